Background: an optimization exercise with open tools, aiming at a short achievable clock period and few clock cycles. Do not read the settings as production practice. At most, simulation tests tie the RTL to the original design; equivalence was not proved. Order is by start time. A run may have started before the one above it ended, and the first run may already hold edits. Not every run is shown, and edits may drop behaviour that the tests do not exercise. The RTL of runs 2, 3, 5, 8 to 10, 15 and 17 was laid out without a check of its function.

--- flow/run.sh ---
#!/bin/bash
# synth_recipe.tcl (not shown) runs the flow's synth.tcl, then flattens the netlist and writes it again
# the make line also repeats each setting of config.mk as NAME=value (left out here)
make -C /OpenROAD-flow-scripts/flow DESIGN_CONFIG=/design/flow/config.mk WORK_HOME=/design/flow/orfs CLKGATE_MAP_FILE= SYNTH_SCRIPT=/design/flow/synth_recipe.tcl finish
--- flow/config.mk ---
export PLATFORM = sky130hd
export DESIGN_NAME = tsb_report_engine
export DESIGN_NICKNAME = tsb_report_engine
export VERILOG_FILES = /design/flow/design.v
export SDC_FILE = /design/flow/constraint.sdc
export NUM_CORES = 4
export LEC_CHECK = 0
export CAP_MARGIN = 20
export CORE_MARGIN = 2
export CORE_UTILIZATION = 40
export SLEW_MARGIN = 20
--- flow/constraint.sdc ---
create_clock -name core_clock -period 7.5 [get_ports {clk}]
set_input_delay 1.5000 -clock core_clock [delete_from_list [all_inputs] [get_ports {clk}]]
set_output_delay 1.5000 -clock core_clock [all_outputs]
set_load 0.01 [all_outputs]
--- flow/design.v ---
module tsb_report_engine (
    input  wire       clk,
    input  wire       rst_n,        
    input  wire       fin_valid,
    output wire       fin_ready,
    input  wire [7:0] fin_data,
    input  wire       fin_req,      
    input  wire       fin_err,      
    output wire       out_valid,
    input  wire       out_ready,
    output wire [7:0] out_data,
    output wire       out_last
);
    localparam [7:0]  REPORT_ID = 8'd1;
    localparam [15:0] SCAN_STEP = 16'd125;
    localparam        FRAME_LEN = 41;    
    localparam        REPORT_LEN = 34;
    localparam [1:0] OUT_FRAME_OK  = 2'd0;
    localparam [1:0] OUT_NOT_READY = 2'd1;
    localparam [1:0] OUT_CORRUPT   = 2'd2;
    localparam [1:0] OUT_BUSFAIL   = 2'd3;
    localparam [2:0] S_HEAD   = 3'd0;    
    localparam [2:0] S_BODY   = 3'd1;    
    localparam [2:0] S_DECODE = 3'd2;    
    localparam [2:0] S_BUILD  = 3'd3;    
    localparam [2:0] S_SEND   = 3'd4;    
    reg  [2:0]  state;
    reg  [7:0]  frame [0:FRAME_LEN-1];
    reg  [5:0]  body_len;       
    reg  [5:0]  body_cnt;       
    reg  [1:0]  outcome;
    reg  [2:0]  touch_num;      
    reg         req_q;
    reg  [15:0] scan_time;
    reg         slot_tip [0:4];
    reg  [15:0] slot_x   [0:4];
    reg  [15:0] slot_y   [0:4];
    reg  [15:0] slot_w   [0:4];
    reg  [2:0]  dropped;
    reg         reported;
    reg  [7:0]  report [0:REPORT_LEN-1];
    reg  [5:0]  out_idx;        
    integer i, s;
    wire [3:0] hdr_count = fin_data[3:0];
    wire       hdr_rdy   = fin_data[7];
    reg  [1:0] hdr_outcome;
    always @(*) begin
        if (fin_err)
            hdr_outcome = OUT_BUSFAIL;
        else if (!hdr_rdy)
            hdr_outcome = OUT_NOT_READY;
        else if (hdr_count > 4'd5)
            hdr_outcome = OUT_CORRUPT;
        else
            hdr_outcome = OUT_FRAME_OK;
    end
    reg        dec_tip [0:4];
    reg [15:0] dec_x   [0:4];
    reg [15:0] dec_y   [0:4];
    reg [15:0] dec_w   [0:4];
    reg [2:0]  dec_dropped;
    reg [3:0]  rec_id;
    always @(*) begin
        for (s = 0; s < 5; s = s + 1) begin
            dec_tip[s] = 1'b0;
            dec_x[s]   = 16'd0;
            dec_y[s]   = 16'd0;
            dec_w[s]   = 16'd0;
        end
        dec_dropped = 3'd0;
        rec_id = 4'd0;
        for (i = 0; i < 5; i = i + 1) begin
            if (i < touch_num) begin
                rec_id = frame[1 + 8*i][3:0];
                if (rec_id >= 4'd5) begin
                    dec_dropped = dec_dropped + 3'd1;
                end else begin
                    for (s = 0; s < 5; s = s + 1) begin
                        if (rec_id == s) begin
                            dec_tip[s] = 1'b1;
                            dec_x[s]   = {frame[3 + 8*i], frame[2 + 8*i]};
                            dec_y[s]   = {frame[5 + 8*i], frame[4 + 8*i]};
                            dec_w[s]   = {frame[7 + 8*i], frame[6 + 8*i]};
                        end
                    end
                end
            end
        end
    end
    always @(posedge clk) begin
        if (!rst_n) begin
            state     <= S_HEAD;
            scan_time <= 16'd0;
            body_cnt  <= 6'd0;
            out_idx   <= 6'd0;
        end else begin
            case (state)
            S_HEAD: if (fin_valid) begin
                for (i = 1; i < FRAME_LEN; i = i + 1)
                    frame[i] <= 8'd0;
                frame[0]  <= fin_data;
                req_q     <= fin_req;
                outcome   <= hdr_outcome;
                body_cnt  <= 6'd0;
                if (hdr_outcome == OUT_FRAME_OK) begin
                    touch_num <= hdr_count[2:0];
                    body_len  <= {hdr_count[2:0], 3'b000};
                    state     <= (hdr_count == 4'd0) ? S_DECODE : S_BODY;
                end else begin
                    touch_num <= 3'd0;
                    body_len  <= 6'd0;
                    state     <= S_DECODE;
                end
            end
            S_BODY: if (fin_valid) begin
                frame[body_cnt + 6'd1] <= fin_data;
                body_cnt <= body_cnt + 6'd1;
                if (body_cnt + 6'd1 == body_len)
                    state <= S_DECODE;
            end
            S_DECODE: begin
                scan_time <= scan_time + SCAN_STEP;
                reported  <= req_q && (outcome != OUT_CORRUPT);
                if (req_q && (outcome != OUT_CORRUPT)) begin
                    for (s = 0; s < 5; s = s + 1) begin
                        slot_tip[s] <= dec_tip[s];
                        slot_x[s]   <= dec_x[s];
                        slot_y[s]   <= dec_y[s];
                        slot_w[s]   <= dec_w[s];
                    end
                    dropped <= dec_dropped;
                end
                state <= S_BUILD;
            end
            S_BUILD: begin
                report[0] <= REPORT_ID;
                report[1] <= scan_time[7:0];
                report[2] <= scan_time[15:8];
                report[3] <= {5'd0, touch_num};
                for (s = 0; s < 5; s = s + 1) begin
                    report[4 + 6*s] <= s;
                    report[5 + 6*s] <= {7'd0, slot_tip[s]};
                    report[6 + 6*s] <= slot_x[s][7:0];
                    report[7 + 6*s] <= slot_x[s][15:8];
                    report[8 + 6*s] <= slot_y[s][7:0];
                    report[9 + 6*s] <= slot_y[s][15:8];
                end
                out_idx <= 6'd0;
                state   <= S_SEND;
            end
            S_SEND: if (out_ready) begin
                if (out_last) begin
                    out_idx <= 6'd0;
                    state   <= S_HEAD;
                end else begin
                    out_idx <= out_idx + 6'd1;
                end
            end
            default: state <= S_HEAD;
            endcase
        end
    end
    wire [7:0] status_byte = {2'b00, (reported ? dropped : 3'd0), reported, outcome};
    assign fin_ready = (state == S_HEAD) || (state == S_BODY);
    assign out_valid = (state == S_SEND);
    assign out_data  = (out_idx == 6'd0) ? status_byte : report[out_idx - 6'd1];
    assign out_last  = reported ? (out_idx == REPORT_LEN) : (out_idx == 6'd0);
endmodule
==> impl_metrics.ini, run 1 <==
[sta]
max_clock_freq_mhz = 140
maxSlewHeadroom_pct = 25.9
hold_viol = 0
period_share_pct = 95.3
finalClockSkew_ns = 0.0385
worst_pin_slew_ns = 1.10
fin_crit_ns = 7.15
timing.final.max_slew_violations = 0
final.setup.tns_ns = 0
rsz0062_at_grt = no
final_critical_path_setup_slack_ns = 0.355
setup-violations-final = 0

[hold_path]
class_of_the_most_critical_hold_timing_path = flop to flop

[worst_setup_path]
cpLargestDelayFamily = simple AND/OR/NAND/NOR gates
critical_path.max_fanout = 31
critPathBufInv = 2
critical_path.startpoint_type = flop
timing.critical_path.cells = inv_1 -> ha_2 -> or3b_2 -> nor3_1 -> or3_1 -> and3_1 -> o22a_1 -> nor3_4 -> a2111oi_0 -> a21oi_1 -> clkdlybuf4s50_1
critical-path-max-stage-delay_ns = 0.65
worst-endpoint-arrival_ns = 5.65
cp.required_ns = 6.00
endpoint_kind = output pin
crit_slowest_cell = a2111oi_0
crit_type = flop to output pin

[grt]
gr-usage-all-layers_pct = 27.1
grt_overflow_total = 0
grt_start_max_net_pins = 169
global_route_wire_length_before_repair_um = 147000
number_of_antenna_violations_at_the_first_check_in_global_routing = 3
first_global_vias = 20561

[placed_design]
routabilityCongestion = 0.966
port_buffers = 24
dpl_worst_slack_ns = 0.946
place_area_sq_mm = 0.0301
hpwlAfterDp_um = 71400
dp.cells = 3606

[finish]
area_overhead_of_the_layout_relative_to_synthesis_pct = 10.8
antenna_cells_inserted = 0
commonest_cells_after_routing_fill_and_taps_aside = edfxtp_1 (539), a21oi_1 (339), nor2_1 (263)
layout_commonest_cell = edfxtp_1
share_of_cells_above_drive_strength_1_pct = 7.91
final_area_sq_mm = 0.0322
n_fill_cell = 6619
final_cells = 3720
layout.nets = 2745

[logic_synthesis]
synthesis.area_sq_mm = 0.0290
syn-num-nets = 2826
synth-seq-area-share_pct = 57.9
synth.top_cells.by_area = edfxtp_1 (56%), a21oi_1 (5.8%), and2_1 (4.4%)
postSynthAreaPerCell_sq_um = 10.4
syn_inst = 2800
postSynth.topFlopCell = edfxtp_1
synth.yosys.warnings = 10
share_of_async_settable_or_async_resettable_flops_after_synthesis_pct = 0
synthDominantCellAreaShare_pct = 55.8
ys_ff_latch = 570
number_of_synthesized_flops_with_an_enable_pin = 539
synth_top_cell_by_area = edfxtp_1
synthDistinctLibCells = 75

[floorplanning]
die_y_extent_um = 273
std_cell_rows = 98
boundaryPins = 25
placeableCoreArea_sq_mm = 0.0716
floorplan.initialDensity_pct = 40.5
fp.dieW_um = 273
die_area_sq_mm = 0.0747

[routing]
post_drt_via_cell_ratio = 6.16
drc = 0
drt_pass1_iterations = 7
dr_total_vias = 22909
route.final.wire_length_um = 103000
wl_per_cell_um = 27.7
detailedRoute.firstIterationViolations = 3665
route.antenna.remaining_nets = 0

[outcome]
outcome = complete, no violations

[clock_tree]
clk_transition_reported_paths_ns = 0.06
cts_repair_resize_count = 0
cts_buffers = 61
clock_sink_count = 570
tritoncts = done
htreeDepth = 2
post_cts_buffers = 0
clock_tree.buffer_depth = 3
clk_latency_ns = 0.66
post_cts_hold_buffer_count = 0
cts.root.buffer_cell = clkbuf_16

[job]
max_cap_viol_count = 0
==> logic make-up after synthesis <==
family	count (synthesis)	synth area share (%)
compound gates	888	18.9
xor+xnor	29	0.875
fa+ha+maj	12	0.517
buf+inv	244	3.22
flops	570	57.9
mux	44	1.57
simple gates	1013	17.1
==> layout make-up <==
type | count | area [sq um] | area share (%)
clock buffer | 72 | 1600 | 4.97
clock inverter | 42 | 443 | 1.38
inverter | 17 | 63.8 | 0.198
multi-input combinational | 1986 | 11400 | 35.3
sequential | 570 | 16800 | 52.2
tap | 950 | 1190 | 3.69
timing repair buffer | 83 | 706 | 2.19
==> cell usage after synthesis, types with 5 or more instances <==
cell and number:
o21ai_0 193, nor3b_1 7, a32oi_1 32, or2_2 7, nor2_1 267, ha_1 12, a22oi_1 34, nand2b_1 6
a21oi_1 339, a211oi_1 152, a222oi_1 12, a21boi_0 12, xnor2_1 17, and3_1 55, inv_1 16, or3_1 14
xor2_1 12, and2_1 205, mux2_2 13, nor4_1 12, buf_2 6, nand3b_1 7, dfxtp_1 31, nand2_1 243
o221ai_1 7, nand4_1 16, buf_1 22, clkbuf_1 196, o31ai_1 7, a31oi_1 14, a221oi_1 7, nor2b_1 14
o22ai_1 15, nand3_1 34, a32o_1 5, edfxtp_1 539, nor3_1 108, a22o_1 10, mux2i_1 31
==> registers in the layout, summed over array words and instances (netlist names) <==
| name | count |
|---|---|
| report | 184 |
| frame | 180 |
| slot_x | 80 |
| slot_y | 80 |
| scan_time | 16 |
| body_cnt | 6 |
| out_idx | 6 |
| slot_tip | 5 |
| body_len | 3 |
| dropped | 3 |
| state | 3 |
| outcome | 2 |
| reported | 1 |
| req_q | 1 |
==> path summary, 6_finish.rpt <==
check	from	to	slack, ns	cells after the start
max reg2reg	body_len[5]	slot_x[4][14]	3.21	9
min reg2reg	slot_y[3][1]	report[26][1]	0.41	0
max	out_idx[0]	out_data[3]	0.35	11
min	slot_y[3][1]	report[26][1]	0.41	0
==> stage by stage <==
stage	util, %	hold WS (ns)
6_report	44.9	0.413
5_1_grt	44.9	0.421
4_1_cts	44.9	0.416
3_5_place_dp	42.1	0.405
3_3_place_gp	42.0	0.402
2_1_floorplan	-	0.400
==> metal layers <==
metal	track usage, %	routed length [um]	vias to the layer above
met5	0	0	-
met4	9.63	4020	0
met3	4.49	9870	194
met2	40.3	44500	1460
met1	40.0	44700	10911
li1	-	-	10344
Testbench counts, summed over its fixed seeds: cycles 224,214.
Power of run 1 is not shown: the default activity estimate is doubtful for this run.
==> run 2: changes to the inputs <==
==> flow/design.v (replaced) <==
module tsb_report_engine (
    input  wire       clk,
    input  wire       rst_n,        
    input  wire       fin_valid,
    output wire       fin_ready,
    input  wire [7:0] fin_data,
    input  wire       fin_req,      
    input  wire       fin_err,      
    output wire       out_valid,
    input  wire       out_ready,
    output wire [7:0] out_data,
    output wire       out_last
);
    localparam        NE  = 4;      
    localparam        PW  = 2;      
    localparam        CW  = 3;      
    localparam        PKT = 35;     
    localparam [15:0] SCAN_STEP = 16'd125;
    localparam [1:0] OUT_FRAME_OK  = 2'd0;
    localparam [1:0] OUT_NOT_READY = 2'd1;
    localparam [1:0] OUT_CORRUPT   = 2'd2;
    localparam [1:0] OUT_BUSFAIL   = 2'd3;
    integer e, s, b;
    reg        rdy_q;               
    reg        in_v;                
    reg  [7:0] in_d;
    reg        in_req, in_err;
    always @(posedge clk) begin
        in_d   <= fin_data;
        in_req <= fin_req;
        in_err <= fin_err;
        if (!rst_n)
            in_v <= 1'b0;
        else
            in_v <= fin_valid && rdy_q;
    end
    reg          in_frame;          
    reg  [2:0]   bpos;              
    reg  [2:0]   rem;               
    reg  [4:0]   cur_sel;           
    reg  [PW-1:0] wp, rp;
    reg  [CW-1:0] cnt;              
    wire       hdr_ok   = !in_err && in_d[7] && (in_d[3:0] <= 4'd5);
    wire [1:0] hdr_outc = in_err ? OUT_BUSFAIL :
                          !in_d[7] ? OUT_NOT_READY :
                          (in_d[3:0] > 4'd5) ? OUT_CORRUPT : OUT_FRAME_OK;
    wire       hdr_body = hdr_ok && (in_d[2:0] != 3'd0);
    wire st_byte  = in_v && !in_frame;
    wire rec_byte = in_v && in_frame;
    wire commit   = (st_byte && !hdr_body) ||
                    (rec_byte && (bpos == 3'd7) && (rem == 3'd1));
    always @(posedge clk) begin
        if (!rst_n) begin
            in_frame <= 1'b0;
            bpos     <= 3'd0;
        end else if (st_byte) begin
            in_frame <= hdr_body;
            bpos     <= 3'd0;
            rem      <= in_d[2:0];
        end else if (rec_byte) begin
            bpos <= bpos + 3'd1;
            if (bpos == 3'd0)
                cur_sel <= (in_d[3:0] == 4'd0) ? 5'b00001 :
                           (in_d[3:0] == 4'd1) ? 5'b00010 :
                           (in_d[3:0] == 4'd2) ? 5'b00100 :
                           (in_d[3:0] == 4'd3) ? 5'b01000 :
                           (in_d[3:0] == 4'd4) ? 5'b10000 : 5'b00000;
            if (bpos == 3'd7) begin
                rem <= rem - 3'd1;
                if (rem == 3'd1)
                    in_frame <= 1'b0;
            end
        end
    end
    reg [2*NE-1:0]    ent_outc;
    reg [NE-1:0]      ent_rep;
    reg [3*NE-1:0]    ent_drop;
    reg [3*NE-1:0]    ent_tn;
    reg [5*NE-1:0]    ent_tip;
    reg [80*NE-1:0]   ent_x;        
    reg [80*NE-1:0]   ent_y;
    wire in_id_bad = (in_d[3:0] >= 4'd5);
    always @(posedge clk) begin
        for (e = 0; e < NE; e = e + 1) begin
            if (wp == e) begin
                if (st_byte) begin
                    ent_outc[2*e +: 2] <= hdr_outc;
                    ent_rep[e]         <= in_req && (hdr_outc != OUT_CORRUPT);
                    ent_tn[3*e +: 3]   <= hdr_ok ? in_d[2:0] : 3'd0;
                    ent_drop[3*e +: 3] <= 3'd0;
                    ent_tip[5*e +: 5]  <= 5'd0;
                end
                if (rec_byte && bpos == 3'd0) begin
                    if (in_id_bad)
                        ent_drop[3*e +: 3] <= ent_drop[3*e +: 3] + 3'd1;
                    for (s = 0; s < 5; s = s + 1)
                        if (in_d[3:0] == s)
                            ent_tip[5*e + s] <= 1'b1;
                end
                for (s = 0; s < 5; s = s + 1) begin
                    if (rec_byte && cur_sel[s]) begin
                        if (bpos == 3'd1) ent_x[80*e + 16*s +: 8]     <= in_d;
                        if (bpos == 3'd2) ent_x[80*e + 16*s + 8 +: 8] <= in_d;
                        if (bpos == 3'd3) ent_y[80*e + 16*s +: 8]     <= in_d;
                        if (bpos == 3'd4) ent_y[80*e + 16*s + 8 +: 8] <= in_d;
                    end
                end
            end
        end
    end
    reg  [8*PKT-1:0] sb;            
    reg  [PKT-1:0]   sl;            
    reg              ov;
    reg  [15:0]      scan_nx;       
    wire take = ov && out_ready;
    wire need = !ov || (take && sl[0]);
    wire load = need && (cnt != {CW{1'b0}});
    reg  [1:0]  h_outc;
    reg         h_rep;
    reg  [2:0]  h_drop, h_tn;
    reg  [4:0]  h_tip;
    reg  [79:0] h_x, h_y;
    always @(*) begin
        h_outc = 2'd0; h_rep = 1'b0; h_drop = 3'd0; h_tn = 3'd0;
        h_tip = 5'd0; h_x = 80'd0; h_y = 80'd0;
        for (e = 0; e < NE; e = e + 1) begin
            if (rp == e) begin
                h_outc = ent_outc[2*e +: 2];
                h_rep  = ent_rep[e];
                h_drop = ent_drop[3*e +: 3];
                h_tn   = ent_tn[3*e +: 3];
                h_tip  = ent_tip[5*e +: 5];
                h_x    = ent_x[80*e +: 80];
                h_y    = ent_y[80*e +: 80];
            end
        end
    end
    reg [8*PKT-1:0] pkt;
    always @(*) begin
        pkt = {8*PKT{1'b0}};
        pkt[7:0]   = {2'b00, (h_rep ? h_drop : 3'd0), h_rep, h_outc};
        pkt[15:8]  = 8'd1;
        pkt[31:16] = scan_nx;
        pkt[39:32] = {5'd0, h_tn};
        for (s = 0; s < 5; s = s + 1) begin
            pkt[8*(5+6*s) +: 8]  = s;
            pkt[8*(6+6*s) +: 8]  = {7'd0, h_tip[s]};
            pkt[8*(7+6*s) +: 16] = h_tip[s] ? h_x[16*s +: 16] : 16'd0;
            pkt[8*(9+6*s) +: 16] = h_tip[s] ? h_y[16*s +: 16] : 16'd0;
        end
    end
    always @(posedge clk) begin
        if (!rst_n) begin
            ov      <= 1'b0;
            scan_nx <= SCAN_STEP;
        end else if (load) begin
            ov      <= 1'b1;
            sb      <= pkt;
            sl      <= h_rep ? {1'b1, {PKT-1{1'b0}}} : {{PKT-1{1'b0}}, 1'b1};
            scan_nx <= scan_nx + SCAN_STEP;
        end else if (need) begin
            ov <= 1'b0;
        end else if (take) begin
            sb <= {8'd0, sb[8*PKT-1:8]};
            sl <= {1'b0, sl[PKT-1:1]};
        end
    end
    wire [CW-1:0] cnt_nx = cnt + {{CW-1{1'b0}}, commit} - {{CW-1{1'b0}}, load};
    always @(posedge clk) begin
        if (!rst_n) begin
            wp    <= {PW{1'b0}};
            rp    <= {PW{1'b0}};
            cnt   <= {CW{1'b0}};
            rdy_q <= 1'b1;
        end else begin
            if (commit) wp <= (wp == NE-1) ? {PW{1'b0}} : wp + 1'b1;
            if (load)   rp <= (rp == NE-1) ? {PW{1'b0}} : rp + 1'b1;
            cnt   <= cnt_nx;
            rdy_q <= (cnt_nx + {{CW-1{1'b0}}, (fin_valid && rdy_q)}) < NE;
        end
    end
    assign fin_ready = rdy_q;
    assign out_valid = ov;
    assign out_data  = sb[7:0];
    assign out_last  = sl[0];
endmodule
==> impl_metrics.ini, run 2 <==
[outcome]
outcome = complete, no violations

[worst_setup_path]
cpLargestDelayFamily = buffers and inverters
critical_path.startpoint_type = primary input
crit_type = primary input to flop
endpoint_kind = flop
critical_path_launch_point = out_ready
r2r-start = rp[0]
worst-endpoint-arrival_ns = 5.08
timing.critical_path.cells = clkdlybuf4s50_1 -> a21bo_4 -> nand2_8 -> inv_2 -> ha_1 -> inv_1 -> ha_1 -> fa_1 -> xnor2_1 -> xnor2_1 -> and2_1 -> a41oi_1
crit_slowest_cell = nand2_8
critical_path.max_fanout = 148
critical-path-max-stage-delay_ns = 0.57
cp.required_ns = 8.09
critPathBufInv = 3

[finish]
commonest_cells_after_routing_fill_and_taps_aside = edfxtp_1 (1,019), nand2_1 (473), a21oi_1 (353)
top_regs = ent_x x320, ent_y x320, sb x280
final_cells = 4605
n_fill_cell = 9472
layout.nets = 3168
layout_commonest_cell = edfxtp_1
share_of_cells_above_drive_strength_1_pct = 6.41
area_overhead_of_the_layout_relative_to_synthesis_pct = 11.1

[sta]
rsz0062_at_grt = no
finalClockSkew_ns = 0.0529
worst_pin_slew_ns = 1.13
timing.final.max_slew_violations = 0
maxSlewHeadroom_pct = 24.8
hold_viol = 0
setup-violations-final = 0
period_share_pct = 59.9
max_clock_freq_mhz = 223
final.setup.tns_ns = 0
fin_crit_ns = 4.49

[logic_synthesis]
synth-seq-area-share_pct = 74.1
postSynthAreaPerCell_sq_um = 13.3
share_of_async_settable_or_async_resettable_flops_after_synthesis_pct = 0
synth.yosys.warnings = 1
ys_ff_latch = 1059
yosysMostFrequentCell = edfxtp_1
synthDistinctLibCells = 58
synth_top_cell_by_area = edfxtp_1
postSynth.topFlopCell = edfxtp_1
number_of_synthesized_flops_with_an_enable_pin = 1019
synthTopCellsByCount = edfxtp_1 (1,019), nand2_1 (473), a21oi_1 (354)
synth.top_cells.by_area = edfxtp_1 (72%), nand2_1 (4.2%), a21oi_1 (4.2%)
syn_inst = 3187
synthesis.area_sq_mm = 0.0423
synthDominantCellAreaShare_pct = 72.3
syn-num-nets = 3225

[routing]
post_drt_via_cell_ratio = 5.28
dr_total_vias = 24298
detailedRoute.firstIterationViolations = 2067
route.antenna.remaining_nets = 0
route.final.wire_length_um = 92800
drc = 0
wl_per_cell_um = 20.2
drt_pass1_iterations = 5

[clock_tree]
cts.root.buffer_cell = clkbuf_16
htreeDepth = 3
cts_repair_resize_count = 0
post_cts_hold_buffer_count = 0
clock_tree.buffer_depth = 3
cts_buffers = 108
clk_latency_ns = 0.70
tritoncts = done
clock_sink_count = 1059
clk_transition_reported_paths_ns = 0.06
post_cts_buffers = 0

[floorplanning]
fp.dieW_um = 329
floorplan.initialDensity_pct = 40.3
std_cell_rows = 119
boundaryPins = 25
die_y_extent_um = 329
placeableCoreArea_sq_mm = 0.105
die_area_sq_mm = 0.108

[grt]
grt_start_max_net_pins = 259
first_global_vias = 23524
grt_overflow_total = 0
gr-usage-all-layers_pct = 17.0
met2_usage_pct = 27.1
global_route_wire_length_before_repair_um = 142000
grt-busiest-layer = met2
number_of_antenna_violations_at_the_first_check_in_global_routing = 2
grt.met3_usage_pct = 2.44
gr_util_met1_pct = 24.1

[hold_path]
min_from = scan_nx[15]
class_of_the_most_critical_hold_timing_path = flop to flop

[placed_design]
dp.cells = 4410
routabilityCongestion = 0.744
port_buffers = 24
hpwlAfterDp_um = 47900

[job]
max_cap_viol_count = 0
-- run 2: cell types whose count changed in the layout (fill, tap and decap cells not counted), sizes merged, moves of 103 or more --
cell    previous run  this run
a211oi           152         1
a22oi             34       163
edfxtp           539      1019
inv               21       197
nand2            243       474
nor2             269        34
nor3             110         7
o21ai            197       330
-- run 2: area by class of cell --
cell class                      count  area [sq um]  area share, %
Antenna cell                        1          2.50        0.00532
Clock buffer                      135          2800           5.96
Clock inverter                     58           547           1.16
Inverter                          193           724           1.54
Multi-Input combinational cell   1704          9200           19.5
Sequential cell                  1059         31400           66.8
Tap cell                         1391          1740           3.70
Timing Repair Buffer               64           603           1.28
-- run 2: cells by family after synthesis --
| family | count (synthesis) | share of synthesized area, % |
|---|---|---|
| muxes | 8 | 0.189 |
| DFF | 1059 | 74.1 |
| xor gates and xnor gates | 10 | 0.207 |
| buffers and inverters | 424 | 4.34 |
| adders and majority gates | 24 | 0.727 |
| AOI/OAI and AO/OA | 883 | 11.8 |
| and+or+nand+nor | 779 | 8.62 |
-- run 2: tightest hold or removal path: cells and delay by family, from the launching register on --
kind / cells / cell delay (ns)
AO/OA/AOI/OAI: 2 / 0.11
flip-flops: 1 / 0.32
-- run 2: per-layer routing --
| metal | vias to the layer above | wire length [um] | share of wire, % |
|---|---|---|---|
| met2 | 570 | 43500 | 47 |
| met5 | - | 0 | 0 |
| met1 | 12118 | 42300 | 46 |
| met3 | 135 | 4720 | 5.1 |
| met4 | 0 | 2290 | 2.5 |
| li1 | 11475 | - | - |
-- run 2: per-stage QoR --
step           worst slack (ns)  area [sq um]  hold slack (ns)  util [%]
2_1_floorplan          -0.00522         42400            0.452         -
3_3_place_gp               2.29         43700            0.462      41.5
3_5_place_dp               2.31         43700            0.478      41.5
4_1_cts                    3.03         47000            0.487      44.7
5_1_grt                    2.73         47000            0.518      44.8
6_report                   3.01         47000            0.485      44.8
-- run 2: path summary, 6_finish.rpt --
kind	to	slack (ns)	cells after the start
worst max-delay path	rdy_q	3.01	12
worst min-delay path	scan_nx[15]	0.48	2
worst max register to register	sb[127]	3.58	7
worst min register to register	scan_nx[15]	0.48	2
Power of run 2 is not shown: the default activity estimate is doubtful for this run.
==> run 3: changes to the inputs <==
--- a/flow/config.mk
+++ b/flow/config.mk
@@ -7,2 +7,3 @@
 export LEC_CHECK = 0
+export ABC_CLOCK_PERIOD_IN_PS = 2000
 export CAP_MARGIN = 20
@@ -10,2 +11,4 @@
 export CORE_UTILIZATION = 40
+export SETUP_SLACK_MARGIN = 5
 export SLEW_MARGIN = 20
+export TNS_END_PERCENT = 100
==> impl_metrics.ini, run 3 <==
[routing]
wl_met1_um = 46400
route.final.wire_length_um = 109000
detailedRoute.firstIterationViolations = 2709
wl_met3_um = 8980
dr_total_vias = 25557
route.antenna.remaining_nets = 0
post_drt_via_cell_ratio = 5.44
drt_pass1_iterations = 5
drc = 0
wl_met2_um = 51100
highest_layer_used_for_signal_routing = met5
wl_per_cell_um = 23.3

[sta]
maxSlewHeadroom_pct = 27.2
timing.final.max_slew_violations = 0
period_share_pct = 38.2
final_critical_path_setup_slack_ns = 4.64
setup-violations-final = 0
hold_viol = 0
max_clock_freq_mhz = 349
rsz0062_at_grt = yes
worst_pin_slew_ns = 1.09
finalClockSkew_ns = 0.0342
fin_crit_ns = 2.86

[logic_synthesis]
yosysMostFrequentCell = edfxtp_1
number_of_synthesized_flops_with_an_enable_pin = 1019
synth-seq-area-share_pct = 74.1
synthDominantCellAreaShare_pct = 72.3
synth_mux_area_share_pct = 0.189
share_of_async_settable_or_async_resettable_flops_after_synthesis_pct = 0
synth_simple_gate_area_share_pct = 8.62
synth_top_cell_by_area = edfxtp_1
synth.yosys.warnings = 1
syn-num-nets = 3225
synthXorXnorAreaFrac_pct = 0.207
adder_and_majority_cell_fraction_of_the_synthesized_area_pct = 0.727
postSynthAreaPerCell_sq_um = 13.3
synthesis.area_sq_mm = 0.0423
postSynth.topFlopCell = edfxtp_1
synth.top_cells.by_area = edfxtp_1 (72%), nand2_1 (4.2%), a21oi_1 (4.2%)
syn_inst = 3187
synth_compound_gate_area_share_pct = 11.8
synth_comb_area_leader = compound AO/OA/AOI/OAI gates
synthTopCellsByCount = edfxtp_1 (1,019), nand2_1 (473), a21oi_1 (354)
ys_ff_latch = 1059
synthDistinctLibCells = 58

[grt]
gr-usage-all-layers_pct = 19.6
number_of_antenna_violations_at_the_first_check_in_global_routing = 5
grt_overflow_total = 0
grt_start_max_net_pins = 117
first_global_vias = 24419
global_route_wire_length_before_repair_um = 159000

[floorplanning]
floorplan.initialDensity_pct = 40.3
fp.dieW_um = 329
placeableCoreArea_sq_mm = 0.105
std_cell_rows = 119
die_area_sq_mm = 0.108
boundaryPins = 25
die_y_extent_um = 329

[worst_setup_path]
worst-r2r-cell-count = 13
cpLargestDelayFamily = flip-flops
timing.critical_path.cells = buf_2
worst_r2r_endpoint = rdy_q
critical_path.max_fanout = 2
critical-path-max-stage-delay_ns = 0.49
crit_type = flop to output pin
endpoint_kind = output pin
critPathBufInv = 1
critical_path_launch_point = sl[0]
r2r-start = bpos[1]
worst-endpoint-arrival_ns = 1.36
critical_path.startpoint_type = flop
worst-path-stages = 1
crit_slowest_cell = edfxtp_1
timing.critical_path.to = out_last
setup.reg_to_reg.worst_slack_ns = 4.80
cp.required_ns = 6.00

[hold_path]
class_of_the_most_critical_hold_timing_path = flop to flop

[placed_design]
routabilityCongestion = 0.730
dpl_worst_slack_ns = 2.26
hpwlAfterDp_um = 48000
port_buffers = 24
place_area_sq_mm = 0.0437

[finish]
layout.nets = 3253
commonest_cells_after_routing_fill_and_taps_aside = edfxtp_1 (1,019), nand2_1 (473), a21oi_1 (352)
multi_input_comb_area_sq_mm = 0.00951
share_of_cells_above_drive_strength_1_pct = 10.4
top_regs = ent_x x320, ent_y x320, sb x280
area_overhead_of_the_layout_relative_to_synthesis_pct = 16.0
layout_commonest_cell = edfxtp_1
final_area_sq_mm = 0.0491
sequential_cell_area_sq_mm = 0.0314
antenna_cells_inserted = 0
n_fill_cell = 9255

[clock_tree]
clk_transition_reported_paths_ns = 0.06
cts.root.buffer_cell = clkbuf_16
clock_sink_count = 1059
htreeDepth = 3
tritoncts = done
cts_buffers = 106
post_cts_hold_buffer_count = 0
clk_latency_ns = 0.71
clock_tree.buffer_depth = 3

[outcome]
outcome = complete, no violations

[job]
max_cap_viol_count = 0
==> run 3: routing by layer <==
layer / global-route usage [%] / up-vias
met5: 0 / -
met4: 5.80 / 2
met3: 4.67 / 162
met2: 31.0 / 905
met1: 27.1 / 12808
li1: - / 11680
==> run 3: how the worst min path moves through the flow <==
stage,start,endpoint,cells after the start
floorplan,scan_nx[15],scan_nx[15],2
global placement,scan_nx[15],scan_nx[15],2
detailed placement,scan_nx[15],scan_nx[15],2
CTS,rdy_q,rdy_q,1
global route,rdy_q,rdy_q,1
finish,rdy_q,rdy_q,1
==> run 3: cell type report <==
class	count	area share, %
Clock inverter	68	1.52
Inverter	193	1.51
Clock buffer	130	5.63
Sequential cell	1059	64.0
Tap cell	1391	3.54
Timing Repair Buffer	142	4.41
Timing Repair inverter	1	0.0178
Multi-Input combinational cell	1712	19.4
==> run 3: per-stage QoR <==
step                      utilization, %  hold WS (ns)  instances  TNS (ns)
final                               46.7         0.480       4696         0
after global routing                46.7         0.492       4696         0
after floorplan                        -         0.452       3187     -1.64
after global placement              41.5         0.466       4400         0
after detailed placement            41.5         0.472       4400         0
after CTS                           46.1         0.478       4660         0
==> run 3: logic make-up after synthesis <==
| group | after synthesis |
|---|---|
| AO/OA/AOI/OAI | 883 |
| XOR/XNOR | 10 |
| adder cells (fa/ha/maj) | 24 |
| buffers and inverters | 424 |
| flip-flops | 1059 |
| multiplexers | 8 |
| AND/OR/NAND/NOR | 779 |
==> run 3: repair_timing <==
action | in CTS | in global routing
setup buffers | 42 | 23
setup endpoints to repair | 773 | 259
gates cloned | 20 | 13
resized for setup | 145 | 31
pin swaps | 18 | 12
==> run 3: worst reg2reg max path, cell delays in order (launching register included) <==
cell and delay, ns:
dfxtp_2 0.36, ha_4 0.14, ha_2 0.17, nand3b_1 0.12, a221oi_2 0.30, inv_1 0.12, ha_4 0.29, inv_4 0.04
ha_4 0.15, fa_2 0.38, xnor2_2 0.15, xnor2_1 0.12, and2_1 0.14, a41oi_1 0.15
Power of run 3 is not shown: the default activity estimate is doubtful for this run.
==> run 4: changes to the inputs <==
--- a/flow/design.v
+++ b/flow/design.v
@@ -112,7 +112,9 @@
     reg  [PKT-1:0]   sl;            
-    reg              ov;
+    reg              sv;            
     reg  [15:0]      scan_nx;       
-    wire take = ov && out_ready;
-    wire need = !ov || (take && sl[0]);
-    wire load = need && (cnt != {CW{1'b0}});
+    reg              ov, kv;        
+    reg  [7:0]       od, kd;
+    reg              ol, kl;
+    wire s_adv = sv && !kv;         
+    wire load  = (!sv || (s_adv && sl[0])) && (cnt != {CW{1'b0}});
     reg  [1:0]  h_outc;
@@ -153,6 +155,6 @@
         if (!rst_n) begin
-            ov      <= 1'b0;
+            sv      <= 1'b0;
             scan_nx <= SCAN_STEP;
         end else if (load) begin
-            ov      <= 1'b1;
+            sv      <= 1'b1;
             sb      <= pkt;
@@ -160,5 +162,5 @@
             scan_nx <= scan_nx + SCAN_STEP;
-        end else if (need) begin
-            ov <= 1'b0;
-        end else if (take) begin
+        end else if (s_adv) begin
+            if (sl[0])
+                sv <= 1'b0;
             sb <= {8'd0, sb[8*PKT-1:8]};
@@ -167,3 +169,26 @@
     end
+    always @(posedge clk) begin
+        if (!rst_n) begin
+            ov <= 1'b0;
+            kv <= 1'b0;
+        end else if (!ov || out_ready) begin
+            if (kv) begin
+                od <= kd;
+                ol <= kl;
+                ov <= 1'b1;
+                kv <= 1'b0;
+            end else begin
+                od <= sb[7:0];
+                ol <= sl[0];
+                ov <= s_adv;
+            end
+        end else if (s_adv) begin
+            kd <= sb[7:0];
+            kl <= sl[0];
+            kv <= 1'b1;
+        end
+    end
     wire [CW-1:0] cnt_nx = cnt + {{CW-1{1'b0}}, commit} - {{CW-1{1'b0}}, load};
+    wire cnt_lo = (cnt_nx <= NE-2);
+    wire cnt_hi = (cnt_nx == NE-1);
     always @(posedge clk) begin
@@ -178,3 +203,3 @@
             cnt   <= cnt_nx;
-            rdy_q <= (cnt_nx + {{CW-1{1'b0}}, (fin_valid && rdy_q)}) < NE;
+            rdy_q <= cnt_lo || (cnt_hi && !(fin_valid && rdy_q));
         end
@@ -183,4 +208,4 @@
     assign out_valid = ov;
-    assign out_data  = sb[7:0];
-    assign out_last  = sl[0];
+    assign out_data  = od;
+    assign out_last  = ol;
 endmodule
==> impl_metrics.ini, run 4 <==
[clock_tree]
cts.root.buffer_cell = clkbuf_16
clock_tree.buffer_depth = 3
clk_transition_reported_paths_ns = 0.06
htreeDepth = 3
cts_buffers = 106
tritoncts = done
clk_latency_ns = 0.68
clock_sink_count = 1079
post_cts_hold_buffer_count = 0

[routing]
route.antenna.remaining_nets = 0
wl_per_cell_um = 21.8
drt_pass1_iterations = 5
detailedRoute.firstIterationViolations = 2672
drc = 0
post_drt_via_cell_ratio = 5.39
route.final.wire_length_um = 103000
dr_total_vias = 25363

[sta]
hold_viol = 0
maxSlewHeadroom_pct = 28.0
rsz0062_at_grt = yes
worst_pin_slew_ns = 1.08
max_clock_freq_mhz = 365
finalClockSkew_ns = 0.0280
period_share_pct = 36.6
setup-violations-final = 0
timing.final.max_slew_violations = 0
fin_crit_ns = 2.74
final.setup.tns_ns = 0

[worst_setup_path]
crit_type = flop to output pin
critical-path-max-stage-delay_ns = 0.42
cpLargestDelayFamily = flip-flops
critical_path.max_fanout = 1
r2r-start = in_d[7]
worst_r2r_endpoint = rdy_q
timing.critical_path.to = out_data[5]
setup.reg_to_reg.worst_slack_ns = 4.93
worst-endpoint-arrival_ns = 1.24
critPathBufInv = 1
critical_path_launch_point = od[5]
critical_path.startpoint_type = flop
endpoint_kind = output pin
timing.critical_path.cells = buf_2
worst-path-stages = 1
cp.required_ns = 6.00
worst-r2r-cell-count = 13
crit_slowest_cell = edfxtp_1

[grt]
first_global_vias = 23969
grt_start_max_net_pins = 105
global_route_wire_length_before_repair_um = 153000
number_of_antenna_violations_at_the_first_check_in_global_routing = 7
gr-usage-all-layers_pct = 18.5
grt_overflow_total = 0

[placed_design]
routabilityCongestion = 0.745
hpwlAfterDp_um = 48700
port_buffers = 24

[logic_synthesis]
synthTopCellsByCount = edfxtp_1 (1,037), nand2_1 (470), a21oi_1 (356)
syn_inst = 3220
ys_ff_latch = 1079
synthDistinctLibCells = 55
synthesis.area_sq_mm = 0.0428
synth-seq-area-share_pct = 74.7
synthDominantCellAreaShare_pct = 72.8
syn-num-nets = 3258
postSynthAreaPerCell_sq_um = 13.3
yosysMostFrequentCell = edfxtp_1
synth.top_cells.by_area = edfxtp_1 (73%), a21oi_1 (4.2%), nand2_1 (4.1%)
share_of_async_settable_or_async_resettable_flops_after_synthesis_pct = 0
synth.yosys.warnings = 1
synth_top_cell_by_area = edfxtp_1
number_of_synthesized_flops_with_an_enable_pin = 1037
postSynth.topFlopCell = edfxtp_1

[finish]
n_fill_cell = 9367
multi_input_comb_area_sq_mm = 0.00947
share_of_cells_above_drive_strength_1_pct = 10.1
layout.nets = 3264
sequential_cell_area_sq_mm = 0.0320
top_regs = ent_x x320, ent_y x320, sb x280
commonest_cells_after_routing_fill_and_taps_aside = edfxtp_1 (1,037), nand2_1 (470), a21oi_1 (355)
layout_commonest_cell = edfxtp_1
area_overhead_of_the_layout_relative_to_synthesis_pct = 14.5

[hold_path]
class_of_the_most_critical_hold_timing_path = flop to flop

[floorplanning]
placeableCoreArea_sq_mm = 0.106
boundaryPins = 25
die_area_sq_mm = 0.110
fp.dieW_um = 331
die_y_extent_um = 331
std_cell_rows = 119
floorplan.initialDensity_pct = 40.5

[job]
max_cap_viol_count = 0

[outcome]
outcome = complete, no violations
[run 4: changes by cell type after synthesis, sizes merged, moves of 9 or more]
cell and change:
nor2 +11, buf -42, mux2 +9, clkbuf +37
edfxtp +18
[run 4: area by class of cell]
cell class / instances / area share (%)
multi-input combinational: 1729 / 19.3
inverter: 193 / 1.51
timing repair buffer: 117 / 3.32
clock buffer: 130 / 5.78
clock inverter: 68 / 1.16
tap: 1391 / 3.55
sequential: 1079 / 65.3
antenna: 1 / 0.00511
[run 4: repair_timing]
item,4_1_cts,5_1_grt
endpoints found under the setup margin,671,156
pin swaps,14,8
resized for setup,133,26
cloned,14,5
setup buffers,41,6
[run 4: per-stage QoR]
stage	util (%)	worst slack, ns	instances	hold slack, ns	instance area (sq um)
after CTS	46.1	4.68	4696	0.481	48800
after floorplan	-	0.781	3220	0.422	42800
after detailed placement	41.9	3.68	4443	0.465	44300
final	46.4	4.76	4708	0.470	49000
after global routing	46.4	4.69	4707	0.489	49000
after global placement	41.9	3.74	4443	0.452	44300
[run 4: layer usage]
metal / wire length [um] / global-route usage (%) / up-vias / share of wire (%)
met3: 6390 / 2.99 / 135 / 6.2
met4: 2090 / 4.52 / 0 / 2.0
met5: 0 / 0 / - / 0
met2: 49000 / 29.7 / 774 / 48
met1: 45300 / 26.4 / 12653 / 44
li1: - / - / 11801 / -
[run 4: worst min-delay path by stage]
stage,slack [ns],start,end,cells after the start
after floorplan,0.42,sb[0],kd[0],0
after global placement,0.45,sb[4],kd[4],0
after detailed placement,0.46,sb[4],kd[4],0
after CTS,0.48,sb[4],kd[4],0
after global routing,0.49,sb[4],kd[4],0
final,0.47,sb[4],kd[4],0
[run 4: cells by family (layout without fill, tap and decap cells)]
kind of cell | after synthesis | after routing | share of synthesized area (%)
flip-flops | 1079 | 1079 | 74.7
AO/OA/AOI/OAI | 891 | 898 | 11.6
AND/OR/NAND/NOR | 784 | 784 | 8.53
buffers and inverters | 419 | 508 | 3.84
adder cells (fa/ha/maj) | 24 | 24 | 0.719
multiplexers | 16 | 16 | 0.401
XOR/XNOR | 7 | 7 | 0.143
other | 0 | 1 | 0
Testbench counts for the RTL of run 4, summed over its fixed seeds: cycles 142,395.
Power of run 4 is not shown: the default activity estimate is doubtful for this run.
==> run 5: changes to the inputs <==
--- a/flow/design.v
+++ b/flow/design.v
@@ -169,21 +169,26 @@
     end
-    always @(posedge clk) begin
-        if (!rst_n) begin
+    wire       o_move = !ov || out_ready;
+    wire [7:0] o_nd   = kv ? kd : sb[7:0];
+    wire       o_nl   = kv ? kl : sl[0];
+    always @(posedge clk) begin
+        if (!rst_n) begin
+            od <= 8'd0;
+            ol <= 1'b0;
             ov <= 1'b0;
             kv <= 1'b0;
-        end else if (!ov || out_ready) begin
-            if (kv) begin
-                od <= kd;
-                ol <= kl;
-                ov <= 1'b1;
+        end else begin
+            od <= ({8{o_move}} & o_nd) | ({8{!o_move}} & od);
+            ol <= (o_move & o_nl) | (!o_move & ol);
+            if (o_move) begin
+                ov <= kv || s_adv;
                 kv <= 1'b0;
-            end else begin
-                od <= sb[7:0];
-                ol <= sl[0];
-                ov <= s_adv;
-            end
-        end else if (s_adv) begin
+            end else if (s_adv) begin
+                kv <= 1'b1;
+            end
+        end
+    end
+    always @(posedge clk) begin
+        if (!o_move && s_adv) begin
             kd <= sb[7:0];
             kl <= sl[0];
-            kv <= 1'b1;
         end
==> impl_metrics.ini, run 5 <==
[outcome]
outcome = complete, no violations

[sta]
rsz0062_at_grt = yes
maxSlewHeadroom_pct = 24.6
timing.final.max_slew_violations = 0
final.setup.tns_ns = 0
max_clock_freq_mhz = 376
finalClockSkew_ns = 0.0273
hold_viol = 0
period_share_pct = 35.4
setup-violations-final = 0
final_critical_path_setup_slack_ns = 4.84
holdWs_ns = 0.455
worst_pin_slew_ns = 1.13
fin_crit_ns = 2.66

[logic_synthesis]
synthTopCellsByCount = edfxtp_1 (1,028), nand2_1 (466), a21oi_1 (359)
share_of_async_settable_or_async_resettable_flops_after_synthesis_pct = 0
synth.top_cells.by_area = edfxtp_1 (72%), a21oi_1 (4.2%), nand2_1 (4.1%)
number_of_synthesized_flops_with_an_enable_pin = 1028
synthDistinctLibCells = 54
synthesis.area_sq_mm = 0.0428
postSynthAreaPerCell_sq_um = 13.2
synth.yosys.warnings = 1
ys_ff_latch = 1079
yosysMostFrequentCell = edfxtp_1
syn_inst = 3235
synthDominantCellAreaShare_pct = 72.1
synth-seq-area-share_pct = 74.5
postSynth.topFlopCell = edfxtp_1
syn-num-nets = 3273
synth_top_cell_by_area = edfxtp_1

[grt]
number_of_antenna_violations_at_the_first_check_in_global_routing = 7
grt_overflow_total = 0
grt_start_max_net_pins = 106
global_route_wire_length_before_repair_um = 161000
gr-usage-all-layers_pct = 19.6
first_global_vias = 25339

[finish]
sequential_cell_area_sq_mm = 0.0319
commonest_cells_after_routing_fill_and_taps_aside = edfxtp_1 (1,028), nand2_1 (466), a21oi_1 (358)
share_of_cells_above_drive_strength_1_pct = 10.3
final_area_sq_mm = 0.0496
layout_commonest_cell = edfxtp_1
top_regs = ent_x x320, ent_y x320, sb x280
layout.nets = 3304
multi_input_comb_area_sq_mm = 0.00951
area_overhead_of_the_layout_relative_to_synthesis_pct = 15.9
n_fill_cell = 9187

[worst_setup_path]
critical_path_launch_point = kv
critical_path.startpoint_type = flop
crit_type = flop to flop
r2r-start = kv
crit_slowest_cell = dfxtp_4
cp.required_ns = 8.04
critical_path.max_fanout = 26
critical-path-max-stage-delay_ns = 0.41
endpoint_kind = flop
worst-endpoint-arrival_ns = 3.20
timing.critical_path.cells = nand2b_4 -> a21o_4 -> inv_6 -> ha_1 -> inv_1 -> ha_2 -> inv_2 -> fa_2 -> xor2_1 -> xnor2_1 -> nor2_1 -> a21oi_1

[floorplanning]
floorplan.initialDensity_pct = 40.5
boundaryPins = 25
fp.dieW_um = 331
std_cell_rows = 119
placeableCoreArea_sq_mm = 0.106
die_y_extent_um = 331
die_area_sq_mm = 0.110

[hold_path]
class_of_the_most_critical_hold_timing_path = flop to flop
min_from = sb[5]

[clock_tree]
clk_latency_ns = 0.68
clk_transition_reported_paths_ns = 0.06
tritoncts = done
clock_tree.buffer_depth = 3
cts.root.buffer_cell = clkbuf_16
clock_sink_count = 1079
htreeDepth = 3
post_cts_hold_buffer_count = 0
cts_buffers = 112

[routing]
wl_per_cell_um = 22.8
drt_pass1_iterations = 5
detailedRoute.firstIterationViolations = 2887
drc = 0
post_drt_via_cell_ratio = 5.50
route.final.wire_length_um = 108000
dr_total_vias = 26121
route.antenna.remaining_nets = 0

[job]
max_cap_viol_count = 0

[placed_design]
port_buffers = 24
routabilityCongestion = 0.759
place_area_sq_mm = 0.0443
hpwlAfterDp_um = 48000
dpl_worst_slack_ns = 3.38
## run 5: logic make-up after synthesis
logic type / Yosys count / synth area share [%]
simple gates: 788 / 8.63
buf+inv: 421 / 3.82
fa+ha+maj: 24 / 0.719
xor+xnor: 6 / 0.123
flops: 1079 / 74.5
compound gates: 903 / 11.8
mux: 14 / 0.328
## run 5: through the flow
stage,instances,util (%)
floorplan,3235,-
global placement,4454,41.9
detailed placement,4455,41.9
CTS,4735,46.7
global route,4747,46.9
finish,4748,46.9
## run 5: layout make-up
type                       instances  area share (%)
clock inverter                    51           0.832
inverter                         193            1.50
multi-input combinational       1740            19.2
antenna                            1         0.00505
clock buffer                     153            6.30
tap                             1391            3.51
timing repair buffer             140            4.28
sequential                      1079            64.4
## run 5: worst paths after layout
check                             end  slack, ns  cells after the start
worst max-delay path            rdy_q       4.84                     12
worst min-delay path            kd[5]       0.46                      0
worst max register to register  rdy_q       4.84                     12
worst min register to register  kd[5]       0.46                      0
## run 5: repair_timing
item                                    in CTS  in global routing
hold endpoints to repair                     0                  0
pin swaps                                   14                  4
setup buffers                               51                 10
endpoints found under the setup margin     824                264
gates cloned                                25                  2
gates resized for setup                    149                 17
## run 5: routing by layer
| layer | share of wire [%] | routed length [um] | up-vias | global-route usage, % |
|---|---|---|---|---|
| li1 | - | - | 11903 | - |
| met1 | 42 | 45700 | 12998 | 27.1 |
| met2 | 47 | 51100 | 1034 | 31.7 |
| met3 | 8.3 | 8990 | 186 | 3.57 |
| met4 | 2.5 | 2720 | 0 | 5.71 |
| met5 | 0 | 0 | - | 0 |
## run 5: critical path, delay by kind of cell (launching register included)
family	cells	cell delay, ns
AOI/OAI and AO/OA	2	0.34
xor gates and xnor gates	2	0.30
adders and majority gates	3	0.77
buffers and inverters	3	0.29
DFF	1	0.41
and+or+nand+nor	2	0.41
Power of run 5 is not shown: the default activity estimate is doubtful for this run.
==> run 6: changes to the inputs <==
--- a/flow/design.v
+++ b/flow/design.v
@@ -14,3 +14,2 @@
     localparam        NE  = 4;      
-    localparam        PW  = 2;      
     localparam        CW  = 3;      
@@ -22,4 +21,31 @@
     localparam [1:0] OUT_BUSFAIL   = 2'd3;
-    integer e, s, b;
+    integer e, s;
     reg        rdy_q;               
+    wire       acc = fin_valid && rdy_q;
+    reg        x_st;                
+    reg  [2:0] x_pos;               
+    reg        x_lastrec;           
+    reg  [2:0] x_rem;               
+    wire       f_body = !fin_err && fin_data[7] && (fin_data[3:0] <= 4'd5) &&
+                        (fin_data[2:0] != 3'd0);
+    wire       f_fin  = x_st ? !f_body : (x_lastrec && x_pos == 3'd7);
+    always @(posedge clk) begin
+        if (!rst_n) begin
+            x_st <= 1'b1;
+        end else if (acc) begin
+            if (x_st) begin
+                x_st      <= !f_body;
+                x_pos     <= 3'd0;
+                x_rem     <= fin_data[2:0] - 3'd1;
+                x_lastrec <= (fin_data[2:0] == 3'd1);
+            end else begin
+                x_pos <= x_pos + 3'd1;
+                if (x_pos == 3'd7) begin
+                    x_st      <= x_lastrec;
+                    x_rem     <= x_rem - 3'd1;
+                    x_lastrec <= (x_rem == 3'd1);
+                end
+            end
+        end
+    end
     reg        in_v;                
@@ -27,2 +53,5 @@
     reg        in_req, in_err;
+    reg        in_st;               
+    reg        in_fin;              
+    reg  [4:0] in_k;                
     always @(posedge clk) begin
@@ -31,2 +60,5 @@
         in_err <= fin_err;
+        in_st  <= x_st;
+        in_fin <= f_fin;
+        in_k   <= x_st ? 5'd0 : (5'd1 << x_pos);
         if (!rst_n)
@@ -34,10 +66,9 @@
         else
-            in_v <= fin_valid && rdy_q;
-    end
-    reg          in_frame;          
-    reg  [2:0]   bpos;              
-    reg  [2:0]   rem;               
-    reg  [4:0]   cur_sel;           
-    reg  [PW-1:0] wp, rp;
+            in_v <= acc;
+    end
+    reg  [NE-1:0] wp, rp;           
     reg  [CW-1:0] cnt;              
+    reg  [4:0]    cur_sel;          
+    wire       st_byte  = in_v && in_st;
+    wire       commit   = in_v && in_fin;
     wire       hdr_ok   = !in_err && in_d[7] && (in_d[3:0] <= 4'd5);
@@ -46,29 +77,10 @@
                           (in_d[3:0] > 4'd5) ? OUT_CORRUPT : OUT_FRAME_OK;
-    wire       hdr_body = hdr_ok && (in_d[2:0] != 3'd0);
-    wire st_byte  = in_v && !in_frame;
-    wire rec_byte = in_v && in_frame;
-    wire commit   = (st_byte && !hdr_body) ||
-                    (rec_byte && (bpos == 3'd7) && (rem == 3'd1));
-    always @(posedge clk) begin
-        if (!rst_n) begin
-            in_frame <= 1'b0;
-            bpos     <= 3'd0;
-        end else if (st_byte) begin
-            in_frame <= hdr_body;
-            bpos     <= 3'd0;
-            rem      <= in_d[2:0];
-        end else if (rec_byte) begin
-            bpos <= bpos + 3'd1;
-            if (bpos == 3'd0)
-                cur_sel <= (in_d[3:0] == 4'd0) ? 5'b00001 :
-                           (in_d[3:0] == 4'd1) ? 5'b00010 :
-                           (in_d[3:0] == 4'd2) ? 5'b00100 :
-                           (in_d[3:0] == 4'd3) ? 5'b01000 :
-                           (in_d[3:0] == 4'd4) ? 5'b10000 : 5'b00000;
-            if (bpos == 3'd7) begin
-                rem <= rem - 3'd1;
-                if (rem == 3'd1)
-                    in_frame <= 1'b0;
-            end
-        end
+    reg  [4:0] id_sel;              
+    always @(*) begin
+        for (s = 0; s < 5; s = s + 1)
+            id_sel[s] = (in_d[3:0] == s);
+    end
+    always @(posedge clk) begin
+        if (in_v && in_k[0])
+            cur_sel <= id_sel;
     end
@@ -81,6 +93,5 @@
     reg [80*NE-1:0]   ent_y;
-    wire in_id_bad = (in_d[3:0] >= 4'd5);
     always @(posedge clk) begin
         for (e = 0; e < NE; e = e + 1) begin
-            if (wp == e) begin
+            if (wp[e]) begin
                 if (st_byte) begin
@@ -92,7 +103,7 @@
                 end
-                if (rec_byte && bpos == 3'd0) begin
-                    if (in_id_bad)
+                if (in_v && in_k[0]) begin
+                    if (id_sel == 5'd0)
                         ent_drop[3*e +: 3] <= ent_drop[3*e +: 3] + 3'd1;
                     for (s = 0; s < 5; s = s + 1)
-                        if (in_d[3:0] == s)
+                        if (id_sel[s])
                             ent_tip[5*e + s] <= 1'b1;
@@ -100,7 +111,7 @@
                 for (s = 0; s < 5; s = s + 1) begin
-                    if (rec_byte && cur_sel[s]) begin
-                        if (bpos == 3'd1) ent_x[80*e + 16*s +: 8]     <= in_d;
-                        if (bpos == 3'd2) ent_x[80*e + 16*s + 8 +: 8] <= in_d;
-                        if (bpos == 3'd3) ent_y[80*e + 16*s +: 8]     <= in_d;
-                        if (bpos == 3'd4) ent_y[80*e + 16*s + 8 +: 8] <= in_d;
+                    if (in_v && cur_sel[s]) begin
+                        if (in_k[1]) ent_x[80*e + 16*s +: 8]     <= in_d;
+                        if (in_k[2]) ent_x[80*e + 16*s + 8 +: 8] <= in_d;
+                        if (in_k[3]) ent_y[80*e + 16*s +: 8]     <= in_d;
+                        if (in_k[4]) ent_y[80*e + 16*s + 8 +: 8] <= in_d;
                     end
@@ -128,11 +139,9 @@
         for (e = 0; e < NE; e = e + 1) begin
-            if (rp == e) begin
-                h_outc = ent_outc[2*e +: 2];
-                h_rep  = ent_rep[e];
-                h_drop = ent_drop[3*e +: 3];
-                h_tn   = ent_tn[3*e +: 3];
-                h_tip  = ent_tip[5*e +: 5];
-                h_x    = ent_x[80*e +: 80];
-                h_y    = ent_y[80*e +: 80];
-            end
+            h_outc = h_outc | ({2{rp[e]}}  & ent_outc[2*e +: 2]);
+            h_rep  = h_rep  | (rp[e]       & ent_rep[e]);
+            h_drop = h_drop | ({3{rp[e]}}  & ent_drop[3*e +: 3]);
+            h_tn   = h_tn   | ({3{rp[e]}}  & ent_tn[3*e +: 3]);
+            h_tip  = h_tip  | ({5{rp[e]}}  & ent_tip[5*e +: 5]);
+            h_x    = h_x    | ({80{rp[e]}} & ent_x[80*e +: 80]);
+            h_y    = h_y    | ({80{rp[e]}} & ent_y[80*e +: 80]);
         end
@@ -154,2 +163,11 @@
     always @(posedge clk) begin
+        if (load) begin
+            sb <= pkt;
+            sl <= h_rep ? {1'b1, {PKT-1{1'b0}}} : {{PKT-1{1'b0}}, 1'b1};
+        end else if (s_adv) begin
+            sb <= {8'd0, sb[8*PKT-1:8]};
+            sl <= {1'b0, sl[PKT-1:1]};
+        end
+    end
+    always @(posedge clk) begin
         if (!rst_n) begin
@@ -159,10 +177,5 @@
             sv      <= 1'b1;
-            sb      <= pkt;
-            sl      <= h_rep ? {1'b1, {PKT-1{1'b0}}} : {{PKT-1{1'b0}}, 1'b1};
             scan_nx <= scan_nx + SCAN_STEP;
-        end else if (s_adv) begin
-            if (sl[0])
-                sv <= 1'b0;
-            sb <= {8'd0, sb[8*PKT-1:8]};
-            sl <= {1'b0, sl[PKT-1:1]};
+        end else if (s_adv && sl[0]) begin
+            sv      <= 1'b0;
         end
@@ -196,8 +209,8 @@
     wire [CW-1:0] cnt_nx = cnt + {{CW-1{1'b0}}, commit} - {{CW-1{1'b0}}, load};
-    wire cnt_lo = (cnt_nx <= NE-2);
-    wire cnt_hi = (cnt_nx == NE-1);
-    always @(posedge clk) begin
-        if (!rst_n) begin
-            wp    <= {PW{1'b0}};
-            rp    <= {PW{1'b0}};
+    wire          nx_full = (cnt_nx == NE);       
+    wire          nx_high = (cnt_nx >= NE-1);     
+    always @(posedge clk) begin
+        if (!rst_n) begin
+            wp    <= {{NE-1{1'b0}}, 1'b1};
+            rp    <= {{NE-1{1'b0}}, 1'b1};
             cnt   <= {CW{1'b0}};
@@ -205,6 +218,6 @@
         end else begin
-            if (commit) wp <= (wp == NE-1) ? {PW{1'b0}} : wp + 1'b1;
-            if (load)   rp <= (rp == NE-1) ? {PW{1'b0}} : rp + 1'b1;
+            if (commit) wp <= {wp[NE-2:0], wp[NE-1]};
+            if (load)   rp <= {rp[NE-2:0], rp[NE-1]};
             cnt   <= cnt_nx;
-            rdy_q <= cnt_lo || (cnt_hi && !(fin_valid && rdy_q));
+            rdy_q <= acc ? !(f_fin && nx_high) : !(x_st && nx_full);
         end
==> impl_metrics.ini, run 6 <==
[logic_synthesis]
syn-num-nets = 2732
ys_ff_latch = 1091
synthTopCellsByCount = edfxtp_1 (942), nand2_1 (443), a22o_1 (160)
synthDistinctLibCells = 50
postSynthAreaPerCell_sq_um = 14.9
postSynth.topFlopCell = edfxtp_1
synthDominantCellAreaShare_pct = 70.4
synth_top_cell_by_area = edfxtp_1
synth-seq-area-share_pct = 77.8
number_of_synthesized_flops_with_an_enable_pin = 942
synthesis.area_sq_mm = 0.0402
share_of_async_settable_or_async_resettable_flops_after_synthesis_pct = 0
synth.top_cells.by_area = edfxtp_1 (70%), dfxtp_1 (7.4%), nand2_1 (4.1%)
yosysMostFrequentCell = edfxtp_1
synth.yosys.warnings = 1
syn_inst = 2703

[sta]
timing.final.max_slew_violations = 0
max_clock_freq_mhz = 380
fin_crit_ns = 2.63
worst_pin_slew_ns = 1.10
maxSlewHeadroom_pct = 26.8
finalClockSkew_ns = 0.0419
setup-violations-final = 0
hold_viol = 0
final.setup.tns_ns = 0
period_share_pct = 35.1
rsz0062_at_grt = yes

[grt]
global_route_wire_length_before_repair_um = 140000
first_global_vias = 23174
gr-usage-all-layers_pct = 17.8
grt_overflow_total = 0
number_of_antenna_violations_at_the_first_check_in_global_routing = 1
grt_start_max_net_pins = 177

[floorplanning]
placeableCoreArea_sq_mm = 0.0999
std_cell_rows = 116
floorplan.initialDensity_pct = 40.3
boundaryPins = 25
die_area_sq_mm = 0.103
die_y_extent_um = 321
fp.dieW_um = 321

[hold_path]
worst_hold_path.num_cells = 2
class_of_the_most_critical_hold_timing_path = flop to flop

[routing]
drt_pass1_iterations = 9
route.antenna.remaining_nets = 0
dr_total_vias = 23171
wl_per_cell_um = 23.2
drc = 0
route.final.wire_length_um = 95100
detailedRoute.firstIterationViolations = 2410
post_drt_via_cell_ratio = 5.64

[outcome]
outcome = complete, no violations

[clock_tree]
clk_latency_ns = 0.69
cts.root.buffer_cell = clkbuf_16
clock_tree.buffer_depth = 3
clk_transition_reported_paths_ns = 0.06
clock_sink_count = 1091
cts_buffers = 107
htreeDepth = 3
tritoncts = done
post_cts_hold_buffer_count = 0

[worst_setup_path]
worst-r2r-cell-count = 2
cp.required_ns = 6.00
timing.critical_path.cells = buf_6
critical_path.startpoint_type = flop
endpoint_kind = output pin
cpLargestDelayFamily = flip-flops
worst-endpoint-arrival_ns = 1.13
crit_type = flop to output pin
worst-path-stages = 1
critical_path.max_fanout = 2
critPathBufInv = 1
critical-path-max-stage-delay_ns = 0.33
crit_slowest_cell = dfxtp_2

[finish]
share_of_cells_above_drive_strength_1_pct = 12.6
layout_commonest_cell = edfxtp_1
antenna_cells_inserted = 0
n_fill_cell = 8528
area_overhead_of_the_layout_relative_to_synthesis_pct = 14.1
sequential_cell_area_sq_mm = 0.0313
multi_input_comb_area_sq_mm = 0.00861
finalCoreUtilization_pct = 45.9
commonest_cells_after_routing_fill_and_taps_aside = edfxtp_1 (942), nand2_1 (431), a22o_1 (160)
top_regs = ent_x x320, ent_y x320, sb x280
layout.nets = 2749

[placed_design]
hpwlAfterDp_um = 50900
routabilityCongestion = 0.793
port_buffers = 24

[job]
max_cap_viol_count = 0
run 6: changes by cell type after synthesis, moves of 37 or more:
cell,delta
a21oi_1,-244
a221oi_1,+151
a22o_1,+160
a22oi_1,-129
and2_1,-84
and3_1,-77
clkbuf_1,-37
dfxtp_1,+98
edfxtp_1,-86
inv_1,-175
nand3_1,+37
nor2_1,+63
o21ai_0,-125
run 6: cells by family after synthesis:
kind of cell / Yosys count / synth area share (%)
flip-flops: 1091 / 77.8
AND/OR/NAND/NOR: 697 / 7.29
AO/OA/AOI/OAI: 686 / 12.1
buffers and inverters: 192 / 1.87
adder cells (fa/ha/maj): 15 / 0.485
XOR/XNOR: 12 / 0.261
multiplexers: 10 / 0.249
run 6: final cells by class:
class                           instances  area share, %
Multi-Input combinational cell       1424           18.8
Tap cell                             1298           3.54
Timing Repair Buffer                   78           2.01
Inverter                               18          0.186
Sequential cell                      1091           68.3
Clock buffer                          152           6.49
Clock inverter                         47          0.674
run 6: what timing repair did:
| item | CTS | global route |
|---|---|---|
| pin swaps | 3 | 3 |
| setup buffers | 10 | 12 |
| resized for setup | 160 | 42 |
| cloned | 5 | 5 |
| endpoints found under the setup margin | 1100 | 509 |
run 6: metal layers:
| metal | up-vias | GRT usage [%] | part of all wire (%) |
|---|---|---|---|
| met1 | 11834 | 23.1 | 42 |
| met2 | 749 | 29.8 | 49 |
| met4 | 0 | 6.75 | 3.2 |
| met3 | 171 | 3.42 | 6.3 |
| li1 | 10417 | - | - |
| met5 | - | 0 | 0 |
run 6: worst min-delay path, delay by kind of cell (launching register included):
family	cells	cell delay [ns]
flip-flops	1	0.31
AND/OR/NAND/NOR	1	0.05
AO/OA/AOI/OAI	1	0.05
run 6: stage by stage:
stage	hold slack, ns	instance area [sq um]	cells	setup WS [ns]
final	0.452	45900	4108	4.87
after global placement	0.438	41700	3875	3.70
after floorplan	0.406	40300	2703	4.95
after global routing	0.468	45900	4108	4.81
after CTS	0.452	45500	4090	4.82
after detailed placement	0.445	41700	3876	3.52
run 6: final timing paths:
path	start	endpoint	slack (ns)
max	ov	out_valid	4.87
min	sb[46]	sb[38]	0.45
max reg2reg	wp[3]	ent_x[291]	4.94
min reg2reg	sb[46]	sb[38]	0.45
Testbench counts for the RTL of run 6, summed over its fixed seeds: cycles 141,887.
Power of run 6 is not shown: the default activity estimate is doubtful for this run.
==> run 7: changes to the inputs <==
--- a/flow/design.v
+++ b/flow/design.v
@@ -13,4 +13,6 @@
 );
-    localparam        NE  = 4;      
-    localparam        CW  = 3;      
+    localparam        NT  = 8;      
+    localparam        TW  = 4;      
+    localparam        NB  = 3;      
+    localparam        BW  = 2;      
     localparam        PKT = 35;     
@@ -26,6 +28,9 @@
     reg  [2:0] x_pos;               
+    reg        x_first;             
     reg        x_lastrec;           
     reg  [2:0] x_rem;               
+    reg        x_tab;               
     wire       f_body = !fin_err && fin_data[7] && (fin_data[3:0] <= 4'd5) &&
                         (fin_data[2:0] != 3'd0);
+    wire       f_rep  = fin_req && !(!fin_err && fin_data[7] && (fin_data[3:0] > 4'd5));
     wire       f_fin  = x_st ? !f_body : (x_lastrec && x_pos == 3'd7);
@@ -38,4 +43,6 @@
                 x_pos     <= 3'd0;
+                x_first   <= 1'b1;
                 x_rem     <= fin_data[2:0] - 3'd1;
                 x_lastrec <= (fin_data[2:0] == 3'd1);
+                x_tab     <= f_rep;
             end else begin
@@ -44,2 +51,3 @@
                     x_st      <= x_lastrec;
+                    x_first   <= 1'b0;
                     x_rem     <= x_rem - 3'd1;
@@ -55,10 +63,14 @@
     reg        in_fin;              
+    reg        in_first;            
+    reg        in_tab;              
     reg  [4:0] in_k;                
     always @(posedge clk) begin
-        in_d   <= fin_data;
-        in_req <= fin_req;
-        in_err <= fin_err;
-        in_st  <= x_st;
-        in_fin <= f_fin;
-        in_k   <= x_st ? 5'd0 : (5'd1 << x_pos);
+        in_d     <= fin_data;
+        in_req   <= fin_req;
+        in_err   <= fin_err;
+        in_st    <= x_st;
+        in_fin   <= f_fin;
+        in_first <= x_first;
+        in_tab   <= x_tab;
+        in_k     <= x_st ? 5'd0 : (5'd1 << x_pos);
         if (!rst_n)
@@ -68,4 +80,6 @@
     end
-    reg  [NE-1:0] wp, rp;           
-    reg  [CW-1:0] cnt;              
+    reg  [NT-1:0] wt, rt;           
+    reg  [NB-1:0] wb, rb;           
+    reg  [TW-1:0] cnt_t;            
+    reg  [BW-1:0] cnt_b;            
     reg  [4:0]    cur_sel;          
@@ -73,2 +87,3 @@
     wire       commit   = in_v && in_fin;
+    wire       commit_b = commit && !in_st && in_tab;
     wire       hdr_ok   = !in_err && in_d[7] && (in_d[3:0] <= 4'd5);
@@ -86,32 +101,43 @@
     end
-    reg [2*NE-1:0]    ent_outc;
-    reg [NE-1:0]      ent_rep;
-    reg [3*NE-1:0]    ent_drop;
-    reg [3*NE-1:0]    ent_tn;
-    reg [5*NE-1:0]    ent_tip;
-    reg [80*NE-1:0]   ent_x;        
-    reg [80*NE-1:0]   ent_y;
-    always @(posedge clk) begin
-        for (e = 0; e < NE; e = e + 1) begin
-            if (wp[e]) begin
+    reg [2*NT-1:0]    tok_outc;
+    reg [NT-1:0]      tok_rep;
+    reg [NT-1:0]      tok_tab;      
+    reg [3*NT-1:0]    tok_drop;
+    reg [3*NT-1:0]    tok_tn;
+    always @(posedge clk) begin
+        for (e = 0; e < NT; e = e + 1) begin
+            if (wt[e]) begin
                 if (st_byte) begin
-                    ent_outc[2*e +: 2] <= hdr_outc;
-                    ent_rep[e]         <= in_req && (hdr_outc != OUT_CORRUPT);
-                    ent_tn[3*e +: 3]   <= hdr_ok ? in_d[2:0] : 3'd0;
-                    ent_drop[3*e +: 3] <= 3'd0;
-                    ent_tip[5*e +: 5]  <= 5'd0;
+                    tok_outc[2*e +: 2] <= hdr_outc;
+                    tok_rep[e]         <= in_req && (hdr_outc != OUT_CORRUPT);
+                    tok_tab[e]         <= 1'b0;
+                    tok_tn[3*e +: 3]   <= hdr_ok ? in_d[2:0] : 3'd0;
+                    tok_drop[3*e +: 3] <= 3'd0;
                 end
                 if (in_v && in_k[0]) begin
+                    tok_tab[e] <= in_tab;
                     if (id_sel == 5'd0)
-                        ent_drop[3*e +: 3] <= ent_drop[3*e +: 3] + 3'd1;
-                    for (s = 0; s < 5; s = s + 1)
-                        if (id_sel[s])
-                            ent_tip[5*e + s] <= 1'b1;
+                        tok_drop[3*e +: 3] <= tok_drop[3*e +: 3] + 3'd1;
+                end
+            end
+        end
+    end
+    reg [5*NB-1:0]    tab_tip;
+    reg [80*NB-1:0]   tab_x;        
+    reg [80*NB-1:0]   tab_y;
+    always @(posedge clk) begin
+        for (e = 0; e < NB; e = e + 1) begin
+            if (wb[e] && in_v && in_tab) begin
+                if (in_k[0]) begin
+                    if (in_first)
+                        tab_tip[5*e +: 5] <= id_sel;
+                    else
+                        tab_tip[5*e +: 5] <= tab_tip[5*e +: 5] | id_sel;
                 end
                 for (s = 0; s < 5; s = s + 1) begin
-                    if (in_v && cur_sel[s]) begin
-                        if (in_k[1]) ent_x[80*e + 16*s +: 8]     <= in_d;
-                        if (in_k[2]) ent_x[80*e + 16*s + 8 +: 8] <= in_d;
-                        if (in_k[3]) ent_y[80*e + 16*s +: 8]     <= in_d;
-                        if (in_k[4]) ent_y[80*e + 16*s + 8 +: 8] <= in_d;
+                    if (cur_sel[s]) begin
+                        if (in_k[1]) tab_x[80*e + 16*s +: 8]     <= in_d;
+                        if (in_k[2]) tab_x[80*e + 16*s + 8 +: 8] <= in_d;
+                        if (in_k[3]) tab_y[80*e + 16*s +: 8]     <= in_d;
+                        if (in_k[4]) tab_y[80*e + 16*s + 8 +: 8] <= in_d;
                     end
@@ -129,5 +155,5 @@
     wire s_adv = sv && !kv;         
-    wire load  = (!sv || (s_adv && sl[0])) && (cnt != {CW{1'b0}});
+    wire load  = (!sv || (s_adv && sl[0])) && (cnt_t != {TW{1'b0}});
     reg  [1:0]  h_outc;
-    reg         h_rep;
+    reg         h_rep, h_tab;
     reg  [2:0]  h_drop, h_tn;
@@ -136,14 +162,18 @@
     always @(*) begin
-        h_outc = 2'd0; h_rep = 1'b0; h_drop = 3'd0; h_tn = 3'd0;
+        h_outc = 2'd0; h_rep = 1'b0; h_tab = 1'b0; h_drop = 3'd0; h_tn = 3'd0;
         h_tip = 5'd0; h_x = 80'd0; h_y = 80'd0;
-        for (e = 0; e < NE; e = e + 1) begin
-            h_outc = h_outc | ({2{rp[e]}}  & ent_outc[2*e +: 2]);
-            h_rep  = h_rep  | (rp[e]       & ent_rep[e]);
-            h_drop = h_drop | ({3{rp[e]}}  & ent_drop[3*e +: 3]);
-            h_tn   = h_tn   | ({3{rp[e]}}  & ent_tn[3*e +: 3]);
-            h_tip  = h_tip  | ({5{rp[e]}}  & ent_tip[5*e +: 5]);
-            h_x    = h_x    | ({80{rp[e]}} & ent_x[80*e +: 80]);
-            h_y    = h_y    | ({80{rp[e]}} & ent_y[80*e +: 80]);
-        end
-    end
+        for (e = 0; e < NT; e = e + 1) begin
+            h_outc = h_outc | ({2{rt[e]}} & tok_outc[2*e +: 2]);
+            h_rep  = h_rep  | (rt[e]      & tok_rep[e]);
+            h_tab  = h_tab  | (rt[e]      & tok_tab[e]);
+            h_drop = h_drop | ({3{rt[e]}} & tok_drop[3*e +: 3]);
+            h_tn   = h_tn   | ({3{rt[e]}} & tok_tn[3*e +: 3]);
+        end
+        for (e = 0; e < NB; e = e + 1) begin
+            h_tip  = h_tip  | ({5{rb[e]}}  & tab_tip[5*e +: 5]);
+            h_x    = h_x    | ({80{rb[e]}} & tab_x[80*e +: 80]);
+            h_y    = h_y    | ({80{rb[e]}} & tab_y[80*e +: 80]);
+        end
+    end
+    wire [4:0] p_tip = h_tab ? h_tip : 5'd0;
     reg [8*PKT-1:0] pkt;
@@ -157,5 +187,5 @@
             pkt[8*(5+6*s) +: 8]  = s;
-            pkt[8*(6+6*s) +: 8]  = {7'd0, h_tip[s]};
-            pkt[8*(7+6*s) +: 16] = h_tip[s] ? h_x[16*s +: 16] : 16'd0;
-            pkt[8*(9+6*s) +: 16] = h_tip[s] ? h_y[16*s +: 16] : 16'd0;
+            pkt[8*(6+6*s) +: 8]  = {7'd0, p_tip[s]};
+            pkt[8*(7+6*s) +: 16] = p_tip[s] ? h_x[16*s +: 16] : 16'd0;
+            pkt[8*(9+6*s) +: 16] = p_tip[s] ? h_y[16*s +: 16] : 16'd0;
         end
@@ -208,16 +238,40 @@
     end
-    wire [CW-1:0] cnt_nx = cnt + {{CW-1{1'b0}}, commit} - {{CW-1{1'b0}}, load};
-    wire          nx_full = (cnt_nx == NE);       
-    wire          nx_high = (cnt_nx >= NE-1);     
-    always @(posedge clk) begin
-        if (!rst_n) begin
-            wp    <= {{NE-1{1'b0}}, 1'b1};
-            rp    <= {{NE-1{1'b0}}, 1'b1};
-            cnt   <= {CW{1'b0}};
+    wire          load_b  = load && h_tab;
+    wire [TW-1:0] cnt_t_nx = cnt_t + {{TW-1{1'b0}}, commit}   - {{TW-1{1'b0}}, load};
+    wire [BW-1:0] cnt_b_nx = cnt_b + {{BW-1{1'b0}}, commit_b} - {{BW-1{1'b0}}, load_b};
+    reg rdy_nx;
+    always @(*) begin
+        if (acc) begin
+            if (f_fin)
+                rdy_nx = !(cnt_t_nx >= NT-1);
+            else if (x_st)
+                rdy_nx = !(f_rep && cnt_b_nx == NB);
+            else
+                rdy_nx = 1'b1;
+        end else begin
+            if (x_st)
+                rdy_nx = !(cnt_t_nx == NT);
+            else if (x_first && x_pos == 3'd0)
+                rdy_nx = !(x_tab && cnt_b_nx == NB);
+            else
+                rdy_nx = 1'b1;
+        end
+    end
+    always @(posedge clk) begin
+        if (!rst_n) begin
+            wt    <= {{NT-1{1'b0}}, 1'b1};
+            rt    <= {{NT-1{1'b0}}, 1'b1};
+            wb    <= {{NB-1{1'b0}}, 1'b1};
+            rb    <= {{NB-1{1'b0}}, 1'b1};
+            cnt_t <= {TW{1'b0}};
+            cnt_b <= {BW{1'b0}};
             rdy_q <= 1'b1;
         end else begin
-            if (commit) wp <= {wp[NE-2:0], wp[NE-1]};
-            if (load)   rp <= {rp[NE-2:0], rp[NE-1]};
-            cnt   <= cnt_nx;
-            rdy_q <= acc ? !(f_fin && nx_high) : !(x_st && nx_full);
+            if (commit)   wt <= {wt[NT-2:0], wt[NT-1]};
+            if (load)     rt <= {rt[NT-2:0], rt[NT-1]};
+            if (commit_b) wb <= {wb[NB-2:0], wb[NB-1]};
+            if (load_b)   rb <= {rb[NB-2:0], rb[NB-1]};
+            cnt_t <= cnt_t_nx;
+            cnt_b <= cnt_b_nx;
+            rdy_q <= rdy_nx;
         end
==> impl_metrics.ini, run 7 <==
[outcome]
outcome = complete, no violations

[placed_design]
routabilityCongestion = 0.771
place_area_sq_mm = 0.0380
hpwlAfterDp_um = 43700
port_buffers = 24

[worst_setup_path]
worst-endpoint-arrival_ns = 3.40
endpoint_kind = flop
crit_type = flop to flop
critical_path.startpoint_type = flop
timing.critical_path.cells = inv_2 -> ha_2 -> nor3b_4 -> a21o_4 -> buf_16 -> inv_16 -> ha_4 -> inv_2 -> ha_4 -> fa_2 -> or4_1 -> o22ai_1 -> a32oi_1
crit_slowest_cell = or4_1
cp.required_ns = 8.01
critical-path-max-stage-delay_ns = 0.48
critical_path.max_fanout = 5
critPathBufInv = 4
cpLargestDelayFamily = adder cells

[floorplanning]
placeableCoreArea_sq_mm = 0.0904
die_area_sq_mm = 0.0940
boundaryPins = 25
die_y_extent_um = 307
fp.dieW_um = 307
std_cell_rows = 110
floorplan.initialDensity_pct = 40.5

[logic_synthesis]
syn_inst = 2555
postSynthAreaPerCell_sq_um = 14.3
synth.top_cells.by_area = edfxtp_1 (67%), dfxtp_1 (9.2%), nand2_1 (5.0%)
synthDistinctLibCells = 62
syn-num-nets = 2594
yosysMostFrequentCell = edfxtp_1
postSynth.topFlopCell = edfxtp_1
synth-seq-area-share_pct = 76.6
synth.yosys.warnings = 1
number_of_synthesized_flops_with_an_enable_pin = 823
synthDominantCellAreaShare_pct = 67.5
share_of_async_settable_or_async_resettable_flops_after_synthesis_pct = 0
synthTopCellsByCount = edfxtp_1 (823), nand2_1 (489), o21ai_0 (189)
synth_top_cell_by_area = edfxtp_1
synthesis.area_sq_mm = 0.0366
ys_ff_latch = 991

[sta]
final.setup.tns_ns = 0
finalClockSkew_ns = 0.0253
maxSlewHeadroom_pct = 43.1
hold_viol = 0
max_clock_freq_mhz = 346
fin_crit_ns = 2.89
worst_pin_slew_ns = 0.844
period_share_pct = 38.5
timing.final.max_slew_violations = 0
setup-violations-final = 0
rsz0062_at_grt = yes

[job]
max_cap_viol_count = 0

[clock_tree]
htreeDepth = 3
clock_tree.buffer_depth = 3
clock_sink_count = 991
cts_buffers = 99
tritoncts = done
clk_transition_reported_paths_ns = 0.06
cts.root.buffer_cell = clkbuf_16
clk_latency_ns = 0.65

[finish]
share_of_cells_above_drive_strength_1_pct = 13.2
register_with_the_most_flip_flops = sb
commonest_cells_after_routing_fill_and_taps_aside = edfxtp_1 (823), nand2_1 (488), o21ai_0 (187)
layout_commonest_cell = edfxtp_1
final_area_sq_mm = 0.0421
antenna_cells_inserted = 0
n_fill_cell = 7680
largest_register_ff_count = 280
area_overhead_of_the_layout_relative_to_synthesis_pct = 15.0
layout.nets = 2606
top_regs = sb x280, tab_x x240, tab_y x240

[grt]
grt_overflow_total = 0
met2_usage_pct = 29.6
grt-busiest-layer = met2
grt_start_max_net_pins = 89
gr_util_met1_pct = 23.4
global_route_wire_length_before_repair_um = 128000
grt.met3_usage_pct = 2.71
gr-usage-all-layers_pct = 17.5
first_global_vias = 21614
number_of_antenna_violations_at_the_first_check_in_global_routing = 0

[routing]
dr_total_vias = 21319
post_drt_via_cell_ratio = 5.57
drt_pass1_iterations = 8
detailedRoute.firstIterationViolations = 2639
route.final.wire_length_um = 83700
wl_per_cell_um = 21.9
drc = 0
route.antenna.remaining_nets = 0

[hold_path]
class_of_the_most_critical_hold_timing_path = flop to flop
==> run 7: kinds of logic after synthesis <==
family	count (synthesis)	synth area share (%)
fa+ha+maj	25	0.874
flops	991	76.6
compound gates	544	10.4
simple gates	757	9.00
mux	13	0.355
buf+inv	206	2.22
xor+xnor	19	0.454
==> run 7: final timing paths <==
check	from	end	slack [ns]	depth (start not counted)
worst max-delay path	cnt_t[3]	rdy_q	4.61	13
worst min register to register	x_tab	in_tab	0.40	0
worst min-delay path	x_tab	in_tab	0.40	0
worst max register to register	cnt_t[3]	rdy_q	4.61	13
==> run 7: metal layers <==
layer	up-vias	wire, um
met4	0	2240
li1	9734	-
met5	-	0
met1	10752	35700
met3	131	5030
met2	702	40700
==> run 7: area by class of cell <==
| cell class | count | area, sq um | area share [%] |
|---|---|---|---|
| well taps | 1176 | 1470 | 3.49 |
| multi-input cells | 1363 | 8180 | 19.4 |
| flip-flops and latches | 991 | 28100 | 66.8 |
| clock inverters | 52 | 529 | 1.26 |
| clock buffers | 135 | 2730 | 6.47 |
| inverters | 40 | 170 | 0.404 |
| repair buffers | 72 | 915 | 2.17 |
==> run 7: repair_timing <==
| item | 4_1_cts | 5_1_grt |
|---|---|---|
| setup buffers | 17 | 1 |
| pin swaps | 4 | 3 |
| hold buffers | 0 | 0 |
| endpoints found under the setup margin | 1041 | 712 |
| cloned | 7 | 2 |
| resized for setup | 183 | 35 |
==> run 7: per-stage QoR <==
stage	setup WS, ns	hold slack [ns]	cells	util (%)
2_1_floorplan	4.63	0.345	2555	-
3_3_place_gp	3.00	0.364	3615	42.0
3_5_place_dp	2.92	0.378	3615	42.0
4_1_cts	4.62	0.396	3826	46.4
5_1_grt	4.49	0.422	3829	46.6
6_report	4.61	0.397	3829	46.6
Testbench counts for the RTL of run 7, summed over its fixed seeds: cycles 141,069.
Power of run 7 is not shown: the default activity estimate is doubtful for this run.
==> run 8: changes to the inputs <==
--- a/flow/design.v
+++ b/flow/design.v
@@ -15,3 +15,3 @@
     localparam        TW  = 4;      
-    localparam        NB  = 3;      
+    localparam        NB  = 2;      
     localparam        BW  = 2;      
==> impl_metrics.ini, run 8 <==
[placed_design]
place_area_sq_mm = 0.0323
port_buffers = 24
routabilityCongestion = 0.759
hpwlAfterDp_um = 36500

[hold_path]
min_from = x_tab
class_of_the_most_critical_hold_timing_path = flop to flop

[routing]
detailedRoute.firstIterationViolations = 1673
post_drt_via_cell_ratio = 5.33
drc = 0
route.final.wire_length_um = 70100
drt_pass1_iterations = 6
dr_total_vias = 18413
wl_per_cell_um = 20.3
route.antenna.remaining_nets = 0

[finish]
largest_register_ff_count = 280
layout_commonest_cell = edfxtp_1
register_with_the_most_flip_flops = sb
multi_input_comb_area_sq_mm = 0.00762
area_overhead_of_the_layout_relative_to_synthesis_pct = 15.6
sequential_cell_area_sq_mm = 0.0231
n_fill_cell = 6833
top_regs = sb x280, tab_x x160, tab_y x160
commonest_cells_after_routing_fill_and_taps_aside = edfxtp_1 (658), nand2_1 (472), a22oi_1 (190)
final_area_sq_mm = 0.0360
layout.nets = 2384
finalCoreUtilization_pct = 46.6
share_of_cells_above_drive_strength_1_pct = 11.6

[clock_tree]
cts_buffers = 85
clock_sink_count = 824
cts.root.buffer_cell = clkbuf_16
clock_tree.buffer_depth = 3
tritoncts = done
clk_latency_ns = 0.64
htreeDepth = 3
clk_transition_reported_paths_ns = 0.06

[worst_setup_path]
critical-path-max-stage-delay_ns = 0.43
critical_path.max_fanout = 4
endpoint_kind = flop
crit_path_frequent_cell = ha_4
crit_type = flop to flop
cpLargestDelayFamily = adder cells
crit_slowest_cell = fa_1
critPathBufInv = 6
timing.critical_path.cells = inv_2 -> ha_4 -> nor3b_4 -> a21o_4 -> inv_16 -> buf_16 -> ha_4 -> inv_4 -> ha_4 -> inv_2 -> fa_1 -> buf_4 -> nand3b_1 -> nand3_1 -> a32oi_1
worst-endpoint-arrival_ns = 3.27
critical_path_launch_point = cnt_t[2]
cp.required_ns = 7.99
critical_path.startpoint_type = flop
r2r-start = cnt_t[2]

[logic_synthesis]
synthTopCellsByCount = edfxtp_1 (658), nand2_1 (473), a22oi_1 (190)
synth_top_cell_by_area = edfxtp_1
postSynthAreaPerCell_sq_um = 13.5
synthesis.area_sq_mm = 0.0312
synthDominantCellAreaShare_pct = 63.4
syn-num-nets = 2351
syn_inst = 2312
synth-seq-area-share_pct = 74.1
ys_ff_latch = 824
yosysMostFrequentCell = edfxtp_1
synth.yosys.warnings = 1
synth.top_cells.by_area = edfxtp_1 (63%), dfxtp_1 (11%), nand2_1 (5.7%)
share_of_async_settable_or_async_resettable_flops_after_synthesis_pct = 0
number_of_synthesized_flops_with_an_enable_pin = 658
postSynth.topFlopCell = edfxtp_1
synthDistinctLibCells = 62

[sta]
maxSlewHeadroom_pct = 31.6
finalClockSkew_ns = 0.0319
worst_pin_slew_ns = 1.03
setup-violations-final = 0
final.setup.tns_ns = 0
timing.final.max_slew_violations = 0
max_clock_freq_mhz = 360
fin_crit_ns = 2.78
period_share_pct = 37.0
rsz0062_at_grt = yes
hold_viol = 0

[floorplanning]
boundaryPins = 25
die_y_extent_um = 283
fp.dieW_um = 283
floorplan.initialDensity_pct = 40.3
std_cell_rows = 102
die_area_sq_mm = 0.0802
placeableCoreArea_sq_mm = 0.0773

[outcome]
outcome = complete, no violations

[job]
max_cap_viol_count = 0

[grt]
grt_start_max_net_pins = 99
number_of_antenna_violations_at_the_first_check_in_global_routing = 2
gr-usage-all-layers_pct = 17.3
first_global_vias = 18379
grt_overflow_total = 0
global_route_wire_length_before_repair_um = 108000
-- run 8: changes by cell type in the layout (fill, tap and decap cells not counted), sizes merged, moves of 10 or more --
cell / change
a222oi: -165
clkinv: -11
buf: +10
clkbuf: -15
a22oi: +158
nand3: -10
edfxtp: -165
and2: +41
nor2: -52
nand2: -13
-- run 8: kinds of logic (layout without fill, tap and decap cells) --
kind of cell,count (synthesis),in the layout,synth area share [%]
buf+inv,176,276,2.50
mux,14,14,0.450
fa+ha+maj,25,25,1.03
other cells,0,2,0
xor+xnor,19,19,0.534
compound gates,540,541,11.0
flops,824,824,74.1
simple gates,714,716,10.4
-- run 8: path summary, 6_finish.rpt --
check	endpoint	slack, ns	cells past startpoint
setup / recovery	rdy_q	4.72	15
hold / removal	in_tab	0.39	0
setup reg to reg	rdy_q	4.72	15
hold reg to reg	in_tab	0.39	0
-- run 8: final cells by class --
class / instances / area share [%]
timing repair inverter: 2 / 0.0486
inverter: 35 / 0.427
multi-input combinational: 1315 / 21.1
timing repair buffer: 82 / 2.71
clock inverter: 37 / 0.941
antenna: 2 / 0.0139
tap: 1040 / 3.61
clock buffer: 120 / 6.90
sequential: 824 / 64.2
-- run 8: stage by stage --
step,worst slack [ns],hold WS (ns),std cells
after floorplan,4.83,0.345,2312
final,4.72,0.393,3457
after CTS,4.65,0.398,3443
after detailed placement,3.43,0.369,3254
after global routing,4.63,0.411,3455
after global placement,3.55,0.383,3254
-- run 8: per-layer routing --
| layer | vias up | track usage, % | part of all wire (%) |
|---|---|---|---|
| met5 | - | 0 | 0 |
| met2 | 469 | 28.9 | 49 |
| li1 | 8559 | - | - |
| met1 | 9274 | 22.9 | 43 |
| met4 | 0 | 5.60 | 2.2 |
| met3 | 111 | 2.95 | 5.6 |
-- run 8: timing repair --
action	in CTS	in global routing
gates resized for setup	113	38
pin swaps	9	13
gates cloned	9	1
hold buffers	0	0
setup endpoints to repair	571	300
setup buffers	23	11
Power of run 8 is not shown: the default activity estimate is doubtful for this run.
==> run 9: changes to the inputs <==
--- a/flow/design.v
+++ b/flow/design.v
@@ -14,5 +14,3 @@
     localparam        NT  = 8;      
-    localparam        TW  = 4;      
-    localparam        NB  = 2;      
-    localparam        BW  = 2;      
+    localparam        NB  = 3;      
     localparam        PKT = 35;     
@@ -82,4 +80,4 @@
     reg  [NB-1:0] wb, rb;           
-    reg  [TW-1:0] cnt_t;            
-    reg  [BW-1:0] cnt_b;            
+    reg  [NT-1:0] cnt_t;            
+    reg  [NB-1:0] cnt_b;            
     reg  [4:0]    cur_sel;          
@@ -147,6 +145,4 @@
     end
-    reg  [8*PKT-1:0] sb;            
-    reg  [PKT-1:0]   sl;            
-    reg              sv;            
-    reg  [15:0]      scan_nx;       
+    reg  [PKT-1:0]   pos;           
+    reg  [15:0]      scan_cur;      
     reg              ov, kv;        
@@ -154,4 +150,2 @@
     reg              ol, kl;
-    wire s_adv = sv && !kv;         
-    wire load  = (!sv || (s_adv && sl[0])) && (cnt_t != {TW{1'b0}});
     reg  [1:0]  h_outc;
@@ -183,3 +177,3 @@
         pkt[15:8]  = 8'd1;
-        pkt[31:16] = scan_nx;
+        pkt[31:16] = scan_cur;
         pkt[39:32] = {5'd0, h_tn};
@@ -192,20 +186,23 @@
     end
-    always @(posedge clk) begin
-        if (load) begin
-            sb <= pkt;
-            sl <= h_rep ? {1'b1, {PKT-1{1'b0}}} : {{PKT-1{1'b0}}, 1'b1};
+    reg [7:0] p_byte;               
+    always @(*) begin
+        p_byte = 8'd0;
+        for (s = 0; s < PKT; s = s + 1)
+            p_byte = p_byte | ({8{pos[s]}} & pkt[8*s +: 8]);
+    end
+    wire p_last = h_rep ? pos[PKT-1] : pos[0];
+    wire s_v    = cnt_t[0];                 
+    wire s_adv  = s_v && !kv;               
+    wire load   = s_adv && p_last;          
+    always @(posedge clk) begin
+        if (!rst_n) begin
+            pos      <= {{PKT-1{1'b0}}, 1'b1};
+            scan_cur <= SCAN_STEP;
         end else if (s_adv) begin
-            sb <= {8'd0, sb[8*PKT-1:8]};
-            sl <= {1'b0, sl[PKT-1:1]};
-        end
-    end
-    always @(posedge clk) begin
-        if (!rst_n) begin
-            sv      <= 1'b0;
-            scan_nx <= SCAN_STEP;
-        end else if (load) begin
-            sv      <= 1'b1;
-            scan_nx <= scan_nx + SCAN_STEP;
-        end else if (s_adv && sl[0]) begin
-            sv      <= 1'b0;
+            if (p_last) begin
+                pos      <= {{PKT-1{1'b0}}, 1'b1};
+                scan_cur <= scan_cur + SCAN_STEP;
+            end else begin
+                pos <= {pos[PKT-2:0], 1'b0};
+            end
         end
@@ -213,4 +210,4 @@
     wire       o_move = !ov || out_ready;
-    wire [7:0] o_nd   = kv ? kd : sb[7:0];
-    wire       o_nl   = kv ? kl : sl[0];
+    wire [7:0] o_nd   = kv ? kd : p_byte;
+    wire       o_nl   = kv ? kl : p_last;
     always @(posedge clk) begin
@@ -234,4 +231,4 @@
         if (!o_move && s_adv) begin
-            kd <= sb[7:0];
-            kl <= sl[0];
+            kd <= p_byte;
+            kl <= p_last;
         end
@@ -239,4 +236,6 @@
     wire          load_b  = load && h_tab;
-    wire [TW-1:0] cnt_t_nx = cnt_t + {{TW-1{1'b0}}, commit}   - {{TW-1{1'b0}}, load};
-    wire [BW-1:0] cnt_b_nx = cnt_b + {{BW-1{1'b0}}, commit_b} - {{BW-1{1'b0}}, load_b};
+    wire [NT-1:0] cnt_t_nx = (commit && !load) ? {cnt_t[NT-2:0], 1'b1} :
+                             (load && !commit) ? {1'b0, cnt_t[NT-1:1]} : cnt_t;
+    wire [NB-1:0] cnt_b_nx = (commit_b && !load_b) ? {cnt_b[NB-2:0], 1'b1} :
+                             (load_b && !commit_b) ? {1'b0, cnt_b[NB-1:1]} : cnt_b;
     reg rdy_nx;
@@ -245,5 +244,5 @@
             if (f_fin)
-                rdy_nx = !(cnt_t_nx >= NT-1);
+                rdy_nx = !cnt_t_nx[NT-2];
             else if (x_st)
-                rdy_nx = !(f_rep && cnt_b_nx == NB);
+                rdy_nx = !(f_rep && cnt_b_nx[NB-1]);
             else
@@ -252,5 +251,5 @@
             if (x_st)
-                rdy_nx = !(cnt_t_nx == NT);
+                rdy_nx = !cnt_t_nx[NT-1];
             else if (x_first && x_pos == 3'd0)
-                rdy_nx = !(x_tab && cnt_b_nx == NB);
+                rdy_nx = !(x_tab && cnt_b_nx[NB-1]);
             else
@@ -265,4 +264,4 @@
             rb    <= {{NB-1{1'b0}}, 1'b1};
-            cnt_t <= {TW{1'b0}};
-            cnt_b <= {BW{1'b0}};
+            cnt_t <= {NT{1'b0}};
+            cnt_b <= {NB{1'b0}};
             rdy_q <= 1'b1;
==> impl_metrics.ini, run 9 <==
[routing]
dr_total_vias = 17660
post_drt_via_cell_ratio = 6.11
wl_per_cell_um = 26.6
drt_pass1_iterations = 6
drc = 0
route.antenna.remaining_nets = 0
route.final.wire_length_um = 76800
detailedRoute.firstIterationViolations = 2673

[clock_tree]
clock_tree.buffer_depth = 3
cts_buffers = 72
post_cts_hold_buffer_count = 0
cts.root.buffer_cell = clkbuf_16
clock_sink_count = 715
htreeDepth = 3
tritoncts = done
clk_latency_ns = 0.62
clk_transition_reported_paths_ns = 0.06

[logic_synthesis]
synthDistinctLibCells = 64
synthTopCellsByCount = edfxtp_1 (598), nand2_1 (223), a222oi_1 (160)
ys_ff_latch = 715
share_of_async_settable_or_async_resettable_flops_after_synthesis_pct = 0
syn-num-nets = 1922
synth.top_cells.by_area = edfxtp_1 (66%), dfxtp_1 (8.6%), a222oi_1 (5.9%)
synth.yosys.warnings = 1
postSynthAreaPerCell_sq_um = 14.5
syn_inst = 1887
yosysMostFrequentCell = edfxtp_1
number_of_synthesized_flops_with_an_enable_pin = 598
synth-seq-area-share_pct = 74.2
postSynth.topFlopCell = edfxtp_1
synth_top_cell_by_area = edfxtp_1
synthDominantCellAreaShare_pct = 65.7
synthesis.area_sq_mm = 0.0273

[hold_path]
worst_hold_path.num_cells = 0
class_of_the_most_critical_hold_timing_path = flop to flop
min_from = x_tab

[sta]
worst_pin_slew_ns = 0.906
hold_viol = 0
rsz0062_at_grt = yes
fin_crit_ns = 2.73
final.setup.tns_ns = 0
finalClockSkew_ns = 0.0278
max_clock_freq_mhz = 366
timing.final.max_slew_violations = 0
period_share_pct = 36.4
maxSlewHeadroom_pct = 38.8
setup-violations-final = 0

[outcome]
outcome = complete, no violations

[floorplanning]
die_y_extent_um = 265
std_cell_rows = 95
die_area_sq_mm = 0.0705
boundaryPins = 25
floorplan.initialDensity_pct = 40.6
placeableCoreArea_sq_mm = 0.0674
fp.dieW_um = 265

[placed_design]
hpwlAfterDp_um = 41400
routabilityCongestion = 0.857
port_buffers = 24

[worst_setup_path]
worst-endpoint-arrival_ns = 3.23
worst-r2r-cell-count = 9
setup.reg_to_reg.worst_slack_ns = 4.77
critical_path.startpoint_type = flop
endpoint_kind = flop
r2r-start = rb[0]
cp.required_ns = 8.00
critical_path.max_fanout = 17
critical_path_launch_point = rb[0]
crit_type = flop to flop

[finish]
multi_input_comb_area_sq_mm = 0.00680
commonest_cells_after_routing_fill_and_taps_aside = edfxtp_1 (598), nand2_1 (216), a222oi_1 (160)
n_fill_cell = 5628
layout_commonest_cell = edfxtp_1
share_of_cells_above_drive_strength_1_pct = 17.7
area_overhead_of_the_layout_relative_to_synthesis_pct = 18.1
layout.nets = 1998
top_regs = tab_x x240, tab_y x240, pos x35
sequential_cell_area_sq_mm = 0.0204

[grt]
grt_start_max_net_pins = 81
gr-usage-all-layers_pct = 21.3
number_of_antenna_violations_at_the_first_check_in_global_routing = 1
first_global_vias = 17016
grt_overflow_total = 0
global_route_wire_length_before_repair_um = 112000

[job]
max_cap_viol_count = 0
[run 9: cell types whose count changed after synthesis, sizes merged, moves of 62 or more]
cell,previous run,this run
nand2,478,223
and2,91,5
a222oi,0,160
o22ai,0,73
a22oi,190,50
o21ai,190,94
nor2,38,100
[run 9: worst min-delay path by stage]
| stage | endpoint | slack, ns |
|---|---|---|
| after global routing | in_tab | 0.39 |
| after global placement | in_tab | 0.39 |
| after CTS | in_tab | 0.39 |
| after detailed placement | in_tab | 0.39 |
| after floorplan | in_st | 0.34 |
| final | in_tab | 0.39 |
[run 9: timing repair]
item	CTS	global route
resized for setup	208	60
cloned	11	2
setup buffers	19	39
endpoints found under the setup margin	613	80
pin swaps	46	50
[run 9: kinds of logic (layout without fill, tap and decap cells)]
kind of cell / after synthesis / after routing / share of synthesized area (%)
compound gates: 523 / 523 / 14.5
xor+xnor: 6 / 6 / 0.192
fa+ha+maj: 21 / 21 / 0.961
buf+inv: 176 / 307 / 2.75
flops: 715 / 715 / 74.2
mux: 9 / 9 / 0.334
other cells: 0 / 1 / 0
simple gates: 437 / 437 / 7.03
[run 9: final cells by class]
class                           instances  area share, %
Multi-Input combinational cell        996           21.1
Tap cell                              873           3.38
Timing Repair Buffer                  115           4.46
Clock buffer                           93           6.05
Antenna cell                            1        0.00775
Sequential cell                       715           63.1
Clock inverter                         36           1.22
Inverter                               63          0.763
[run 9: layer usage]
metal | GRT usage (%) | share of wire [%] | up-vias
li1 | - | - | 7726
met1 | 29.6 | 41 | 8862
met2 | 33.4 | 47 | 930
met3 | 3.61 | 9.4 | 142
met4 | 8.31 | 3.4 | 0
met5 | 0 | 0 | -
[run 9: critical path: stages (launching register included)]
cell	delay, ns
dfxtp_4	0.42
buf_4	0.17
buf_12	0.13
buf_16	0.16
a222oi_1	0.31
buf_4	0.20
a41oi_2	0.09
o21a_1	0.26
a2111o_1	0.48
o311a_1	0.37
[run 9: through the flow]
step	instances	worst slack (ns)	util (%)	hold slack, ns	instance area, sq um
after floorplan	1887	5.00	-	0.345	27400
after global placement	2691	4.15	42.2	0.394	28400
after detailed placement	2691	4.06	42.2	0.388	28400
after CTS	2850	4.77	47.1	0.388	31700
after global routing	2892	4.74	47.9	0.388	32300
final	2892	4.77	47.9	0.386	32300
Power of run 9 is not shown: the default activity estimate is doubtful for this run.
==> run 10: changes to the inputs <==
--- a/flow/design.v
+++ b/flow/design.v
@@ -194,3 +194,7 @@
     wire s_v    = cnt_t[0];                 
-    wire s_adv  = s_v && !kv;               
+    reg        bv;
+    reg  [7:0] bd;
+    reg        bl;
+    wire b_adv  = bv && !kv;                
+    wire s_adv  = s_v && (!bv || b_adv);    
     wire load   = s_adv && p_last;          
@@ -210,4 +214,15 @@
     wire       o_move = !ov || out_ready;
-    wire [7:0] o_nd   = kv ? kd : p_byte;
-    wire       o_nl   = kv ? kl : p_last;
+    wire [7:0] o_nd   = kv ? kd : bd;
+    wire       o_nl   = kv ? kl : bl;
+    always @(posedge clk) begin
+        if (!rst_n) begin
+            bd <= 8'd0;
+            bl <= 1'b0;
+            bv <= 1'b0;
+        end else begin
+            bd <= ({8{s_adv}} & p_byte) | ({8{!s_adv}} & bd);
+            bl <= (s_adv & p_last) | (!s_adv & bl);
+            bv <= s_adv || (bv && !b_adv);
+        end
+    end
     always @(posedge clk) begin
@@ -222,5 +237,5 @@
             if (o_move) begin
-                ov <= kv || s_adv;
+                ov <= kv || bv;
                 kv <= 1'b0;
-            end else if (s_adv) begin
+            end else if (b_adv) begin
                 kv <= 1'b1;
@@ -230,5 +245,5 @@
     always @(posedge clk) begin
-        if (!o_move && s_adv) begin
-            kd <= p_byte;
-            kl <= p_last;
+        if (!o_move && b_adv) begin
+            kd <= bd;
+            kl <= bl;
         end
==> impl_metrics.ini, run 10 <==
[placed_design]
hpwlAfterDp_um = 40900
dp.cells = 2710
port_buffers = 24
routabilityCongestion = 0.837
dpl_worst_slack_ns = 3.66

[logic_synthesis]
synth_top_cell_by_area = edfxtp_1
synthXorXnorAreaFrac_pct = 0.191
synth_simple_gate_area_share_pct = 7.08
syn-num-nets = 1937
number_of_synthesized_flops_with_an_enable_pin = 598
synthTopCellsByCount = edfxtp_1 (598), nand2_1 (231), a222oi_1 (160)
synth.top_cells.by_area = edfxtp_1 (65%), dfxtp_1 (9.3%), a222oi_1 (5.8%)
ys_ff_latch = 725
synth_compound_gate_area_share_pct = 13.8
share_of_async_settable_or_async_resettable_flops_after_synthesis_pct = 0
synth_mux_area_share_pct = 0.843
synth.yosys.warnings = 1
adder_and_majority_cell_fraction_of_the_synthesized_area_pct = 0.957
yosysMostFrequentCell = edfxtp_1
syn_inst = 1902
postSynthAreaPerCell_sq_um = 14.4
synth-seq-area-share_pct = 74.6
synthDominantCellAreaShare_pct = 65.4
synth_comb_area_leader = compound AO/OA/AOI/OAI gates
synthesis.area_sq_mm = 0.0275
postSynth.topFlopCell = edfxtp_1
synthDistinctLibCells = 55

[hold_path]
class_of_the_most_critical_hold_timing_path = flop to flop

[sta]
holdWs_ns = 0.375
worst_pin_slew_ns = 0.843
rsz0062_at_grt = yes
maxSlewHeadroom_pct = 43.2
max_clock_freq_mhz = 388
setup-violations-final = 0
final.setup.tns_ns = 0
hold_viol = 0
period_share_pct = 34.4
fin_crit_ns = 2.58
finalClockSkew_ns = 0.0284
timing.final.max_slew_violations = 0
final_critical_path_setup_slack_ns = 4.92

[worst_setup_path]
critical_path.startpoint_type = flop
crit_type = flop to output pin
endpoint_kind = output pin
crit_slowest_cell = dfxtp_4
critical-path-max-stage-delay_ns = 0.35
timing.critical_path.cells = buf_6
cp.required_ns = 6.00
cpLargestDelayFamily = flip-flops
worst-endpoint-arrival_ns = 1.08
critPathBufInv = 1
critical_path.max_fanout = 2

[clock_tree]
tritoncts = done
clock_tree.buffer_depth = 3
post_cts_hold_buffer_count = 0
clk_latency_ns = 0.63
cts.root.buffer_cell = clkbuf_16
clock_sink_count = 725
htreeDepth = 3
cts_buffers = 77
clk_transition_reported_paths_ns = 0.06

[routing]
wl_per_cell_um = 24.8
drt_pass1_iterations = 9
dr_total_vias = 17184
wl_met2_um = 33600
wl_met1_um = 29800
route.final.wire_length_um = 71500
highest_layer_used_for_signal_routing = met4
drc = 0
post_drt_via_cell_ratio = 5.95
route.antenna.remaining_nets = 0
detailedRoute.firstIterationViolations = 2553
wl_met3_um = 5930

[finish]
antenna_cells_inserted = 0
layout_commonest_cell = edfxtp_1
area_overhead_of_the_layout_relative_to_synthesis_pct = 16.7
top_regs = tab_x x240, tab_y x240, pos x35
layout.nets = 1977
n_fill_cell = 5835
share_of_cells_above_drive_strength_1_pct = 15.5
commonest_cells_after_routing_fill_and_taps_aside = edfxtp_1 (598), nand2_1 (227), a222oi_1 (160)
final_cells = 2888

[grt]
number_of_antenna_violations_at_the_first_check_in_global_routing = 0
gr-usage-all-layers_pct = 19.9
grt_start_max_net_pins = 73
grt_overflow_total = 0
global_route_wire_length_before_repair_um = 106000
first_global_vias = 16567

[outcome]
outcome = complete, no violations

[floorplanning]
std_cell_rows = 96
die_y_extent_um = 266
boundaryPins = 25
placeableCoreArea_sq_mm = 0.0682
floorplan.initialDensity_pct = 40.3
fp.dieW_um = 266
die_area_sq_mm = 0.0708

[job]
max_cap_viol_count = 0
[run 10: path summary, 6_finish.rpt]
check / end / start / depth (start not counted) / slack (ns)
worst max-delay path: out_valid / ov / 1 / 4.92
worst min-delay path: in_tab / x_tab / 0 / 0.38
worst max register to register: flop / rb[0] / 7 / 5.04
worst min register to register: in_tab / x_tab / 0 / 0.38
[run 10: final cells by class]
type / count / area, sq um / area share, %
well taps: 882 / 1100 / 3.44
inverters: 60 / 235 / 0.734
repair buffers: 77 / 903 / 2.82
clock inverters: 48 / 408 / 1.27
flip-flops and latches: 725 / 20600 / 64.2
clock buffers: 95 / 2130 / 6.65
repair inverters: 1 / 5.00 / 0.0156
multi-input cells: 1000 / 6690 / 20.9
[run 10: cells by family (layout without fill, tap and decap cells)]
kind of cell / after synthesis / after routing
buffers and inverters: 177 / 281
AO/OA/AOI/OAI: 499 / 499
multiplexers: 23 / 23
AND/OR/NAND/NOR: 451 / 451
XOR/XNOR: 6 / 6
flip-flops: 725 / 725
adder cells (fa/ha/maj): 21 / 21
[run 10: repair_timing]
item | 4_1_cts | 5_1_grt
pin swaps | 10 | 17
resized for setup | 174 | 46
setup buffers | 23 | 8
setup endpoints to repair | 605 | 61
hold endpoints to repair | 0 | 0
gates cloned | 1 | 3
[run 10: through the flow]
step | util [%] | area (sq um)
floorplan | - | 27600
global placement | 41.9 | 28600
detailed placement | 41.9 | 28600
CTS | 46.5 | 31700
global route | 47.0 | 32000
finish | 47.0 | 32000
[run 10: per-layer routing]
metal / vias to the layer above / global-route usage (%)
li1: 7661 / -
met1: 8658 / 27.7
met2: 747 / 30.8
met3: 118 / 4.10
met4: 0 / 7.41
met5: - / 0
Power of run 10 is not shown: the default activity estimate is doubtful for this run.
==> run 11: changes to the inputs <==
--- a/flow/design.v
+++ b/flow/design.v
@@ -145,4 +145,6 @@
     end
-    reg  [PKT-1:0]   pos;           
-    reg  [15:0]      scan_cur;      
+    reg  [8*PKT-1:0] sb;            
+    reg  [PKT-1:0]   sl;            
+    reg              sv;            
+    reg  [15:0]      scan_nx;       
     reg              ov, kv;        
@@ -150,2 +152,4 @@
     reg              ol, kl;
+    wire s_adv = sv && !kv;         
+    wire load  = (!sv || (s_adv && sl[0])) && cnt_t[0];
     reg  [1:0]  h_outc;
@@ -177,3 +181,3 @@
         pkt[15:8]  = 8'd1;
-        pkt[31:16] = scan_cur;
+        pkt[31:16] = scan_nx;
         pkt[39:32] = {5'd0, h_tn};
@@ -186,27 +190,20 @@
     end
-    reg [7:0] p_byte;               
-    always @(*) begin
-        p_byte = 8'd0;
-        for (s = 0; s < PKT; s = s + 1)
-            p_byte = p_byte | ({8{pos[s]}} & pkt[8*s +: 8]);
-    end
-    wire p_last = h_rep ? pos[PKT-1] : pos[0];
-    wire s_v    = cnt_t[0];                 
-    reg        bv;
-    reg  [7:0] bd;
-    reg        bl;
-    wire b_adv  = bv && !kv;                
-    wire s_adv  = s_v && (!bv || b_adv);    
-    wire load   = s_adv && p_last;          
-    always @(posedge clk) begin
-        if (!rst_n) begin
-            pos      <= {{PKT-1{1'b0}}, 1'b1};
-            scan_cur <= SCAN_STEP;
+    always @(posedge clk) begin
+        if (load) begin
+            sb <= pkt;
+            sl <= h_rep ? {1'b1, {PKT-1{1'b0}}} : {{PKT-1{1'b0}}, 1'b1};
         end else if (s_adv) begin
-            if (p_last) begin
-                pos      <= {{PKT-1{1'b0}}, 1'b1};
-                scan_cur <= scan_cur + SCAN_STEP;
-            end else begin
-                pos <= {pos[PKT-2:0], 1'b0};
-            end
+            sb <= {8'd0, sb[8*PKT-1:8]};
+            sl <= {1'b0, sl[PKT-1:1]};
+        end
+    end
+    always @(posedge clk) begin
+        if (!rst_n) begin
+            sv      <= 1'b0;
+            scan_nx <= SCAN_STEP;
+        end else if (load) begin
+            sv      <= 1'b1;
+            scan_nx <= scan_nx + SCAN_STEP;
+        end else if (s_adv && sl[0]) begin
+            sv      <= 1'b0;
         end
@@ -214,15 +211,4 @@
     wire       o_move = !ov || out_ready;
-    wire [7:0] o_nd   = kv ? kd : bd;
-    wire       o_nl   = kv ? kl : bl;
-    always @(posedge clk) begin
-        if (!rst_n) begin
-            bd <= 8'd0;
-            bl <= 1'b0;
-            bv <= 1'b0;
-        end else begin
-            bd <= ({8{s_adv}} & p_byte) | ({8{!s_adv}} & bd);
-            bl <= (s_adv & p_last) | (!s_adv & bl);
-            bv <= s_adv || (bv && !b_adv);
-        end
-    end
+    wire [7:0] o_nd   = kv ? kd : sb[7:0];
+    wire       o_nl   = kv ? kl : sl[0];
     always @(posedge clk) begin
@@ -237,5 +223,5 @@
             if (o_move) begin
-                ov <= kv || bv;
+                ov <= kv || s_adv;
                 kv <= 1'b0;
-            end else if (b_adv) begin
+            end else if (s_adv) begin
                 kv <= 1'b1;
@@ -245,5 +231,5 @@
     always @(posedge clk) begin
-        if (!o_move && b_adv) begin
-            kd <= bd;
-            kl <= bl;
+        if (!o_move && s_adv) begin
+            kd <= sb[7:0];
+            kl <= sl[0];
         end
==> impl_metrics.ini, run 11 <==
[routing]
post_drt_via_cell_ratio = 5.63
drc = 0
wl_met3_um = 4880
detailedRoute.firstIterationViolations = 2616
wl_per_cell_um = 21.6
wl_met2_um = 41600
wl_met1_um = 35000
route.final.wire_length_um = 83200
highest_layer_used_for_signal_routing = met4
drt_pass1_iterations = 7
route.antenna.remaining_nets = 0
dr_total_vias = 21663

[finish]
commonest_cells_after_routing_fill_and_taps_aside = edfxtp_1 (823), nand2_1 (469), o21ai_0 (183)
layout_commonest_cell = edfxtp_1
finalCoreUtilization_pct = 46.1
layout.nets = 2611
top_regs = sb x280, tab_x x240, tab_y x240
register_with_the_most_flip_flops = sb
antenna_cells_inserted = 0
share_of_cells_above_drive_strength_1_pct = 13.4
largest_register_ff_count = 280
n_fill_cell = 7845
sequential_cell_area_sq_mm = 0.0282
multi_input_comb_area_sq_mm = 0.00812
area_overhead_of_the_layout_relative_to_synthesis_pct = 14.8

[sta]
maxSlewHeadroom_pct = 33.4
fin_crit_ns = 2.60
worst_pin_slew_ns = 0.999
max_clock_freq_mhz = 385
final_critical_path_setup_slack_ns = 4.90
holdWs_ns = 0.407
finalClockSkew_ns = 0.0242
rsz0062_at_grt = yes
timing.final.max_slew_violations = 0
setup-violations-final = 0
final.setup.tns_ns = 0
hold_viol = 0
period_share_pct = 34.7

[job]
max_cap_viol_count = 0

[logic_synthesis]
ys_ff_latch = 996
synthDominantCellAreaShare_pct = 67.3
synth-seq-area-share_pct = 76.7
number_of_synthesized_flops_with_an_enable_pin = 823
synth_compound_gate_area_share_pct = 11.0
yosysMostFrequentCell = edfxtp_1
adder_and_majority_cell_fraction_of_the_synthesized_area_pct = 0.715
synth_simple_gate_area_share_pct = 8.62
synth_top_cell_by_area = edfxtp_1
synthDistinctLibCells = 57
synth.top_cells.by_area = edfxtp_1 (67%), dfxtp_1 (9.4%), nand2_1 (4.8%)
synthTopCellsByCount = edfxtp_1 (823), nand2_1 (472), o21ai_0 (185)
postSynthAreaPerCell_sq_um = 14.3
synth_mux_area_share_pct = 0.657
syn-num-nets = 2606
synth.yosys.warnings = 1
share_of_async_settable_or_async_resettable_flops_after_synthesis_pct = 0
postSynth.topFlopCell = edfxtp_1
syn_inst = 2571
synthXorXnorAreaFrac_pct = 0.167
synthesis.area_sq_mm = 0.0367
synth_comb_area_leader = compound AO/OA/AOI/OAI gates

[placed_design]
routabilityCongestion = 0.763
dpl_worst_slack_ns = 2.93
port_buffers = 24
hpwlAfterDp_um = 42700

[grt]
first_global_vias = 21848
grt_overflow_total = 0
global_route_wire_length_before_repair_um = 127000
grt_start_max_net_pins = 164
gr-usage-all-layers_pct = 17.3
number_of_antenna_violations_at_the_first_check_in_global_routing = 0

[floorplanning]
boundaryPins = 25
std_cell_rows = 111
floorplan.initialDensity_pct = 40.2
die_y_extent_um = 307
placeableCoreArea_sq_mm = 0.0914
fp.dieW_um = 307
die_area_sq_mm = 0.0943

[clock_tree]
clock_sink_count = 996
tritoncts = done
clk_latency_ns = 0.67
cts_buffers = 101
clk_transition_reported_paths_ns = 0.06
post_cts_hold_buffer_count = 0
clock_tree.buffer_depth = 3
cts.root.buffer_cell = clkbuf_16
htreeDepth = 3

[worst_setup_path]
crit_type = flop to output pin
timing.critical_path.cells = buf_6
endpoint_kind = output pin
cpLargestDelayFamily = flip-flops
crit_slowest_cell = dfxtp_2
critical-path-max-stage-delay_ns = 0.33
critPathBufInv = 1
cp.required_ns = 6.00
critical_path.startpoint_type = flop
worst-endpoint-arrival_ns = 1.10
critical_path.max_fanout = 2

[outcome]
outcome = complete, no violations

[hold_path]
class_of_the_most_critical_hold_timing_path = flop to flop
[run 11: cell types whose count changed in the layout (fill, tap and decap cells not counted), sizes merged, moves of 16 or more]
cell | before | now
inv | 63 | 42
a21boi | 20 | 0
o22ai | 84 | 0
clkbuf | 97 | 130
and2 | 6 | 39
a22o | 1 | 17
edfxtp | 598 | 823
dfxtp | 127 | 173
a21oi | 51 | 127
nand2 | 231 | 473
o21ai | 76 | 188
[run 11: area by class of cell]
type                    count  share of cell area (%)
clock buffers             130                    6.59
repair buffers             69                    1.88
multi-input cells        1369                    19.3
flip-flops and latches    996                    67.0
clock inverters            58                    1.39
inverters                  39                   0.395
well taps                1186                    3.52
[run 11: worst paths after layout]
kind,start,to,slack [ns],depth (start not counted)
setup reg to reg,rb[1],sb[205],5.10,3
hold / removal,x_tab,in_tab,0.41,0
hold reg to reg,x_tab,in_tab,0.41,0
setup / recovery,flop,out_data[0],4.90,1
[run 11: logic make-up after synthesis]
logic type	after synthesis
compound gates	579
xor+xnor	7
fa+ha+maj	21
buf+inv	207
flops	996
mux	24
simple gates	737
[run 11: stage by stage]
step                      instance area, sq um  cells
final                                    42200   3847
after global routing                     42200   3847
after CTS                                42000   3839
after detailed placement                 38200   3640
after global placement                   38100   3638
after floorplan                          36800   2571
[run 11: per-layer routing]
metal / global-route usage [%] / vias to the layer above
li1: - / 9859
met2: 30.1 / 740
met3: 2.19 / 113
met1: 22.8 / 10951
met5: 0 / -
met4: 5.12 / 0
[run 11: what timing repair did]
action | 4_1_cts | 5_1_grt
pin swaps | 3 | 1
setup endpoints to repair | 956 | 505
gates cloned | 2 | 0
setup buffers | 9 | 7
gates resized for setup | 172 | 27
[run 11: worst register-to-register path: stages, from the launching register on]
cell and delay (ns):
dfxtp_4 0.79, buf_4 0.82, a222oi_1 0.24, o21ai_0 0.34
Testbench counts for the RTL of run 11, summed over its fixed seeds: cycles 141,069.
Power of run 11 is not shown: the default activity estimate is doubtful for this run.
==> run 12: changes to the inputs <==
--- a/flow/design.v
+++ b/flow/design.v
@@ -145,6 +145,4 @@
     end
-    reg  [8*PKT-1:0] sb;            
-    reg  [PKT-1:0]   sl;            
-    reg              sv;            
-    reg  [15:0]      scan_nx;       
+    reg  [PKT-1:0]   pos;           
+    reg  [15:0]      scan_cur;      
     reg              ov, kv;        
@@ -152,4 +150,2 @@
     reg              ol, kl;
-    wire s_adv = sv && !kv;         
-    wire load  = (!sv || (s_adv && sl[0])) && cnt_t[0];
     reg  [1:0]  h_outc;
@@ -181,3 +177,3 @@
         pkt[15:8]  = 8'd1;
-        pkt[31:16] = scan_nx;
+        pkt[31:16] = scan_cur;
         pkt[39:32] = {5'd0, h_tn};
@@ -190,20 +186,27 @@
     end
-    always @(posedge clk) begin
-        if (load) begin
-            sb <= pkt;
-            sl <= h_rep ? {1'b1, {PKT-1{1'b0}}} : {{PKT-1{1'b0}}, 1'b1};
+    reg [7:0] p_byte;               
+    always @(*) begin
+        p_byte = 8'd0;
+        for (s = 0; s < PKT; s = s + 1)
+            p_byte = p_byte | ({8{pos[s]}} & pkt[8*s +: 8]);
+    end
+    wire p_last = h_rep ? pos[PKT-1] : pos[0];
+    wire s_v    = cnt_t[0];                 
+    reg        bv;
+    reg  [7:0] bd;
+    reg        bl;
+    wire b_adv  = bv && !kv;                
+    wire s_adv  = s_v && (!bv || b_adv);    
+    wire load   = s_adv && p_last;          
+    always @(posedge clk) begin
+        if (!rst_n) begin
+            pos      <= {{PKT-1{1'b0}}, 1'b1};
+            scan_cur <= SCAN_STEP;
         end else if (s_adv) begin
-            sb <= {8'd0, sb[8*PKT-1:8]};
-            sl <= {1'b0, sl[PKT-1:1]};
-        end
-    end
-    always @(posedge clk) begin
-        if (!rst_n) begin
-            sv      <= 1'b0;
-            scan_nx <= SCAN_STEP;
-        end else if (load) begin
-            sv      <= 1'b1;
-            scan_nx <= scan_nx + SCAN_STEP;
-        end else if (s_adv && sl[0]) begin
-            sv      <= 1'b0;
+            if (p_last) begin
+                pos      <= {{PKT-1{1'b0}}, 1'b1};
+                scan_cur <= scan_cur + SCAN_STEP;
+            end else begin
+                pos <= {pos[PKT-2:0], 1'b0};
+            end
         end
@@ -211,4 +214,15 @@
     wire       o_move = !ov || out_ready;
-    wire [7:0] o_nd   = kv ? kd : sb[7:0];
-    wire       o_nl   = kv ? kl : sl[0];
+    wire [7:0] o_nd   = kv ? kd : bd;
+    wire       o_nl   = kv ? kl : bl;
+    always @(posedge clk) begin
+        if (!rst_n) begin
+            bd <= 8'd0;
+            bl <= 1'b0;
+            bv <= 1'b0;
+        end else begin
+            bd <= ({8{s_adv}} & p_byte) | ({8{!s_adv}} & bd);
+            bl <= (s_adv & p_last) | (!s_adv & bl);
+            bv <= s_adv || (bv && !b_adv);
+        end
+    end
     always @(posedge clk) begin
@@ -223,5 +237,5 @@
             if (o_move) begin
-                ov <= kv || s_adv;
+                ov <= kv || bv;
                 kv <= 1'b0;
-            end else if (s_adv) begin
+            end else if (b_adv) begin
                 kv <= 1'b1;
@@ -231,5 +245,5 @@
     always @(posedge clk) begin
-        if (!o_move && s_adv) begin
-            kd <= sb[7:0];
-            kl <= sl[0];
+        if (!o_move && b_adv) begin
+            kd <= bd;
+            kl <= bl;
         end
@@ -241,2 +255,4 @@
                              (load_b && !commit_b) ? {1'b0, cnt_b[NB-1:1]} : cnt_b;
+    wire [NT-1:0] cnt_t_fc = commit   ? {cnt_t[NT-2:0], 1'b1} : cnt_t;
+    wire [NB-1:0] cnt_b_fc = commit_b ? {cnt_b[NB-2:0], 1'b1} : cnt_b;
     reg rdy_nx;
@@ -245,5 +261,5 @@
             if (f_fin)
-                rdy_nx = !cnt_t_nx[NT-2];
+                rdy_nx = !cnt_t_fc[NT-2];
             else if (x_st)
-                rdy_nx = !(f_rep && cnt_b_nx[NB-1]);
+                rdy_nx = !(f_rep && cnt_b_fc[NB-1]);
             else
@@ -252,5 +268,5 @@
             if (x_st)
-                rdy_nx = !cnt_t_nx[NT-1];
+                rdy_nx = !cnt_t_fc[NT-1];
             else if (x_first && x_pos == 3'd0)
-                rdy_nx = !(x_tab && cnt_b_nx[NB-1]);
+                rdy_nx = !(x_tab && cnt_b_fc[NB-1]);
             else
==> impl_metrics.ini, run 12 <==
[finish]
finalCoreUtilization_pct = 46.9
layout_commonest_cell = edfxtp_1
layout.nets = 1960
top_regs = tab_x x240, tab_y x240, pos x35
multi_input_comb_area_sq_mm = 0.00681
final_area_sq_mm = 0.0320
area_overhead_of_the_layout_relative_to_synthesis_pct = 16.4
n_fill_cell = 5794
sequential_cell_area_sq_mm = 0.0206
share_of_cells_above_drive_strength_1_pct = 15.5
commonest_cells_after_routing_fill_and_taps_aside = edfxtp_1 (598), nand2_1 (220), a222oi_1 (160)

[placed_design]
port_buffers = 24
routabilityCongestion = 0.818
hpwlAfterDp_um = 39800
place_area_sq_mm = 0.0287

[routing]
wl_per_cell_um = 24.8
route.final.wire_length_um = 71100
drc = 0
post_drt_via_cell_ratio = 5.96
drt_pass1_iterations = 8
detailedRoute.firstIterationViolations = 2661
dr_total_vias = 17101
route.antenna.remaining_nets = 0

[grt]
gr-usage-all-layers_pct = 19.4
grt_start_max_net_pins = 82
global_route_wire_length_before_repair_um = 104000
number_of_antenna_violations_at_the_first_check_in_global_routing = 2
grt_overflow_total = 0
first_global_vias = 16703

[logic_synthesis]
synth.yosys.warnings = 1
syn-num-nets = 1923
synthXorXnorAreaFrac_pct = 0.286
synthDominantCellAreaShare_pct = 65.2
synth_compound_gate_area_share_pct = 13.8
postSynthAreaPerCell_sq_um = 14.6
synth.top_cells.by_area = edfxtp_1 (65%), dfxtp_1 (9.2%), a222oi_1 (5.8%)
syn_inst = 1890
synth_simple_gate_area_share_pct = 7.11
number_of_synthesized_flops_with_an_enable_pin = 598
synthesis.area_sq_mm = 0.0275
synth_mux_area_share_pct = 1.14
postSynth.topFlopCell = edfxtp_1
yosysMostFrequentCell = edfxtp_1
adder_and_majority_cell_fraction_of_the_synthesized_area_pct = 0.864
synthDistinctLibCells = 60
synth_comb_area_leader = compound AO/OA/AOI/OAI gates
ys_ff_latch = 725
synthTopCellsByCount = edfxtp_1 (598), nand2_1 (223), a222oi_1 (160)
synth-seq-area-share_pct = 74.5
synth_top_cell_by_area = edfxtp_1
share_of_async_settable_or_async_resettable_flops_after_synthesis_pct = 0

[clock_tree]
htreeDepth = 3
cts.root.buffer_cell = clkbuf_16
clk_transition_reported_paths_ns = 0.06
post_cts_hold_buffer_count = 0
clock_sink_count = 725
tritoncts = done
clk_latency_ns = 0.62
cts_buffers = 74
clock_tree.buffer_depth = 3

[outcome]
outcome = complete, no violations

[sta]
hold_viol = 0
timing.final.max_slew_violations = 0
fin_crit_ns = 2.66
maxSlewHeadroom_pct = 29.6
max_clock_freq_mhz = 375
rsz0062_at_grt = yes
finalClockSkew_ns = 0.0215
period_share_pct = 35.5
worst_pin_slew_ns = 1.05
setup-violations-final = 0
final.setup.tns_ns = 0

[worst_setup_path]
cp.required_ns = 7.74
crit_type = flop to flop
r2r-start = in_v
critical_path.startpoint_type = flop
endpoint_kind = flop
critical-path-max-stage-delay_ns = 0.88
worst-path-stages = 2
setup.reg_to_reg.worst_slack_ns = 4.84
worst-endpoint-arrival_ns = 2.90
crit_slowest_cell = nand3_2
worst_r2r_endpoint = tab_x[215]
cpLargestDelayFamily = simple AND/OR/NAND/NOR gates
critical_path.max_fanout = 21
worst-r2r-cell-count = 2
timing.critical_path.cells = nand3_2 -> nor2_2
critPathBufInv = 0

[floorplanning]
placeableCoreArea_sq_mm = 0.0683
boundaryPins = 25
die_y_extent_um = 266
die_area_sq_mm = 0.0709
fp.dieW_um = 266
std_cell_rows = 96
floorplan.initialDensity_pct = 40.3

[job]
max_cap_viol_count = 0

[hold_path]
worst_hold_path.num_cells = 0
min_from = x_tab
worstHoldEndpoint = in_tab
class_of_the_most_critical_hold_timing_path = flop to flop
[run 12: changes by cell type after synthesis, sizes merged, moves of 20 or more]
cell    before  now
clkbuf     139   96
o21ai      188   73
edfxtp     823  598
o22ai        0   82
and2        39   19
nand2      472  223
dfxtp      173  127
a21oi      127   45
[run 12: worst max path at each step]
stage	from	endpoint	slack, ns
4_1_cts	in_v	tab_y[228]	4.82
6_report	in_v	tab_x[215]	4.84
3_5_place_dp	rst_n	pos[7]	3.94
3_3_place_gp	fin_data[1]	rdy_q	4.00
2_1_floorplan	fin_data[1]	rdy_q	4.85
5_1_grt	in_v	tab_y[84]	4.72
[run 12: metal layers]
metal | global-route usage [%] | vias up | part of all wire (%)
met5 | 0 | - | 0.018
met4 | 8.20 | 2 | 3.5
met3 | 4.26 | 140 | 9.0
met2 | 30.1 | 801 | 47
met1 | 26.5 | 8535 | 41
li1 | - | 7623 | -
[run 12: cell families (layout without fill, tap and decap cells)]
family | count (synthesis) | count (layout)
other cells | 0 | 1
compound gates | 492 | 493
xor+xnor | 9 | 9
buf+inv | 170 | 263
fa+ha+maj | 19 | 19
flops | 725 | 725
simple gates | 444 | 445
mux | 31 | 31
[run 12: final cells by class]
class / count / share of cell area [%]
antenna: 1 / 0.00781
sequential: 725 / 64.2
clock inverter: 33 / 1.07
tap: 882 / 3.45
timing repair buffer: 73 / 2.68
multi-input combinational: 997 / 21.3
inverter: 56 / 0.730
clock buffer: 101 / 6.63
[run 12: through the flow]
stage,worst slack [ns],hold slack [ns],std cells
after floorplan,4.85,0.348,1890
after global placement,4.00,0.377,2699
after detailed placement,3.94,0.379,2699
after CTS,4.82,0.389,2847
after global routing,4.72,0.406,2867
final,4.84,0.383,2868
[run 12: what timing repair did]
item | 4_1_cts | 5_1_grt
pin swaps | 8 | 6
gates resized for setup | 159 | 57
setup buffers | 11 | 18
endpoints found under the setup margin | 608 | 557
cloned | 3 | 2
Testbench counts for the RTL of run 12, summed over its fixed seeds: cycles 141,162.
Power of run 12 is not shown: the default activity estimate is doubtful for this run.
==> run 13: changes to the inputs <==
--- a/flow/config.mk
+++ b/flow/config.mk
@@ -10,3 +10,4 @@
 export CORE_MARGIN = 2
-export CORE_UTILIZATION = 40
+export CORE_UTILIZATION = 65
+export PLACE_DENSITY = 0.75
 export SETUP_SLACK_MARGIN = 5
==> impl_metrics.ini, run 13 <==
[logic_synthesis]
synth_top_cell_by_area = edfxtp_1
synthDominantCellAreaShare_pct = 65.2
synth.top_cells.by_area = edfxtp_1 (65%), dfxtp_1 (9.2%), a222oi_1 (5.8%)
synth-seq-area-share_pct = 74.5
synth.yosys.warnings = 1
ys_ff_latch = 725
number_of_synthesized_flops_with_an_enable_pin = 598
postSynth.topFlopCell = edfxtp_1
adder_and_majority_cell_fraction_of_the_synthesized_area_pct = 0.864
yosysMostFrequentCell = edfxtp_1
synthTopCellsByCount = edfxtp_1 (598), nand2_1 (223), a222oi_1 (160)
share_of_async_settable_or_async_resettable_flops_after_synthesis_pct = 0
synth_comb_area_leader = compound AO/OA/AOI/OAI gates
synthesis.area_sq_mm = 0.0275
syn-num-nets = 1923
synthXorXnorAreaFrac_pct = 0.286
syn_inst = 1890
synth_mux_area_share_pct = 1.14
synth_simple_gate_area_share_pct = 7.11
synth_compound_gate_area_share_pct = 13.8
postSynthAreaPerCell_sq_um = 14.6
synthDistinctLibCells = 60

[worst_setup_path]
crit_slowest_cell = dfxtp_4
critPathBufInv = 1
endpoint_kind = output pin
timing.critical_path.cells = buf_6
critical_path.max_fanout = 2
cpLargestDelayFamily = flip-flops
critical-path-max-stage-delay_ns = 0.35
critical_path.startpoint_type = flop
crit_type = flop to output pin
worst-endpoint-arrival_ns = 1.05
cp.required_ns = 6.00

[routing]
drt_pass1_iterations = 12
post_drt_via_cell_ratio = 6.98
dr_total_vias = 17501
detailedRoute.firstIterationViolations = 3139
wl_per_cell_um = 26.7
route.final.wire_length_um = 66900
drc = 0
route.antenna.remaining_nets = 0

[clock_tree]
clk_latency_ns = 0.61
post_cts_hold_buffer_count = 0
tritoncts = done
clock_tree.buffer_depth = 3
cts.root.buffer_cell = clkbuf_16
clock_sink_count = 725
clk_transition_reported_paths_ns = 0.06
cts_buffers = 71
htreeDepth = 3

[finish]
layout.nets = 1943
commonest_cells_after_routing_fill_and_taps_aside = edfxtp_1 (598), nand2_1 (220), a222oi_1 (160)
area_overhead_of_the_layout_relative_to_synthesis_pct = 12.5
share_of_cells_above_drive_strength_1_pct = 11.0
top_regs = tab_x x240, tab_y x240, pos x35
layout_commonest_cell = edfxtp_1

[placed_design]
routabilityCongestion = 0.840
port_buffers = 24
dpl_worst_slack_ns = 4.02
hpwlAfterDp_um = 38200

[job]
max_cap_viol_count = 0

[sta]
rsz0062_at_grt = yes
fin_crit_ns = 2.55
hold_viol = 0
finalClockSkew_ns = 0.0241
final.setup.tns_ns = 0
max_clock_freq_mhz = 392
worst_pin_slew_ns = 0.863
period_share_pct = 34.1
final_critical_path_setup_slack_ns = 4.95
holdWs_ns = 0.385
setup-violations-final = 0
maxSlewHeadroom_pct = 41.8
timing.final.max_slew_violations = 0

[grt]
first_global_vias = 16761
global_route_wire_length_before_repair_um = 101000
number_of_antenna_violations_at_the_first_check_in_global_routing = 0
grt_start_max_net_pins = 82
gr-usage-all-layers_pct = 30.4
grt_overflow_total = 0

[floorplanning]
fp.dieW_um = 210
die_y_extent_um = 210
boundaryPins = 25
floorplan.initialDensity_pct = 65.8
std_cell_rows = 75
die_area_sq_mm = 0.0440
placeableCoreArea_sq_mm = 0.0419

[hold_path]
class_of_the_most_critical_hold_timing_path = flop to flop

[outcome]
outcome = complete, no violations
## run 13: per-layer routing
layer,global-route usage (%),wire length (um),vias up
met5,0,0,-
met3,5.93,7470,135
li1,-,-,7596
met1,43.2,25400,8628
met2,47.3,31800,1142
met4,11.5,2210,0
## run 13: what timing repair did
item                                    4_1_cts  5_1_grt
gates cloned                                  2        1
gates resized for setup                     110       26
pin swaps                                     3        3
endpoints found under the setup margin      102       63
setup buffers                                 9        6
## run 13: kinds of logic (layout without fill, tap and decap cells)
kind of cell,after synthesis,in the layout
DFF,725,725
AOI/OAI and AO/OA,492,492
and+or+nand+nor,444,445
buffers and inverters,170,247
muxes,31,31
adders and majority gates,19,19
xor gates and xnor gates,9,9
other,0,2
## run 13: cell type report
class                           count  area, sq um
Tap cell                          539          674
Fill cell                        2534        10900
Clock buffer                      109         2060
Inverter                           56          234
Clock inverter                     22          141
Sequential cell                   725        20600
Timing Repair Buffer               60          694
Antenna cell                        2         5.00
Multi-Input combinational cell    996         6600
## run 13: path summary, 6_finish.rpt
kind | from | endpoint | slack (ns) | depth (start not counted)
setup / recovery | rdy_q | fin_ready | 4.95 | 1
hold / removal | x_tab | in_tab | 0.39 | 0
hold reg to reg | x_tab | in_tab | 0.39 | 0
setup reg to reg | rb[2] | flop | 4.99 | 6
## run 13: stage by stage
stage,utilization [%],cells,instance area [sq um]
2_1_floorplan,-,1890,27700
3_3_place_gp,67.6,2358,28300
3_5_place_dp,67.6,2358,28300
4_1_cts,73.5,2500,30800
5_1_grt,74.0,2507,31000
6_report,74.0,2509,31000
Power of run 13 is not shown: the default activity estimate is doubtful for this run.
==> run 14: changes to the inputs <==
--- a/flow/design.v
+++ b/flow/design.v
@@ -122,2 +122,10 @@
     end
+    reg [NB-1:0]      tab_we;
+    wire [NB-1:0]     wb_nx = commit_b ? {wb[NB-2:0], wb[NB-1]} : wb;
+    always @(posedge clk) begin
+        if (!rst_n)
+            tab_we <= {NB{1'b0}};
+        else
+            tab_we <= {NB{acc && !x_st && x_tab}} & wb_nx;
+    end
     reg [5*NB-1:0]    tab_tip;
@@ -127,3 +135,3 @@
         for (e = 0; e < NB; e = e + 1) begin
-            if (wb[e] && in_v && in_tab) begin
+            if (tab_we[e]) begin
                 if (in_k[0]) begin
@@ -287,3 +295,3 @@
             if (load)     rt <= {rt[NT-2:0], rt[NT-1]};
-            if (commit_b) wb <= {wb[NB-2:0], wb[NB-1]};
+            wb <= wb_nx;
             if (load_b)   rb <= {rb[NB-2:0], rb[NB-1]};
==> impl_metrics.ini, run 14 <==
[finish]
share_of_cells_above_drive_strength_1_pct = 12.0
top_regs = tab_x x240, tab_y x240, pos x35
finalCoreUtilization_pct = 74.5
commonest_cells_after_routing_fill_and_taps_aside = edfxtp_1 (598), a222oi_1 (163), nand2_1 (153)
n_fill_cell = 2531
layout.nets = 1946
layout_commonest_cell = edfxtp_1
area_overhead_of_the_layout_relative_to_synthesis_pct = 12.8

[logic_synthesis]
synth-seq-area-share_pct = 74.1
synthXorXnorAreaFrac_pct = 0.0631
postSynth.topFlopCell = edfxtp_1
number_of_synthesized_flops_with_an_enable_pin = 598
syn-num-nets = 1924
yosysMostFrequentCell = edfxtp_1
synthTopCellsByCount = edfxtp_1 (598), a222oi_1 (163), nand2_1 (155)
synth_mux_area_share_pct = 1.29
synth.top_cells.by_area = edfxtp_1 (65%), dfxtp_1 (9.4%), a222oi_1 (5.9%)
adder_and_majority_cell_fraction_of_the_synthesized_area_pct = 0.856
synthDistinctLibCells = 68
ys_ff_latch = 728
syn_inst = 1891
postSynthAreaPerCell_sq_um = 14.7
synth_top_cell_by_area = edfxtp_1
synth_comb_area_leader = compound AO/OA/AOI/OAI gates
synth_simple_gate_area_share_pct = 7.32
synthesis.area_sq_mm = 0.0278
synth.yosys.warnings = 1
synth_compound_gate_area_share_pct = 13.8
share_of_async_settable_or_async_resettable_flops_after_synthesis_pct = 0
synthDominantCellAreaShare_pct = 64.7

[grt]
gr-usage-all-layers_pct = 31.1
grt_start_max_net_pins = 75
first_global_vias = 17036
grt_overflow_total = 0
grt-busiest-layer = met2
met2_usage_pct = 49.2
number_of_antenna_violations_at_the_first_check_in_global_routing = 0
gr_util_met1_pct = 43.0
grt.met3_usage_pct = 6.42
global_route_wire_length_before_repair_um = 103000

[routing]
wl_per_cell_um = 27.4
dr_total_vias = 17867
route.antenna.remaining_nets = 0
detailedRoute.firstIterationViolations = 3267
drt_pass1_iterations = 10
drc = 0
post_drt_via_cell_ratio = 7.11
route.final.wire_length_um = 69000

[floorplanning]
die_area_sq_mm = 0.0444
fp.dieW_um = 211
die_y_extent_um = 211
placeableCoreArea_sq_mm = 0.0420
std_cell_rows = 75
floorplan.initialDensity_pct = 66.0
boundaryPins = 25

[worst_setup_path]
critical_path.max_fanout = 54
worst-endpoint-arrival_ns = 3.04
endpoint_kind = flop
cp.required_ns = 7.98
critical_path.startpoint_type = flop
crit_type = flop to flop

[clock_tree]
tritoncts = done
cts.root.buffer_cell = clkbuf_16
clock_sink_count = 728
clock_tree.buffer_depth = 3
cts_buffers = 72
post_cts_hold_buffer_count = 0
htreeDepth = 3
clk_latency_ns = 0.60
clk_transition_reported_paths_ns = 0.06

[sta]
timing.final.max_slew_violations = 0
hold_viol = 0
final.setup.tns_ns = 0
rsz0062_at_grt = yes
worst_pin_slew_ns = 0.912
holdWs_ns = 0.397
maxSlewHeadroom_pct = 39.1
period_share_pct = 34.2
setup-violations-final = 0
fin_crit_ns = 2.56
finalClockSkew_ns = 0.0225
max_clock_freq_mhz = 390

[placed_design]
hpwlAfterDp_um = 38400
routabilityCongestion = 0.828
port_buffers = 24

[job]
max_cap_viol_count = 0

[hold_path]
class_of_the_most_critical_hold_timing_path = flop to flop

[outcome]
outcome = complete, no violations
run 14: changes by cell type in the layout (fill, tap and decap cells not counted), moves of 14 or more:
cell      change
nand2_1      -67
and3_1       +60
a21oi_1      +34
nor2_1       -23
a21boi_0     -17
and2_1       -15
buf_4        +14
run 14: worst paths after layout:
kind	start	to	slack (ns)	depth (start not counted)
max	rb[1]	flop	4.94	6
min	x_tab	in_tab	0.40	0
max reg2reg	rb[1]	flop	4.94	6
min reg2reg	x_tab	in_tab	0.40	0
run 14: cell type report:
class                      instances  area, sq um  share of cell area, %
timing repair buffer              76          861                   2.75
antenna                            1         2.50                0.00799
multi-input combinational        979         6650                   21.2
inverter                          56          213                  0.679
clock inverter                    36          284                  0.907
tap                              539          674                   2.15
sequential                       728        20600                   65.8
clock buffer                      97         2020                   6.45
run 14: what timing repair did:
action,in CTS,in global routing
pin swaps,8,2
setup endpoints to repair,100,79
cloned,1,1
setup buffers,19,8
endpoints found under the hold margin,0,0
resized for setup,103,18
run 14: cells by family after synthesis:
logic type,count (synthesis)
xor+xnor,2
fa+ha+maj,19
flops,728
simple gates,420
buf+inv,184
compound gates,503
mux,35
run 14: layer usage:
metal  share of wire, %  vias up
met5                  0        -
met4                4.0        0
met3                 12      190
met2                 47     1185
met1                 37     8794
li1                   -     7698
run 14: through the flow:
step,setup WS (ns),cells,instance area (sq um)
CTS,4.94,2502,31100
global placement,4.19,2349,28400
detailed placement,4.18,2349,28400
floorplan,5.00,1891,27800
global route,4.93,2511,31300
finish,4.94,2512,31300
run 14: critical path, stage by stage (launching register included):
cell and delay, ns:
dfxtp_4 0.46, bufbuf_16 0.40, a222oi_1 0.42, o22ai_1 0.14
o21ai_0 0.59, nand4_1 0.19, o21ba_2 0.23
Testbench counts for the RTL of run 14, summed over its fixed seeds: cycles 141,162.
Power of run 14 is not shown: the default activity estimate is doubtful for this run.
==> run 15: changes to the inputs <==
--- a/flow/design.v
+++ b/flow/design.v
@@ -158,36 +158,57 @@
     reg              ol, kl;
-    reg  [1:0]  h_outc;
-    reg         h_rep, h_tab;
-    reg  [2:0]  h_drop, h_tn;
-    reg  [4:0]  h_tip;
-    reg  [79:0] h_x, h_y;
+    reg         hv;             
+    reg  [7:0]  hs_st;          
+    reg         hs_rep, hs_tab;
+    reg  [2:0]  hs_tn;
+    reg  [4:0]  hs_tip;         
+    wire [NT-1:0] rt1 = {rt[NT-2:0], rt[NT-1]};
+    wire [NB-1:0] rb1 = {rb[NB-2:0], rb[NB-1]};
+    reg  [7:0]  t0_st, t1_st;   
+    reg         t0_rep, t1_rep, t0_tab, t1_tab;
+    reg  [2:0]  t0_tn, t1_tn;
+    reg  [4:0]  b0_tip, b1_tip;  
+    reg  [7:0]  e_st;
     always @(*) begin
-        h_outc = 2'd0; h_rep = 1'b0; h_tab = 1'b0; h_drop = 3'd0; h_tn = 3'd0;
-        h_tip = 5'd0; h_x = 80'd0; h_y = 80'd0;
+        t0_st = 8'd0; t0_rep = 1'b0; t0_tab = 1'b0; t0_tn = 3'd0;
+        t1_st = 8'd0; t1_rep = 1'b0; t1_tab = 1'b0; t1_tn = 3'd0;
         for (e = 0; e < NT; e = e + 1) begin
-            h_outc = h_outc | ({2{rt[e]}} & tok_outc[2*e +: 2]);
-            h_rep  = h_rep  | (rt[e]      & tok_rep[e]);
-            h_tab  = h_tab  | (rt[e]      & tok_tab[e]);
-            h_drop = h_drop | ({3{rt[e]}} & tok_drop[3*e +: 3]);
-            h_tn   = h_tn   | ({3{rt[e]}} & tok_tn[3*e +: 3]);
+            e_st = {2'b00, (tok_rep[e] ? tok_drop[3*e +: 3] : 3'd0), tok_rep[e],
+                    tok_outc[2*e +: 2]};
+            t0_st  = t0_st  | ({8{rt[e]}}  & e_st);
+            t0_rep = t0_rep | (rt[e]       & tok_rep[e]);
+            t0_tab = t0_tab | (rt[e]       & tok_tab[e]);
+            t0_tn  = t0_tn  | ({3{rt[e]}}  & tok_tn[3*e +: 3]);
+            t1_st  = t1_st  | ({8{rt1[e]}} & e_st);
+            t1_rep = t1_rep | (rt1[e]      & tok_rep[e]);
+            t1_tab = t1_tab | (rt1[e]      & tok_tab[e]);
+            t1_tn  = t1_tn  | ({3{rt1[e]}} & tok_tn[3*e +: 3]);
+        end
+        b0_tip = 5'd0; b1_tip = 5'd0;
+        for (e = 0; e < NB; e = e + 1) begin
+            b0_tip = b0_tip | ({5{rb[e]}}  & tab_tip[5*e +: 5]);
+            b1_tip = b1_tip | ({5{rb1[e]}} & tab_tip[5*e +: 5]);
         end
+    end
+    reg  [79:0] h_x, h_y;
+    always @(*) begin
+        h_x = 80'd0; h_y = 80'd0;
         for (e = 0; e < NB; e = e + 1) begin
-            h_tip  = h_tip  | ({5{rb[e]}}  & tab_tip[5*e +: 5]);
-            h_x    = h_x    | ({80{rb[e]}} & tab_x[80*e +: 80]);
-            h_y    = h_y    | ({80{rb[e]}} & tab_y[80*e +: 80]);
+            h_x = h_x | ({80{rb[e]}} & tab_x[80*e +: 80]);
+            h_y = h_y | ({80{rb[e]}} & tab_y[80*e +: 80]);
         end
     end
-    wire [4:0] p_tip = h_tab ? h_tip : 5'd0;
-    reg [8*PKT-1:0] pkt;
+    reg  [31:0] sxy;
+    reg  [31:0] sxy_d;
+    reg  [4:0]  at_id, at_x0, at_x1, at_y0, at_y1, at_tip;
     always @(*) begin
-        pkt = {8*PKT{1'b0}};
-        pkt[7:0]   = {2'b00, (h_rep ? h_drop : 3'd0), h_rep, h_outc};
-        pkt[15:8]  = 8'd1;
-        pkt[31:16] = scan_cur;
-        pkt[39:32] = {5'd0, h_tn};
+        sxy_d = 32'd0;
         for (s = 0; s < 5; s = s + 1) begin
-            pkt[8*(5+6*s) +: 8]  = s;
-            pkt[8*(6+6*s) +: 8]  = {7'd0, p_tip[s]};
-            pkt[8*(7+6*s) +: 16] = p_tip[s] ? h_x[16*s +: 16] : 16'd0;
-            pkt[8*(9+6*s) +: 16] = p_tip[s] ? h_y[16*s +: 16] : 16'd0;
+            sxy_d = sxy_d | ({32{pos[4+6*s] && hs_tip[s]}} &
+                             {h_y[16*s +: 16], h_x[16*s +: 16]});
+            at_id[s]  = pos[5+6*s];
+            at_tip[s] = pos[6+6*s];
+            at_x0[s]  = pos[7+6*s];
+            at_x1[s]  = pos[8+6*s];
+            at_y0[s]  = pos[9+6*s];
+            at_y1[s]  = pos[10+6*s];
         end
@@ -196,8 +217,16 @@
     always @(*) begin
-        p_byte = 8'd0;
-        for (s = 0; s < PKT; s = s + 1)
-            p_byte = p_byte | ({8{pos[s]}} & pkt[8*s +: 8]);
+        p_byte = ({8{pos[0]}} & hs_st) |
+                 ({8{pos[1]}} & 8'd1) |
+                 ({8{pos[2]}} & scan_cur[7:0]) |
+                 ({8{pos[3]}} & scan_cur[15:8]) |
+                 ({8{pos[4]}} & {5'd0, hs_tn}) |
+                 ({8{|at_x0}} & sxy[7:0]) |
+                 ({8{|at_x1}} & sxy[15:8]) |
+                 ({8{|at_y0}} & sxy[23:16]) |
+                 ({8{|at_y1}} & sxy[31:24]) |
+                 {7'd0, |(at_tip & hs_tip)};
+        for (s = 0; s < 5; s = s + 1)
+            p_byte = p_byte | ({8{at_id[s]}} & s);
     end
-    wire p_last = h_rep ? pos[PKT-1] : pos[0];
-    wire s_v    = cnt_t[0];                 
+    wire p_last = hs_rep ? pos[PKT-1] : pos[0];
     reg        bv;
@@ -206,3 +235,3 @@
     wire b_adv  = bv && !kv;                
-    wire s_adv  = s_v && (!bv || b_adv);    
+    wire s_adv  = hv && (!bv || b_adv);     
     wire load   = s_adv && p_last;          
@@ -221,2 +250,25 @@
     end
+    always @(posedge clk) begin
+        if (!rst_n) begin
+            hv <= 1'b0;
+        end else if (load) begin
+            hv     <= cnt_t[1];
+            hs_st  <= t1_st;
+            hs_rep <= t1_rep;
+            hs_tab <= t1_tab;
+            hs_tn  <= t1_tn;
+            hs_tip <= t1_tab ? (hs_tab ? b1_tip : b0_tip) : 5'd0;
+        end else if (!hv) begin
+            hv     <= cnt_t[0];
+            hs_st  <= t0_st;
+            hs_rep <= t0_rep;
+            hs_tab <= t0_tab;
+            hs_tn  <= t0_tn;
+            hs_tip <= t0_tab ? b0_tip : 5'd0;
+        end
+    end
+    always @(posedge clk) begin
+        if (s_adv && (pos[4] || pos[10] || pos[16] || pos[22] || pos[28]))
+            sxy <= sxy_d;
+    end
     wire       o_move = !ov || out_ready;
@@ -258,3 +310,3 @@
     end
-    wire          load_b  = load && h_tab;
+    wire          load_b  = load && hs_tab;
     wire [NT-1:0] cnt_t_nx = (commit && !load) ? {cnt_t[NT-2:0], 1'b1} :
==> impl_metrics.ini, run 15 <==
[logic_synthesis]
synth_top_cell_by_area = edfxtp_1
postSynth.topFlopCell = edfxtp_1
syn_inst = 1999
synthDistinctLibCells = 65
synth_mux_area_share_pct = 1.37
synth_simple_gate_area_share_pct = 7.22
synth-seq-area-share_pct = 73.7
adder_and_majority_cell_fraction_of_the_synthesized_area_pct = 0.797
syn-num-nets = 2032
synth_comb_area_leader = compound AO/OA/AOI/OAI gates
synthXorXnorAreaFrac_pct = 0.235
synth.yosys.warnings = 1
yosysMostFrequentCell = edfxtp_1
share_of_async_settable_or_async_resettable_flops_after_synthesis_pct = 0
ys_ff_latch = 776
number_of_synthesized_flops_with_an_enable_pin = 645
synthDominantCellAreaShare_pct = 64.9
synthesis.area_sq_mm = 0.0298
synth_compound_gate_area_share_pct = 14.0
synth.top_cells.by_area = edfxtp_1 (65%), dfxtp_1 (8.8%), a222oi_1 (6.2%)
synthTopCellsByCount = edfxtp_1 (645), a222oi_1 (185), nor2_1 (155)
postSynthAreaPerCell_sq_um = 14.9

[worst_setup_path]
crit_type = flop to output pin
crit_slowest_cell = dfxtp_2
worst_r2r_endpoint = sxy[27]
critical_path.max_fanout = 4
endpoint_kind = output pin
critical-path-max-stage-delay_ns = 0.36
cp.required_ns = 6.00
timing.critical_path.cells = buf_6
critical_path.startpoint_type = flop
worst-endpoint-arrival_ns = 1.07
critPathBufInv = 1
worst-r2r-cell-count = 3
cpLargestDelayFamily = flip-flops
setup.reg_to_reg.worst_slack_ns = 5.05
critical_path_launch_point = rdy_q
r2r-start = rb[0]

[sta]
maxSlewHeadroom_pct = 25.8
finalClockSkew_ns = 0.0247
timing.final.max_slew_violations = 0
rsz0062_at_grt = yes
setup-violations-final = 0
max_clock_freq_mhz = 388
period_share_pct = 34.3
fin_crit_ns = 2.57
holdWs_ns = 0.417
worst_pin_slew_ns = 1.11
final.setup.tns_ns = 0
hold_viol = 0

[routing]
route.final.wire_length_um = 69400
dr_total_vias = 18784
drt_pass1_iterations = 10
route.antenna.remaining_nets = 0
drc = 0
detailedRoute.firstIterationViolations = 3260
post_drt_via_cell_ratio = 7.12
wl_per_cell_um = 26.3

[floorplanning]
floorplan.initialDensity_pct = 65.8
die_y_extent_um = 218
die_area_sq_mm = 0.0476
std_cell_rows = 78
boundaryPins = 25
placeableCoreArea_sq_mm = 0.0454
fp.dieW_um = 218

[clock_tree]
tritoncts = done
clock_sink_count = 776
clock_tree.buffer_depth = 3
clk_latency_ns = 0.61
cts.root.buffer_cell = clkbuf_16
clk_transition_reported_paths_ns = 0.06
cts_buffers = 76
htreeDepth = 3

[finish]
commonest_cells_after_routing_fill_and_taps_aside = edfxtp_1 (645), a222oi_1 (185), nor2_1 (155)
final_area_sq_mm = 0.0333
layout_commonest_cell = edfxtp_1
sequential_cell_area_sq_mm = 0.0220
n_fill_cell = 2737
share_of_cells_above_drive_strength_1_pct = 10.3
top_regs = tab_x x240, tab_y x240, pos x35
multi_input_comb_area_sq_mm = 0.00715
layout.nets = 2010
area_overhead_of_the_layout_relative_to_synthesis_pct = 11.5
antenna_cells_inserted = 0

[grt]
grt_overflow_total = 0
grt_start_max_net_pins = 85
gr-usage-all-layers_pct = 29.4
number_of_antenna_violations_at_the_first_check_in_global_routing = 1
first_global_vias = 18085
global_route_wire_length_before_repair_um = 106000

[hold_path]
min_from = x_first
class_of_the_most_critical_hold_timing_path = flop to flop
worst_hold_path.num_cells = 0
worstHoldEndpoint = in_first

[outcome]
outcome = complete, no violations

[placed_design]
routabilityCongestion = 0.860
hpwlAfterDp_um = 38900
port_buffers = 24
place_area_sq_mm = 0.0304

[job]
max_cap_viol_count = 0
[run 15: worst max path at each step]
stage | endpoint | depth (start not counted) | slack (ns)
3_3_place_gp | rdy_q | 6 | 3.20
5_1_grt | fin_ready | 1 | 4.89
3_5_place_dp | rdy_q | 6 | 3.08
6_report | fin_ready | 1 | 4.93
4_1_cts | fin_ready | 1 | 4.89
2_1_floorplan | kd[0] | 3 | 5.02
[run 15: logic make-up (layout without fill, tap and decap cells)]
logic type | Yosys count | count (layout)
AND/OR/NAND/NOR | 432 | 432
multiplexers | 40 | 40
adder cells (fa/ha/maj) | 19 | 19
flip-flops | 776 | 776
XOR/XNOR | 8 | 8
AO/OA/AOI/OAI | 522 | 522
buffers and inverters | 202 | 243
[run 15: per-stage QoR]
step / util [%] / cells / setup WS, ns
global route: 73.3 / 2640 / 4.89
CTS: 73.2 / 2638 / 4.89
detailed placement: 67.1 / 2487 / 3.08
global placement: 67.1 / 2487 / 3.20
floorplan: - / 1999 / 5.02
finish: 73.3 / 2640 / 4.93
[run 15: layout make-up]
cell class,instances,share of cell area [%]
multi-input cells,1021,21.5
flip-flops and latches,776,66.2
well taps,600,2.26
inverters,46,0.519
clock inverters,38,1.32
repair buffers,56,1.74
clock buffers,103,6.44
[run 15: repair_timing]
item,CTS,global route
setup buffers,10,2
gates cloned,0,0
resized for setup,81,7
hold buffers,0,0
pin swaps,1,3
setup endpoints to repair,196,58
[run 15: layer usage]
metal / vias to the layer above / global-route usage (%) / wire length [um]
li1: 8152 / - / -
met1: 9277 / 41.7 / 26600
met2: 1203 / 45.7 / 32800
met3: 150 / 6.07 / 7880
met4: 2 / 10.8 / 2080
met5: - / 0 / 18
Power of run 15 is not shown: the default activity estimate is doubtful for this run.
==> run 16: changes to the inputs <==
==> flow/design.v: back to that of run 14 <==
--- a/flow/config.mk
+++ b/flow/config.mk
@@ -10,4 +10,3 @@
 export CORE_MARGIN = 2
-export CORE_UTILIZATION = 65
-export PLACE_DENSITY = 0.75
+export CORE_UTILIZATION = 40
 export SETUP_SLACK_MARGIN = 5
==> impl_metrics.ini, run 16 <==
[grt]
number_of_antenna_violations_at_the_first_check_in_global_routing = 1
grt_overflow_total = 0
global_route_wire_length_before_repair_um = 108000
gr-usage-all-layers_pct = 20.0
grt_start_max_net_pins = 85
first_global_vias = 16904

[logic_synthesis]
synthesis.area_sq_mm = 0.0278
synth_top_cell_by_area = edfxtp_1
synth.yosys.warnings = 1
postSynthAreaPerCell_sq_um = 14.7
syn-num-nets = 1924
yosysMostFrequentCell = edfxtp_1
syn_inst = 1891
synth.top_cells.by_area = edfxtp_1 (65%), dfxtp_1 (9.4%), a222oi_1 (5.9%)
share_of_async_settable_or_async_resettable_flops_after_synthesis_pct = 0
postSynth.topFlopCell = edfxtp_1
synth-seq-area-share_pct = 74.1
synthDistinctLibCells = 68
number_of_synthesized_flops_with_an_enable_pin = 598
synthTopCellsByCount = edfxtp_1 (598), a222oi_1 (163), nand2_1 (155)
synthDominantCellAreaShare_pct = 64.7
ys_ff_latch = 728

[worst_setup_path]
critical_path.startpoint_type = flop
cpLargestDelayFamily = flip-flops
cp.required_ns = 6.00
worst-r2r-cell-count = 6
critical_path.max_fanout = 2
worst-path-stages = 1
critical-path-max-stage-delay_ns = 0.35
worst-endpoint-arrival_ns = 1.07
endpoint_kind = output pin
timing.critical_path.cells = buf_6
critPathBufInv = 1
crit_slowest_cell = dfxtp_4
crit_type = flop to output pin

[floorplanning]
floorplan.initialDensity_pct = 40.4
boundaryPins = 25
die_area_sq_mm = 0.0715
placeableCoreArea_sq_mm = 0.0687
std_cell_rows = 96
die_y_extent_um = 267
fp.dieW_um = 267

[sta]
setup-violations-final = 0
fin_crit_ns = 2.57
hold_viol = 0
period_share_pct = 34.3
final.setup.tns_ns = 0
worst_pin_slew_ns = 0.919
timing.final.max_slew_violations = 0
maxSlewHeadroom_pct = 37.9
rsz0062_at_grt = yes
finalClockSkew_ns = 0.0215
max_clock_freq_mhz = 389

[clock_tree]
cts.root.buffer_cell = clkbuf_16
clk_transition_reported_paths_ns = 0.06
post_cts_hold_buffer_count = 0
cts_buffers = 74
clk_latency_ns = 0.62
clock_tree.buffer_depth = 3
tritoncts = done
htreeDepth = 3
clock_sink_count = 728

[finish]
final_area_sq_mm = 0.0319
share_of_cells_above_drive_strength_1_pct = 12.1
multi_input_comb_area_sq_mm = 0.00662
antenna_cells_inserted = 0
layout.nets = 1942
commonest_cells_after_routing_fill_and_taps_aside = edfxtp_1 (598), a222oi_1 (163), nand2_1 (154)
layout_commonest_cell = edfxtp_1
top_regs = tab_x x240, tab_y x240, pos x35
n_fill_cell = 5976
area_overhead_of_the_layout_relative_to_synthesis_pct = 14.9
final_cells = 2902
sequential_cell_area_sq_mm = 0.0206

[routing]
post_drt_via_cell_ratio = 6.00
route.antenna.remaining_nets = 0
drc = 0
route.final.wire_length_um = 72200
detailedRoute.firstIterationViolations = 2567
dr_total_vias = 17408
wl_per_cell_um = 24.9
drt_pass1_iterations = 8

[placed_design]
place_area_sq_mm = 0.0289
hpwlAfterDp_um = 40400
dp.cells = 2739
port_buffers = 24
routabilityCongestion = 0.808

[hold_path]
worst_hold_path.num_cells = 0
class_of_the_most_critical_hold_timing_path = flop to flop

[outcome]
outcome = complete, no violations

[job]
max_cap_viol_count = 0
==> run 16: cell count changes after synthesis, sizes merged, moves of 11 or more <==
cell / change
a21oi: +23
a221oi: -11
a222oi: -22
a22oi: -27
a32oi: -18
clkbuf: -35
edfxtp: -47
nand2: +78
nor2: -76
o21ai: +20
o221ai: -29
o22ai: +39
==> run 16: what timing repair did <==
item,in CTS,in global routing
cloned,3,1
setup buffers,17,4
endpoints found under the setup margin,109,88
resized for setup,107,15
pin swaps,7,1
==> run 16: path summary, 6_finish.rpt <==
kind              slack (ns)        end  startpoint
setup / recovery        4.93  out_valid          ov
hold / removal          0.40   in_first     x_first
setup reg to reg        5.02       flop       rb[2]
hold reg to reg         0.40   in_first     x_first
==> run 16: per-stage QoR <==
stage / hold WS [ns] / utilization, % / setup WS, ns
4_1_cts: 0.408 / 46.2 / 4.88
2_1_floorplan: 0.340 / - / 5.00
5_1_grt: 0.424 / 46.4 / 4.90
3_5_place_dp: 0.394 / 42.1 / 3.91
6_report: 0.399 / 46.4 / 4.93
3_3_place_gp: 0.375 / 42.1 / 3.93
==> run 16: routing by layer <==
layer | up-vias | part of all wire, % | track usage, %
li1 | 7706 | - | -
met1 | 8843 | 43 | 27.9
met2 | 762 | 48 | 32.5
met3 | 97 | 7.2 | 3.01
met4 | 0 | 2.3 | 6.22
met5 | - | 0 | 0
==> run 16: final cells by class <==
class,instances,area share [%]
Clock buffer,106,6.54
Clock inverter,32,1.16
Inverter,56,0.667
Multi-Input combinational cell,979,20.8
Sequential cell,728,64.7
Tap cell,931,3.65
Timing Repair Buffer,70,2.55
==> run 16: cell families (layout without fill, tap and decap cells) <==
family          Yosys count  after routing  synth area share (%)
compound gates          503            503                  13.8
xor+xnor                  2              2                0.0631
fa+ha+maj                19             19                 0.856
buf+inv                 184            264                  2.62
flops                   728            728                  74.1
mux                      35             35                  1.29
simple gates            420            420                  7.32
Testbench counts for the RTL of run 16, summed over its fixed seeds: cycles 141,162.
Power of run 16 is not shown: the default activity estimate is doubtful for this run.
==> run 17: changes to the inputs <==
==> flow/design.v: back to that of run 15 <==
==> impl_metrics.ini, run 17 <==
[clock_tree]
clk_latency_ns = 0.64
clock_sink_count = 776
clk_transition_reported_paths_ns = 0.06
htreeDepth = 3
cts.root.buffer_cell = clkbuf_16
tritoncts = done
clock_tree.buffer_depth = 3
post_cts_hold_buffer_count = 0
cts_buffers = 80

[grt]
gr-usage-all-layers_pct = 18.5
met2_usage_pct = 29.6
grt.met3_usage_pct = 2.84
number_of_antenna_violations_at_the_first_check_in_global_routing = 1
grt_overflow_total = 0
grt-busiest-layer = met2
first_global_vias = 17707
global_route_wire_length_before_repair_um = 109000
gr_util_met1_pct = 25.7
grt_start_max_net_pins = 123

[sta]
finalClockSkew_ns = 0.0331
rsz0062_at_grt = yes
hold_viol = 0
worst_pin_slew_ns = 1.19
timing.final.max_slew_violations = 0
maxSlewHeadroom_pct = 20.3
fin_crit_ns = 2.59
setup-violations-final = 0
period_share_pct = 34.5
max_clock_freq_mhz = 386
final.setup.tns_ns = 0

[logic_synthesis]
number_of_synthesized_flops_with_an_enable_pin = 645
synthTopCellsByCount = edfxtp_1 (645), a222oi_1 (185), nor2_1 (155)
synth-seq-area-share_pct = 73.7
synthDistinctLibCells = 65
synth_compound_gate_area_share_pct = 14.0
synth_simple_gate_area_share_pct = 7.22
ys_ff_latch = 776
syn-num-nets = 2032
yosysMostFrequentCell = edfxtp_1
synthDominantCellAreaShare_pct = 64.9
postSynthAreaPerCell_sq_um = 14.9
synth.top_cells.by_area = edfxtp_1 (65%), dfxtp_1 (8.8%), a222oi_1 (6.2%)
synth_comb_area_leader = compound AO/OA/AOI/OAI gates
synth_mux_area_share_pct = 1.37
synthXorXnorAreaFrac_pct = 0.235
adder_and_majority_cell_fraction_of_the_synthesized_area_pct = 0.797
synth.yosys.warnings = 1
synth_top_cell_by_area = edfxtp_1
synthesis.area_sq_mm = 0.0298
syn_inst = 1999
share_of_async_settable_or_async_resettable_flops_after_synthesis_pct = 0
postSynth.topFlopCell = edfxtp_1

[worst_setup_path]
worst-path-stages = 1
cpLargestDelayFamily = flip-flops
crit_slowest_cell = dfxtp_2
cp.required_ns = 6.00
endpoint_kind = output pin
worst-r2r-cell-count = 5
critical_path.startpoint_type = flop
critical-path-max-stage-delay_ns = 0.36
critical_path.max_fanout = 2
critPathBufInv = 1
setup.reg_to_reg.worst_slack_ns = 5.08
worst-endpoint-arrival_ns = 1.09
timing.critical_path.cells = buf_6
crit_type = flop to output pin

[finish]
commonest_cells_after_routing_fill_and_taps_aside = edfxtp_1 (645), a222oi_1 (185), nor2_1 (154)
area_overhead_of_the_layout_relative_to_synthesis_pct = 13.4
layout.nets = 2015
antenna_cells_inserted = 0
top_regs = tab_x x240, tab_y x240, pos x35
layout_commonest_cell = edfxtp_1
share_of_cells_above_drive_strength_1_pct = 10.9
n_fill_cell = 6362

[placed_design]
port_buffers = 24
hpwlAfterDp_um = 41100
routabilityCongestion = 0.820

[routing]
route.antenna.remaining_nets = 0
wl_per_cell_um = 24.1
drc = 0
drt_pass1_iterations = 9
dr_total_vias = 18384
route.final.wire_length_um = 72700
post_drt_via_cell_ratio = 6.10
detailedRoute.firstIterationViolations = 3041

[floorplanning]
std_cell_rows = 100
placeableCoreArea_sq_mm = 0.0742
floorplan.initialDensity_pct = 40.2
die_y_extent_um = 277
fp.dieW_um = 277
boundaryPins = 25
die_area_sq_mm = 0.0768

[outcome]
outcome = complete, no violations

[job]
max_cap_viol_count = 0

[hold_path]
class_of_the_most_critical_hold_timing_path = flop to flop
worst_hold_path.num_cells = 0
## run 17: per-layer routing
metal | vias up | routed length [um]
li1 | 8171 | -
met1 | 9256 | 30900
met2 | 826 | 34300
met4 | 2 | 2060
met5 | - | 13
met3 | 129 | 5390
## run 17: path summary, 6_finish.rpt
path,start,to
worst max register to register,rb[0],sxy[7]
worst min register to register,x_first,in_first
worst max-delay path,ov,out_valid
worst min-delay path,x_first,in_first
## run 17: kinds of logic after synthesis
| group | Yosys count |
|---|---|
| adders and majority gates | 19 |
| muxes | 40 |
| buffers and inverters | 202 |
| DFF | 776 |
| AOI/OAI and AO/OA | 522 |
| xor gates and xnor gates | 8 |
| and+or+nand+nor | 432 |
## run 17: through the flow
step	utilization [%]	std cells	cell area, sq um	worst slack (ns)	hold slack [ns]
after global routing	45.6	3016	33800	4.87	0.419
after global placement	41.7	2857	30900	3.79	0.419
after detailed placement	41.7	2857	30900	3.78	0.414
final	45.6	3016	33800	4.91	0.397
after floorplan	-	1999	29900	5.02	0.341
after CTS	45.5	3014	33700	4.85	0.408
## run 17: final cells by class
class / count / area (sq um) / share of cell area [%]
clock buffer: 113 / 2290 / 6.77
clock inverter: 34 / 344 / 1.02
inverter: 46 / 173 / 0.510
multi-input combinational: 1022 / 7160 / 21.2
sequential: 776 / 22000 / 65.1
tap: 969 / 1210 / 3.58
timing repair buffer: 56 / 628 / 1.86
## run 17: timing repair
action,in CTS,in global routing
setup endpoints to repair,152,32
gates cloned,2,1
setup buffers,8,1
pin swaps,2,2
resized for setup,81,15
Power of run 17 is not shown: the default activity estimate is doubtful for this run.

what the ideal ports hide:
The results above use ideal ports. As a check the final layouts listed here were re-extracted and re-timed, cells and wires unchanged. Step 1 sets driving cells, clkbuf_16 on the clock port and buf_2 on the other inputs (assumed; they add their load-dependent delay and slew). Step 2 adds t to the input delays and takes it off the output delays; t is the mean of the earliest and latest rising clock arrival at the registers after step 1. Input paths then give back, and output paths get back, about the clock's delay inside the block. Three values: ideal, step 1, step 2; two values: the first two.
| run | shift t [ns] | setup WS [ns] | worst register clock-pin slew, ns | pins driven straight from the clock port |
|---|---|---|---|---|
| run 1 | 0.703 | 0.355 / 0.290 / 0.993 | 0.07 / 0.07 | 1 |
| run 2 | 0.742 | 3.011 / 3.042 / 2.300 | 0.07 / 0.07 | 1 |
| run 3 | 0.762 | 4.637 / 4.563 / 3.971 | 0.07 / 0.07 | 1 |
| run 4 | 0.744 | 4.758 / 4.680 / 4.286 | 0.07 / 0.07 | 1 |
| run 5 | 0.734 | 4.842 / 4.818 / 4.398 | 0.06 / 0.06 | 1 |
| run 6 | 0.742 | 4.870 / 4.801 / 4.404 | 0.06 / 0.06 | 1 |
| run 7 | 0.702 | 4.611 / 4.611 / 4.171 | 0.06 / 0.06 | 1 |
| run 8 | 0.689 | 4.722 / 4.722 / 4.303 | 0.07 / 0.07 | 1 |
| run 9 | 0.665 | 4.767 / 4.767 / 4.533 | 0.06 / 0.06 | 1 |
| run 10 | 0.676 | 4.921 / 4.859 / 4.455 | 0.06 / 0.06 | 1 |
| run 11 | 0.720 | 4.900 / 4.837 / 4.355 | 0.06 / 0.06 | 1 |
| run 12 | 0.669 | 4.836 / 4.836 / 4.445 | 0.06 / 0.06 | 1 |
| run 13 | 0.651 | 4.946 / 4.890 / 4.479 | 0.06 / 0.06 | 1 |
| run 14 | 0.646 | 4.937 / 4.909 / 4.504 | 0.06 / 0.06 | 1 |
| run 15 | 0.663 | 4.925 / 4.864 / 4.423 | 0.07 / 0.07 | 1 |
| run 16 | 0.670 | 4.928 / 4.871 / 4.425 | 0.06 / 0.06 | 1 |
| run 17 | 0.694 | 4.909 / 4.838 / 4.419 | 0.06 / 0.06 | 1 |
After both steps setup and hold are still met in every run listed. For run 2, which loses most, drivers alone change the setup slack by +0.031 ns; drivers and shift together by -0.711 ns.
